This design comes from an exercise in tuning for small area, a short achievable clock period and few clock cycles on the open sky130 flow, not from production work. At most, simulation tests tie the RTL to the original design; equivalence was not proved. Runs are listed by start time; runs that overlapped did not see each other's results, and the first one shown may already differ from the original design. Some runs may be left out. An edit can pass the tests and still lose a function that they never use. No functional check of the RTL was part of runs 2, 6 to 8 and 10. Power and IR drop assume default switching activity.

--- constraint.sdc ---
create_clock -name core_clock -period 17.5 [get_ports {clk}]
set_input_delay 3.5000 -clock core_clock [delete_from_list [all_inputs] [get_ports {clk}]]
set_output_delay 3.5000 -clock core_clock [all_outputs]
set_load 0.01 [all_outputs]
--- config.mk ---
export PLATFORM = sky130hd
export DESIGN_NAME = blcore
export DESIGN_NICKNAME = blcore
export VERILOG_FILES = /design/flow/design.v
export SDC_FILE = /design/flow/constraint.sdc
export NUM_CORES = 8
export LEC_CHECK = 0
export CAP_MARGIN = 20
export CORE_MARGIN = 2
export CORE_UTILIZATION = 35
export SETUP_SLACK_MARGIN = 0.2
export SLEW_MARGIN = 20
--- run.sh ---
#!/bin/bash
# synth_recipe.tcl (not shown) runs the flow's synth.tcl, then flattens the netlist and writes it again
# the make line also repeats each setting of config.mk as NAME=value (left out here)
make -C /OpenROAD-flow-scripts/flow DESIGN_CONFIG=/design/flow/config.mk WORK_HOME=/design/flow/orfs CLKGATE_MAP_FILE= SYNTH_SCRIPT=/design/flow/synth_recipe.tcl finish
--- design.v ---
module blcore (
    input  wire        clk,
    input  wire        rst,
    input  wire        req,
    input  wire        we,
    input  wire [10:0] addr,
    input  wire [31:0] wdata,
    output wire        ack,
    output wire        berr,
    output reg  [31:0] rdata
);
    localparam [10:0] A_CFG    = 11'h000;
    localparam [10:0] A_STATUS = 11'h004;
    localparam [10:0] A_CMD    = 11'h008;
    localparam [10:0] A_OPA    = 11'h00C;
    localparam [10:0] A_OPB    = 11'h010;
    localparam [10:0] A_RES    = 11'h014;
    localparam [10:0] A_SYM    = 11'h018;
    localparam [10:0] A_ERRPOS = 11'h020;
    localparam [7:0] OP_NOP    = 8'h00;
    localparam [7:0] OP_REV    = 8'h01;
    localparam [7:0] OP_ENC    = 8'h02;
    localparam [7:0] OP_DEC    = 8'h03;
    localparam [7:0] OP_XENC   = 8'h04;
    localparam [7:0] OP_XDEC   = 8'h05;
    localparam [7:0] OP_PACK   = 8'h06;
    localparam [7:0] OP_UNPACK = 8'h07;
    localparam [7:0] OP_CLRERR = 8'h0F;
    localparam [3:0] E_NONE      = 4'd0;
    localparam [3:0] E_UNKCHAR   = 4'd1;
    localparam [3:0] E_TOOLARGE  = 4'd4;
    localparam [3:0] E_INVSYM    = 4'd5;
    localparam [3:0] E_OPRANGE   = 4'd6;
    localparam [3:0] E_ILLEGAL   = 4'd7;
    reg        cfg_mode;
    reg        cfg_profile;
    reg [3:0]  cfg_gate;
    reg [7:0]  cfg_fallback;
    reg [3:0]  st_err;
    reg        st_sticky;
    reg [31:0] errpos;
    reg [31:0] opa;
    reg [31:0] opb;
    reg [31:0] res;
    reg [23:0] sym;
    reg [7:0]  chartab [0:255];    
    function [7:0] alpha;
        input [6:0] i;
        begin
            if (i < 7'd10)       alpha = 8'h30 + {1'b0, i};
            else if (i < 7'd36)  alpha = 8'h61 + {1'b0, i} - 8'd10;
            else if (i < 7'd62)  alpha = 8'h41 + {1'b0, i} - 8'd36;
            else begin
                case (i)
                    7'd62:   alpha = 8'h21;   
                    7'd63:   alpha = 8'h40;   
                    7'd64:   alpha = 8'h24;   
                    7'd65:   alpha = 8'h25;   
                    7'd66:   alpha = 8'h3F;   
                    7'd67:   alpha = 8'h26;   
                    7'd68:   alpha = 8'h3C;   
                    7'd69:   alpha = 8'h28;   
                    default: alpha = 8'h29;   
                endcase
            end
        end
    endfunction
    function [7:0] sym_index;
        input [7:0] b;
        begin
            if (b >= 8'h30 && b <= 8'h39)      sym_index = {1'b1, b[6:0] - 7'h30};
            else if (b >= 8'h61 && b <= 8'h7A) sym_index = {1'b1, b[6:0] - 7'h61 + 7'd10};
            else if (b >= 8'h41 && b <= 8'h5A) sym_index = {1'b1, b[6:0] - 7'h41 + 7'd36};
            else begin
                case (b)
                    8'h21:   sym_index = {1'b1, 7'd62};
                    8'h40:   sym_index = {1'b1, 7'd63};
                    8'h24:   sym_index = {1'b1, 7'd64};
                    8'h25:   sym_index = {1'b1, 7'd65};
                    8'h3F:   sym_index = {1'b1, 7'd66};
                    8'h26:   sym_index = {1'b1, 7'd67};
                    8'h3C:   sym_index = {1'b1, 7'd68};
                    8'h28:   sym_index = {1'b1, 7'd69};
                    8'h29:   sym_index = {1'b1, 7'd70};
                    default: sym_index = 8'h00;
                endcase
            end
        end
    endfunction
    function [15:0] rev16;
        input [15:0] x;
        integer k;
        begin
            for (k = 0; k < 16; k = k + 1)
                rev16[k] = x[15 - k];
        end
    endfunction
    function [7:0] rev8;
        input [7:0] x;
        integer k;
        begin
            for (k = 0; k < 8; k = k + 1)
                rev8[k] = x[7 - k];
        end
    endfunction
    wire in_tab   = addr[10];
    wire aligned  = (addr[1:0] == 2'b00);
    wire reg_hit  = (addr == A_CFG) || (addr == A_STATUS) || (addr == A_CMD) ||
                    (addr == A_OPA) || (addr == A_OPB) || (addr == A_RES) ||
                    (addr == A_SYM) || (addr == A_ERRPOS);
    wire mapped   = aligned && (reg_hit || in_tab);
    assign ack  = req && !rst;
    assign berr = !mapped;
    always @(*) begin
        rdata = 32'h0;
        if (in_tab)
            rdata = {24'h0, chartab[addr[9:2]]};
        else begin
            case (addr)
                A_CFG:    rdata = {16'h0, cfg_fallback, 2'b00, cfg_gate, cfg_profile, cfg_mode};
                A_STATUS: rdata = {26'h0, st_sticky, 1'b0, st_err};
                A_OPA:    rdata = opa;
                A_OPB:    rdata = opb;
                A_RES:    rdata = res;
                A_SYM:    rdata = {8'h0, sym};
                A_ERRPOS: rdata = errpos;
                default:  rdata = 32'h0;
            endcase
        end
    end
    wire do_write = req && we && mapped && !rst;
    wire do_cmd   = do_write && (addr == A_CMD);
    wire [7:0] op    = wdata[7:0];
    wire [1:0] wsel  = wdata[9:8];
    wire       rsv_bad = (wdata[31:10] != 22'h0) || (wsel == 2'b11);
    wire       op_ok = (op <= OP_UNPACK) || (op == OP_CLRERR);
    wire       illegal = rsv_bad || !op_ok;
    wire       w16 = (wsel == 2'b10) || ((wsel == 2'b00) && cfg_mode);
    wire [31:0] maxval = w16 ? 32'h0000_FFFF : 32'h0000_00FF;
    wire       opa_over = (opa > maxval);
    wire [15:0] rev_opa = w16 ? rev16(opa[15:0]) : {8'h0, rev8(opa[7:0])};
    wire [31:0] enc_limit = w16 ? 32'd357910 : 32'd5040;
    wire [18:0] enc_in = (op == OP_XENC) ? {3'b000, rev_opa} : opa[18:0];
    wire [18:0] enc_q1 = enc_in / 19'd71;
    wire [6:0]  enc_d0 = enc_in % 19'd71;
    wire [18:0] enc_q2 = enc_q1 / 19'd71;
    wire [6:0]  enc_d1 = enc_q1 % 19'd71;
    wire [6:0]  enc_d2 = enc_q2[6:0];
    wire [23:0] enc_sym = w16 ? {alpha(enc_d0), alpha(enc_d1), alpha(enc_d2)}
                              : {8'h00, alpha(enc_d0), alpha(enc_d1)};
    wire [7:0] si0 = sym_index(sym[7:0]);
    wire [7:0] si1 = sym_index(sym[15:8]);
    wire [7:0] si2 = sym_index(sym[23:16]);
    wire       dec_bad = !si0[7] || !si1[7] || (w16 && !si2[7]);
    wire [1:0] dec_pos = !si0[7] ? 2'd0 : (!si1[7] ? 2'd1 : 2'd2);
    wire [18:0] dec_val = w16 ? ({12'h0, si0[6:0]} * 19'd5041 + {12'h0, si1[6:0]} * 19'd71 + {12'h0, si2[6:0]})
                              : ({12'h0, si0[6:0]} * 19'd71 + {12'h0, si1[6:0]});
    wire        dec_over = ({13'h0, dec_val} > maxval);
    wire [15:0] rev_dec = w16 ? rev16(dec_val[15:0]) : {8'h0, rev8(dec_val[7:0])};
    wire [7:0] pack_ent = chartab[opa[7:0]];
    wire [15:0] pack_word = w16 ? {{3{cfg_profile}}, opb[5:0], pack_ent[6:0]}
                                : {3'b000, opb[5:0], pack_ent[6:0]};
    reg [7:0] unp_char;
    reg       unp_hit;
    integer   c;
    always @(*) begin
        unp_char = cfg_fallback;
        unp_hit  = 1'b0;
        for (c = 255; c >= 0; c = c - 1) begin
            if (chartab[c][7] && (chartab[c][6:0] == opa[6:0])) begin
                unp_char = c[7:0];
                unp_hit  = 1'b1;
            end
        end
    end
    wire [5:0] unp_col = w16 ? opa[12:7] : {5'b0, opa[7]};
    wire [2:0] unp_ld  = w16 ? opa[15:13] : 3'b000;
    wire [31:0] unp_res = {7'h0, !unp_hit, unp_char, unp_ld, unp_col, opa[6:0]};
    reg [3:0]  c_err;
    reg [31:0] c_errpos;
    reg        c_wr_res;
    reg [31:0] c_res;
    reg        c_wr_sym;
    reg [23:0] c_sym;
    always @(*) begin
        c_err    = E_NONE;
        c_errpos = 32'h0;
        c_wr_res = 1'b0;
        c_res    = 32'h0;
        c_wr_sym = 1'b0;
        c_sym    = 24'h0;
        if (illegal) begin
            c_err = E_ILLEGAL;
        end else begin
            case (op)
                OP_REV: begin
                    if (opa_over) c_err = E_OPRANGE;
                    else begin
                        c_wr_res = 1'b1;
                        c_res    = {16'h0, rev_opa};
                    end
                end
                OP_ENC: begin
                    if (opa > enc_limit) c_err = E_OPRANGE;
                    else begin
                        c_wr_sym = 1'b1;
                        c_sym    = enc_sym;
                    end
                end
                OP_XENC: begin
                    if (opa_over) c_err = E_OPRANGE;
                    else begin
                        c_wr_sym = 1'b1;
                        c_sym    = enc_sym;
                    end
                end
                OP_DEC: begin
                    if (dec_bad) begin
                        c_err    = E_INVSYM;
                        c_errpos = {16'd1, 14'd0, dec_pos};
                    end else begin
                        c_wr_res = 1'b1;
                        c_res    = {13'h0, dec_val};
                    end
                end
                OP_XDEC: begin
                    if (dec_bad) begin
                        c_err    = E_INVSYM;
                        c_errpos = {16'd1, 14'd0, dec_pos};
                    end else if (dec_over) begin
                        c_err = E_OPRANGE;
                    end else begin
                        c_wr_res = 1'b1;
                        c_res    = {16'h0, rev_dec};
                    end
                end
                OP_PACK: begin
                    if (opa > 32'hFF || opb > 32'h3F) c_err = E_OPRANGE;
                    else if (!pack_ent[7])             c_err = E_UNKCHAR;
                    else if (!w16 && opb[5:1] != 5'h0) c_err = E_TOOLARGE;
                    else begin
                        c_wr_res = 1'b1;
                        c_res    = {16'h0, pack_word};
                    end
                end
                OP_UNPACK: begin
                    if (opa_over) c_err = E_OPRANGE;
                    else begin
                        c_wr_res = 1'b1;
                        c_res    = unp_res;
                    end
                end
                default: ;   
            endcase
        end
    end
    wire cmd_nop    = !illegal && (op == OP_NOP);
    wire cmd_clrerr = !illegal && (op == OP_CLRERR);
    integer i;
    always @(posedge clk) begin
        if (rst) begin
            cfg_mode     <= 1'b1;
            cfg_profile  <= 1'b0;
            cfg_gate     <= 4'h0;
            cfg_fallback <= 8'h20;
            st_err       <= 4'h0;
            st_sticky    <= 1'b0;
            errpos       <= 32'h0;
            opa          <= 32'h0;
            opb          <= 32'h0;
            res          <= 32'h0;
            sym          <= 24'h0;
            for (i = 0; i < 256; i = i + 1)
                chartab[i] <= 8'h00;
        end else if (do_write) begin
            if (in_tab)
                chartab[addr[9:2]] <= wdata[7:0];
            else begin
                case (addr)
                    A_CFG: begin
                        cfg_mode     <= wdata[0];
                        cfg_profile  <= wdata[1];
                        cfg_gate     <= wdata[5:2];
                        cfg_fallback <= wdata[15:8];
                    end
                    A_OPA: opa <= wdata;
                    A_OPB: opb <= wdata;
                    A_SYM: sym <= wdata[23:0];
                    A_CMD: begin
                        if (!cmd_nop) begin
                            st_err <= c_err;
                            errpos <= c_errpos;
                            if (c_err != E_NONE) st_sticky <= 1'b1;
                            else if (cmd_clrerr) st_sticky <= 1'b0;
                            if (c_wr_res) res <= c_res;
                            if (c_wr_sym) sym <= c_sym;
                        end
                    end
                    default: ;
                endcase
            end
        end
    end
endmodule
==> run summary, run 1 <==
* Status: complete, no violations
* Power per Cell Area at ~75 nW/um2
* Largest stage delay, worst path at about 0.56 ns
* Fmax at 60.8 MHz
* Largest net degree at the start of global routing at between 100 and 150
* Boundary Pins at a little over 80
* Clk sink count at between 2000 and 2500
* Peak VDD IR at around 75 uV
* Clock tree buffer depth at 4
* Max_cap viols at 0
* Gr usage total at 25.9%
* Post-DR vias/cell at between 6 and 7
* Global-route wire length before repair at approximately 850 mm
* Vias in the first global route at about 110k
* Area delta synth->final at 12.2%
* CTS tree: built
* Library cells used by synthesis at roughly 140
* Ratio of cells with drive above 1 in the final layout at a little over a fifth
* Post-synth EDFFs at about 2000
* Layout Nets at approximately 13000
* DRC at 0
* CTS H-tree depth at 5
* Util after Layout at around two fifths
* Die ar. at 450000 um2
* Skew final at about 0.044 ns
* Post-synth top area cell: edfxtp_1
* Ys async rst share at 0%
* Synthesis Warnings at 1
* Post-route ant nets at 0
* Cell mode on critical path: buf_4
* Hold-fix buffers at CTS at 0
* P_leak at 57.1 nW
* Number of port buffers at 80
* Max FO, Critical Path at 6
* Top_reg_cell synth: edfxtp_1
* # rows at ~240
* Average wire per standard cell at about 31 um
* Post-synthesis sequential area ratio at around two fifths
* Via count at approximately 120k
* Worst hold path type: reg2reg
* Crit path time final at between 15 and 20 ns
* CTS buffer count at 262
* Filler instances at about 42000
* DP Cell Count at about 19000
* Final Cycle Share at 94.0%
* WP data required at 18.35 ns
* Detailed Route WL at between 600 and 700 mm
* RSZ-0062 raised after global routing: no
* Non-filler cells, final at 19278
* Iter 0 DRT Violations at approximately 17000
* #FFs+latches synth at approximately 2200
* Setup tns final at 0 ns
* Synth Area per Inst at 11.9 um2
* Syn Std Cell Area at 156000 um2
* Pre-Repair DR Iteration Count at 8
* Die width at 671 um
* Finish-stage setup viols at 0
* Clk slew on worst S/H paths at 0.06 ns
* Initial core utilization at 35.2%
* Commonest non-fill, non-tap cell in the layout: edfxtp_1
* Worst slew margin at around an eighth
* Initial antenna violation count at 64
* Slowest cell on the critical path: or4_4
* Mapped Cells at around 13000
* Critical Setup Path Class: in2reg
* Post-detail-place hpwl at approximately 420 mm
* Critical Path Start Type: primary input
* Clock root cell: clkbuf_16
* Final slew viol count at 0
* Slew @ Worst Pin at 1.30 ns
* DIE HEIGHT at 671 um
* Worst skew pair latency at about 0.94 ns
* Top cells by area, synth: edfxtp_1 (40%), mux4_2 (19%), xnor2_1 (9.7%), and2_1 (7.9%), nor2_1 (2.2%)
* Most frequent cells in the layout: edfxtp_1 (2048), and2_1 (1965), xnor2_1 (1709)
* Core box area at ~440000 um2
* Grt ovf at 0
* CP arrival at 17.30 ns
* Setup crit end kind: flop
* Routability congestion estimate at 0.980
* Area fraction of the dominant cell type after synthesis at about two fifths
* Final hold vios at 0
==> report_power, final <==
part | internal, W | switching (W) | leakage [nW]
Clock | 0.00305 | 0.00234 | 3.97
Sequential | 0.00597 | 0.000282 | 20.6
Combinational | 0.000625 | 0.000897 | 32.6
Total | 0.00964 | 0.00352 | 57.1
==> worst max-delay path: cells and delay by family <==
kind	cells	cell delay [ns]
muxes	3	0.57
adders and majority gates	3	0.69
and+or+nand+nor	17	4.46
xor gates and xnor gates	4	0.63
buffers and inverters	9	1.46
AOI/OAI and AO/OA	29	5.99
==> Yosys cell counts, drive strengths merged (15+ instances only) <==
| library cell | count |
|---|---|
| nor3 | 133 |
| o31ai | 40 |
| nand4 | 523 |
| edfxtp | 2048 |
| dfxtp | 142 |
| nor2 | 906 |
| inv | 242 |
| a21o | 55 |
| fa | 61 |
| buf | 256 |
| mux4 | 1338 |
| o22ai | 24 |
| o21ai | 214 |
| ha | 201 |
| or4 | 18 |
| and2 | 1968 |
| nand3 | 126 |
| or2 | 284 |
| o21a | 27 |
| nor2b | 30 |
| nand2b | 29 |
| a221oi | 25 |
| nand2 | 555 |
| a31oi | 51 |
| xnor2 | 1718 |
| nor4 | 81 |
| mux2i | 50 |
| clkbuf | 721 |
| o21bai | 26 |
| o2111ai | 19 |
| a2111oi | 21 |
| o211ai | 41 |
| a21oi | 351 |
| a22oi | 63 |
| o221ai | 15 |
| mux2 | 20 |
| a21boi | 20 |
| a211oi | 66 |
| or3 | 21 |
| xor2 | 173 |
| and3 | 153 |
==> what timing repair did <==
item | CTS | global route
setup buffers | 0 | 4
setup endpoints to repair | 0 | 14
resized for setup | 0 | 20
==> per-stage QoR <==
| step | cell area, um2 | hold WS, ns | worst slack, ns | power [W] |
|---|---|---|---|---|
| floorplan | 156000 | 0.432 | 0.201 | 0.00712 |
| global placement | 166000 | 0.440 | 0.0600 | 0.00780 |
| detailed placement | 166000 | 0.445 | -0.102 | 0.00781 |
| CTS | 174000 | 0.455 | 0.825 | 0.0131 |
| global route | 174000 | 0.469 | 0.192 | 0.0134 |
| finish | 175000 | 0.455 | 1.04 | 0.0132 |
==> layout make-up <==
type	instances	area, um2	area share (%)
multi-input cells	9674	87300	50.0
flip-flops and latches	2190	64400	36.9
well taps	5904	7390	4.23
clock buffers	310	6910	3.96
repair buffers	766	6370	3.65
clock inverters	147	1230	0.702
inverters	245	927	0.531
diodes	42	105	0.0602
==> worst paths after layout <==
kind	start	depth (start not counted)	slack [ns]	end
max	wdata[9]	65	1.04	sym[12]
max reg2reg	opa[12]	65	3.02	sym[12]
min	res[24]	2	0.45	res[24]
min reg2reg	res[24]	2	0.45	res[24]
==> routing by layer <==
metal	wire (um)	part of all wire [%]	GRT usage, %	vias up
met1	230000	38	34.7	59136
met5	285	0.047	0	-
met2	259000	43	38.4	7666
met4	35300	5.9	12.8	40
li1	-	-	-	48757
met3	76300	13	7.41	1476
==> sequential cells by signal (all words and copies together) (netlist names), 3 cells and up, named ones only <==
register	cells
sym	24
res	25
cfg_fallback	8
cfg_gate	4
errpos	3
opa	32
opb	32
chartab	2048
st_err	3
==> cell families after synthesis <==
group,Yosys count,share of synthesized area (%)
flops,2190,41.4
xor+xnor,1891,10.7
fa+ha+maj,269,2.45
mux,1408,19.9
buf+inv,1222,2.98
simple gates,4874,17.2
compound gates,1232,5.46
Testbench counts, summed over its fixed seeds: cycles 56,088.
==> run 2, diff against run 1 <==
==> design.v (replaced) <==
module blcore (
    input  wire        clk,
    input  wire        rst,
    input  wire        req,
    input  wire        we,
    input  wire [10:0] addr,
    input  wire [31:0] wdata,
    output wire        ack,
    output wire        berr,
    output wire [31:0] rdata
);
    localparam [10:0] A_CFG    = 11'h000;
    localparam [10:0] A_STATUS = 11'h004;
    localparam [10:0] A_CMD    = 11'h008;
    localparam [10:0] A_OPA    = 11'h00C;
    localparam [10:0] A_OPB    = 11'h010;
    localparam [10:0] A_RES    = 11'h014;
    localparam [10:0] A_SYM    = 11'h018;
    localparam [10:0] A_ERRPOS = 11'h020;
    localparam [3:0] E_NONE      = 4'd0;
    localparam [3:0] E_UNKCHAR   = 4'd1;
    localparam [3:0] E_TOOLARGE  = 4'd4;
    localparam [3:0] E_INVSYM    = 4'd5;
    localparam [3:0] E_OPRANGE   = 4'd6;
    localparam [3:0] E_ILLEGAL   = 4'd7;
    reg        cfg_mode;
    reg        cfg_profile;
    reg [3:0]  cfg_gate;
    reg [7:0]  cfg_fallback;
    reg [3:0]  st_err;
    reg        st_sticky;
    reg        ep_len;           
    reg [1:0]  ep_pos;           
    reg [31:0] opa;
    reg [31:0] opb;
    reg [24:0] res;              
    reg [23:0] sym;
    reg [2047:0] tab;            
    reg        ph1;              
    reg        ph2;              
    reg [10:0] addr_q;
    reg [31:0] rdq;
    reg        berr_q;
    reg        enc_pend;
    reg        enc_w16;
    reg [18:0] enc_x;
    function [7:0] alpha;
        input [6:0] i;
        begin
            if (i < 7'd10)       alpha = 8'h30 + {1'b0, i};
            else if (i < 7'd36)  alpha = 8'h61 + {1'b0, i} - 8'd10;
            else if (i < 7'd62)  alpha = 8'h41 + {1'b0, i} - 8'd36;
            else begin
                case (i)
                    7'd62:   alpha = 8'h21;   
                    7'd63:   alpha = 8'h40;   
                    7'd64:   alpha = 8'h24;   
                    7'd65:   alpha = 8'h25;   
                    7'd66:   alpha = 8'h3F;   
                    7'd67:   alpha = 8'h26;   
                    7'd68:   alpha = 8'h3C;   
                    7'd69:   alpha = 8'h28;   
                    default: alpha = 8'h29;   
                endcase
            end
        end
    endfunction
    function [7:0] sym_index;
        input [7:0] b;
        begin
            if (b >= 8'h30 && b <= 8'h39)      sym_index = {1'b1, b[6:0] - 7'h30};
            else if (b >= 8'h61 && b <= 8'h7A) sym_index = {1'b1, b[6:0] - 7'h61 + 7'd10};
            else if (b >= 8'h41 && b <= 8'h5A) sym_index = {1'b1, b[6:0] - 7'h41 + 7'd36};
            else begin
                case (b)
                    8'h21:   sym_index = {1'b1, 7'd62};
                    8'h40:   sym_index = {1'b1, 7'd63};
                    8'h24:   sym_index = {1'b1, 7'd64};
                    8'h25:   sym_index = {1'b1, 7'd65};
                    8'h3F:   sym_index = {1'b1, 7'd66};
                    8'h26:   sym_index = {1'b1, 7'd67};
                    8'h3C:   sym_index = {1'b1, 7'd68};
                    8'h28:   sym_index = {1'b1, 7'd69};
                    8'h29:   sym_index = {1'b1, 7'd70};
                    default: sym_index = 8'h00;
                endcase
            end
        end
    endfunction
    function [15:0] rev16;
        input [15:0] x;
        integer k;
        begin
            for (k = 0; k < 16; k = k + 1)
                rev16[k] = x[15 - k];
        end
    endfunction
    function [7:0] rev8;
        input [7:0] x;
        integer k;
        begin
            for (k = 0; k < 8; k = k + 1)
                rev8[k] = x[7 - k];
        end
    endfunction
    wire       go      = req && !rst;
    wire       lo0     = (addr[1:0] == 2'b00);
    wire [2:0] ar      = addr[4:2];
    wire       in_regs = lo0 && (addr[10:5] == 6'h00);
    wire fast_rd = !we && in_regs && (ar == 3'd1 || ar == 3'd5 || ar == 3'd6);
    wire fast_wr = we && lo0 && (addr[10] ||
                   (addr[9:5] == 5'h00 && (ar == 3'd0 || ar == 3'd2 || ar == 3'd3 ||
                                           ar == 3'd4 || ar == 3'd6)));
    wire conflict = enc_pend && !addr[10] && addr[3] && !addr[2];
    wire fast     = (fast_rd || fast_wr) && !conflict;
    assign ack  = go && (ph2 || (fast && !ph1));
    assign berr = berr_q;
    assign rdata = ph2 ? rdq
                 : (!addr[4] ? {26'h0, st_sticky, 1'b0, st_err}
                 : (!addr[3] ? {7'h0, res} : {8'h0, sym}));
    function mapped_f;
        input [10:0] a;
        begin
            mapped_f = (a[1:0] == 2'b00) &&
                       (a[10] || (a == A_CFG) || (a == A_STATUS) || (a == A_CMD) ||
                        (a == A_OPA) || (a == A_OPB) || (a == A_RES) ||
                        (a == A_SYM) || (a == A_ERRPOS));
        end
    endfunction
    wire mapped   = mapped_f(addr);
    wire do_write = ack && we && mapped;
    wire do_cmd   = do_write && (addr == A_CMD);
    wire [7:0] tsel    = ph1 ? addr_q[9:2] : opa[7:0];
    wire [7:0] tab_rd  = tab[8*tsel +: 8];
    wire [7:0] op      = wdata[7:0];
    wire [1:0] wsel    = wdata[9:8];
    wire       rsv_bad = (wdata[31:10] != 22'h0) || (wsel == 2'b11);
    wire       op_ok   = (op[7:3] == 5'h00) || (op == 8'h0F);
    wire       illegal = rsv_bad || !op_ok;
    wire       w16     = (wsel == 2'b10) || ((wsel == 2'b00) && cfg_mode);
    wire       opa_hi16 = (opa[31:16] != 16'h0);
    wire       opa_hi8  = opa_hi16 || (opa[15:8] != 8'h0);
    wire       opa_over = w16 ? opa_hi16 : opa_hi8;
    wire o_rev    = (op[7:3] == 5'h00) && (op[2:0] == 3'd1);
    wire o_enc    = (op[7:3] == 5'h00) && (op[2:0] == 3'd2);
    wire o_dec    = (op[7:3] == 5'h00) && (op[2:0] == 3'd3);
    wire o_xenc   = (op[7:3] == 5'h00) && (op[2:0] == 3'd4);
    wire o_xdec   = (op[7:3] == 5'h00) && (op[2:0] == 3'd5);
    wire o_pack   = (op[7:3] == 5'h00) && (op[2:0] == 3'd6);
    wire o_unpack = (op[7:3] == 5'h00) && (op[2:0] == 3'd7);
    wire o_nop    = (op == 8'h00);
    wire o_clrerr = (op == 8'h0F);
    wire [15:0] rev_opa = w16 ? rev16(opa[15:0]) : {8'h0, rev8(opa[7:0])};
    wire enc_big16 = (opa[31:19] != 13'h0) || (opa[18:0] > 19'd357910);
    wire enc_big8  = (opa[31:13] != 19'h0) || (opa[12:0] > 13'd5040);
    wire enc_big   = w16 ? enc_big16 : enc_big8;
    wire [7:0] si0 = sym_index(sym[7:0]);
    wire [7:0] si1 = sym_index(sym[15:8]);
    wire [7:0] si2 = sym_index(sym[23:16]);
    wire [6:0] i0 = si0[6:0];
    wire [6:0] i1 = si1[6:0];
    wire [6:0] i2 = si2[6:0];
    wire       dec_bad = !si0[7] || !si1[7] || (w16 && !si2[7]);
    wire [1:0] dec_pos = !si0[7] ? 2'd0 : (!si1[7] ? 2'd1 : 2'd2);
    wire [12:0] dec_v8  = {6'h0, i0} * 13'd71 + {6'h0, i1};
    wire [18:0] dec_v16 = {12'h0, i0} * 19'd5041 + {12'h0, i1} * 19'd71 + {12'h0, i2};
    wire [18:0] dec_val = w16 ? dec_v16 : {6'h0, dec_v8};
    wire dec_over16 = (i0 > 7'd13) || ((i0 == 7'd13) && ((i1 != 7'd0) || (i2 > 7'd2)));
    wire dec_over8  = (i0 > 7'd3)  || ((i0 == 7'd3) && (i1 > 7'd42));
    wire dec_over   = w16 ? dec_over16 : dec_over8;
    wire [15:0] rev_dec = w16 ? rev16(dec_v16[15:0]) : {8'h0, rev8(dec_v8[7:0])};
    wire        opb_big   = (opb[31:6] != 26'h0);
    wire        opb_gt1   = (opb[5:1] != 5'h0);
    wire [15:0] pack_word = w16 ? {{3{cfg_profile}}, opb[5:0], tab_rd[6:0]}
                                : {8'h00, opb[0], tab_rd[6:0]};
    wire [255:0] hit;
    genvar g;
    generate
        for (g = 0; g < 256; g = g + 1) begin : g_hit
            assign hit[g] = tab[8*g+7] && (tab[8*g +: 7] == opa[6:0]);
        end
    endgenerate
    wire [255:0] pv0 = hit;
    wire [127:0] pv1;  wire [127:0] pi1;
    wire [63:0]  pv2;  wire [127:0] pi2;
    wire [31:0]  pv3;  wire [95:0]  pi3;
    wire [15:0]  pv4;  wire [63:0]  pi4;
    wire [7:0]   pv5;  wire [39:0]  pi5;
    wire [3:0]   pv6;  wire [23:0]  pi6;
    wire [1:0]   pv7;  wire [13:0]  pi7;
    wire         pv8;  wire [7:0]   pi8;
    generate
        for (g = 0; g < 128; g = g + 1) begin : g_p1
            assign pv1[g] = pv0[2*g] | pv0[2*g+1];
            assign pi1[g] = !pv0[2*g];
        end
        for (g = 0; g < 64; g = g + 1) begin : g_p2
            assign pv2[g] = pv1[2*g] | pv1[2*g+1];
            assign pi2[2*g+1:2*g] = pv1[2*g] ? {1'b0, pi1[2*g]} : {1'b1, pi1[2*g+1]};
        end
        for (g = 0; g < 32; g = g + 1) begin : g_p3
            assign pv3[g] = pv2[2*g] | pv2[2*g+1];
            assign pi3[3*g+2:3*g] = pv2[2*g] ? {1'b0, pi2[4*g+1:4*g]} : {1'b1, pi2[4*g+3:4*g+2]};
        end
        for (g = 0; g < 16; g = g + 1) begin : g_p4
            assign pv4[g] = pv3[2*g] | pv3[2*g+1];
            assign pi4[4*g+3:4*g] = pv3[2*g] ? {1'b0, pi3[6*g+2:6*g]} : {1'b1, pi3[6*g+5:6*g+3]};
        end
        for (g = 0; g < 8; g = g + 1) begin : g_p5
            assign pv5[g] = pv4[2*g] | pv4[2*g+1];
            assign pi5[5*g+4:5*g] = pv4[2*g] ? {1'b0, pi4[8*g+3:8*g]} : {1'b1, pi4[8*g+7:8*g+4]};
        end
        for (g = 0; g < 4; g = g + 1) begin : g_p6
            assign pv6[g] = pv5[2*g] | pv5[2*g+1];
            assign pi6[6*g+5:6*g] = pv5[2*g] ? {1'b0, pi5[10*g+4:10*g]} : {1'b1, pi5[10*g+9:10*g+5]};
        end
        for (g = 0; g < 2; g = g + 1) begin : g_p7
            assign pv7[g] = pv6[2*g] | pv6[2*g+1];
            assign pi7[7*g+6:7*g] = pv6[2*g] ? {1'b0, pi6[12*g+5:12*g]} : {1'b1, pi6[12*g+11:12*g+6]};
        end
    endgenerate
    assign pv8 = pv7[0] | pv7[1];
    assign pi8 = pv7[0] ? {1'b0, pi7[6:0]} : {1'b1, pi7[13:7]};
    wire [7:0]  unp_char = pv8 ? pi8 : cfg_fallback;
    wire [24:0] unp_res  = {!pv8, unp_char, opa[15:0]};
    reg [3:0]  c_err;
    reg        c_ep;
    reg        c_wr_res;
    reg [24:0] c_res;
    reg        c_enc;
    always @(*) begin
        c_err    = E_NONE;
        c_ep     = 1'b0;
        c_wr_res = 1'b0;
        c_res    = 25'h0;
        c_enc    = 1'b0;
        if (illegal) begin
            c_err = E_ILLEGAL;
        end else if (o_rev) begin
            if (opa_over) c_err = E_OPRANGE;
            else begin
                c_wr_res = 1'b1;
                c_res    = {9'h0, rev_opa};
            end
        end else if (o_enc) begin
            if (enc_big) c_err = E_OPRANGE;
            else         c_enc = 1'b1;
        end else if (o_xenc) begin
            if (opa_over) c_err = E_OPRANGE;
            else          c_enc = 1'b1;
        end else if (o_dec) begin
            if (dec_bad) begin
                c_err = E_INVSYM;
                c_ep  = 1'b1;
            end else begin
                c_wr_res = 1'b1;
                c_res    = {6'h0, dec_val};
            end
        end else if (o_xdec) begin
            if (dec_bad) begin
                c_err = E_INVSYM;
                c_ep  = 1'b1;
            end else if (dec_over) begin
                c_err = E_OPRANGE;
            end else begin
                c_wr_res = 1'b1;
                c_res    = {9'h0, rev_dec};
            end
        end else if (o_pack) begin
            if (opa_hi8 || opb_big)     c_err = E_OPRANGE;
            else if (!tab_rd[7])        c_err = E_UNKCHAR;
            else if (!w16 && opb_gt1)   c_err = E_TOOLARGE;
            else begin
                c_wr_res = 1'b1;
                c_res    = {9'h0, pack_word};
            end
        end else if (o_unpack) begin
            if (opa_over) c_err = E_OPRANGE;
            else begin
                c_wr_res = 1'b1;
                c_res    = unp_res;
            end
        end
    end
    wire cmd_run    = do_cmd && (illegal || !o_nop);
    wire cmd_clrerr = !illegal && o_clrerr;
    wire [18:0] enc_opnd = o_xenc ? {3'b000, rev_opa} : opa[18:0];
    wire [42:0] enc_p1 = {24'h0, enc_x} * 43'd236299;
    wire [47:0] enc_p2 = {29'h0, enc_x} * 48'd106501;
    wire [12:0] enc_q1 = enc_p1[36:24];
    wire [6:0]  enc_d2 = enc_p2[35:29];
    wire [6:0]  enc_d0 = enc_x[6:0] - enc_q1[6:0] * 7'd71;
    wire [6:0]  enc_d1 = enc_q1[6:0] - enc_d2 * 7'd71;
    wire [23:0] enc_sym = enc_w16 ? {alpha(enc_d0), alpha(enc_d1), alpha(enc_d2)}
                                  : {8'h00, alpha(enc_d0), alpha(enc_d1)};
    reg [31:0] slow_rd;
    always @(*) begin
        slow_rd = 32'h0;
        if (addr_q[10])
            slow_rd = {24'h0, tab_rd};
        else begin
            case (addr_q)
                A_CFG:    slow_rd = {16'h0, cfg_fallback, 2'b00, cfg_gate, cfg_profile, cfg_mode};
                A_STATUS: slow_rd = {26'h0, st_sticky, 1'b0, st_err};
                A_OPA:    slow_rd = opa;
                A_OPB:    slow_rd = opb;
                A_RES:    slow_rd = {7'h0, res};
                A_SYM:    slow_rd = {8'h0, sym};
                A_ERRPOS: slow_rd = {15'h0, ep_len, 14'h0, ep_pos};
                default:  slow_rd = 32'h0;
            endcase
        end
    end
    always @(posedge clk) begin
        addr_q <= addr;
        if (rst || !req || ack) begin
            ph1 <= 1'b0;
            ph2 <= 1'b0;
        end else begin
            ph1 <= !ph1 && !ph2;
            ph2 <= ph1;
        end
        if (ph1) begin
            rdq    <= slow_rd;
            berr_q <= !mapped_f(addr_q);
        end else begin
            berr_q <= 1'b0;
        end
    end
    wire       tab_wr = do_write && addr[10];
    wire [7:0] tab_wd = wdata[7:0] & {8{!rst}};
    generate
        for (g = 0; g < 256; g = g + 1) begin : g_tab
            always @(posedge clk)
                if (rst || (tab_wr && addr[9:2] == g))
                    tab[8*g +: 8] <= tab_wd;
        end
    endgenerate
    always @(posedge clk) begin
        if (rst) begin
            cfg_mode     <= 1'b1;
            cfg_profile  <= 1'b0;
            cfg_gate     <= 4'h0;
            cfg_fallback <= 8'h20;
            st_err       <= 4'h0;
            st_sticky    <= 1'b0;
            ep_len       <= 1'b0;
            ep_pos       <= 2'd0;
            opa          <= 32'h0;
            opb          <= 32'h0;
            res          <= 25'h0;
            sym          <= 24'h0;
            enc_pend     <= 1'b0;
        end else begin
            enc_pend <= 1'b0;
            if (enc_pend)
                sym <= enc_sym;
            if (do_write && !addr[10]) begin
                case (addr)
                    A_CFG: begin
                        cfg_mode     <= wdata[0];
                        cfg_profile  <= wdata[1];
                        cfg_gate     <= wdata[5:2];
                        cfg_fallback <= wdata[15:8];
                    end
                    A_OPA: opa <= wdata;
                    A_OPB: opb <= wdata;
                    A_SYM: sym <= wdata[23:0];
                    default: ;
                endcase
            end
            if (cmd_run) begin
                st_err <= c_err;
                ep_len <= c_ep;
                ep_pos <= c_ep ? dec_pos : 2'd0;
                if (c_err != E_NONE) st_sticky <= 1'b1;
                else if (cmd_clrerr) st_sticky <= 1'b0;
                if (c_wr_res) res <= c_res;
                if (c_enc) enc_pend <= 1'b1;
            end
        end
    end
    always @(posedge clk) begin
        if (cmd_run && c_enc) begin
            enc_x   <= enc_opnd;
            enc_w16 <= w16;
        end
    end
endmodule
==> run 2 against run 1 <==
Effect of this change:
- still clean on timing, DRC and antenna
- sequential power grew 6.1%
- worst setup slack improved by 5.5 ns
- combinational power is 11% lower
- worst hold slack improved by 0.019 ns
- clock skew increased by 0.073 ns
- clock power grew 1%
- largest cell class is now registers
==> run summary, run 2 <==
* Largest net degree at the start of global routing at 171 (was 133)
* Worst skew pair latency at 0.93 ns (was 0.94 ns)
* Top cells by area, synth: edfxtp_1 (47%), xnor2_1 (10%), mux4_2 (8.3%), ha_1 (4.4%), nand2_1 (3.8%) (was edfxtp_1 (40%), mux4_2 (19%), xnor2_1 (9.7%), and2_1 (7.9%), nor2_1 (2.2%))
* Finish-stage setup viols at 0 (unchanged)
* Power per Cell Area at 90.6 nW/um2 (was 75.4 nW/um2)
* Worst Hold Slack at 0.474 ns (was 0.455 ns)
* Reg2reg setup slack at 6.53 ns (was 3.02 ns)
* # rows at 227 (was 244)
* Filler instances at 36333 (was 41877)
* Crit path time final at 10.97 ns (was 16.46 ns)
* Design Area, Final at 148000 um2 (was 175000 um2)
* Post-route ant nets at 0 (unchanged)
* Detailed Route WL at 450 mm (was 600 mm)
* Worst slew margin at 10.3% (was 13.4%)
* #FFs+latches synth at 2249 (was 2190)
* Pre-Repair DR Iteration Count at 10 (was 8)
* Post-DR vias/cell at 5.81 (was 6.07)
* Post-synth EDFFs at 2100 (was 2048)
* Area delta synth->final at 10.1% (was 12.2%)
* Die ar. at 390000 um2 (was 450000 um2)
* Critical Setup Path Class: reg2reg (was in2reg)
* Worst R2R Path Depth at 37 (was 65)
* Ratio of cells with drive above 1 in the final layout at 11.2% (was 21.9%)
* Max reg flops at 2048 (unchanged)
* Boundary Pins at 81 (unchanged)
* Via count at 93689 (was 117075)
* Area fraction of the dominant cell type after synthesis at 46.8% (was 39.5%)
* Clk slew on worst S/H paths at 0.06 ns (about the same)
* Iter 0 DRT Violations at 12885 (was 17466)
* Slowest cell on the critical path: edfxtp_1 (was or4_4)
* Status: complete, no violations (unchanged)
* Commonest non-fill, non-tap cell in the layout: edfxtp_1 (unchanged)
* Post-synth top area cell: edfxtp_1 (unchanged)
* Post-detail-place hpwl at 303 mm (was 421 mm)
* Synth top cells by count: edfxtp_1 (2100), xnor2_1 (1554), nand2_1 (1380), nor2_1 (539), nand4_1 (516) (was edfxtp_1 (2048), and2_1 (1965), xnor2_1 (1714), mux4_2 (1338), nor2_1 (900))
* P_leak at 52.8 nW (was 57.1 nW)
* Top-count cell post-synth: edfxtp_1 (unchanged)
* Reg with most FFs: tab (was chartab)
* Layout Nets at 11607 (was 13448)
* Skew final at 0.117 ns (was 0.0442 ns)
* Average wire per standard cell at 27.9 um (was 31.1 um)
* Hold EP: opb[28] (was res[24])
* Gr usage total at 22.4% (was 25.9%)
* CP delay by family, top: adder cells (was compound AO/OA/AOI/OAI gates)
* Library cells used by synthesis at 119 (was 137)
* Setup tns final at 0 ns (unchanged)
* Most frequent cells in the layout: edfxtp_1 (2100), xnor2_1 (1554), nand2_1 (1380) (was edfxtp_1 (2048), and2_1 (1965), xnor2_1 (1709))
* Grt ovf at 0 (unchanged)
* Mapped Cells at 10939 (was 13086)
* Core box area at 383000 um2 (was 442000 um2)
* Max FO, Critical Path at 10 (was 6)
* Hold Startpoint: opb[28] (was res[24])
* Initial core utilization at 35.2% (about the same)
* Fmax at 91.2 MHz (was 60.8 MHz)
* Final Cycle Share at 62.7% (was 94.0%)
* Vias in the first global route at 90703 (was 109980)
* Synth Area per Inst at 12.3 um2 (was 11.9 um2)
* Number of port buffers at 80 (unchanged)
* Setup crit end kind: flop (unchanged)
* Max_cap viols at 0 (unchanged)
* Crit path buf inv count at 9 (unchanged)
* Top_reg_cell synth: edfxtp_1 (unchanged)
* CTS buffer count at 262 (unchanged)
* Cts repair resizes at 0 (unchanged)
* CTS tree: built (unchanged)
* Min-Delay Path Depth at 2 (unchanged)
* Initial antenna violation count at 21 (was 64)
* Worst hold path type: reg2reg (unchanged)
* Clock tree buffer depth at 4 (unchanged)
* Placed Instance Area at 140000 um2 (was 166000 um2)
* Largest stage delay, worst path at 0.71 ns (was 0.56 ns)
* Die width at 624 um (was 671 um)
* RSZ-0062 raised after global routing: no (unchanged)
* Cell mode on critical path: inv_1 (was buf_4)
* CTS H-tree depth at 5 (unchanged)
* Final slew viol count at 0 (unchanged)
* Slew @ Worst Pin at 1.33 ns (was 1.30 ns)
* Peak VDD IR at 68.5 uV (was 74.6 uV)
* Critical Path Start Type: flop (was primary input)
* Final hold vios at 0 (unchanged)
* Hold-fix buffers at CTS at 0 (unchanged)
* Routability congestion estimate at 0.951 (was 0.980)
* Synthesis Warnings at 1 (unchanged)
* DIE HEIGHT at 624 um (was 671 um)
* DRC at 0 (unchanged)
* R2r endpoint: sym[2] (was sym[12])
* WP data required at 18.25 ns (was 18.35 ns)
* Clock root cell: clkbuf_16 (unchanged)
* Worst R2R Start: enc_x[4] (was opa[12])
* CP arrival at 11.72 ns (was 17.30 ns)
* Post-synthesis sequential area ratio at 49.0% (was 41.4%)
* Clk sink count at 2249 (was 2190)
* Ys async rst share at 0% (unchanged)
* Global-route wire length before repair at 648 mm (was 845 mm)
* Postcts setup bufs at 0 (unchanged)
* Syn Std Cell Area at 135000 um2 (was 156000 um2)
run 2: how the worst max path moves through the flow:
stage,startpoint,to,cells after the start
2_1_floorplan,wdata[1],tab[1001],3
3_3_place_gp,enc_x[4],sym[2],36
3_5_place_dp,enc_x[4],sym[2],37
4_1_cts,enc_x[4],sym[2],37
5_1_grt,enc_x[4],sym[2],37
6_report,enc_x[4],sym[2],37
run 2: stage by stage:
stage	setup WS (ns)	util, %	cells	power [W]
floorplan	5.75	-	10939	0.00752
global placement	6.65	36.5	15641	0.00805
detailed placement	6.55	36.5	15642	0.00806
CTS	6.51	38.7	16112	0.0134
global route	5.78	38.7	16113	0.0138
finish	6.53	38.7	16121	0.0134
run 2: worst register-to-register path, delay by kind of cell, from the launching register on:
family / cells / cell delay [ns]
adders and majority gates: 11 / 4.83
AOI/OAI and AO/OA: 13 / 3.18
buffers and inverters: 9 / 1.13
xor gates and xnor gates: 1 / 0.34
and+or+nand+nor: 2 / 0.51
DFF: 1 / 0.71
muxes: 1 / 0.16
run 2: area by class of cell:
type                    count  area, um2  share of cell area (%)
diodes                      8       20.0                  0.0135
clock inverters           148       1430                   0.961
flip-flops and latches   2249      66100                    44.5
repair buffers            289       2600                    1.75
multi-input cells        7572      63100                    42.6
clock buffers             322       6940                    4.68
well taps                5038       6300                    4.25
inverters                 495       1870                    1.26
run 2: report_power, final:
part	switching [W]	total (W)	leakage (nW)	internal [W]
Combinational	0.000813	0.00136	27.3	0.000550
Clock	0.00231	0.00545	4.06	0.00314
Sequential	0.000292	0.00663	21.5	0.00634
Total	0.00341	0.0134	52.8	0.0100
run 2: kinds of logic (layout without fill, tap and decap cells):
family / Yosys count / in the layout / synth area share [%]
buf+inv: 1118 / 1254 / 4.45
simple gates: 3185 / 3185 / 11.3
other cells: 0 / 8 / 0
compound gates: 1151 / 1151 / 5.86
xor+xnor: 1874 / 1874 / 12.2
fa+ha+maj: 691 / 691 / 7.60
flops: 2249 / 2249 / 49.0
mux: 671 / 671 / 9.61
run 2: routing by layer:
layer	share of wire [%]	up-vias	wire (um)	GRT usage (%)
met5	0.019	-	84	0
met4	3.4	12	15300	6.70
li1	-	40117	-	-
met2	42	5430	191000	33.0
met3	13	770	57300	6.87
met1	41	47360	186000	31.6
==> run 3, diff against run 2 <==
--- a/design.v
+++ b/design.v
@@ -34,16 +34,18 @@
     reg [31:0] opa;
     reg [31:0] opb;
     reg [24:0] res;              
-    reg [23:0] sym;
+    reg [23:0] sym;              
+    reg [2:0]  sym_v;            
     reg [2047:0] tab;            
     reg        ph1;              
     reg        ph2;              
     reg [10:0] addr_q;
     reg [31:0] rdq;
     reg        berr_q;
-    reg        enc_pend;
-    reg        enc_w16;
-    reg [18:0] enc_x;
+    reg        p_rev, p_dec, p_xdec, p_pack, p_unpack, p_enc;
+    reg        pend;             
+    reg        pw16;             
+    reg [18:0] enc_x;            
     function [7:0] alpha;
         input [6:0] i;
         begin
@@ -111,13 +113,12 @@
     wire fast_wr = we && lo0 && (addr[10] ||
                    (addr[9:5] == 5'h00 && (ar == 3'd0 || ar == 3'd2 || ar == 3'd3 ||
                                            ar == 3'd4 || ar == 3'd6)));
-    wire conflict = enc_pend && !addr[10] && addr[3] && !addr[2];
-    wire fast     = (fast_rd || fast_wr) && !conflict;
+    wire fast     = pend ? (fast_rd && !addr[4]) : (fast_rd || fast_wr);
     assign ack  = go && (ph2 || (fast && !ph1));
     assign berr = berr_q;
     assign rdata = ph2 ? rdq
                  : (!addr[4] ? {26'h0, st_sticky, 1'b0, st_err}
-                 : (!addr[3] ? {7'h0, res} : {8'h0, sym}));
+                 : (!addr[3] ? {7'h0, res} : {8'h0, sym_rd}));
     function mapped_f;
         input [10:0] a;
         begin
@@ -150,29 +151,92 @@
     wire o_unpack = (op[7:3] == 5'h00) && (op[2:0] == 3'd7);
     wire o_nop    = (op == 8'h00);
     wire o_clrerr = (op == 8'h0F);
-    wire [15:0] rev_opa = w16 ? rev16(opa[15:0]) : {8'h0, rev8(opa[7:0])};
     wire enc_big16 = (opa[31:19] != 13'h0) || (opa[18:0] > 19'd357910);
     wire enc_big8  = (opa[31:13] != 19'h0) || (opa[12:0] > 13'd5040);
     wire enc_big   = w16 ? enc_big16 : enc_big8;
-    wire [7:0] si0 = sym_index(sym[7:0]);
-    wire [7:0] si1 = sym_index(sym[15:8]);
-    wire [7:0] si2 = sym_index(sym[23:16]);
+    wire [7:0] si0 = {sym_v[0], sym[6:0]};
+    wire [7:0] si1 = {sym_v[1], sym[14:8]};
+    wire [7:0] si2 = {sym_v[2], sym[22:16]};
     wire [6:0] i0 = si0[6:0];
     wire [6:0] i1 = si1[6:0];
     wire [6:0] i2 = si2[6:0];
     wire       dec_bad = !si0[7] || !si1[7] || (w16 && !si2[7]);
     wire [1:0] dec_pos = !si0[7] ? 2'd0 : (!si1[7] ? 2'd1 : 2'd2);
-    wire [12:0] dec_v8  = {6'h0, i0} * 13'd71 + {6'h0, i1};
-    wire [18:0] dec_v16 = {12'h0, i0} * 19'd5041 + {12'h0, i1} * 19'd71 + {12'h0, i2};
-    wire [18:0] dec_val = w16 ? dec_v16 : {6'h0, dec_v8};
     wire dec_over16 = (i0 > 7'd13) || ((i0 == 7'd13) && ((i1 != 7'd0) || (i2 > 7'd2)));
     wire dec_over8  = (i0 > 7'd3)  || ((i0 == 7'd3) && (i1 > 7'd42));
     wire dec_over   = w16 ? dec_over16 : dec_over8;
-    wire [15:0] rev_dec = w16 ? rev16(dec_v16[15:0]) : {8'h0, rev8(dec_v8[7:0])};
-    wire        opb_big   = (opb[31:6] != 26'h0);
-    wire        opb_gt1   = (opb[5:1] != 5'h0);
-    wire [15:0] pack_word = w16 ? {{3{cfg_profile}}, opb[5:0], tab_rd[6:0]}
-                                : {8'h00, opb[0], tab_rd[6:0]};
+    wire opb_big = (opb[31:6] != 26'h0);
+    wire opb_gt1 = (opb[5:1] != 5'h0);
+    reg [3:0] c_err;
+    reg       c_ep;
+    always @(*) begin
+        c_err = E_NONE;
+        c_ep  = 1'b0;
+        if (illegal)
+            c_err = E_ILLEGAL;
+        else if ((o_rev || o_xenc || o_unpack) && opa_over)
+            c_err = E_OPRANGE;
+        else if (o_enc && enc_big)
+            c_err = E_OPRANGE;
+        else if ((o_dec || o_xdec) && dec_bad) begin
+            c_err = E_INVSYM;
+            c_ep  = 1'b1;
+        end else if (o_xdec && dec_over)
+            c_err = E_OPRANGE;
+        else if (o_pack) begin
+            if (opa_hi8 || opb_big)     c_err = E_OPRANGE;
+            else if (!tab_rd[7])        c_err = E_UNKCHAR;
+            else if (!w16 && opb_gt1)   c_err = E_TOOLARGE;
+        end
+    end
+    wire cmd_run    = do_cmd && (illegal || !o_nop);
+    wire cmd_ok     = do_cmd && !illegal && (c_err == E_NONE);
+    wire cmd_clrerr = !illegal && o_clrerr;
+    wire [15:0] rev_opa_c = w16 ? rev16(opa[15:0]) : {8'h0, rev8(opa[7:0])};
+    wire [18:0] dec_v16_r0 = {12'd0, i0[6:0]};
+    wire [18:0] dec_v16_r1 = ~({8'd0, i0[6:0], 4'd0});
+    wire [18:0] dec_v16_r2 = ~({6'd0, i0[6:0], 6'd0});
+    wire [18:0] dec_v16_r3 = {2'd0, i0[6:0], 10'd0};
+    wire [18:0] dec_v16_r4 = {i0[6:0], 12'd0};
+    wire [18:0] dec_v16_r5 = ~({12'd0, i1[6:0]});
+    wire [18:0] dec_v16_r6 = {9'd0, i1[6:0], 3'd0};
+    wire [18:0] dec_v16_r7 = {6'd0, i1[6:0], 6'd0};
+    wire [18:0] dec_v16_r8 = {12'd0, i2[6:0]};
+    wire [18:0] dec_v16_k = 19'd3;
+    wire [18:0] dec_v16_s0_0 = dec_v16_r0 ^ dec_v16_r1 ^ dec_v16_r2;
+    wire [18:0] dec_v16_c0_0 = {((dec_v16_r0[17:0] & dec_v16_r1[17:0]) | (dec_v16_r0[17:0] & dec_v16_r2[17:0]) | (dec_v16_r1[17:0] & dec_v16_r2[17:0])), 1'b0};
+    wire [18:0] dec_v16_s0_1 = dec_v16_r3 ^ dec_v16_r4 ^ dec_v16_r5;
+    wire [18:0] dec_v16_c0_1 = {((dec_v16_r3[17:0] & dec_v16_r4[17:0]) | (dec_v16_r3[17:0] & dec_v16_r5[17:0]) | (dec_v16_r4[17:0] & dec_v16_r5[17:0])), 1'b0};
+    wire [18:0] dec_v16_s0_2 = dec_v16_r6 ^ dec_v16_r7 ^ dec_v16_r8;
+    wire [18:0] dec_v16_c0_2 = {((dec_v16_r6[17:0] & dec_v16_r7[17:0]) | (dec_v16_r6[17:0] & dec_v16_r8[17:0]) | (dec_v16_r7[17:0] & dec_v16_r8[17:0])), 1'b0};
+    wire [18:0] dec_v16_s1_0 = dec_v16_s0_0 ^ dec_v16_c0_0 ^ dec_v16_s0_1;
+    wire [18:0] dec_v16_c1_0 = {((dec_v16_s0_0[17:0] & dec_v16_c0_0[17:0]) | (dec_v16_s0_0[17:0] & dec_v16_s0_1[17:0]) | (dec_v16_c0_0[17:0] & dec_v16_s0_1[17:0])), 1'b0};
+    wire [18:0] dec_v16_s1_1 = dec_v16_c0_1 ^ dec_v16_s0_2 ^ dec_v16_c0_2;
+    wire [18:0] dec_v16_c1_1 = {((dec_v16_c0_1[17:0] & dec_v16_s0_2[17:0]) | (dec_v16_c0_1[17:0] & dec_v16_c0_2[17:0]) | (dec_v16_s0_2[17:0] & dec_v16_c0_2[17:0])), 1'b0};
+    wire [18:0] dec_v16_s2_0 = dec_v16_s1_0 ^ dec_v16_c1_0 ^ dec_v16_s1_1;
+    wire [18:0] dec_v16_c2_0 = {((dec_v16_s1_0[17:0] & dec_v16_c1_0[17:0]) | (dec_v16_s1_0[17:0] & dec_v16_s1_1[17:0]) | (dec_v16_c1_0[17:0] & dec_v16_s1_1[17:0])), 1'b0};
+    wire [18:0] dec_v16_s3_0 = dec_v16_s2_0 ^ dec_v16_c2_0 ^ dec_v16_c1_1;
+    wire [18:0] dec_v16_c3_0 = {((dec_v16_s2_0[17:0] & dec_v16_c2_0[17:0]) | (dec_v16_s2_0[17:0] & dec_v16_c1_1[17:0]) | (dec_v16_c2_0[17:0] & dec_v16_c1_1[17:0])), 1'b0};
+    wire [18:0] dec_v16_s4_0 = dec_v16_s3_0 ^ dec_v16_c3_0 ^ dec_v16_k;
+    wire [18:0] dec_v16_c4_0 = {((dec_v16_s3_0[17:0] & dec_v16_c3_0[17:0]) | (dec_v16_s3_0[17:0] & dec_v16_k[17:0]) | (dec_v16_c3_0[17:0] & dec_v16_k[17:0])), 1'b0};
+    wire [18:0] dec_v16 = dec_v16_s4_0 + dec_v16_c4_0;
+    wire [12:0] dec_v8_r0 = ~({6'd0, i0[6:0]});
+    wire [12:0] dec_v8_r1 = {3'd0, i0[6:0], 3'd0};
+    wire [12:0] dec_v8_r2 = {i0[6:0], 6'd0};
+    wire [12:0] dec_v8_r3 = {6'd0, i1[6:0]};
+    wire [12:0] dec_v8_k = 13'd1;
+    wire [12:0] dec_v8_s0_0 = dec_v8_r0 ^ dec_v8_r1 ^ dec_v8_r2;
+    wire [12:0] dec_v8_c0_0 = {((dec_v8_r0[11:0] & dec_v8_r1[11:0]) | (dec_v8_r0[11:0] & dec_v8_r2[11:0]) | (dec_v8_r1[11:0] & dec_v8_r2[11:0])), 1'b0};
+    wire [12:0] dec_v8_s1_0 = dec_v8_s0_0 ^ dec_v8_c0_0 ^ dec_v8_r3;
+    wire [12:0] dec_v8_c1_0 = {((dec_v8_s0_0[11:0] & dec_v8_c0_0[11:0]) | (dec_v8_s0_0[11:0] & dec_v8_r3[11:0]) | (dec_v8_c0_0[11:0] & dec_v8_r3[11:0])), 1'b0};
+    wire [12:0] dec_v8_s2_0 = dec_v8_s1_0 ^ dec_v8_c1_0 ^ dec_v8_k;
+    wire [12:0] dec_v8_c2_0 = {((dec_v8_s1_0[11:0] & dec_v8_c1_0[11:0]) | (dec_v8_s1_0[11:0] & dec_v8_k[11:0]) | (dec_v8_c1_0[11:0] & dec_v8_k[11:0])), 1'b0};
+    wire [12:0] dec_v8 = dec_v8_s2_0 + dec_v8_c2_0;
+    wire [18:0] dec_val = pw16 ? dec_v16 : {6'h0, dec_v8};
+    wire [15:0] rev_dec = pw16 ? rev16(dec_v16[15:0]) : {8'h0, rev8(dec_v8[7:0])};
+    wire [15:0] rev_opa = pw16 ? rev16(opa[15:0]) : {8'h0, rev8(opa[7:0])};
+    wire [15:0] pack_word = pw16 ? {{3{cfg_profile}}, opb[5:0], tab_rd[6:0]}
+                                 : {8'h00, opb[0], tab_rd[6:0]};
     wire [255:0] hit;
     genvar g;
     generate
@@ -223,76 +287,87 @@
     assign pi8 = pv7[0] ? {1'b0, pi7[6:0]} : {1'b1, pi7[13:7]};
     wire [7:0]  unp_char = pv8 ? pi8 : cfg_fallback;
     wire [24:0] unp_res  = {!pv8, unp_char, opa[15:0]};
-    reg [3:0]  c_err;
-    reg        c_ep;
-    reg        c_wr_res;
-    reg [24:0] c_res;
-    reg        c_enc;
-    always @(*) begin
-        c_err    = E_NONE;
-        c_ep     = 1'b0;
-        c_wr_res = 1'b0;
-        c_res    = 25'h0;
-        c_enc    = 1'b0;
-        if (illegal) begin
-            c_err = E_ILLEGAL;
-        end else if (o_rev) begin
-            if (opa_over) c_err = E_OPRANGE;
-            else begin
-                c_wr_res = 1'b1;
-                c_res    = {9'h0, rev_opa};
-            end
-        end else if (o_enc) begin
-            if (enc_big) c_err = E_OPRANGE;
-            else         c_enc = 1'b1;
-        end else if (o_xenc) begin
-            if (opa_over) c_err = E_OPRANGE;
-            else          c_enc = 1'b1;
-        end else if (o_dec) begin
-            if (dec_bad) begin
-                c_err = E_INVSYM;
-                c_ep  = 1'b1;
-            end else begin
-                c_wr_res = 1'b1;
-                c_res    = {6'h0, dec_val};
-            end
-        end else if (o_xdec) begin
-            if (dec_bad) begin
-                c_err = E_INVSYM;
-                c_ep  = 1'b1;
-            end else if (dec_over) begin
-                c_err = E_OPRANGE;
-            end else begin
-                c_wr_res = 1'b1;
-                c_res    = {9'h0, rev_dec};
-            end
-        end else if (o_pack) begin
-            if (opa_hi8 || opb_big)     c_err = E_OPRANGE;
-            else if (!tab_rd[7])        c_err = E_UNKCHAR;
-            else if (!w16 && opb_gt1)   c_err = E_TOOLARGE;
-            else begin
-                c_wr_res = 1'b1;
-                c_res    = {9'h0, pack_word};
-            end
-        end else if (o_unpack) begin
-            if (opa_over) c_err = E_OPRANGE;
-            else begin
-                c_wr_res = 1'b1;
-                c_res    = unp_res;
-            end
-        end
-    end
-    wire cmd_run    = do_cmd && (illegal || !o_nop);
-    wire cmd_clrerr = !illegal && o_clrerr;
-    wire [18:0] enc_opnd = o_xenc ? {3'b000, rev_opa} : opa[18:0];
-    wire [42:0] enc_p1 = {24'h0, enc_x} * 43'd236299;
-    wire [47:0] enc_p2 = {29'h0, enc_x} * 48'd106501;
-    wire [12:0] enc_q1 = enc_p1[36:24];
-    wire [6:0]  enc_d2 = enc_p2[35:29];
-    wire [6:0]  enc_d0 = enc_x[6:0] - enc_q1[6:0] * 7'd71;
-    wire [6:0]  enc_d1 = enc_q1[6:0] - enc_d2 * 7'd71;
-    wire [23:0] enc_sym = enc_w16 ? {alpha(enc_d0), alpha(enc_d1), alpha(enc_d2)}
-                                  : {8'h00, alpha(enc_d0), alpha(enc_d1)};
+    wire [24:0] p_res = ({25{p_rev}}    & {9'h0, rev_opa})
+                      | ({25{p_dec}}    & {6'h0, dec_val})
+                      | ({25{p_xdec}}   & {9'h0, rev_dec})
+                      | ({25{p_pack}}   & {9'h0, pack_word})
+                      | ({25{p_unpack}} & unp_res);
+    wire [15:0] enc_pq_r0 = ~({12'd0, enc_x[18:15]});
+    wire [15:0] enc_pq_r1 = ~({10'd0, enc_x[18:13]});
+    wire [15:0] enc_pq_r2 = {8'd0, enc_x[18:11]};
+    wire [15:0] enc_pq_r3 = ~({4'd0, enc_x[18:7]});
+    wire [15:0] enc_pq_r4 = ~({2'd0, enc_x[18:5]});
+    wire [15:0] enc_pq_r5 = {enc_x[17:2]};
+    wire [15:0] enc_pq_r6 = ~({enc_x[15:0]});
+    wire [15:0] enc_pq_r7 = {enc_x[12:0], 3'd0};
+    wire [15:0] enc_pq_k = 16'd6;
+    wire [15:0] enc_pq_s0_0 = enc_pq_r0 ^ enc_pq_r1 ^ enc_pq_r2;
+    wire [15:0] enc_pq_c0_0 = {((enc_pq_r0[14:0] & enc_pq_r1[14:0]) | (enc_pq_r0[14:0] & enc_pq_r2[14:0]) | (enc_pq_r1[14:0] & enc_pq_r2[14:0])), 1'b0};
+    wire [15:0] enc_pq_s0_1 = enc_pq_r3 ^ enc_pq_r4 ^ enc_pq_r5;
+    wire [15:0] enc_pq_c0_1 = {((enc_pq_r3[14:0] & enc_pq_r4[14:0]) | (enc_pq_r3[14:0] & enc_pq_r5[14:0]) | (enc_pq_r4[14:0] & enc_pq_r5[14:0])), 1'b0};
+    wire [15:0] enc_pq_s0_2 = enc_pq_r6 ^ enc_pq_r7 ^ enc_pq_k;
+    wire [15:0] enc_pq_c0_2 = {((enc_pq_r6[14:0] & enc_pq_r7[14:0]) | (enc_pq_r6[14:0] & enc_pq_k[14:0]) | (enc_pq_r7[14:0] & enc_pq_k[14:0])), 1'b0};
+    wire [15:0] enc_pq_s1_0 = enc_pq_s0_0 ^ enc_pq_c0_0 ^ enc_pq_s0_1;
+    wire [15:0] enc_pq_c1_0 = {((enc_pq_s0_0[14:0] & enc_pq_c0_0[14:0]) | (enc_pq_s0_0[14:0] & enc_pq_s0_1[14:0]) | (enc_pq_c0_0[14:0] & enc_pq_s0_1[14:0])), 1'b0};
+    wire [15:0] enc_pq_s1_1 = enc_pq_c0_1 ^ enc_pq_s0_2 ^ enc_pq_c0_2;
+    wire [15:0] enc_pq_c1_1 = {((enc_pq_c0_1[14:0] & enc_pq_s0_2[14:0]) | (enc_pq_c0_1[14:0] & enc_pq_c0_2[14:0]) | (enc_pq_s0_2[14:0] & enc_pq_c0_2[14:0])), 1'b0};
+    wire [15:0] enc_pq_s2_0 = enc_pq_s1_0 ^ enc_pq_c1_0 ^ enc_pq_s1_1;
+    wire [15:0] enc_pq_c2_0 = {((enc_pq_s1_0[14:0] & enc_pq_c1_0[14:0]) | (enc_pq_s1_0[14:0] & enc_pq_s1_1[14:0]) | (enc_pq_c1_0[14:0] & enc_pq_s1_1[14:0])), 1'b0};
+    wire [15:0] enc_pq_s3_0 = enc_pq_s2_0 ^ enc_pq_c2_0 ^ enc_pq_c1_1;
+    wire [15:0] enc_pq_c3_0 = {((enc_pq_s2_0[14:0] & enc_pq_c2_0[14:0]) | (enc_pq_s2_0[14:0] & enc_pq_c1_1[14:0]) | (enc_pq_c2_0[14:0] & enc_pq_c1_1[14:0])), 1'b0};
+    wire [15:0] enc_pq = enc_pq_s3_0 + enc_pq_c3_0;
+    wire [6:0] enc_q = enc_pq[15:9];
+    wire [20:0] enc_pd_r0 = {17'd0, enc_x[18:15]};
+    wire [20:0] enc_pd_r1 = {15'd0, enc_x[18:13]};
+    wire [20:0] enc_pd_r2 = {4'd0, enc_x[18:2]};
+    wire [20:0] enc_pd_r3 = ~({2'd0, enc_x[18:0]});
+    wire [20:0] enc_pd_r4 = {enc_x[18:0], 2'd0};
+    wire [20:0] enc_pd_k = 21'd3;
+    wire [20:0] enc_pd_s0_0 = enc_pd_r0 ^ enc_pd_r1 ^ enc_pd_r2;
+    wire [20:0] enc_pd_c0_0 = {((enc_pd_r0[19:0] & enc_pd_r1[19:0]) | (enc_pd_r0[19:0] & enc_pd_r2[19:0]) | (enc_pd_r1[19:0] & enc_pd_r2[19:0])), 1'b0};
+    wire [20:0] enc_pd_s0_1 = enc_pd_r3 ^ enc_pd_r4 ^ enc_pd_k;
+    wire [20:0] enc_pd_c0_1 = {((enc_pd_r3[19:0] & enc_pd_r4[19:0]) | (enc_pd_r3[19:0] & enc_pd_k[19:0]) | (enc_pd_r4[19:0] & enc_pd_k[19:0])), 1'b0};
+    wire [20:0] enc_pd_s1_0 = enc_pd_s0_0 ^ enc_pd_c0_0 ^ enc_pd_s0_1;
+    wire [20:0] enc_pd_c1_0 = {((enc_pd_s0_0[19:0] & enc_pd_c0_0[19:0]) | (enc_pd_s0_0[19:0] & enc_pd_s0_1[19:0]) | (enc_pd_c0_0[19:0] & enc_pd_s0_1[19:0])), 1'b0};
+    wire [20:0] enc_pd_s2_0 = enc_pd_s1_0 ^ enc_pd_c1_0 ^ enc_pd_c0_1;
+    wire [20:0] enc_pd_c2_0 = {((enc_pd_s1_0[19:0] & enc_pd_c1_0[19:0]) | (enc_pd_s1_0[19:0] & enc_pd_c0_1[19:0]) | (enc_pd_c1_0[19:0] & enc_pd_c0_1[19:0])), 1'b0};
+    wire [20:0] enc_pd = enc_pd_s2_0 + enc_pd_c2_0;
+    wire [6:0] enc_d2 = enc_pd[20:14];
+    wire [6:0] enc_d0_r0 = enc_x[6:0];
+    wire [6:0] enc_d0_r1 = {enc_q[6:0]};
+    wire [6:0] enc_d0_r2 = ~({enc_q[3:0], 3'd0});
+    wire [6:0] enc_d0_r3 = ~({enc_q[0:0], 6'd0});
+    wire [6:0] enc_d0_k = 7'd2;
+    wire [6:0] enc_d0_s0_0 = enc_d0_r0 ^ enc_d0_r1 ^ enc_d0_r2;
+    wire [6:0] enc_d0_c0_0 = {((enc_d0_r0[5:0] & enc_d0_r1[5:0]) | (enc_d0_r0[5:0] & enc_d0_r2[5:0]) | (enc_d0_r1[5:0] & enc_d0_r2[5:0])), 1'b0};
+    wire [6:0] enc_d0_s1_0 = enc_d0_s0_0 ^ enc_d0_c0_0 ^ enc_d0_r3;
+    wire [6:0] enc_d0_c1_0 = {((enc_d0_s0_0[5:0] & enc_d0_c0_0[5:0]) | (enc_d0_s0_0[5:0] & enc_d0_r3[5:0]) | (enc_d0_c0_0[5:0] & enc_d0_r3[5:0])), 1'b0};
+    wire [6:0] enc_d0_s2_0 = enc_d0_s1_0 ^ enc_d0_c1_0 ^ enc_d0_k;
+    wire [6:0] enc_d0_c2_0 = {((enc_d0_s1_0[5:0] & enc_d0_c1_0[5:0]) | (enc_d0_s1_0[5:0] & enc_d0_k[5:0]) | (enc_d0_c1_0[5:0] & enc_d0_k[5:0])), 1'b0};
+    wire [6:0] enc_d0 = enc_d0_s2_0 + enc_d0_c2_0;
+    wire [6:0] enc_d1_r0 = enc_q;
+    wire [6:0] enc_d1_r1 = {enc_d2[6:0]};
+    wire [6:0] enc_d1_r2 = ~({enc_d2[3:0], 3'd0});
+    wire [6:0] enc_d1_r3 = ~({enc_d2[0:0], 6'd0});
+    wire [6:0] enc_d1_k = 7'd2;
+    wire [6:0] enc_d1_s0_0 = enc_d1_r0 ^ enc_d1_r1 ^ enc_d1_r2;
+    wire [6:0] enc_d1_c0_0 = {((enc_d1_r0[5:0] & enc_d1_r1[5:0]) | (enc_d1_r0[5:0] & enc_d1_r2[5:0]) | (enc_d1_r1[5:0] & enc_d1_r2[5:0])), 1'b0};
+    wire [6:0] enc_d1_s1_0 = enc_d1_s0_0 ^ enc_d1_c0_0 ^ enc_d1_r3;
+    wire [6:0] enc_d1_c1_0 = {((enc_d1_s0_0[5:0] & enc_d1_c0_0[5:0]) | (enc_d1_s0_0[5:0] & enc_d1_r3[5:0]) | (enc_d1_c0_0[5:0] & enc_d1_r3[5:0])), 1'b0};
+    wire [6:0] enc_d1_s2_0 = enc_d1_s1_0 ^ enc_d1_c1_0 ^ enc_d1_k;
+    wire [6:0] enc_d1_c2_0 = {((enc_d1_s1_0[5:0] & enc_d1_c1_0[5:0]) | (enc_d1_s1_0[5:0] & enc_d1_k[5:0]) | (enc_d1_c1_0[5:0] & enc_d1_k[5:0])), 1'b0};
+    wire [6:0] enc_d1 = enc_d1_s2_0 + enc_d1_c2_0;
+    wire [23:0] enc_sym = pw16 ? {1'b0, enc_d0, 1'b0, enc_d1, 1'b0, enc_d2}
+                               : {8'h00, 1'b0, enc_d0, 1'b0, enc_d1};
+    wire [23:0] sym_rd = {sym_v[2] ? alpha(sym[22:16]) : sym[23:16],
+                          sym_v[1] ? alpha(sym[14:8])  : sym[15:8],
+                          sym_v[0] ? alpha(sym[6:0])   : sym[7:0]};
+    wire [7:0]  swi0 = sym_index(wdata[7:0]);
+    wire [7:0]  swi1 = sym_index(wdata[15:8]);
+    wire [7:0]  swi2 = sym_index(wdata[23:16]);
+    wire [23:0] sym_wr = {swi2[7] ? {1'b0, swi2[6:0]} : wdata[23:16],
+                          swi1[7] ? {1'b0, swi1[6:0]} : wdata[15:8],
+                          swi0[7] ? {1'b0, swi0[6:0]} : wdata[7:0]};
     reg [31:0] slow_rd;
     always @(*) begin
         slow_rd = 32'h0;
@@ -305,7 +380,7 @@
                 A_OPA:    slow_rd = opa;
                 A_OPB:    slow_rd = opb;
                 A_RES:    slow_rd = {7'h0, res};
-                A_SYM:    slow_rd = {8'h0, sym};
+                A_SYM:    slow_rd = {8'h0, sym_rd};
                 A_ERRPOS: slow_rd = {15'h0, ep_len, 14'h0, ep_pos};
                 default:  slow_rd = 32'h0;
             endcase
@@ -350,11 +425,28 @@
             opb          <= 32'h0;
             res          <= 25'h0;
             sym          <= 24'h0;
-            enc_pend     <= 1'b0;
+            sym_v        <= 3'b000;
+            p_rev        <= 1'b0;
+            p_dec        <= 1'b0;
+            p_xdec       <= 1'b0;
+            p_pack       <= 1'b0;
+            p_unpack     <= 1'b0;
+            p_enc        <= 1'b0;
+            pend         <= 1'b0;
         end else begin
-            enc_pend <= 1'b0;
-            if (enc_pend)
-                sym <= enc_sym;
+            if (p_rev || p_dec || p_xdec || p_pack || p_unpack)
+                res <= p_res;
+            if (p_enc) begin
+                sym   <= enc_sym;
+                sym_v <= {pw16, 2'b11};
+            end
+            p_rev    <= cmd_ok && o_rev;
+            p_dec    <= cmd_ok && o_dec;
+            p_xdec   <= cmd_ok && o_xdec;
+            p_pack   <= cmd_ok && o_pack;
+            p_unpack <= cmd_ok && o_unpack;
+            p_enc    <= cmd_ok && (o_enc || o_xenc);
+            pend     <= cmd_ok && !o_clrerr && !o_nop;
             if (do_write && !addr[10]) begin
                 case (addr)
                     A_CFG: begin
@@ -365,7 +457,10 @@
                     end
                     A_OPA: opa <= wdata;
                     A_OPB: opb <= wdata;
-                    A_SYM: sym <= wdata[23:0];
+                    A_SYM: begin
+                        sym   <= sym_wr;
+                        sym_v <= {swi2[7], swi1[7], swi0[7]};
+                    end
                     default: ;
                 endcase
             end
@@ -375,15 +470,13 @@
                 ep_pos <= c_ep ? dec_pos : 2'd0;
                 if (c_err != E_NONE) st_sticky <= 1'b1;
                 else if (cmd_clrerr) st_sticky <= 1'b0;
-                if (c_wr_res) res <= c_res;
-                if (c_enc) enc_pend <= 1'b1;
             end
         end
     end
     always @(posedge clk) begin
-        if (cmd_run && c_enc) begin
-            enc_x   <= enc_opnd;
-            enc_w16 <= w16;
+        if (do_cmd) begin
+            pw16  <= w16;
+            enc_x <= o_xenc ? {3'b000, rev_opa_c} : opa[18:0];
         end
     end
 endmodule
--- a/config.mk
+++ b/config.mk
@@ -7,6 +7,6 @@
 export LEC_CHECK = 0
 export CAP_MARGIN = 20
 export CORE_MARGIN = 2
-export CORE_UTILIZATION = 35
-export SETUP_SLACK_MARGIN = 0.2
+export CORE_UTILIZATION = 50
+export SETUP_SLACK_MARGIN = 5
 export SLEW_MARGIN = 20
==> run 3 against run 2 <==
Effect of this change:
- still clean on timing, DRC and antenna
- die area is 32% lower
- first-iteration DRC count is 4.9% higher
- synthesized cell count grew 0.65%
- cell area shrank 3.8%
- combinational power is 7% higher
- cell count decreased by 9.6%
- global-route usage up 13 points
- utilization grew 16 points
- clock skew is 0.029 ns lower
- sequential share of layout area up 1.9 points
- largest cell class unchanged
- largest power group unchanged
==> run summary, run 3 <==
* Global-route wire length before repair at 679 mm (was 648 mm)
* CP arrival at 6.42 ns (was 11.72 ns)
* Area fraction of the dominant cell type after synthesis at 48.0% (was 46.8%)
* Max reg flops at 2048 (unchanged)
* Sequential Power Share at 50.2% (was 49.3%)
* # rows at 188 (was 227)
* Clock root cell: clkbuf_16 (unchanged)
* Status: complete, no violations (unchanged)
* Fmax at 101 MHz (was 91.2 MHz)
* Routability congestion estimate at 0.998 (was 0.951)
* Boundary Pins at 81 (unchanged)
* Worst hold path type: reg2reg (unchanged)
* Top-count cell post-synth: edfxtp_1 (unchanged)
* Initial core utilization at 50.2% (was 35.2%)
* Top cells by area, synth: edfxtp_1 (48%), xnor2_1 (11%), mux4_2 (7.7%), nand2_1 (3.8%), ha_1 (2.9%) (was edfxtp_1 (47%), xnor2_1 (10%), mux4_2 (8.3%), ha_1 (4.4%), nand2_1 (3.8%))
* Post-synth top area cell: edfxtp_1 (unchanged)
* Die ar. at 267000 um2 (was 390000 um2)
* Commonest non-fill, non-tap cell in the layout: edfxtp_1 (unchanged)
* Post-DR vias/cell at 6.62 (was 5.81)
* Final Cycle Share at 56.7% (was 62.7%)
* Power per Cell Area at 93.5 nW/um2 (was 90.6 nW/um2)
* Crit path time final at 9.92 ns (was 10.97 ns)
* RSZ-0062 raised after global routing: no (unchanged)
* Most frequent cells in the layout: edfxtp_1 (2100), xnor2_1 (1669), nand2_1 (1343) (was edfxtp_1 (2100), xnor2_1 (1554), nand2_1 (1380))
* Max_cap viols at 0 (unchanged)
* Setup crit end kind: primary output (was flop)
* Post-detail-place hpwl at 310 mm (was 303 mm)
* Clock tree buffer depth at 4 (unchanged)
* Grt ovf at 0 (unchanged)
* Max FO, Critical Path at 9 (was 10)
* Postcts setup bufs at 0 (unchanged)
* Post-synth EDFFs at 2100 (unchanged)
* Clk sink count at 2258 (was 2249)
* Area delta synth->final at 8.52% (was 10.1%)
* Worst Hold Slack at 0.475 ns (was 0.474 ns)
* Sw Pwr at 0.00344 W (was 0.00341 W)
* Worst skew pair latency at 0.95 ns (was 0.93 ns)
* Finish-stage setup viols at 0 (unchanged)
* Number of port buffers at 80 (unchanged)
* Largest net degree at the start of global routing at 146 (was 171)
* Synth Area per Inst at 11.9 um2 (was 12.3 um2)
* Post-synthesis sequential area ratio at 50.4% (was 49.0%)
* Ratio of cells with drive above 1 in the final layout at 10.6% (was 11.2%)
* Clk slew on worst S/H paths at 0.06 ns (about the same)
* Skew final at 0.0884 ns (was 0.117 ns)
* Clk pwr share at 39.0% (was 40.5%)
* Initial antenna violation count at 23 (was 21)
* Critical Path Start Type: primary input (was flop)
* DRC at 0 (unchanged)
* Peak VDD IR at 91.4 uV (was 68.5 uV)
* CTS tree: built (unchanged)
* Detailed Route WL at 480 mm (was 450 mm)
* Critical Setup Path Class: in2out (was reg2reg)
* Net Sw Frac at 25.8% (was 25.4%)
* WP data required at 14.00 ns (was 18.25 ns)
* P_leak at 47.9 nW (was 52.8 nW)
* DIE HEIGHT at 517 um (was 624 um)
* Core box area at 262000 um2 (was 383000 um2)
* Reg with most FFs: tab (unchanged)
* Pre-Repair DR Iteration Count at 13 (was 10)
* Average wire per standard cell at 32.9 um (was 27.9 um)
* Internal power at 0.00989 W (was 0.0100 W)
* Area of the multi-input gates at 59600 um2 (was 63100 um2)
* Vias in the first global route at 93747 (was 90703)
* Via count at 96471 (was 93689)
* Synth top cells by count: edfxtp_1 (2100), xnor2_1 (1669), nand2_1 (1343), nor2_1 (571), nand4_1 (522) (was edfxtp_1 (2100), xnor2_1 (1554), nand2_1 (1380), nor2_1 (539), nand4_1 (516))
* Ys async rst share at 0% (unchanged)
* CTS H-tree depth at 4 (was 5)
* Seq. cell area at 66300 um2 (was 66100 um2)
* Die width at 517 um (was 624 um)
* Final slew viol count at 0 (unchanged)
* Gr usage total at 35.2% (was 22.4%)
* Cts repair resizes at 0 (unchanged)
* Syn Std Cell Area at 131000 um2 (was 135000 um2)
* Post-route ant nets at 0 (unchanged)
* Final hold vios at 0 (unchanged)
* Slew @ Worst Pin at 1.31 ns (was 1.33 ns)
* Top_reg_cell synth: edfxtp_1 (unchanged)
* Layout Nets at 11318 (was 11607)
* Mapped Cells at 11010 (was 10939)
* Logic pwr share at 10.8% (was 10.1%)
* Library cells used by synthesis at 109 (was 119)
* Filler instances at 21998 (was 36333)
* Worst slew margin at 10.4% (was 10.3%)
* Synthesis Warnings at 1 (unchanged)
* CTS buffer count at 244 (was 262)
* Hold-fix buffers at CTS at 0 (unchanged)
* Iter 0 DRT Violations at 13510 (was 12885)
* Setup tns final at 0 ns (unchanged)
* #FFs+latches synth at 2258 (was 2249)
run 3: cell types whose count changed in the layout (fill, tap and decap cells not counted), moves of 28 or more:
cell | before | now
nand2_1 | 1380 | 1343
a311oi_1 | 10 | 104
o211ai_1 | 46 | 123
mux4_2 | 495 | 449
a21oi_1 | 252 | 427
xnor2_1 | 1554 | 1669
o21ai_0 | 181 | 305
a211oi_1 | 54 | 126
xor2_1 | 316 | 202
inv_1 | 489 | 454
nor2_1 | 520 | 548
ha_1 | 479 | 302
fa_1 | 212 | 129
mux2i_1 | 153 | 83
run 3: cell type report:
cell class                      count  area share, %
Timing Repair Buffer              307           1.95
Clock inverter                    158           1.05
Clock buffer                      288           4.46
Inverter                          463           1.23
Sequential cell                  2258           46.4
Multi-Input combinational cell   7566           41.8
Tap cell                         3515           3.08
Antenna cell                       21         0.0368
run 3: cells by family (layout without fill, tap and decap cells):
family,Yosys count,count (layout),synth area share [%]
other,0,21,0
multiplexers,545,545,8.45
flip-flops,2258,2258,50.4
buffers and inverters,1186,1216,4.64
AO/OA/AOI/OAI,1598,1598,8.05
AND/OR/NAND/NOR,3117,3117,11.1
adder cells (fa/ha/maj),433,433,4.85
XOR/XNOR,1873,1873,12.5
run 3: power by group through the flow:
| stage | sequential [W] | combinational, W | clock [W] |
|---|---|---|---|
| floorplan | 0.00667 | 0.000926 | 0 |
| global placement | 0.00677 | 0.00138 | 0 |
| detailed placement | 0.00679 | 0.00140 | 0 |
| CTS | 0.00667 | 0.00141 | 0.00522 |
| global route | 0.00671 | 0.00151 | 0.00542 |
| finish | 0.00669 | 0.00145 | 0.00520 |
run 3: worst paths after layout:
path                   from  endpoint  slack (ns)  cells past startpoint
setup reg to reg  enc_x[15]   sym[22]        9.12                     29
hold / removal      opb[25]   opb[25]        0.47                      2
hold reg to reg     opb[25]   opb[25]        0.47                      2
setup / recovery    addr[6]       ack        7.58                      6
run 3: per-layer routing:
metal	part of all wire, %	track usage, %
met5	0.025	0
met4	6.4	19.3
met3	12	8.74
met2	45	54.6
met1	37	45.5
run 3: critical path, stage by stage:
cell and delay [ns]:
clkdlybuf4s50_1 0.67, or4_1 0.87, o21ai_0 0.29, o211ai_1 0.17, a21oi_1 0.31, clkdlybuf4s50_1 0.60
run 3: per-stage QoR:
stage	instance area (um2)	setup WS [ns]	util (%)	power (W)	cells
after detailed placement	135000	7.67	51.4	0.00819	14108
after CTS	143000	7.66	54.4	0.0133	14554
after floorplan	131000	5.97	-	0.00759	11010
after global routing	143000	7.49	54.4	0.0136	14559
after global placement	135000	7.67	51.4	0.00816	14107
final	143000	7.58	54.4	0.0133	14576
Testbench counts for the RTL of run 3, summed over its fixed seeds: cycles 56,088.
==> run 4, diff against run 3 <==
--- a/config.mk
+++ b/config.mk
@@ -7,6 +7,6 @@
 export LEC_CHECK = 0
 export CAP_MARGIN = 20
 export CORE_MARGIN = 2
-export CORE_UTILIZATION = 50
+export CORE_UTILIZATION = 65
 export SETUP_SLACK_MARGIN = 5
 export SLEW_MARGIN = 20
==> run 4 against run 3 <==
Effect of this change:
- clock-buffer cell count shrank 2
- sequential share of layout area is 0.57 points higher
- critical path type unchanged
- sequential power about the same
==> run summary, run 4 <==
* Final hold vios at 0 (unchanged)
* Max FO, Critical Path at 9 (unchanged)
* Clock tree buffer depth at 3 (was 4)
* Worst Setup SP: addr[8] (was addr[6])
* Worst Hold Slack at 0.476 ns (was 0.475 ns)
* Via count at 97595 (was 96471)
* Pre-Repair DR Iteration Count at 12 (was 13)
* # rows at 165 (was 188)
* DRC at 0 (unchanged)
* Library cells used by synthesis at 109 (unchanged)
* Most frequent cells in the layout: edfxtp_1 (2100), xnor2_1 (1669), nand2_1 (1343) (unchanged)
* Largest net degree at the start of global routing at 169 (was 146)
* Cts repair resizes at 0 (unchanged)
* Critical Path Start Type: primary input (unchanged)
* CP arrival at 6.47 ns (was 6.42 ns)
* Peak VDD IR at 117 uV (was 91.4 uV)
* Iter 0 DRT Violations at 15840 (was 13510)
* Post-route ant nets at 0 (unchanged)
* Post-DR vias/cell at 7.13 (was 6.62)
* Logic pwr share at 11.1% (was 10.8%)
* Setup crit end kind: primary output (unchanged)
* Number of port buffers at 80 (unchanged)
* Sw Pwr at 0.00340 W (was 0.00344 W)
* Gr usage total at 43.7% (was 35.2%)
* Detailed Route WL at 454 mm (was 480 mm)
* Post-detail-place hpwl at 293 mm (was 310 mm)
* Max_cap viols at 0 (unchanged)
* DIE HEIGHT at 454 um (was 517 um)
* Reg2reg setup slack at 9.15 ns (was 9.12 ns)
* Initial antenna violation count at 15 (was 23)
* Synthesis Warnings at 1 (unchanged)
* Util after Layout at 69.9% (was 54.4%)
* Die ar. at 206000 um2 (was 267000 um2)
* Clk pwr share at 37.6% (was 39.0%)
* CTS tree: built (unchanged)
* Core box area at 202000 um2 (was 262000 um2)
* Internal power at 0.00962 W (was 0.00989 W)
* CTS buffer count at 230 (was 244)
* Post-synthesis sequential area ratio at 50.4% (unchanged)
* Fmax at 100 MHz (was 101 MHz)
* #FFs+latches synth at 2258 (unchanged)
* Clock root cell: clkbuf_16 (unchanged)
* Critical Setup Path Class: in2out (unchanged)
* Vias in the first global route at 93469 (was 93747)
* RSZ-0062 raised after global routing: no (unchanged)
* Area delta synth->final at 7.22% (was 8.52%)
* Layout Nets at 11287 (was 11318)
* Ys async rst share at 0% (unchanged)
* Crit path time final at 9.97 ns (was 9.92 ns)
* Ratio of cells with drive above 1 in the final layout at 10.3% (was 10.6%)
* Net Sw Frac at 26.1% (was 25.8%)
* Hold Startpoint: opb[16] (was opb[25])
* Hold-fix buffers at CTS at 0 (unchanged)
* Skew final at 0.0578 ns (was 0.0884 ns)
* Average wire per standard cell at 33.1 um (was 32.9 um)
* Grt ovf at 0 (unchanged)
* P_leak at 47.5 nW (was 47.9 nW)
* CTS H-tree depth at 4 (unchanged)
* Top cells by area, synth: edfxtp_1 (48%), xnor2_1 (11%), mux4_2 (7.7%), nand2_1 (3.8%), ha_1 (2.9%) (unchanged)
* Reg with most FFs: tab (unchanged)
* Syn Std Cell Area at 131000 um2 (unchanged)
* Worst slew margin at 11.0% (was 10.4%)
* Setup tns final at 0 ns (unchanged)
* Post-synth EDFFs at 2100 (unchanged)
* Worst hold path type: reg2reg (unchanged)
* Post-synth top area cell: edfxtp_1 (unchanged)
* Clk slew on worst S/H paths at 0.06 ns (about the same)
* Clk sink count at 2258 (unchanged)
* Power per Cell Area at 92.3 nW/um2 (was 93.5 nW/um2)
* Max reg flops at 2048 (unchanged)
* Routability congestion estimate at 1.03 (was 0.998)
* Finish-stage setup viols at 0 (unchanged)
* Status: complete, no violations (unchanged)
* Final Cycle Share at 57.0% (was 56.7%)
* Synth top cells by count: edfxtp_1 (2100), xnor2_1 (1669), nand2_1 (1343), nor2_1 (571), nand4_1 (522) (unchanged)
* Sequential Power Share at 51.4% (was 50.2%)
* Mapped Cells at 11010 (unchanged)
* Commonest non-fill, non-tap cell in the layout: edfxtp_1 (unchanged)
* Global-route wire length before repair at 650 mm (was 679 mm)
* Die width at 454 um (was 517 um)
* Top-count cell post-synth: edfxtp_1 (unchanged)
* Non-filler cells, final at 13690 (was 14576)
* Worst R2R Start: enc_x[15] (unchanged)
* DP Cell Count at 13248 (was 14108)
* Slew @ Worst Pin at 1.32 ns (was 1.31 ns)
* Postcts setup bufs at 0 (unchanged)
* Top_reg_cell synth: edfxtp_1 (unchanged)
* Synth Area per Inst at 11.9 um2 (unchanged)
* Final slew viol count at 0 (unchanged)
* Initial core utilization at 65.2% (was 50.2%)
* Area fraction of the dominant cell type after synthesis at 48.0% (unchanged)
* Boundary Pins at 81 (unchanged)
* Worst skew pair latency at 0.92 ns (was 0.95 ns)
* WP data required at 14.00 ns (about the same)
-- run 4: cell counts after synthesis --
No cell type changed its count.
-- run 4: logic make-up (layout without fill, tap and decap cells) --
kind of cell	after synthesis	after routing	synth area share (%)
AOI/OAI and AO/OA	1598	1598	8.05
xor gates and xnor gates	1873	1873	12.5
adders and majority gates	433	433	4.85
buffers and inverters	1186	1183	4.64
DFF	2258	2258	50.4
muxes	545	545	8.45
other	0	11	0
and+or+nand+nor	3117	3117	11.1
-- run 4: final timing paths --
| check | cells after the start | endpoint |
|---|---|---|
| worst max-delay path | 6 | ack |
| worst min-delay path | 2 | opb[16] |
| worst max register to register | 27 | sym[6] |
| worst min register to register | 2 | opb[16] |
-- run 4: routing by layer --
metal | global-route usage, % | vias up | wire length [um]
li1 | - | 40194 | -
met2 | 63.4 | 7733 | 195000
met4 | 25.3 | 14 | 30800
met3 | 13.3 | 1468 | 64800
met1 | 58.5 | 48186 | 163000
met5 | 0.560 | - | 241
-- run 4: per-stage QoR --
stage          total power, W  area, um2  setup WS [ns]
4_1_cts                0.0129     141000           7.56
6_report               0.0130     141000           7.53
3_3_place_gp          0.00812     133000           7.49
5_1_grt                0.0133     141000           7.48
2_1_floorplan         0.00759     131000           5.97
3_5_place_dp          0.00816     134000           7.55
-- run 4: critical path: stages --
cell	delay, ns
clkdlybuf4s50_1	0.70
or4_1	0.98
o21ai_0	0.31
o211ai_1	0.16
a21oi_1	0.24
clkdlybuf4s50_1	0.58
-- run 4: final cells by class --
class | count | area [um2]
inverter | 463 | 1750
multi-input combinational | 7566 | 59600
clock buffer | 286 | 6030
sequential | 2258 | 66300
timing repair buffer | 290 | 2600
tap | 2672 | 3340
fill | 14282 | 60700
antenna | 11 | 27.5
clock inverter | 144 | 1340
-- run 4: power groups by stage --
stage / logic [W] / registers [W] / clock network, W
after floorplan: 0.000926 / 0.00667 / 0
after global placement: 0.00136 / 0.00676 / 0
after detailed placement: 0.00138 / 0.00678 / 0
after CTS: 0.00139 / 0.00667 / 0.00488
after global routing: 0.00149 / 0.00671 / 0.00509
final: 0.00144 / 0.00669 / 0.00489
==> run 5, diff against run 4 <==
==> flow/run.sh (new file) <==
#!/bin/bash
# Standard ORFS layout (standard.sh) with the timing repair aimed
# below the clock period: repair_timing in floorplan, CTS and global route
# works towards setup slack SETUP_SLACK_MARGIN (ns) at the design's clock.
# The SDC, synthesis and every other step are the standard ones.
set -euo pipefail
MARGIN=$(cat flow/margin.txt)
bash standard.sh SETUP_SLACK_MARGIN=$MARGIN finish > flow_make.log 2>&1
==> flow/margin.txt (new file) <==
9.5
==> standard.sh (new file) <==
#!/bin/bash
# synth_recipe.tcl (not shown) runs the flow's synth.tcl, then flattens the netlist and writes it again
# the make line also repeats each setting of config.mk as NAME=value (left out here)
make -C /OpenROAD-flow-scripts/flow DESIGN_CONFIG=/design/flow/config.mk WORK_HOME=/design/flow/orfs CLKGATE_MAP_FILE= SYNTH_SCRIPT=/design/flow/synth_recipe.tcl "${@:-finish}"
--- a/config.mk
+++ b/config.mk
@@ -7,6 +7,5 @@
 export LEC_CHECK = 0
 export CAP_MARGIN = 20
 export CORE_MARGIN = 2
-export CORE_UTILIZATION = 65
-export SETUP_SLACK_MARGIN = 5
+export CORE_UTILIZATION = 55
 export SLEW_MARGIN = 20
removed: run.sh
==> run 5 against run 4 <==
Effect of this change:
- worst hold slack got worse by 0.0062 ns
- clock skew increased by 0.011 ns
- die area increased by 18%
- critical endpoint unchanged
- highest routed layer unchanged
==> run summary, run 5 <==
* Max reg flops at 2048 (unchanged)
* Iter 0 DRT Violations at 13484 (was 15840)
* DP Cell Count at 13766 (was 13248)
* Detailed Route WL at 478 mm (was 454 mm)
* CTS buffer count at 235 (was 230)
* Clk slew on worst S/H paths at 0.06 ns (about the same)
* Layout Nets at 11368 (was 11287)
* RSZ-0062 raised after global routing: yes (was no)
* Status: complete, no violations (unchanged)
* Post-synth top area cell: edfxtp_1 (unchanged)
* Post-synth EDFFs at 2100 (unchanged)
* Area delta synth->final at 9.14% (was 7.22%)
* Syn Std Cell Area at 131000 um2 (unchanged)
* Critical Setup Path Class: in2out (unchanged)
* Initial antenna violation count at 21 (was 15)
* Worst Hold Slack at 0.470 ns (was 0.476 ns)
* Post-route ant nets at 0 (unchanged)
* Max_cap viols at 0 (unchanged)
* Clock tree buffer depth at 3 (unchanged)
* Setup tns final at 0 ns (unchanged)
* Util after Layout at 60.3% (was 69.9%)
* Mapped Cells at 11010 (unchanged)
* Worst R2R Path Depth at 14 (was 27)
* DRC at 0 (unchanged)
* Fmax at 119 MHz (was 100 MHz)
* Average wire per standard cell at 33.5 um (was 33.1 um)
* Commonest non-fill, non-tap cell in the layout: edfxtp_1 (unchanged)
* Worst Setup SP: addr[8] (unchanged)
* CP arrival at 4.92 ns (was 6.47 ns)
* Synthesis Warnings at 1 (unchanged)
* Hold EP: ep_len (was opb[16])
* Vias in the first global route at 93015 (was 93469)
* Clock root cell: clkbuf_16 (unchanged)
* Non-filler cells, final at 14283 (was 13690)
* Boundary Pins at 81 (unchanged)
* Reg2reg setup slack at 9.70 ns (was 9.15 ns)
* R2r endpoint: res[18] (was sym[6])
* Peak VDD IR at 100 uV (was 117 uV)
* Synth Area per Inst at 11.9 um2 (unchanged)
* P_leak at 48.5 nW (was 47.5 nW)
* Final hold vios at 0 (unchanged)
* WP data required at 14.00 ns (about the same)
* Post-synthesis sequential area ratio at 50.4% (unchanged)
* Area fraction of the dominant cell type after synthesis at 48.0% (unchanged)
* PnR worst setup slack at 9.08 ns (was 7.53 ns)
* Global-route wire length before repair at 676 mm (was 650 mm)
* Ys async rst share at 0% (unchanged)
* CTS H-tree depth at 4 (unchanged)
* Crit path time final at 8.42 ns (was 9.97 ns)
* Hold Startpoint: ep_len (was opb[16])
* Post-DR vias/cell at 6.78 (was 7.13)
* Final Cycle Share at 48.1% (was 57.0%)
* CTS tree: built (unchanged)
* Skew final at 0.0685 ns (was 0.0578 ns)
* Worst R2R Start: opa[3] (was enc_x[15])
* Finish-stage setup viols at 0 (unchanged)
* DIE HEIGHT at 493 um (was 454 um)
* Post-detail-place hpwl at 307 mm (was 293 mm)
* Library cells used by synthesis at 109 (unchanged)
* Worst skew pair latency at 0.95 ns (was 0.92 ns)
* Clk sink count at 2258 (unchanged)
* Core box area at 238000 um2 (was 202000 um2)
* DP Worst Slack at 7.84 ns (was 7.55 ns)
* Top-count cell post-synth: edfxtp_1 (unchanged)
* Reg with most FFs: tab (unchanged)
* Most frequent cells in the layout: edfxtp_1 (2100), xnor2_1 (1667), nand2_1 (1341) (was edfxtp_1 (2100), xnor2_1 (1669), nand2_1 (1343))
* Worst hold path type: reg2reg (unchanged)
* Routability congestion estimate at 0.986 (was 1.03)
* Number of port buffers at 80 (unchanged)
* Critical Path Start Type: primary input (unchanged)
* Pre-Repair DR Iteration Count at 24 (was 12)
* Final slew viol count at 0 (unchanged)
* Top cells by area, synth: edfxtp_1 (48%), xnor2_1 (11%), mux4_2 (7.7%), nand2_1 (3.8%), ha_1 (2.9%) (unchanged)
* Slew @ Worst Pin at 1.23 ns (was 1.32 ns)
* Min-Delay Path Depth at 2 (unchanged)
* Grt ovf at 0 (unchanged)
* Top_reg_cell synth: edfxtp_1 (unchanged)
* Gr usage total at 38.5% (was 43.7%)
* Via count at 96897 (was 97595)
* Max FO, Critical Path at 2 (was 9)
* # rows at 179 (was 165)
* Die ar. at 243000 um2 (was 206000 um2)
* #FFs+latches synth at 2258 (unchanged)
* Power per Cell Area at 94.9 nW/um2 (was 92.3 nW/um2)
* Largest net degree at the start of global routing at 151 (was 169)
* Die width at 493 um (was 454 um)
* Synth top cells by count: edfxtp_1 (2100), xnor2_1 (1669), nand2_1 (1343), nor2_1 (571), nand4_1 (522) (unchanged)
* Worst slew margin at 17.6% (was 11.0%)
* Ratio of cells with drive above 1 in the final layout at 11.9% (was 10.3%)
* Initial core utilization at 55.3% (was 65.2%)
* Setup crit end kind: primary output (unchanged)
==> run 5: cell types whose count changed in the layout (fill, tap and decap cells not counted), moves of 9 or more <==
cell and delta:
a21oi_1 -10, clkinv_1 -11, buf_4 +61, o21ai_1 +12, clkinvlp_4 +10, buf_2 +10, inv_1 -11, bufinv_16 +28
buf_6 +9, clkdlybuf4s50_1 -32, o21ai_0 -18, clkbuf_1 -12
==> run 5: repair_timing <==
item	CTS	global route
gates cloned	2	1
setup endpoints to repair	29	141
pin swaps	10	20
setup buffers	28	23
resized for setup	150	72
hold buffers	0	0
==> run 5: how the worst max path moves through the flow <==
stage / cells past startpoint / endpoint
final: 6 / ack
after global routing: 6 / ack
after CTS: 6 / ack
after detailed placement: 6 / ack
after global placement: 6 / ack
after floorplan: 4 / tab[1003]
==> run 5: layout make-up <==
class | instances | area [um2]
inverters | 463 | 1790
well taps | 3167 | 3960
repair buffers | 365 | 3260
flip-flops and latches | 2258 | 66300
diodes | 16 | 40.0
fillers | 19124 | 94400
multi-input cells | 7567 | 59800
clock inverters | 172 | 2350
clock buffers | 275 | 6050
==> run 5: per-stage QoR <==
| stage | total power, W | area, um2 |
|---|---|---|
| after floorplan | 0.00758 | 132000 |
| after global placement | 0.00816 | 134000 |
| after detailed placement | 0.00819 | 134000 |
| after CTS | 0.0136 | 143000 |
| after global routing | 0.0139 | 143000 |
| final | 0.0136 | 143000 |
==> run 5: where the power goes <==
| part | internal [W] | switching (W) |
|---|---|---|
| Sequential | 0.00636 | 0.000323 |
| Combinational | 0.000569 | 0.000904 |
| Clock | 0.00316 | 0.00230 |
==> run 5: logic make-up (layout without fill, tap and decap cells) <==
family,count (synthesis),count (layout),synth area share [%]
other,0,16,0
and+or+nand+nor,3117,3118,11.1
xor gates and xnor gates,1873,1873,12.5
adders and majority gates,433,433,4.85
AOI/OAI and AO/OA,1598,1598,8.05
buffers and inverters,1186,1275,4.64
muxes,545,545,8.45
DFF,2258,2258,50.4
==> run 5: worst max-delay path, cell delays in order <==
cell,delay [ns]
buf_12,0.10
or4_4,0.65
o21ai_2,0.15
o211ai_1,0.13
a21oi_2,0.21
buf_2,0.17
==> run 5: per-layer routing <==
layer | global-route usage [%] | wire, um | up-vias | share of wire (%)
li1 | - | - | 40360 | -
met1 | 53.0 | 185000 | 48726 | 39
met2 | 57.3 | 208000 | 6620 | 44
met3 | 9.47 | 59000 | 1163 | 12
met4 | 19.1 | 26200 | 28 | 5.5
met5 | 0 | 196 | - | 0.041
==> run 6, diff against run 5 <==
--- a/design.v
+++ b/design.v
@@ -108,12 +108,11 @@
     wire       go      = req && !rst;
     wire       lo0     = (addr[1:0] == 2'b00);
     wire [2:0] ar      = addr[4:2];
-    wire       in_regs = lo0 && (addr[10:5] == 6'h00);
-    wire fast_rd = !we && in_regs && (ar == 3'd1 || ar == 3'd5 || ar == 3'd6);
-    wire fast_wr = we && lo0 && (addr[10] ||
-                   (addr[9:5] == 5'h00 && (ar == 3'd0 || ar == 3'd2 || ar == 3'd3 ||
-                                           ar == 3'd4 || ar == 3'd6)));
-    wire fast     = pend ? (fast_rd && !addr[4]) : (fast_rd || fast_wr);
+    wire hi0     = (addr[9:5] == 5'h00);
+    wire rd_ok   = (ar == 3'd1) || (!pend && (ar == 3'd5 || ar == 3'd6));
+    wire fast_rd = !we && lo0 && !addr[10] && hi0 && rd_ok;
+    wire fast_wr = we && lo0 && !pend && (addr[10] || (hi0 && ar != 3'd7));
+    wire fast    = fast_rd || fast_wr;
     assign ack  = go && (ph2 || (fast && !ph1));
     assign berr = berr_q;
     assign rdata = ph2 ? rdq
@@ -132,7 +131,26 @@
     wire do_write = ack && we && mapped;
     wire do_cmd   = do_write && (addr == A_CMD);
     wire [7:0] tsel    = ph1 ? addr_q[9:2] : opa[7:0];
-    wire [7:0] tab_rd  = tab[8*tsel +: 8];
+    wire [15:0] tsel_lo, tsel_hi;
+    wire [7:0]  tab_rd;
+    genvar g, h, b;
+    generate
+        for (g = 0; g < 16; g = g + 1) begin : g_tdec
+            assign tsel_lo[g] = (tsel[3:0] == g);
+            assign tsel_hi[g] = (tsel[7:4] == g);
+        end
+        for (b = 0; b < 8; b = b + 1) begin : g_trd
+            wire [15:0] grp;
+            for (h = 0; h < 16; h = h + 1) begin : g_grp
+                wire [15:0] col;
+                for (g = 0; g < 16; g = g + 1) begin : g_col
+                    assign col[g] = tab[8*(16*h+g)+b] & tsel_lo[g];
+                end
+                assign grp[h] = (|col) & tsel_hi[h];
+            end
+            assign tab_rd[b] = |grp;
+        end
+    endgenerate
     wire [7:0] op      = wdata[7:0];
     wire [1:0] wsel    = wdata[9:8];
     wire       rsv_bad = (wdata[31:10] != 22'h0) || (wsel == 2'b11);
@@ -238,7 +256,6 @@
     wire [15:0] pack_word = pw16 ? {{3{cfg_profile}}, opb[5:0], tab_rd[6:0]}
                                  : {8'h00, opb[0], tab_rd[6:0]};
     wire [255:0] hit;
-    genvar g;
     generate
         for (g = 0; g < 256; g = g + 1) begin : g_hit
             assign hit[g] = tab[8*g+7] && (tab[8*g +: 7] == opa[6:0]);
==> flow/run.sh (replaced) <==
#!/bin/bash
# Standard ORFS layout (standard.sh, unchanged synthesis) with:
# - timing repair (floorplan, CTS, global route) aimed below the clock
#   period: repair_timing works towards setup slack SETUP_SLACK_MARGIN ns
#   at the design's clock;
# - clock tree sinks clustered into larger groups and no dummy loads.
# The SDC and every other step are the standard ones. make's output goes to
# flow_make.log; each ORFS step keeps its own log under orfs/logs.
set -euo pipefail
MARGIN=$(cat flow/margin.txt)
CTS=$(cat flow/cts_args.txt)
bash standard.sh "SETUP_SLACK_MARGIN=$MARGIN" "CTS_ARGS=$CTS" finish > flow_make.log 2>&1
==> flow/cts_args.txt (new file) <==
-sink_clustering_enable -repair_clock_nets -sink_clustering_size 20 -sink_clustering_max_diameter 60 -dont_use_dummy_load
==> flow/margin.txt (replaced) <==
10.5
==> run 6 against run 5 <==
Effect of this change:
- still clean
- die area decreased by 5.4%
- area after synthesis decreased by 5.5%
- via count increased by 0.80%
- cell area decreased by 6.6%
- flip-flop and latch count unchanged
- critical path type unchanged
- critical endpoint unchanged
==> run summary, run 6 <==
* Status: complete, no violations (unchanged)
* Boundary Pins at 81 (unchanged)
* Grt ovf at 0 (unchanged)
* Clk slew on worst S/H paths at 0.07 ns (was 0.06 ns)
* Clock root cell: clkbuf_16 (unchanged)
* CP delay by family, top: simple AND/OR/NAND/NOR gates (unchanged)
* CTS H-tree depth at 4 (unchanged)
* Post-route ant nets at 0 (unchanged)
* Hold Startpoint: ep_pos[1] (was ep_len)
* Area fraction of the dominant cell type after synthesis at 50.7% (was 48.0%)
* Post-synthesis sequential area ratio at 53.3% (was 50.4%)
* Top cells by area, synth: edfxtp_1 (51%), xnor2_1 (11%), a22oi_1 (3.6%), ha_1 (3.1%), nand4_1 (2.6%) (was edfxtp_1 (48%), xnor2_1 (11%), mux4_2 (7.7%), nand2_1 (3.8%), ha_1 (2.9%))
* Top_reg_cell synth: edfxtp_1 (unchanged)
* Setup tns final at 0 ns (unchanged)
* Power per Cell Area at 86.4 nW/um2 (was 94.9 nW/um2)
* Detailed Route WL at 532 mm (was 478 mm)
* DRC at 0 (unchanged)
* Number of port buffers at 80 (unchanged)
* Reg with most FFs: tab (unchanged)
* DIE HEIGHT at 479 um (was 493 um)
* Library cells used by synthesis at 110 (was 109)
* CTS tree: built (unchanged)
* Max reg flops at 2048 (unchanged)
* Average wire per standard cell at 39.9 um (was 33.5 um)
* Min-Delay Path Depth at 2 (unchanged)
* Reg2reg setup slack at 10.29 ns (was 9.70 ns)
* WP data required at 14.00 ns (about the same)
* Non-filler cells, final at 13331 (was 14283)
* Met1 Routed Length at 190 mm (was 185 mm)
* Worst path cell trace: buf_8 > or4b_4 > o211ai_1 > a21oi_2 > nor3_2 > o21a_1 > buf_2 (was buf_12 > or4_4 > o21ai_2 > o211ai_1 > a21oi_2 > buf_2)
* Post-synth top area cell: edfxtp_1 (unchanged)
* Initial antenna violation count at 41 (was 21)
* Post-DR vias/cell at 7.33 (was 6.78)
* #FFs+latches synth at 2258 (unchanged)
* Pre-Repair DR Iteration Count at 10 (was 24)
* Commonest non-fill, non-tap cell in the layout: edfxtp_1 (unchanged)
* Top-count cell post-synth: edfxtp_1 (unchanged)
* Most frequent cells in the layout: edfxtp_1 (2100), xnor2_1 (1559), a22oi_1 (589) (was edfxtp_1 (2100), xnor2_1 (1667), nand2_1 (1341))
* Worst slew margin at 5.76% (was 17.6%)
* Global-route wire length before repair at 725 mm (was 676 mm)
* DR top layer: met5 (unchanged)
* Gr usage total at 45.0% (was 38.5%)
* Hold EP: ep_pos[1] (was ep_len)
* Initial core utilization at 55.3% (about the same)
* Post-synth EDFFs at 2100 (unchanged)
* Clk sink count at 2258 (unchanged)
* Final Cycle Share at 48.2% (was 48.1%)
* Synthesis Warnings at 1 (unchanged)
* Via count at 97674 (was 96897)
* Crit path buf inv count at 2 (unchanged)
* Finish-stage setup viols at 0 (unchanged)
* Core box area at 225000 um2 (was 238000 um2)
* DR WL met2 at 224 mm (was 208 mm)
* Die width at 479 um (was 493 um)
* # rows at 174 (was 179)
* Syn Std Cell Area at 124000 um2 (was 131000 um2)
* Ys async rst share at 0% (unchanged)
* R2r endpoint: sym[14] (was res[18])
* Fmax at 118 MHz (was 119 MHz)
* Vias in the first global route at 91449 (was 93015)
* Largest stage delay, worst path at 0.53 ns (was 0.65 ns)
* Clock tree buffer depth at 3 (unchanged)
* Iter 0 DRT Violations at 17186 (was 13484)
* Ratio of cells with drive above 1 in the final layout at 9.14% (was 11.9%)
* Pwr Total at 0.0116 W (was 0.0136 W)
* Mapped Cells at 10324 (was 11010)
* Setup crit end kind: primary output (unchanged)
* Critical Path Start Type: primary input (unchanged)
* DP Cell Count at 12995 (was 13766)
* Post-detail-place hpwl at 348 mm (was 307 mm)
* Slowest cell on the critical path: or4b_4 (was or4_4)
* Hold-fix buffers at CTS at 0 (unchanged)
* Max_cap viols at 0 (unchanged)
* Worst skew pair latency at 0.88 ns (was 0.95 ns)
* Worst R2R Path Depth at 30 (was 14)
* Area delta synth->final at 7.89% (was 9.14%)
* Synth Area per Inst at 12.0 um2 (was 11.9 um2)
* Final hold vios at 0 (unchanged)
* Critical Setup Path Class: in2out (unchanged)
* Final slew viol count at 0 (unchanged)
* Worst hold path type: reg2reg (unchanged)
* Synth top cells by count: edfxtp_1 (2100), xnor2_1 (1565), nor2_1 (613), a22oi_1 (602), nand2_1 (516) (was edfxtp_1 (2100), xnor2_1 (1669), nand2_1 (1343), nor2_1 (571), nand4_1 (522))
* Die ar. at 230000 um2 (was 243000 um2)
* CP arrival at 4.94 ns (was 4.92 ns)
* Skew final at 0.120 ns (was 0.0685 ns)
* Largest net degree at the start of global routing at 147 (was 151)
* Met3 wire len at 77.1 mm (was 59.0 mm)
* Crit path time final at 8.44 ns (was 8.42 ns)
* Slew @ Worst Pin at 1.40 ns (was 1.23 ns)
* Worst R2R Start: enc_x[10] (was opa[3])
* Max FO, Critical Path at 3 (was 2)
* P_leak at 45.0 nW (was 48.5 nW)
* Layout Nets at 10777 (was 11368)
* CTS buffer count at 176 (was 235)
* Peak VDD IR at 109 uV (was 100 uV)
* RSZ-0062 raised after global routing: yes (unchanged)
* Routability congestion estimate at 1.02 (was 0.986)
-- run 6: final cells by class --
class                           count  area [um2]
Clock buffer                      176        4400
Fill cell                       18226       90600
Timing Repair Buffer              456        4140
Antenna cell                       42         105
Sequential cell                  2258       66300
Inverter                          378        1470
Multi-Input combinational cell   7029       54000
Tap cell                         2992        3740
-- run 6: stage by stage --
stage / area [um2] / util [%] / hold WS, ns / setup WS, ns
final: 134000 / 59.7 / 0.468 / 9.06
after global placement: 127000 / 56.7 / 0.457 / 7.62
after floorplan: 125000 / - / 0.431 / 8.85
after CTS: 133000 / 59.3 / 0.462 / 9.01
after detailed placement: 128000 / 56.8 / 0.451 / 7.74
after global routing: 134000 / 59.6 / 0.482 / 9.03
-- run 6: timing repair --
action	4_1_cts	5_1_grt
resized for setup	324	83
cloned	5	1
pin swaps	73	70
endpoints found under the setup margin	2007	52
setup buffers	71	39
-- run 6: how the worst max path moves through the flow --
stage / to / start / depth (start not counted) / slack (ns)
after floorplan: tab[1001] / rst / 4 / 8.85
after global placement: ack / addr[6] / 7 / 7.62
after detailed placement: ack / addr[6] / 7 / 7.74
after CTS: ack / addr[8] / 7 / 9.01
after global routing: ack / addr[1] / 7 / 9.03
final: ack / addr[1] / 7 / 9.06
-- run 6: per-layer routing --
layer | vias up | global-route usage (%)
li1 | 38798 | -
met1 | 48443 | 58.5
met2 | 8475 | 64.7
met3 | 1914 | 15.1
met4 | 44 | 28.6
met5 | - | 0.373
-- run 6: worst min-delay path, delay by kind of cell, from the launching register on --
family | cells | cell delay (ns)
flip-flops | 1 | 0.32
AO/OA/AOI/OAI | 1 | 0.05
AND/OR/NAND/NOR | 1 | 0.05
-- run 6: kinds of logic after synthesis --
group	count (synthesis)	share of synthesized area [%]
adder cells (fa/ha/maj)	434	5.13
XOR/XNOR	1882	13.3
AND/OR/NAND/NOR	2328	9.49
flip-flops	2258	53.3
AO/OA/AOI/OAI	2313	13.7
buffers and inverters	1038	4.46
multiplexers	71	0.586
-- run 6: power by group --
part	internal, W	leakage, nW	switching, W
combinational	0.000414	21.3	0.000823
clock	0.00176	2.17	0.00185
sequential	0.00636	21.6	0.000378
total	0.00853	45.0	0.00305
==> run 7, diff against run 6 <==
==> flow/run.sh (replaced) <==
#!/bin/bash
# Standard ORFS layout (standard.sh, unchanged synthesis) with:
# - timing repair (floorplan, CTS, global route) aimed below the clock
#   period: repair_timing works towards setup slack SETUP_SLACK_MARGIN ns
#   at the design's clock;
# - port buffers of a plain buffer cell (buffer_ports -buffer_cell) instead of
#   the default pick, a delay cell; every port is still buffered;
# - clock tree sinks clustered into larger groups and no dummy loads.
# The SDC and every other step are the standard ones. make's output goes to
# flow_make.log; each ORFS step keeps its own log under orfs/logs.
set -euo pipefail
MARGIN=$(cat flow/margin.txt)
CTS=$(cat flow/cts_args.txt)
bash standard.sh "SETUP_SLACK_MARGIN=$MARGIN" "CTS_ARGS=$CTS" \
    "BUFFER_PORTS_ARGS=-buffer_cell sky130_fd_sc_hd__buf_4" finish > flow_make.log 2>&1
==> flow/cts_args.txt (replaced) <==
-sink_clustering_enable -repair_clock_nets -sink_clustering_size 25 -sink_clustering_max_diameter 70 -dont_use_dummy_load
==> run 7 against run 6 <==
Effect of this change:
- utilization fell by 0.44 points
- sequential share of layout area rose by 0.37 points
- clock-buffer cell count fell by 27
- first-iteration DRC count rose by 1.7%
- flip-flop and latch count did not move
- fmax rose by 0.75%
- synthesized cell count did not move
- power fell by 2.6%
- register-to-register slack barely moved
- combinational power barely moved
- worst hold slack got worse by 0.012 ns
- clock power fell by 7.8%
- still clean
- largest cell class unchanged
==> run summary, run 7 <==
* Power per Cell Area at 84.7 nW/um2 (was 86.4 nW/um2)
* Syn Std Cell Area at 124000 um2 (unchanged)
* Worst skew pair latency at 0.88 ns (about the same)
* Post-DR vias/cell at 7.32 (was 7.33)
* Routability congestion estimate at 1.03 (was 1.02)
* DR WL met2 at 222 mm (was 224 mm)
* Die ar. at 230000 um2 (unchanged)
* Status: complete, no violations (unchanged)
* Slowest cell on the critical path: or4_4 (was or4b_4)
* Final Cycle Share at 47.9% (was 48.2%)
* Iter 0 DRT Violations at 17486 (was 17186)
* Layout Nets at 10718 (was 10777)
* RSZ-0062 raised after global routing: yes (unchanged)
* Worst slew margin at 7.08% (was 5.76%)
* Met1 Routed Length at 191 mm (was 190 mm)
* Cell mode on critical path: buf_12
* Grt ovf at 0 (unchanged)
* Skew final at 0.0924 ns (was 0.120 ns)
* Via count at 97154 (was 97674)
* Ratio of cells with drive above 1 in the final layout at 9.04% (was 9.14%)
* Clock tree buffer depth at 3 (unchanged)
* Die width at 479 um (unchanged)
* Core box area at 225000 um2 (unchanged)
* Clk pwr share at 29.5% (was 31.2%)
* DP Worst Slack at 8.94 ns (was 7.74 ns)
* CTS H-tree depth at 4 (unchanged)
* Slew @ Worst Pin at 1.39 ns (was 1.40 ns)
* Max reg flops at 2048 (unchanged)
* Top cells by area, synth: edfxtp_1 (51%), xnor2_1 (11%), a22oi_1 (3.6%), ha_1 (3.1%), nand4_1 (2.6%) (unchanged)
* Clk sink count at 2258 (unchanged)
* Internal power at 0.00826 W (was 0.00853 W)
* Finish-stage setup viols at 0 (unchanged)
* Crit path time final at 8.38 ns (was 8.44 ns)
* Post-synth EDFFs at 2100 (unchanged)
* Largest stage delay, worst path at 0.54 ns (was 0.53 ns)
* Worst path cell trace: buf_12 > or4_4 > buf_12 > nor2_4 > a21oi_2 > nor3_2 > o21a_1 > buf_6 (was buf_8 > or4b_4 > o211ai_1 > a21oi_2 > nor3_2 > o21a_1 > buf_2)
* Detailed Route WL at 529 mm (was 532 mm)
* Sequential Power Share at 59.6% (was 58.2%)
* Worst hold path type: reg2reg (unchanged)
* Max FO, Critical Path at 2 (was 3)
* CTS tree: built (unchanged)
* Critical Setup Path Class: in2out (unchanged)
* Net Sw Frac at 26.7% (was 26.3%)
* Synth top cells by count: edfxtp_1 (2100), xnor2_1 (1565), nor2_1 (613), a22oi_1 (602), nand2_1 (516) (unchanged)
* DRC at 0 (unchanged)
* P_leak at 44.5 nW (was 45.0 nW)
* Post-route ant nets at 0 (unchanged)
* Max_cap viols at 0 (unchanged)
* Fmax at 119 MHz (was 118 MHz)
* Largest net degree at the start of global routing at 150 (was 147)
* Setup tns final at 0 ns (unchanged)
* Vias in the first global route at 91185 (was 91449)
* Final hold vios at 0 (unchanged)
* Initial core utilization at 55.3% (unchanged)
* CP arrival at 4.88 ns (was 4.94 ns)
* Post-synth top area cell: edfxtp_1 (unchanged)
* Pre-Repair DR Iteration Count at 10 (unchanged)
* WP data required at 14.00 ns (about the same)
* Peak VDD IR at 98.0 uV (was 109 uV)
* Area delta synth->final at 7.09% (was 7.89%)
* Placed Instance Area at 127000 um2 (was 128000 um2)
* Initial antenna violation count at 37 (was 41)
* DP Cell Count at 12994 (was 12995)
* Clk slew on worst S/H paths at 0.05 ns (was 0.07 ns)
* Reg with most FFs: tab (unchanged)
* PnR worst setup slack at 9.12 ns (was 9.06 ns)
* Post-synthesis sequential area ratio at 53.3% (unchanged)
* # rows at 174 (unchanged)
* Top_reg_cell synth: edfxtp_1 (unchanged)
* Hold-fix buffers at CTS at 0 (unchanged)
* #FFs+latches synth at 2258 (unchanged)
* Number of port buffers at 80 (unchanged)
* Synth Area per Inst at 12.0 um2 (unchanged)
* Pwr Total at 0.0113 W (was 0.0116 W)
* Non-filler cells, final at 13272 (was 13331)
* CP delay by family, top: simple AND/OR/NAND/NOR gates (unchanged)
* Global-route wire length before repair at 723 mm (was 725 mm)
* Gr usage total at 44.7% (was 45.0%)
* CTS buffer count at 149 (was 176)
* Logic pwr share at 10.9% (was 10.7%)
* Library cells used by synthesis at 110 (unchanged)
* Crit path buf inv count at 3 (was 2)
* Met3 wire len at 75.5 mm (was 77.1 mm)
* Sw Pwr at 0.00302 W (was 0.00305 W)
* DR top layer: met5 (unchanged)
* Post-detail-place hpwl at 346 mm (was 348 mm)
* DIE HEIGHT at 479 um (unchanged)
* Top-count cell post-synth: edfxtp_1 (unchanged)
* Clock root cell: clkbuf_16 (unchanged)
* Setup crit end kind: primary output (unchanged)
* Most frequent cells in the layout: edfxtp_1 (2100), xnor2_1 (1560), a22oi_1 (589) (was edfxtp_1 (2100), xnor2_1 (1559), a22oi_1 (589))
* Critical Path Start Type: primary input (unchanged)
* Area fraction of the dominant cell type after synthesis at 50.7% (unchanged)
* Design Area, Final at 133000 um2 (was 134000 um2)
* Commonest non-fill, non-tap cell in the layout: edfxtp_1 (unchanged)
* Mapped Cells at 10324 (unchanged)
* Average wire per standard cell at 39.8 um (was 39.9 um)
* Final slew viol count at 0 (unchanged)
* Ys async rst share at 0% (unchanged)
* Boundary Pins at 81 (unchanged)
* Synthesis Warnings at 1 (unchanged)
[run 7: changes by cell type in the layout (fill, tap and decap cells not counted), sizes merged, moves of 3 or more]
cell / before / now
clkdlybuf4s50: 39 / 0
dlymetal6s2s: 3 / 0
buf: 411 / 421
clkbuf: 178 / 150
[run 7: metal layers]
metal	up-vias	track usage [%]
li1	38667	-
met1	48325	58.1
met2	8303	64.3
met3	1812	14.9
met4	47	28.4
met5	-	0.476
[run 7: cell families after synthesis]
logic type | after synthesis | share of synthesized area (%)
multiplexers | 71 | 0.586
buffers and inverters | 1038 | 4.46
AO/OA/AOI/OAI | 2313 | 13.7
AND/OR/NAND/NOR | 2328 | 9.49
XOR/XNOR | 1882 | 13.3
adder cells (fa/ha/maj) | 434 | 5.13
flip-flops | 2258 | 53.3
[run 7: worst paths after layout]
kind	from	end	slack, ns	depth (start not counted)
worst max-delay path	addr[7]	ack	9.12	8
worst min-delay path	ep_pos[1]	ep_pos[1]	0.46	2
worst max register to register	opa[4]	res[18]	10.28	15
worst min register to register	ep_pos[1]	ep_pos[1]	0.46	2
[run 7: power groups by stage]
stage               combinational (W)  sequential (W)  clock [W]
CTS                           0.00117         0.00669    0.00330
floorplan                    0.000664         0.00667          0
finish                        0.00123         0.00672    0.00333
detailed placement            0.00116         0.00682          0
global placement              0.00115         0.00681          0
global route                  0.00126         0.00673    0.00349
[run 7: through the flow]
step / hold slack, ns / utilization (%)
after floorplan: 0.431 / -
after global placement: 0.443 / 56.7
after detailed placement: 0.450 / 56.7
after CTS: 0.455 / 58.8
after global routing: 0.481 / 59.2
final: 0.456 / 59.2
[run 7: layout make-up]
| cell class | count | area (um2) |
|---|---|---|
| Sequential cell | 2258 | 66300 |
| Timing Repair Buffer | 423 | 3750 |
| Inverter | 378 | 1470 |
| Fill cell | 18296 | 91600 |
| Antenna cell | 42 | 105 |
| Multi-Input combinational cell | 7030 | 54000 |
| Tap cell | 2992 | 3740 |
| Clock buffer | 149 | 3730 |
[run 7: worst register-to-register path: cells and delay by family (launching register included)]
family	cells	cell delay, ns
simple gates	7	2.94
buf+inv	4	2.42
flops	1	0.89
compound gates	3	0.65
xor+xnor	1	0.16
[run 7: repair_timing]
item,in CTS,in global routing
setup buffers,53,25
pin swaps,41,68
setup endpoints to repair,107,305
gates resized for setup,113,122
cloned,4,2
==> run 8, diff against run 7 <==
--- a/design.v
+++ b/design.v
@@ -105,19 +105,12 @@
                 rev8[k] = x[7 - k];
         end
     endfunction
-    wire       go      = req && !rst;
-    wire       lo0     = (addr[1:0] == 2'b00);
-    wire [2:0] ar      = addr[4:2];
-    wire hi0     = (addr[9:5] == 5'h00);
-    wire rd_ok   = (ar == 3'd1) || (!pend && (ar == 3'd5 || ar == 3'd6));
-    wire fast_rd = !we && lo0 && !addr[10] && hi0 && rd_ok;
-    wire fast_wr = we && lo0 && !pend && (addr[10] || (hi0 && ar != 3'd7));
-    wire fast    = fast_rd || fast_wr;
-    assign ack  = go && (ph2 || (fast && !ph1));
+    blcore_ack u_ack (.req(req), .rst(rst), .we(we), .addr(addr), .pend(pend),
+                      .ph1(ph1), .ph2(ph2), .ack(ack));
     assign berr = berr_q;
-    assign rdata = ph2 ? rdq
-                 : (!addr[4] ? {26'h0, st_sticky, 1'b0, st_err}
-                 : (!addr[3] ? {7'h0, res} : {8'h0, sym_rd}));
+    blcore_rdmux u_rdmux (.a4(addr[4]), .a3(addr[3]), .ph2(ph2), .rdq(rdq),
+                          .status({st_sticky, 1'b0, st_err}), .res(res),
+                          .sym(sym_rd), .rdata(rdata));
     function mapped_f;
         input [10:0] a;
         begin
@@ -497,3 +490,35 @@
         end
     end
 endmodule
+module blcore_ack (
+    input  wire        req,
+    input  wire        rst,
+    input  wire        we,
+    input  wire [10:0] addr,
+    input  wire        pend,
+    input  wire        ph1,
+    input  wire        ph2,
+    output wire        ack
+);
+    wire       lo0     = (addr[1:0] == 2'b00);
+    wire [2:0] ar      = addr[4:2];
+    wire       hi0     = (addr[9:5] == 5'h00);
+    wire       rd_ok   = (ar == 3'd1) || (!pend && (ar == 3'd5 || ar == 3'd6));
+    wire       fast_rd = !we && lo0 && !addr[10] && hi0 && rd_ok;
+    wire       fast_wr = we && lo0 && !pend && (addr[10] || (hi0 && ar != 3'd7));
+    wire       fast    = fast_rd || fast_wr;
+    assign ack = req && !rst && (ph2 || (fast && !ph1));
+endmodule
+module blcore_rdmux (
+    input  wire        a4,
+    input  wire        a3,
+    input  wire        ph2,
+    input  wire [31:0] rdq,
+    input  wire [5:0]  status,
+    input  wire [24:0] res,
+    input  wire [23:0] sym,
+    output wire [31:0] rdata
+);
+    assign rdata = ph2 ? rdq
+                 : (!a4 ? {26'h0, status} : (!a3 ? {7'h0, res} : {8'h0, sym}));
+endmodule
--- a/config.mk
+++ b/config.mk
@@ -9,3 +9,4 @@
 export CORE_MARGIN = 2
 export CORE_UTILIZATION = 55
 export SLEW_MARGIN = 20
+export SYNTH_HIERARCHICAL = 1
==> run 8 against run 7 <==
Effect of this change:
- still clean on timing, DRC and antenna
- worst hold slack gained 0.016 ns
- critical path depth shrank 3
- clock power shrank 2%
- utilization grew 0.19 points
- register-to-register slack lost 0.22 ns
- worst setup slack gained 0.26 ns
- sequential share of layout area shrank 0.056 points
- first-iteration DRC count grew 5.6%
- clock skew shrank 0.0072 ns
- critical path type unchanged
==> run summary, run 8 <==
* Status: complete, no violations (unchanged)
* Library cells used by synthesis at 105 (was 110)
* Boundary Pins at 81 (unchanged)
* Via count at 98543 (was 97154)
* Post-synth EDFFs at 2100 (unchanged)
* Worst skew pair latency at 0.88 ns (about the same)
* Core box area at 224000 um2 (was 225000 um2)
* Worst Setup SP: addr[8] (was addr[7])
* Top cells by area, synth: edfxtp_1 (51%), xnor2_1 (12%), a22oi_1 (4.3%), ha_1 (3.1%), nand4_1 (2.7%) (was edfxtp_1 (51%), xnor2_1 (11%), a22oi_1 (3.6%), ha_1 (3.1%), nand4_1 (2.6%))
* Top_reg_cell synth: edfxtp_1 (unchanged)
* DRC at 0 (unchanged)
* Vias in the first global route at 92078 (was 91185)
* Filler instances at 18385 (was 18296)
* Pre-Repair DR Iteration Count at 10 (unchanged)
* Detailed Route WL at 539 mm (was 529 mm)
* Logic pwr share at 10.4% (was 10.9%)
* Post-synth top area cell: edfxtp_1 (unchanged)
* RSZ-0062 raised after global routing: yes (unchanged)
* Worst slew margin at 7.24% (was 7.08%)
* Iter 0 DRT Violations at 18467 (was 17486)
* Layout Nets at 10877 (was 10718)
* #FFs+latches synth at 2258 (unchanged)
* Peak VDD IR at 124 uV (was 98.0 uV)
* Sequential Power Share at 60.3% (was 59.6%)
* DP Worst Slack at 8.36 ns (was 8.94 ns)
* Placed Instance Area at 128000 um2 (was 127000 um2)
* Final Cycle Share at 46.4% (was 47.9%)
* PnR worst setup slack at 9.38 ns (was 9.12 ns)
* Clk pwr share at 29.3% (was 29.5%)
* Number of port buffers at 80 (unchanged)
* Slowest cell on the critical path: nor3_4 (was or4_4)
* CP arrival at 4.62 ns (was 4.88 ns)
* Synth Area per Inst at 11.8 um2 (was 12.0 um2)
* Top-count cell post-synth: edfxtp_1 (unchanged)
* Routability congestion estimate at 1.03 (about the same)
* Design Area, Final at 133000 um2 (about the same)
* Die width at 479 um (about the same)
* Max FO, Critical Path at 2 (unchanged)
* Setup tns final at 0 ns (unchanged)
* Sw Pwr at 0.00295 W (was 0.00302 W)
* Clk slew on worst S/H paths at 0.07 ns (was 0.05 ns)
* Clock tree buffer depth at 3 (unchanged)
* Pwr Total at 0.0112 W (was 0.0113 W)
* Global-route wire length before repair at 734 mm (was 723 mm)
* Setup crit end kind: primary output (unchanged)
* Max_cap viols at 0 (unchanged)
* # rows at 174 (unchanged)
* Ys async rst share at 0% (unchanged)
* Max reg flops at 2048 (unchanged)
* Area fraction of the dominant cell type after synthesis at 50.9% (was 50.7%)
* Syn Std Cell Area at 124000 um2 (about the same)
* Final slew viol count at 0 (unchanged)
* Critical Setup Path Class: in2out (unchanged)
* Clk sink count at 2258 (unchanged)
* Die ar. at 229000 um2 (was 230000 um2)
* Initial antenna violation count at 42 (was 37)
* Commonest non-fill, non-tap cell in the layout: edfxtp_1 (unchanged)
* Reg with most FFs: tab (unchanged)
* WP data required at 14.00 ns (about the same)
* CTS tree: built (unchanged)
* CTS buffer count at 145 (was 149)
* Clock root cell: clkbuf_16 (unchanged)
* Slew @ Worst Pin at 1.37 ns (was 1.39 ns)
* Post-route ant nets at 0 (unchanged)
* Worst hold path type: reg2reg (unchanged)
* Critical Path Start Type: primary input (unchanged)
* Grt ovf at 0 (unchanged)
* Initial core utilization at 55.2% (was 55.3%)
* Non-filler cells, final at 13419 (was 13272)
* Worst path cell trace: buf_12 > nor3_4 > a311oi_4 > nor4b_4 > buf_4 (was buf_12 > or4_4 > buf_12 > nor2_4 > a21oi_2 > nor3_2 > o21a_1 > buf_6)
* CP delay by family, top: simple AND/OR/NAND/NOR gates (unchanged)
* Average wire per standard cell at 40.2 um (was 39.8 um)
* Power per Cell Area at 83.8 nW/um2 (was 84.7 nW/um2)
* Ratio of cells with drive above 1 in the final layout at 8.63% (was 9.04%)
* Final hold vios at 0 (unchanged)
* Internal power at 0.00822 W (was 0.00826 W)
* DP Cell Count at 13156 (was 12994)
* DIE HEIGHT at 479 um (about the same)
* Worst R2R Start: opa[1] (was opa[4])
* Crit path buf inv count at 2 (was 3)
* Synth top cells by count: edfxtp_1 (2100), xnor2_1 (1685), a22oi_1 (704), nand2_1 (628), nor2_1 (606) (was edfxtp_1 (2100), xnor2_1 (1565), nor2_1 (613), a22oi_1 (602), nand2_1 (516))
* Gr usage total at 45.7% (was 44.7%)
* CTS H-tree depth at 4 (unchanged)
* Synthesis Warnings at 7 (was 1)
* Fmax at 123 MHz (was 119 MHz)
* Largest stage delay, worst path at 0.34 ns (was 0.54 ns)
* Post-detail-place hpwl at 350 mm (was 346 mm)
* Net Sw Frac at 26.4% (was 26.7%)
* Skew final at 0.0852 ns (was 0.0924 ns)
* Crit path time final at 8.12 ns (was 8.38 ns)
* Area delta synth->final at 7.59% (was 7.09%)
* Finish-stage setup viols at 0 (unchanged)
* Mapped Cells at 10486 (was 10324)
* Largest net degree at the start of global routing at 147 (was 150)
* Hold Startpoint: opb[30] (was ep_pos[1])
* Most frequent cells in the layout: edfxtp_1 (2100), xnor2_1 (1678), a22oi_1 (703) (was edfxtp_1 (2100), xnor2_1 (1560), a22oi_1 (589))
* Post-DR vias/cell at 7.34 (was 7.32)
* P_leak at 43.3 nW (was 44.5 nW)
* Post-synthesis sequential area ratio at 53.5% (was 53.3%)
run 8: layout make-up:
class,count,area (um2),share of cell area (%)
repair buffers,423,3830,2.88
multi-input cells,7185,54200,40.7
clock buffers,145,3630,2.72
diodes,32,80.1,0.0601
well taps,2992,3740,2.81
flip-flops and latches,2258,66300,49.7
inverters,384,1470,1.10
run 8: what timing repair did:
action,in CTS,in global routing
cloned,8,0
pin swaps,49,51
resized for setup,149,81
hold buffers,0,0
setup endpoints to repair,1882,1130
setup buffers,37,38
run 8: cell families (layout without fill, tap and decap cells):
family / Yosys count / count (layout) / synth area share (%)
AOI/OAI and AO/OA: 2295 / 2295 / 13.5
other: 1 / 34 / 0.00303
buffers and inverters: 1047 / 952 / 3.82
xor gates and xnor gates: 1880 / 1880 / 13.3
and+or+nand+nor: 2478 / 2481 / 9.94
DFF: 2258 / 2258 / 53.5
adders and majority gates: 435 / 435 / 5.15
muxes: 92 / 92 / 0.774
run 8: power groups by stage:
stage	Combinational [W]	Sequential, W	Clock [W]
3_5_place_dp	0.00109	0.00683	0
6_report	0.00116	0.00673	0.00328
4_1_cts	0.00111	0.00670	0.00324
2_1_floorplan	0.000657	0.00667	0
5_1_grt	0.00119	0.00674	0.00343
3_3_place_gp	0.00107	0.00682	0
run 8: metal layers:
metal,vias up,global-route usage [%],part of all wire [%]
li1,39053,-,-
met1,48545,58.0,35
met2,8874,67.0,43
met3,2037,14.1,14
met4,34,31.3,8.4
met5,-,0.269,0.045
run 8: final timing paths:
kind / depth (start not counted) / to / slack [ns]
worst max register to register: 13 / rdq[0] / 10.06
worst min register to register: 2 / opb[30] / 0.47
worst max-delay path: 5 / ack / 9.38
worst min-delay path: 2 / opb[30] / 0.47
run 8: Yosys stat by module (local to each module, per instance):
module        flip-flops and latches  area, um2  cells inside  copies in the design
blcore                          2258     123000         10382                     1
blcore_ack                         0       91.3            12                     1
blcore_rdmux                       0        647            92                     1
run 8: worst min-delay path: stages (launching register included):
cell and delay (ns):
dfxtp_1 0.32, nand2_1 0.06, a21oi_1 0.05
run 8: metrics by stage:
stage | hold slack, ns | util, %
6_report | 0.472 | 59.4
5_1_grt | 0.496 | 59.4
4_1_cts | 0.472 | 59.0
3_5_place_dp | 0.462 | 57.0
3_3_place_gp | 0.454 | 56.9
2_1_floorplan | 0.432 | -
==> run 9, diff against run 8 <==
--- a/design.v
+++ b/design.v
@@ -40,7 +40,7 @@
     reg        ph1;              
     reg        ph2;              
     reg [10:0] addr_q;
-    reg [31:0] rdq;
+    reg [7:0]  rdq;              
     reg        berr_q;
     reg        p_rev, p_dec, p_xdec, p_pack, p_unpack, p_enc;
     reg        pend;             
@@ -108,7 +108,7 @@
     blcore_ack u_ack (.req(req), .rst(rst), .we(we), .addr(addr), .pend(pend),
                       .ph1(ph1), .ph2(ph2), .ack(ack));
     assign berr = berr_q;
-    blcore_rdmux u_rdmux (.a4(addr[4]), .a3(addr[3]), .ph2(ph2), .rdq(rdq),
+    blcore_rdmux u_rdmux (.a4(addr[4]), .a3(addr[3]), .ph2(ph2), .slow(slow_rd),
                           .status({st_sticky, 1'b0, st_err}), .res(res),
                           .sym(sym_rd), .rdata(rdata));
     function mapped_f;
@@ -204,33 +204,6 @@
     wire cmd_ok     = do_cmd && !illegal && (c_err == E_NONE);
     wire cmd_clrerr = !illegal && o_clrerr;
     wire [15:0] rev_opa_c = w16 ? rev16(opa[15:0]) : {8'h0, rev8(opa[7:0])};
-    wire [18:0] dec_v16_r0 = {12'd0, i0[6:0]};
-    wire [18:0] dec_v16_r1 = ~({8'd0, i0[6:0], 4'd0});
-    wire [18:0] dec_v16_r2 = ~({6'd0, i0[6:0], 6'd0});
-    wire [18:0] dec_v16_r3 = {2'd0, i0[6:0], 10'd0};
-    wire [18:0] dec_v16_r4 = {i0[6:0], 12'd0};
-    wire [18:0] dec_v16_r5 = ~({12'd0, i1[6:0]});
-    wire [18:0] dec_v16_r6 = {9'd0, i1[6:0], 3'd0};
-    wire [18:0] dec_v16_r7 = {6'd0, i1[6:0], 6'd0};
-    wire [18:0] dec_v16_r8 = {12'd0, i2[6:0]};
-    wire [18:0] dec_v16_k = 19'd3;
-    wire [18:0] dec_v16_s0_0 = dec_v16_r0 ^ dec_v16_r1 ^ dec_v16_r2;
-    wire [18:0] dec_v16_c0_0 = {((dec_v16_r0[17:0] & dec_v16_r1[17:0]) | (dec_v16_r0[17:0] & dec_v16_r2[17:0]) | (dec_v16_r1[17:0] & dec_v16_r2[17:0])), 1'b0};
-    wire [18:0] dec_v16_s0_1 = dec_v16_r3 ^ dec_v16_r4 ^ dec_v16_r5;
-    wire [18:0] dec_v16_c0_1 = {((dec_v16_r3[17:0] & dec_v16_r4[17:0]) | (dec_v16_r3[17:0] & dec_v16_r5[17:0]) | (dec_v16_r4[17:0] & dec_v16_r5[17:0])), 1'b0};
-    wire [18:0] dec_v16_s0_2 = dec_v16_r6 ^ dec_v16_r7 ^ dec_v16_r8;
-    wire [18:0] dec_v16_c0_2 = {((dec_v16_r6[17:0] & dec_v16_r7[17:0]) | (dec_v16_r6[17:0] & dec_v16_r8[17:0]) | (dec_v16_r7[17:0] & dec_v16_r8[17:0])), 1'b0};
-    wire [18:0] dec_v16_s1_0 = dec_v16_s0_0 ^ dec_v16_c0_0 ^ dec_v16_s0_1;
-    wire [18:0] dec_v16_c1_0 = {((dec_v16_s0_0[17:0] & dec_v16_c0_0[17:0]) | (dec_v16_s0_0[17:0] & dec_v16_s0_1[17:0]) | (dec_v16_c0_0[17:0] & dec_v16_s0_1[17:0])), 1'b0};
-    wire [18:0] dec_v16_s1_1 = dec_v16_c0_1 ^ dec_v16_s0_2 ^ dec_v16_c0_2;
-    wire [18:0] dec_v16_c1_1 = {((dec_v16_c0_1[17:0] & dec_v16_s0_2[17:0]) | (dec_v16_c0_1[17:0] & dec_v16_c0_2[17:0]) | (dec_v16_s0_2[17:0] & dec_v16_c0_2[17:0])), 1'b0};
-    wire [18:0] dec_v16_s2_0 = dec_v16_s1_0 ^ dec_v16_c1_0 ^ dec_v16_s1_1;
-    wire [18:0] dec_v16_c2_0 = {((dec_v16_s1_0[17:0] & dec_v16_c1_0[17:0]) | (dec_v16_s1_0[17:0] & dec_v16_s1_1[17:0]) | (dec_v16_c1_0[17:0] & dec_v16_s1_1[17:0])), 1'b0};
-    wire [18:0] dec_v16_s3_0 = dec_v16_s2_0 ^ dec_v16_c2_0 ^ dec_v16_c1_1;
-    wire [18:0] dec_v16_c3_0 = {((dec_v16_s2_0[17:0] & dec_v16_c2_0[17:0]) | (dec_v16_s2_0[17:0] & dec_v16_c1_1[17:0]) | (dec_v16_c2_0[17:0] & dec_v16_c1_1[17:0])), 1'b0};
-    wire [18:0] dec_v16_s4_0 = dec_v16_s3_0 ^ dec_v16_c3_0 ^ dec_v16_k;
-    wire [18:0] dec_v16_c4_0 = {((dec_v16_s3_0[17:0] & dec_v16_c3_0[17:0]) | (dec_v16_s3_0[17:0] & dec_v16_k[17:0]) | (dec_v16_c3_0[17:0] & dec_v16_k[17:0])), 1'b0};
-    wire [18:0] dec_v16 = dec_v16_s4_0 + dec_v16_c4_0;
     wire [12:0] dec_v8_r0 = ~({6'd0, i0[6:0]});
     wire [12:0] dec_v8_r1 = {3'd0, i0[6:0], 3'd0};
     wire [12:0] dec_v8_r2 = {i0[6:0], 6'd0};
@@ -243,6 +216,18 @@
     wire [12:0] dec_v8_s2_0 = dec_v8_s1_0 ^ dec_v8_c1_0 ^ dec_v8_k;
     wire [12:0] dec_v8_c2_0 = {((dec_v8_s1_0[11:0] & dec_v8_c1_0[11:0]) | (dec_v8_s1_0[11:0] & dec_v8_k[11:0]) | (dec_v8_c1_0[11:0] & dec_v8_k[11:0])), 1'b0};
     wire [12:0] dec_v8 = dec_v8_s2_0 + dec_v8_c2_0;
+    wire [18:0] dec_v16_r0 = ~({6'd0, dec_v8[12:0]});
+    wire [18:0] dec_v16_r1 = {3'd0, dec_v8[12:0], 3'd0};
+    wire [18:0] dec_v16_r2 = {dec_v8[12:0], 6'd0};
+    wire [18:0] dec_v16_r3 = {12'd0, i2[6:0]};
+    wire [18:0] dec_v16_k = 19'd1;
+    wire [18:0] dec_v16_s0_0 = dec_v16_r0 ^ dec_v16_r1 ^ dec_v16_r2;
+    wire [18:0] dec_v16_c0_0 = {((dec_v16_r0[17:0] & dec_v16_r1[17:0]) | (dec_v16_r0[17:0] & dec_v16_r2[17:0]) | (dec_v16_r1[17:0] & dec_v16_r2[17:0])), 1'b0};
+    wire [18:0] dec_v16_s1_0 = dec_v16_s0_0 ^ dec_v16_c0_0 ^ dec_v16_r3;
+    wire [18:0] dec_v16_c1_0 = {((dec_v16_s0_0[17:0] & dec_v16_c0_0[17:0]) | (dec_v16_s0_0[17:0] & dec_v16_r3[17:0]) | (dec_v16_c0_0[17:0] & dec_v16_r3[17:0])), 1'b0};
+    wire [18:0] dec_v16_s2_0 = dec_v16_s1_0 ^ dec_v16_c1_0 ^ dec_v16_k;
+    wire [18:0] dec_v16_c2_0 = {((dec_v16_s1_0[17:0] & dec_v16_c1_0[17:0]) | (dec_v16_s1_0[17:0] & dec_v16_k[17:0]) | (dec_v16_c1_0[17:0] & dec_v16_k[17:0])), 1'b0};
+    wire [18:0] dec_v16 = dec_v16_s2_0 + dec_v16_c2_0;
     wire [18:0] dec_val = pw16 ? dec_v16 : {6'h0, dec_v8};
     wire [15:0] rev_dec = pw16 ? rev16(dec_v16[15:0]) : {8'h0, rev8(dec_v8[7:0])};
     wire [15:0] rev_opa = pw16 ? rev16(opa[15:0]) : {8'h0, rev8(opa[7:0])};
@@ -382,7 +367,7 @@
     always @(*) begin
         slow_rd = 32'h0;
         if (addr_q[10])
-            slow_rd = {24'h0, tab_rd};
+            slow_rd = {24'h0, rdq};
         else begin
             case (addr_q)
                 A_CFG:    slow_rd = {16'h0, cfg_fallback, 2'b00, cfg_gate, cfg_profile, cfg_mode};
@@ -406,7 +391,7 @@
             ph2 <= ph1;
         end
         if (ph1) begin
-            rdq    <= slow_rd;
+            rdq    <= tab_rd;
             berr_q <= !mapped_f(addr_q);
         end else begin
             berr_q <= 1'b0;
@@ -513,12 +498,12 @@
     input  wire        a4,
     input  wire        a3,
     input  wire        ph2,
-    input  wire [31:0] rdq,
+    input  wire [31:0] slow,
     input  wire [5:0]  status,
     input  wire [24:0] res,
     input  wire [23:0] sym,
     output wire [31:0] rdata
 );
-    assign rdata = ph2 ? rdq
+    assign rdata = ph2 ? slow
                  : (!a4 ? {26'h0, status} : (!a3 ? {7'h0, res} : {8'h0, sym}));
 endmodule
==> run 9 against run 8 <==
Effect of this change:
- still clean
- fmax barely moved
- die area hardly changed
- cell area shrank 0.81%
- clock-buffer cell count is the same
- combinational power is essentially flat
- worst setup slack improved by 0.0027 ns
- routed wire length decreased by 0.87%
- area after synthesis barely moved
- cell count rose by 0.10%
- clock skew is 0.025 ns higher
==> run summary, run 9 <==
* Status: complete, no violations (unchanged)
* Filler instances at 18530 (was 18385)
* Max FO, Critical Path at 4 (was 2)
* Post-detail-place hpwl at 350 mm (about the same)
* Top cells by area, synth: edfxtp_1 (50%), xnor2_1 (11%), a22oi_1 (4.1%), ha_1 (2.9%), nand4_1 (2.6%) (was edfxtp_1 (51%), xnor2_1 (12%), a22oi_1 (4.3%), ha_1 (3.1%), nand4_1 (2.7%))
* Final Cycle Share at 46.4% (about the same)
* Largest net degree at the start of global routing at 153 (was 147)
* Initial core utilization at 55.2% (about the same)
* Reg2reg setup slack at 10.49 ns (was 10.06 ns)
* Clock tree buffer depth at 3 (unchanged)
* DIE HEIGHT at 478 um (was 479 um)
* RSZ-0062 raised after global routing: yes (unchanged)
* #FFs+latches synth at 2234 (was 2258)
* Die ar. at 229000 um2 (about the same)
* Adder-cell share of the synthesized area at 4.61% (was 5.15%)
* CP arrival at 4.62 ns (about the same)
* Die width at 478 um (was 479 um)
* Power per Cell Area at 83.9 nW/um2 (was 83.8 nW/um2)
* Biggest regs: tab: 2048 flops, opa: 32 flops, opb: 32 flops
* CTS tree: built (unchanged)
* Synth Area per Inst at 11.9 um2 (was 11.8 um2)
* Largest family of logic cells by synthesized area: compound AO/OA/AOI/OAI gates (unchanged)
* Critical Setup Path Class: in2out (unchanged)
* Area delta synth->final at 6.74% (was 7.59%)
* Worst Setup SP: we (was addr[8])
* Worst skew pair latency at 0.87 ns (was 0.88 ns)
* Worst R2R Start: opa[0] (was opa[1])
* Iter 0 DRT Violations at 17460 (was 18467)
* Seq. cell area at 65600 um2 (was 66300 um2)
* Worst hold path type: reg2reg (unchanged)
* Post-route ant nets at 0 (unchanged)
* Syn Std Cell Area at 124000 um2 (about the same)
* Global-route wire length before repair at 731 mm (was 734 mm)
* Post-DR vias/cell at 7.35 (was 7.34)
* Layout Nets at 10827 (was 10877)
* Compound-Gate Fraction of Synth Area at 13.3% (was 13.5%)
* Cell mode on critical path: buf_4
* Finish-stage setup viols at 0 (unchanged)
* Library cells used by synthesis at 118 (was 105)
* Routability congestion estimate at 1.07 (was 1.03)
* Pre-Repair DR Iteration Count at 9 (was 10)
* Synth top cells by count: edfxtp_1 (2076), xnor2_1 (1557), a22oi_1 (684), nand2_1 (623), nor2_1 (602) (was edfxtp_1 (2100), xnor2_1 (1685), a22oi_1 (704), nand2_1 (628), nor2_1 (606))
* Placed Instance Area at 127000 um2 (was 128000 um2)
* DRC at 0 (unchanged)
* Via count at 98692 (was 98543)
* Pwr Total at 0.0111 W (was 0.0112 W)
* DP Cell Count at 13137 (was 13156)
* Non-filler cells, final at 13433 (was 13419)
* Number of port buffers at 80 (unchanged)
* Slew @ Worst Pin at 1.37 ns (about the same)
* Largest stage delay, worst path at 0.30 ns (was 0.34 ns)
* Area fraction of the dominant cell type after synthesis at 50.3% (was 50.9%)
* Slowest cell on the critical path: nor4b_4 (was nor3_4)
* Area of the multi-input gates at 53600 um2 (was 54200 um2)
* Post-synth EDFFs at 2076 (was 2100)
* Post-synthesis mux area share at 0.840% (was 0.774%)
* P_leak at 43.1 nW (was 43.3 nW)
* Synthesis Warnings at 7 (unchanged)
* Xor/xnor share of the synthesized area at 13.3% (about the same)
* Design Area, Final at 132000 um2 (was 133000 um2)
* Core box area at 224000 um2 (unchanged)
* Clk slew on worst S/H paths at 0.09 ns (was 0.07 ns)
* Grt ovf at 0 (unchanged)
* Hold Startpoint: cfg_gate[2] (was opb[30])
* Gr usage total at 45.3% (was 45.7%)
* # rows at 174 (unchanged)
* WP data required at 14.00 ns (about the same)
* Max reg flops at 2048 (unchanged)
* Post-synth top area cell: edfxtp_1 (unchanged)
* Initial antenna violation count at 54 (was 42)
* Worst path cell trace: buf_4 > o21ai_0 > a211o_1 > a21oi_2 > nor4b_4 > buf_4 (was buf_12 > nor3_4 > a311oi_4 > nor4b_4 > buf_4)
* Mapped Cells at 10427 (was 10486)
* Detailed Route WL at 534 mm (was 539 mm)
* Vias in the first global route at 91266 (was 92078)
* Commonest non-fill, non-tap cell in the layout: edfxtp_1 (unchanged)
* Post-synthesis sequential area ratio at 52.9% (was 53.5%)
* Most frequent cells in the layout: edfxtp_1 (2076), xnor2_1 (1548), a22oi_1 (678) (was edfxtp_1 (2100), xnor2_1 (1678), a22oi_1 (703))
* Average wire per standard cell at 39.8 um (was 40.2 um)
* Crit path time final at 8.12 ns (about the same)
* Post-synthesis simple-gate area fraction at 10.4% (was 9.94%)
* Max_cap viols at 0 (unchanged)
* Clock root cell: clkbuf_16 (unchanged)
* Setup crit end kind: primary output (unchanged)
* Setup tns final at 0 ns (unchanged)
* CTS H-tree depth at 4 (unchanged)
* Peak VDD IR at 96.9 uV (was 124 uV)
* CTS buffer count at 145 (unchanged)
* Top-count cell post-synth: edfxtp_1 (unchanged)
* Worst slew margin at 8.28% (was 7.24%)
* Boundary Pins at 81 (unchanged)
* Ratio of cells with drive above 1 in the final layout at 8.91% (was 8.63%)
* Critical Path Start Type: primary input (unchanged)
* Hold-fix buffers at CTS at 0 (unchanged)
* Fmax at 123 MHz (about the same)
* Final hold vios at 0 (unchanged)
* Reg with most FFs: tab (unchanged)
* Skew final at 0.110 ns (was 0.0852 ns)
* Ys async rst share at 0% (unchanged)
* Clk sink count at 2234 (was 2258)
* Final slew viol count at 0 (unchanged)
* Top_reg_cell synth: edfxtp_1 (unchanged)
-- run 9: kinds of logic (layout without fill, tap and decap cells) --
| kind of cell | count (synthesis) | count (layout) |
|---|---|---|
| and+or+nand+nor | 2458 | 2461 |
| AOI/OAI and AO/OA | 2341 | 2341 |
| DFF | 2234 | 2234 |
| xor gates and xnor gates | 1875 | 1875 |
| buffers and inverters | 1026 | 981 |
| adders and majority gates | 393 | 393 |
| muxes | 99 | 99 |
| other | 1 | 57 |
-- run 9: stage by stage --
stage | hold WS, ns | setup WS [ns] | util, %
floorplan | 0.431 | 9.04 | -
global placement | 0.441 | 8.91 | 56.5
detailed placement | 0.450 | 8.95 | 56.5
CTS | 0.460 | 9.47 | 58.6
global route | 0.494 | 9.33 | 58.9
finish | 0.460 | 9.38 | 58.9
-- run 9: what timing repair did --
action                                  CTS  global route
pin swaps                                60            40
resized for setup                       121            82
setup buffers                            46            28
cloned                                    7             0
endpoints found under the setup margin  500           152
-- run 9: layer usage --
| layer | GRT usage [%] | up-vias | wire length, um |
|---|---|---|---|
| li1 | - | 39148 | - |
| met1 | 60.2 | 49028 | 195000 |
| met2 | 64.5 | 8717 | 224000 |
| met3 | 16.3 | 1759 | 80700 |
| met4 | 24.7 | 40 | 34200 |
| met5 | 0 | - | 275 |
-- run 9: per-module statistics from Yosys (local to each module, per instance) --
module	flip-flops and latches	cell area (um2)
blcore	2234	123000
blcore_rdmux	0	647
blcore_ack	0	91.3
-- run 9: final timing paths --
path	cells after the start	end
min	2	cfg_gate[2]
min reg2reg	2	cfg_gate[2]
max reg2reg	14	res[19]
max	6	ack
-- run 9: report_power, final --
part | switching, W | internal [W] | total (W)
logic | 0.000787 | 0.000387 | 0.00117
registers | 0.000370 | 0.00629 | 0.00666
clock network | 0.00178 | 0.00147 | 0.00325
total | 0.00294 | 0.00815 | 0.0111
-- run 9: worst max-delay path: cells and delay by family --
family          cells  cell delay [ns]
compound gates      3             0.52
simple gates        1             0.30
buf+inv             2             0.29
-- run 9: area by class of cell --
cell class,instances,share of cell area (%)
tap,2992,2.83
inverter,362,1.06
timing repair buffer,474,3.09
sequential,2234,49.6
antenna,55,0.104
clock buffer,145,2.75
multi-input combinational,7171,40.6
Testbench counts for the RTL of run 9, summed over its fixed seeds: cycles 56,088.
==> run 10, diff against run 9 <==
--- a/design.v
+++ b/design.v
@@ -43,9 +43,9 @@
     reg [7:0]  rdq;              
     reg        berr_q;
     reg        p_rev, p_dec, p_xdec, p_pack, p_unpack, p_enc;
+    reg        p_x;              
     reg        pend;             
     reg        pw16;             
-    reg [18:0] enc_x;            
     function [7:0] alpha;
         input [6:0] i;
         begin
@@ -105,8 +105,11 @@
                 rev8[k] = x[7 - k];
         end
     endfunction
+    wire ack_i;
     blcore_ack u_ack (.req(req), .rst(rst), .we(we), .addr(addr), .pend(pend),
                       .ph1(ph1), .ph2(ph2), .ack(ack));
+    blcore_ack u_ack_i (.req(req), .rst(rst), .we(we), .addr(addr), .pend(pend),
+                        .ph1(ph1), .ph2(ph2), .ack(ack_i));
     assign berr = berr_q;
     blcore_rdmux u_rdmux (.a4(addr[4]), .a3(addr[3]), .ph2(ph2), .slow(slow_rd),
                           .status({st_sticky, 1'b0, st_err}), .res(res),
@@ -121,7 +124,7 @@
         end
     endfunction
     wire mapped   = mapped_f(addr);
-    wire do_write = ack && we && mapped;
+    wire do_write = ack_i && we && mapped;
     wire do_cmd   = do_write && (addr == A_CMD);
     wire [7:0] tsel    = ph1 ? addr_q[9:2] : opa[7:0];
     wire [15:0] tsel_lo, tsel_hi;
@@ -203,7 +206,6 @@
     wire cmd_run    = do_cmd && (illegal || !o_nop);
     wire cmd_ok     = do_cmd && !illegal && (c_err == E_NONE);
     wire cmd_clrerr = !illegal && o_clrerr;
-    wire [15:0] rev_opa_c = w16 ? rev16(opa[15:0]) : {8'h0, rev8(opa[7:0])};
     wire [12:0] dec_v8_r0 = ~({6'd0, i0[6:0]});
     wire [12:0] dec_v8_r1 = {3'd0, i0[6:0], 3'd0};
     wire [12:0] dec_v8_r2 = {i0[6:0], 6'd0};
@@ -287,6 +289,7 @@
                       | ({25{p_xdec}}   & {9'h0, rev_dec})
                       | ({25{p_pack}}   & {9'h0, pack_word})
                       | ({25{p_unpack}} & unp_res);
+    wire [18:0] enc_x = p_x ? {3'b000, rev_opa} : opa[18:0];
     wire [15:0] enc_pq_r0 = ~({12'd0, enc_x[18:15]});
     wire [15:0] enc_pq_r1 = ~({10'd0, enc_x[18:13]});
     wire [15:0] enc_pq_r2 = {8'd0, enc_x[18:11]};
@@ -383,7 +386,7 @@
     end
     always @(posedge clk) begin
         addr_q <= addr;
-        if (rst || !req || ack) begin
+        if (rst || !req || ack_i) begin
             ph1 <= 1'b0;
             ph2 <= 1'b0;
         end else begin
@@ -471,7 +474,7 @@
     always @(posedge clk) begin
         if (do_cmd) begin
             pw16  <= w16;
-            enc_x <= o_xenc ? {3'b000, rev_opa_c} : opa[18:0];
+            p_x   <= o_xenc;
         end
     end
 endmodule
==> flow/run.sh (replaced) <==
#!/bin/bash
# Standard ORFS layout (standard.sh, unchanged synthesis) with:
# - timing repair (floorplan, CTS, global route) aimed below the clock
#   period: repair_timing works towards setup slack SETUP_SLACK_MARGIN ns
#   at the design's clock, and may resize a cell to any cell of the same
#   function (MATCH_CELL_FOOTPRINT=0), not only one of the same footprint;
# - port buffers of a plain buffer cell (buffer_ports -buffer_cell) instead of
#   the default pick, a delay cell; every port is still buffered;
# - clock tree sinks clustered into larger groups and no dummy loads.
# The SDC and every other step are the standard ones. make's output goes to
# flow_make.log; each ORFS step keeps its own log under orfs/logs.
set -euo pipefail
MARGIN=$(cat flow/margin.txt)
CTS=$(cat flow/cts_args.txt)
bash standard.sh "SETUP_SLACK_MARGIN=$MARGIN" "CTS_ARGS=$CTS" MATCH_CELL_FOOTPRINT=0 \
    "BUFFER_PORTS_ARGS=-buffer_cell sky130_fd_sc_hd__buf_4" finish > flow_make.log 2>&1
==> flow/margin.txt (replaced) <==
10.0
--- a/config.mk
+++ b/config.mk
@@ -7,6 +7,7 @@
 export LEC_CHECK = 0
 export CAP_MARGIN = 20
 export CORE_MARGIN = 2
-export CORE_UTILIZATION = 55
+export CORE_UTILIZATION = 62
+export PLACE_DENSITY = 0.7
 export SLEW_MARGIN = 20
 export SYNTH_HIERARCHICAL = 1
==> run 10 against run 9 <==
Effect of this change:
- clock skew shrank 0.012 ns
- critical path depth grew 30
- clock power decreased by 4%
- non-clock buffer count down 58
- combinational power about the same
- largest cell class unchanged
- critical path type is now reg2reg
- still clean
- worst hold slack worse by 0.0073 ns
- power down 1.8%
- synthesized cell count about the same
- area after synthesis is 0.60% lower
==> run summary, run 10 <==
* Synth top cells by count: edfxtp_1 (2058), xnor2_1 (1708), a22oi_1 (663), nand2_1 (660), nor2_1 (633) (was edfxtp_1 (2076), xnor2_1 (1557), a22oi_1 (684), nand2_1 (623), nor2_1 (602))
* M1 GR Usage at 62.6% (was 60.2%)
* Commonest non-fill, non-tap cell in the layout: edfxtp_1 (unchanged)
* Initial antenna violation count at 46 (was 54)
* Top_reg_cell synth: edfxtp_1 (unchanged)
* Area fraction of the dominant cell type after synthesis at 50.2% (was 50.3%)
* Post-synthesis sequential area ratio at 52.8% (was 52.9%)
* Die width at 450 um (was 478 um)
* Power per Cell Area at 83.4 nW/um2 (was 83.9 nW/um2)
* Area delta synth->final at 6.09% (was 6.74%)
* Cell mode on critical path: inv_2 (was buf_4)
* Hold EP: ep_pos[1] (was cfg_gate[2])
* RSZ-0062 raised after global routing: yes (unchanged)
* Peak VDD IR at 114 uV (was 96.9 uV)
* Pwr Total at 0.0109 W (was 0.0111 W)
* Max reg flops at 2048 (unchanged)
* Grt met2 use at 69.5% (was 64.5%)
* Via count at 100177 (was 98692)
* P_leak at 42.0 nW (was 43.1 nW)
* CTS H-tree depth at 4 (unchanged)
* Post-DR vias/cell at 7.71 (was 7.35)
* Average wire per standard cell at 39.8 um (about the same)
* Number of port buffers at 80 (unchanged)
* CTS buffer count at 134 (was 145)
* R2r endpoint: sym[14] (was res[19])
* Placed Instance Area at 125000 um2 (was 127000 um2)
* Routability congestion estimate at 1.07 (about the same)
* Worst hold path type: reg2reg (unchanged)
* GRT Max-Usage Layer: met2 (unchanged)
* Vias in the first global route at 93872 (was 91266)
* CTS tree: built (unchanged)
* CP arrival at 8.84 ns (was 4.62 ns)
* Ratio of cells with drive above 1 in the final layout at 8.33% (was 8.91%)
* WP data required at 18.23 ns (was 14.00 ns)
* Synthesis Warnings at 7 (unchanged)
* Ys async rst share at 0% (unchanged)
* Setup tns final at 0 ns (unchanged)
* Mapped Cells at 10421 (was 10427)
* Max_cap viols at 0 (unchanged)
* Global-route wire length before repair at 717 mm (was 731 mm)
* Slew @ Worst Pin at 1.31 ns (was 1.37 ns)
* Syn Std Cell Area at 123000 um2 (was 124000 um2)
* Die ar. at 202000 um2 (was 229000 um2)
* Clock root cell: clkbuf_16 (unchanged)
* Fmax at 123 MHz (about the same)
* Filler instances at 15037 (was 18530)
* Final hold vios at 0 (unchanged)
* # rows at 163 (was 174)
* Clk sink count at 2216 (was 2234)
* Library cells used by synthesis at 128 (was 118)
* Reg2reg setup slack at 9.39 ns (was 10.49 ns)
* DRC at 0 (unchanged)
* Setup crit end kind: flop (was primary output)
* Critical Setup Path Class: reg2reg (was in2out)
* Skew final at 0.0985 ns (was 0.110 ns)
* Gr usage total at 49.9% (was 45.3%)
* Most frequent cells in the layout: edfxtp_1 (2058), xnor2_1 (1704), a22oi_1 (660) (was edfxtp_1 (2076), xnor2_1 (1548), a22oi_1 (678))
* Design Area, Final at 131000 um2 (was 132000 um2)
* Boundary Pins at 81 (unchanged)
* Pre-Repair DR Iteration Count at 12 (was 9)
* Post-synth EDFFs at 2058 (was 2076)
* Largest net degree at the start of global routing at 155 (was 153)
* Layout Nets at 10718 (was 10827)
* Top cells by area, synth: edfxtp_1 (50%), xnor2_1 (12%), a22oi_1 (4.0%), nand4_1 (2.8%), ha_1 (2.8%) (was edfxtp_1 (50%), xnor2_1 (11%), a22oi_1 (4.1%), ha_1 (2.9%), nand4_1 (2.6%))
* Final Cycle Share at 46.3% (was 46.4%)
* Slowest cell on the critical path: fa_2 (was nor4b_4)
* Clk slew on worst S/H paths at 0.06 ns (was 0.09 ns)
* Max FO, Critical Path at 5 (was 4)
* Worst R2R Start: p_x (was opa[0])
* Top-count cell post-synth: edfxtp_1 (unchanged)
* Worst R2R Path Depth at 36 (was 14)
* Hold Startpoint: ep_pos[1] (was cfg_gate[2])
* Post-synth top area cell: edfxtp_1 (unchanged)
* Crit path time final at 8.11 ns (was 8.12 ns)
* Min-Delay Path Depth at 2 (unchanged)
* Critical Path Start Type: flop (was primary input)
* Routing usage on met3 at 21.5% (was 16.3%)
* Synth Area per Inst at 11.8 um2 (was 11.9 um2)
* Post-route ant nets at 0 (unchanged)
* Grt ovf at 0 (unchanged)
* Reg with most FFs: tab (unchanged)
* Initial core utilization at 62.4% (was 55.2%)
* Biggest regs: tab: 2048 flops, opa: 32 flops, opb: 32 flops (unchanged)
* Finish-stage setup viols at 0 (unchanged)
* Detailed Route WL at 518 mm (was 534 mm)
* Status: complete, no violations (unchanged)
* Core box area at 197000 um2 (was 224000 um2)
* Clock tree buffer depth at 3 (unchanged)
* Worst skew pair latency at 0.89 ns (was 0.87 ns)
* Post-detail-place hpwl at 337 mm (was 350 mm)
* Iter 0 DRT Violations at 20324 (was 17460)
* DIE HEIGHT at 450 um (was 478 um)
* Largest stage delay, worst path at 0.59 ns (was 0.30 ns)
* Worst slew margin at 12.3% (was 8.28%)
* #FFs+latches synth at 2216 (was 2234)
* Final slew viol count at 0 (unchanged)
run 10: cell count changes in the layout (fill, tap and decap cells not counted), moves of 25 or more:
cell and delta:
a221o_1 +50, o21ai_0 -160, o21bai_1 +250, inv_1 -33
xor2_1 -132, buf_4 -57, nor3_1 +31, a21oi_1 +25
nand4_1 +43, nand2_1 +39, a221oi_1 -27, o21ai_1 -111
xnor2_1 +156
run 10: routing by layer:
| metal | part of all wire [%] | wire length [um] | up-vias |
|---|---|---|---|
| li1 | - | - | 38834 |
| met1 | 33 | 172000 | 48188 |
| met2 | 41 | 212000 | 10509 |
| met3 | 17 | 89200 | 2596 |
| met4 | 8.4 | 43700 | 50 |
| met5 | 0.14 | 727 | - |
run 10: cell type report:
class	instances	area, um2	area share (%)
Antenna cell	55	138	0.105
Clock buffer	134	3350	2.57
Inverter	340	1310	1.00
Multi-Input combinational cell	7199	53600	41.1
Sequential cell	2216	65000	49.8
Tap cell	2640	3300	2.53
Timing Repair Buffer	416	3820	2.93
run 10: critical path: cells and delay by family (launching register included):
kind	cells	cell delay [ns]
AND/OR/NAND/NOR	5	1.00
AO/OA/AOI/OAI	6	1.05
XOR/XNOR	5	1.04
adder cells (fa/ha/maj)	10	3.67
buffers and inverters	9	0.74
flip-flops	1	0.45
multiplexers	1	0.10
run 10: Yosys stat by module, one instance, submodules excluded:
module / flops+latches / cells inside
blcore_ack: 0 / 12
blcore: 2216 / 10305
blcore_rdmux: 0 / 92
run 10: metrics by stage:
step	worst slack [ns]	hold slack, ns	std cells	util, %
after floorplan	8.66	0.431	10422	-
after global placement	7.62	0.441	12704	63.5
after detailed placement	7.71	0.445	12705	63.5
after CTS	9.36	0.453	12915	65.8
after global routing	9.11	0.472	12958	66.2
final	9.39	0.453	13000	66.2
run 10: worst max-delay path by stage:
stage | slack [ns] | to | from | cells past startpoint
floorplan | 8.66 | tab[1006] | rst | 4
global route | 9.11 | sym[14] | p_x | 40
finish | 9.39 | sym[14] | p_x | 36
CTS | 9.36 | sym[14] | p_x | 40
global placement | 7.62 | sym[14] | pw16 | 35
detailed placement | 7.71 | sym[14] | pw16 | 35
run 10: repair_timing:
item	4_1_cts	5_1_grt
cloned	10	1
hold endpoints to repair	0	0
setup buffers	66	25
hold buffers	0	0
gates resized for setup	107	66
setup endpoints to repair	49	66
pin swaps	37	47
run 10: logic make-up (layout without fill, tap and decap cells):
logic type / Yosys count / in the layout / share of synthesized area (%)
AO/OA/AOI/OAI: 2298 / 2298 / 13.7
buffers and inverters: 1009 / 890 / 4.55
adder cells (fa/ha/maj): 368 / 368 / 4.29
flip-flops: 2216 / 2216 / 52.8
multiplexers: 77 / 77 / 0.673
AND/OR/NAND/NOR: 2553 / 2555 / 10.4
XOR/XNOR: 1899 / 1899 / 13.6
other: 1 / 57 / 0.00305
run 10: power breakdown:
group | switching (W) | internal (W)
combinational | 0.000771 | 0.000391
sequential | 0.000362 | 0.00624
clock | 0.00176 | 0.00136
total | 0.00289 | 0.00800
==> run 11, diff against run 10 <==
--- a/design.v
+++ b/design.v
@@ -43,9 +43,9 @@
     reg [7:0]  rdq;              
     reg        berr_q;
     reg        p_rev, p_dec, p_xdec, p_pack, p_unpack, p_enc;
-    reg        p_x;              
     reg        pend;             
     reg        pw16;             
+    reg [18:0] enc_x;            
     function [7:0] alpha;
         input [6:0] i;
         begin
@@ -206,6 +206,7 @@
     wire cmd_run    = do_cmd && (illegal || !o_nop);
     wire cmd_ok     = do_cmd && !illegal && (c_err == E_NONE);
     wire cmd_clrerr = !illegal && o_clrerr;
+    wire [15:0] rev_opa_c = w16 ? rev16(opa[15:0]) : {8'h0, rev8(opa[7:0])};
     wire [12:0] dec_v8_r0 = ~({6'd0, i0[6:0]});
     wire [12:0] dec_v8_r1 = {3'd0, i0[6:0], 3'd0};
     wire [12:0] dec_v8_r2 = {i0[6:0], 6'd0};
@@ -289,7 +290,6 @@
                       | ({25{p_xdec}}   & {9'h0, rev_dec})
                       | ({25{p_pack}}   & {9'h0, pack_word})
                       | ({25{p_unpack}} & unp_res);
-    wire [18:0] enc_x = p_x ? {3'b000, rev_opa} : opa[18:0];
     wire [15:0] enc_pq_r0 = ~({12'd0, enc_x[18:15]});
     wire [15:0] enc_pq_r1 = ~({10'd0, enc_x[18:13]});
     wire [15:0] enc_pq_r2 = {8'd0, enc_x[18:11]};
@@ -474,7 +474,7 @@
     always @(posedge clk) begin
         if (do_cmd) begin
             pw16  <= w16;
-            p_x   <= o_xenc;
+            enc_x <= o_xenc ? {3'b000, rev_opa_c} : opa[18:0];
         end
     end
 endmodule
--- a/config.mk
+++ b/config.mk
@@ -7,7 +7,6 @@
 export LEC_CHECK = 0
 export CAP_MARGIN = 20
 export CORE_MARGIN = 2
-export CORE_UTILIZATION = 62
-export PLACE_DENSITY = 0.7
+export CORE_UTILIZATION = 55
 export SLEW_MARGIN = 20
 export SYNTH_HIERARCHICAL = 1
==> run 11 against run 10 <==
Effect of this change:
- largest power group unchanged
- critical path type is now in2out
- register-to-register slack better by 0.46 ns
- worst setup slack improved by 0.14 ns
- largest cell class unchanged
- clock skew grew 0.0026 ns
- clock-buffer cell count rose by 15
- area after synthesis up 0.68%
- flip-flop and latch count is 18 higher
- power rose by 2.4%
==> run summary, run 11 <==
* Routability congestion estimate at 1.04 (was 1.07)
* Worst slew margin at 6.57% (was 12.3%)
* Synth Area per Inst at 11.9 um2 (was 11.8 um2)
* DIE HEIGHT at 479 um (was 450 um)
* Final hold vios at 0 (unchanged)
* Global-route wire length before repair at 736 mm (was 717 mm)
* Average wire per standard cell at 39.9 um (was 39.8 um)
* Vias in the first global route at 92006 (was 93872)
* Clock tree buffer depth at 3 (unchanged)
* Synthesis Warnings at 7 (unchanged)
* Peak VDD IR at 115 uV (was 114 uV)
* Gr usage total at 45.4% (was 49.9%)
* Clock root cell: clkbuf_16 (unchanged)
* #FFs+latches synth at 2234 (was 2216)
* Worst path cell trace: buf_16 > and4bb_1 > a211o_1 > a21oi_2 > nor4b_4 > buf_4
* Slowest cell on the critical path: a211o_1 (was fa_2)
* Ys async rst share at 0% (unchanged)
* Worst R2R Start: opa[1] (was p_x)
* # rows at 174 (was 163)
* CTS buffer count at 149 (was 134)
* Finish-stage setup viols at 0 (unchanged)
* WP data required at 14.00 ns (was 18.23 ns)
* Crit path time final at 7.97 ns (was 8.11 ns)
* Clk slew on worst S/H paths at 0.07 ns (was 0.06 ns)
* R2r endpoint: res[18] (was sym[14])
* Die ar. at 229000 um2 (was 202000 um2)
* Status: complete, no violations (unchanged)
* Final Cycle Share at 45.5% (was 46.3%)
* Via count at 98887 (was 100177)
* Ratio of cells with drive above 1 in the final layout at 8.24% (was 8.33%)
* Area fraction of the dominant cell type after synthesis at 50.3% (was 50.2%)
* Hold-fix buffers at CTS at 0 (unchanged)
* Largest stage delay, worst path at 0.24 ns (was 0.59 ns)
* Biggest regs: tab: 2048 flops, opa: 32 flops, opb: 32 flops (unchanged)
* Non-filler cells, final at 13410 (was 13000)
* Worst R2R Path Depth at 13 (was 36)
* DP Cell Count at 13129 (was 12705)
* P_leak at 43.0 nW (was 42.0 nW)
* Detailed Route WL at 536 mm (was 518 mm)
* PnR worst setup slack at 9.53 ns (was 9.39 ns)
* Boundary Pins at 81 (unchanged)
* Most frequent cells in the layout: edfxtp_1 (2076), xnor2_1 (1551), a22oi_1 (678) (was edfxtp_1 (2058), xnor2_1 (1704), a22oi_1 (660))
* Max reg flops at 2048 (unchanged)
* RSZ-0062 raised after global routing: yes (unchanged)
* Number of port buffers at 80 (unchanged)
* Worst hold path type: reg2reg (unchanged)
* CTS tree: built (unchanged)
* Syn Std Cell Area at 124000 um2 (was 123000 um2)
* Critical Path Start Type: primary input (was flop)
* DRC at 0 (unchanged)
* Hold EP: cfg_gate[3] (was ep_pos[1])
* Critical Setup Path Class: in2out (was reg2reg)
* Reg with most FFs: tab (unchanged)
* Fmax at 126 MHz (was 123 MHz)
* Area delta synth->final at 6.33% (was 6.09%)
* Final slew viol count at 0 (unchanged)
* Max_cap viols at 0 (unchanged)
* Post-synth EDFFs at 2076 (was 2058)
* Setup tns final at 0 ns (unchanged)
* Iter 0 DRT Violations at 17955 (was 20324)
* Synth top cells by count: edfxtp_1 (2076), xnor2_1 (1557), a22oi_1 (684), nand2_1 (623), nor2_1 (603) (was edfxtp_1 (2058), xnor2_1 (1708), a22oi_1 (663), nand2_1 (660), nor2_1 (633))
* Post-DR vias/cell at 7.37 (was 7.71)
* Commonest non-fill, non-tap cell in the layout: edfxtp_1 (unchanged)
* Post-synth top area cell: edfxtp_1 (unchanged)
* Power per Cell Area at 84.6 nW/um2 (was 83.4 nW/um2)
* Die width at 479 um (was 450 um)
* Clk sink count at 2234 (was 2216)
* Hold Startpoint: cfg_gate[3] (was ep_pos[1])
* Post-detail-place hpwl at 355 mm (was 337 mm)
* Slew @ Worst Pin at 1.40 ns (was 1.31 ns)
* Filler instances at 18524 (was 15037)
* Max FO, Critical Path at 5 (unchanged)
* Min-Delay Path Depth at 2 (unchanged)
* Top cells by area, synth: edfxtp_1 (50%), xnor2_1 (11%), a22oi_1 (4.1%), ha_1 (2.9%), nand4_1 (2.6%) (was edfxtp_1 (50%), xnor2_1 (12%), a22oi_1 (4.0%), nand4_1 (2.8%), ha_1 (2.8%))
* Initial antenna violation count at 51 (was 46)
* Core box area at 224000 um2 (was 197000 um2)
* Layout Nets at 10804 (was 10718)
* Post-synthesis sequential area ratio at 52.9% (was 52.8%)
* Largest net degree at the start of global routing at 152 (was 155)
* Post-route ant nets at 0 (unchanged)
* Reg2reg setup slack at 9.85 ns (was 9.39 ns)
* Grt ovf at 0 (unchanged)
* CP arrival at 4.47 ns (was 8.84 ns)
* Skew final at 0.101 ns (was 0.0985 ns)
* Initial core utilization at 55.2% (was 62.4%)
* Top-count cell post-synth: edfxtp_1 (unchanged)
* CTS H-tree depth at 4 (unchanged)
* DP Worst Slack at 9.21 ns (was 7.71 ns)
* Mapped Cells at 10439 (was 10421)
* Pre-Repair DR Iteration Count at 10 (was 12)
* Seq. cell area at 65500 um2 (was 65000 um2)
* Area of the multi-input gates at 53400 um2 (was 53600 um2)
* Worst skew pair latency at 0.88 ns (was 0.89 ns)
* Top_reg_cell synth: edfxtp_1 (unchanged)
* Setup crit end kind: primary output (was flop)
* Library cells used by synthesis at 118 (was 128)
-- run 11: changes by cell type after synthesis, sizes merged, moves of 22 or more --
cell    before   now
xnor2     1708  1557
o21bai     275    19
inv        336   362
xor2       187   317
a22oi      664   686
nor3       141   107
nor2       640   603
o21ai      211   483
a221o       65    15
a21oi      293   267
a221oi     124   149
nand4      554   521
nand2      661   629
a41oi       34    56
-- run 11: how the worst max path moves through the flow --
stage                   from         to  slack (ns)
floorplan           wdata[4]  tab[1004]        9.04
global placement     addr[3]        ack        9.22
detailed placement   addr[3]        ack        9.21
CTS                  addr[3]        ack        9.52
global route         addr[3]        ack        9.49
finish               addr[3]        ack        9.53
-- run 11: critical path, delay by kind of cell --
kind / cells / cell delay [ns]
AOI/OAI and AO/OA: 2 / 0.42
buffers and inverters: 2 / 0.28
and+or+nand+nor: 2 / 0.26
-- run 11: layout make-up --
| class | count | share of cell area [%] |
|---|---|---|
| flip-flops and latches | 2234 | 49.7 |
| inverters | 362 | 1.05 |
| repair buffers | 438 | 2.89 |
| well taps | 2992 | 2.84 |
| diodes | 55 | 0.104 |
| clock buffers | 149 | 2.83 |
| multi-input cells | 7180 | 40.5 |
-- run 11: power breakdown --
part	internal (W)	switching, W	total, W
Combinational	0.000383	0.000789	0.00117
Clock	0.00151	0.00182	0.00332
Sequential	0.00629	0.000364	0.00666
Total	0.00818	0.00297	0.0112
-- run 11: kinds of logic (layout without fill, tap and decap cells) --
logic type | Yosys count | after routing | synth area share (%)
multiplexers | 99 | 99 | 0.839
buffers and inverters | 1026 | 949 | 4.66
AND/OR/NAND/NOR | 2466 | 2466 | 10.4
XOR/XNOR | 1875 | 1875 | 13.3
flip-flops | 2234 | 2234 | 52.9
other | 1 | 57 | 0.00303
adder cells (fa/ha/maj) | 393 | 393 | 4.61
AO/OA/AOI/OAI | 2345 | 2345 | 13.4
-- run 11: repair_timing --
item | in CTS | in global routing
resized for setup | 42 | 58
cloned | 3 | 0
endpoints found under the setup margin | 39 | 75
pin swaps | 7 | 32
setup buffers | 30 | 36
-- run 11: metal layers --
layer	part of all wire, %	GRT usage [%]	up-vias
met5	0.093	0	-
met4	7.0	26.0	38
met3	15	15.8	1965
met2	42	64.8	8990
met1	36	60.2	48774
li1	-	-	39120
-- run 11: through the flow --
stage	utilization [%]	area, um2	hold WS (ns)	power, W
5_1_grt	58.6	132000	0.471	0.0113
4_1_cts	58.3	131000	0.461	0.0110
3_5_place_dp	56.5	127000	0.451	0.00785
2_1_floorplan	-	124000	0.431	0.00726
3_3_place_gp	56.4	127000	0.446	0.00783
6_report	58.7	132000	0.469	0.0112
-- run 11: per-module statistics from Yosys, one instance, submodules excluded --
module        flops+latches  cells inside
blcore                 2234         10323
blcore_ack                0            12
blcore_rdmux              0            92
Testbench counts for the RTL of run 11, summed over its fixed seeds: cycles 56,088.
==> run 12, diff against run 11 <==
==> flow/margin.txt (replaced) <==
9.7
--- a/config.mk
+++ b/config.mk
@@ -7,6 +7,7 @@
 export LEC_CHECK = 0
 export CAP_MARGIN = 20
 export CORE_MARGIN = 2
-export CORE_UTILIZATION = 55
+export CORE_UTILIZATION = 62
+export PLACE_DENSITY = 0.7
 export SLEW_MARGIN = 20
 export SYNTH_HIERARCHICAL = 1
==> run 12 against run 11 <==
Effect of this change:
- still clean on timing, DRC and antenna
- routed wire length fell by 3.7%
- cell area fell by 0.99%
- via count rose by 1.1%
- worst hold slack got worse by 0.0060 ns
- fmax fell by 0.52%
- combinational power barely moved
- clock-buffer cell count fell by 12
- synthesized cell count did not move
- power fell by 1.7%
- sequential share of layout area rose by 0.49 points
- largest cell class unchanged
==> run summary, run 12 <==
* Grt ovf at 0 (unchanged)
* Detailed Route WL at 516 mm (was 536 mm)
* Logic pwr share at 10.5% (about the same)
* WP data required at 14.00 ns (about the same)
* Top_reg_cell synth: edfxtp_1 (unchanged)
* Slowest cell on the critical path: a221o_1 (was a211o_1)
* Global-route wire length before repair at 712 mm (was 736 mm)
* Worst slew margin at 4.28% (was 6.57%)
* Peak VDD IR at 113 uV (was 115 uV)
* Ratio of cells with drive above 1 in the final layout at 7.48% (was 8.24%)
* Post-route ant nets at 0 (unchanged)
* PnR worst setup slack at 9.49 ns (was 9.53 ns)
* Worst skew pair latency at 0.88 ns (about the same)
* Routability congestion estimate at 1.05 (was 1.04)
* RSZ-0062 raised after global routing: yes (unchanged)
* Clk sink count at 2234 (unchanged)
* Fmax at 125 MHz (was 126 MHz)
* #FFs+latches synth at 2234 (unchanged)
* Average wire per standard cell at 39.6 um (was 39.9 um)
* Reg with most FFs: tab (unchanged)
* Worst path cell trace: buf_16 > mux2_4 > a221o_1 > buf_6 (was buf_16 > and4bb_1 > a211o_1 > a21oi_2 > nor4b_4 > buf_4)
* Setup crit end kind: primary output (unchanged)
* Post-synth EDFFs at 2076 (unchanged)
* Area fraction of the dominant cell type after synthesis at 50.3% (unchanged)
* Synth Area per Inst at 11.9 um2 (unchanged)
* DP Worst Slack at 9.04 ns (was 9.21 ns)
* Clk pwr share at 28.8% (was 29.8%)
* Final hold vios at 0 (unchanged)
* Crit path time final at 8.01 ns (was 7.97 ns)
* Syn Std Cell Area at 124000 um2 (unchanged)
* P_leak at 42.5 nW (was 43.0 nW)
* Pre-Repair DR Iteration Count at 9 (was 10)
* CTS tree: built (unchanged)
* Finish-stage setup viols at 0 (unchanged)
* Worst hold path type: reg2reg (unchanged)
* Area delta synth->final at 5.28% (was 6.33%)
* Largest net degree at the start of global routing at 153 (was 152)
* Status: complete, no violations (unchanged)
* Worst Hold Slack at 0.463 ns (was 0.469 ns)
* Max reg flops at 2048 (unchanged)
* Number of port buffers at 80 (unchanged)
* Biggest regs: tab: 2048 flops, opa: 32 flops, opb: 32 flops (unchanged)
* Mapped Cells at 10439 (unchanged)
* Gr usage total at 49.5% (was 45.4%)
* Initial antenna violation count at 39 (was 51)
* Synth top cells by count: edfxtp_1 (2076), xnor2_1 (1557), a22oi_1 (684), nand2_1 (623), nor2_1 (603) (unchanged)
* DIE HEIGHT at 451 um (was 479 um)
* Commonest non-fill, non-tap cell in the layout: edfxtp_1 (unchanged)
* Final slew viol count at 0 (unchanged)
* # rows at 164 (was 174)
* Sequential Power Share at 60.7% (was 59.7%)
* CTS H-tree depth at 4 (unchanged)
* Most frequent cells in the layout: edfxtp_1 (2076), xnor2_1 (1555), a22oi_1 (678) (was edfxtp_1 (2076), xnor2_1 (1551), a22oi_1 (678))
* Net Sw Frac at 26.4% (was 26.6%)
* Largest stage delay, worst path at 0.42 ns (was 0.24 ns)
* Power per Cell Area at 84.0 nW/um2 (was 84.6 nW/um2)
* Crit path buf inv count at 2 (unchanged)
* CP delay by family, top: compound AO/OA/AOI/OAI gates (unchanged)
* CP arrival at 4.51 ns (was 4.47 ns)
* Post-synth top area cell: edfxtp_1 (unchanged)
* Post-DR vias/cell at 7.68 (was 7.37)
* Library cells used by synthesis at 118 (unchanged)
* Iter 0 DRT Violations at 19959 (was 17955)
* Slew @ Worst Pin at 1.44 ns (was 1.40 ns)
* Die width at 451 um (was 479 um)
* Internal power at 0.00807 W (was 0.00818 W)
* Clk slew on worst S/H paths at 0.05 ns (was 0.07 ns)
* Placed Instance Area at 126000 um2 (was 127000 um2)
* Die ar. at 203000 um2 (was 229000 um2)
* Post-detail-place hpwl at 337 mm (was 355 mm)
* Vias in the first global route at 93109 (was 92006)
* Top cells by area, synth: edfxtp_1 (50%), xnor2_1 (11%), a22oi_1 (4.1%), ha_1 (2.9%), nand4_1 (2.6%) (unchanged)
* Synthesis Warnings at 7 (unchanged)
* Clock tree buffer depth at 3 (unchanged)
* Design Area, Final at 130000 um2 (was 132000 um2)
* Max_cap viols at 0 (unchanged)
* Clock root cell: clkbuf_16 (unchanged)
* Sw Pwr at 0.00289 W (was 0.00297 W)
* Top-count cell post-synth: edfxtp_1 (unchanged)
* Max FO, Critical Path at 5 (unchanged)
* Initial core utilization at 62.2% (was 55.2%)
* Skew final at 0.0832 ns (was 0.101 ns)
* DRC at 0 (unchanged)
* Critical Setup Path Class: in2out (unchanged)
* Layout Nets at 10755 (was 10804)
* Post-synthesis sequential area ratio at 52.9% (unchanged)
* Critical Path Start Type: primary input (unchanged)
* Core box area at 199000 um2 (was 224000 um2)
* Hold-fix buffers at CTS at 0 (unchanged)
* Ys async rst share at 0% (unchanged)
* Boundary Pins at 81 (unchanged)
* Final Cycle Share at 45.8% (was 45.5%)
* Via count at 100005 (was 98887)
* Setup tns final at 0 ns (unchanged)
* CTS buffer count at 137 (was 149)
run 12: final timing paths:
path                from          end  slack [ns]  cells after the start
min reg2reg  cfg_gate[2]  cfg_gate[2]        0.46                      2
min          cfg_gate[2]  cfg_gate[2]        0.46                      2
max reg2reg          ph1       res[5]        9.69                     15
max              addr[3]     rdata[5]        9.49                      4
run 12: power by group through the flow:
stage | Clock, W | Combinational (W) | Sequential [W]
after floorplan | 0 | 0.000658 | 0.00660
after global placement | 0 | 0.00106 | 0.00673
after detailed placement | 0 | 0.00108 | 0.00674
after CTS | 0.00311 | 0.00109 | 0.00662
after global routing | 0.00328 | 0.00118 | 0.00666
final | 0.00315 | 0.00115 | 0.00665
run 12: routing by layer:
layer  track usage [%]  vias to the layer above  wire (um)
met2              69.6                    10185     213000
met5                 0                        -        268
met1              61.8                    48344     170000
met3              18.6                     2420      84400
met4              37.4                       40      47900
li1                  -                    39016          -
run 12: layout make-up:
type	count	area, um2
fill	15188	68800
multi-input combinational	7180	53200
sequential	2234	65500
inverter	362	1380
clock buffer	137	3430
timing repair buffer	401	3460
antenna	45	113
tap	2656	3320
run 12: through the flow:
stage	util, %	instances	power, W
final	65.5	13015	0.0110
after global routing	65.4	12973	0.0111
after CTS	65.2	12930	0.0108
after detailed placement	63.3	12778	0.00782
after global placement	63.3	12776	0.00779
after floorplan	-	10440	0.00726
run 12: worst register-to-register path, stage by stage, from the launching register on:
cell and delay [ns]:
dfxtp_2 0.31, buf_4 0.57, mux2_4 0.67, buf_4 0.63, buf_4 0.73, a211oi_4 0.12
buf_4 0.35, buf_4 0.44, a22o_1 0.31, a221oi_1 0.56, and3_1 0.33, a41oi_1 0.45
nor4_1 0.91, nand4_1 0.62, a221oi_1 0.59, nor3_1 0.09
run 12: cells by family (layout without fill, tap and decap cells):
logic type / after synthesis / in the layout / share of synthesized area, %
and+or+nand+nor: 2466 / 2466 / 10.4
AOI/OAI and AO/OA: 2345 / 2345 / 13.4
DFF: 2234 / 2234 / 52.9
xor gates and xnor gates: 1875 / 1875 / 13.3
buffers and inverters: 1026 / 900 / 4.66
adders and majority gates: 393 / 393 / 4.61
muxes: 99 / 99 / 0.839
other: 1 / 47 / 0.00303
run 12: Yosys stat by module (local to each module, per instance):
module,flip-flops and latches,cells inside,copies in the design,area (um2)
blcore,2234,10323,1,123000
blcore_rdmux,0,92,1,647
blcore_ack,0,12,2,91.3
run 12: timing repair:
item | 4_1_cts | 5_1_grt
cloned | 2 | 0
setup buffers | 13 | 31
resized for setup | 38 | 32
pin swaps | 7 | 12
endpoints found under the hold margin | 0 | 0
setup endpoints to repair | 29 | 31
==> run 13, diff against run 12 <==
==> flow/cts_args.txt (replaced) <==
-sink_clustering_enable -repair_clock_nets -sink_clustering_size 30 -sink_clustering_max_diameter 80 -dont_use_dummy_load
==> flow/margin.txt (replaced) <==
9.8
--- a/config.mk
+++ b/config.mk
@@ -7,7 +7,6 @@
 export LEC_CHECK = 0
 export CAP_MARGIN = 20
 export CORE_MARGIN = 2
-export CORE_UTILIZATION = 62
-export PLACE_DENSITY = 0.7
+export CORE_UTILIZATION = 58
 export SLEW_MARGIN = 20
 export SYNTH_HIERARCHICAL = 1
==> run 13 against run 12 <==
Effect of this change:
- still clean
- worst setup slack better by 0.031 ns
- fmax up 0.39%
- register-to-register slack better by 0.10 ns
- sequential power about the same
- clock-buffer cell count down 21
- synthesized cell count unchanged
- worst hold slack worse by 0.0082 ns
- sequential share of layout area about the same
- power down 2.4%
==> run summary, run 13 <==
* DP Cell Count at 12952 (was 12778)
* Core box area at 212000 um2 (was 199000 um2)
* Final Cycle Share at 45.6% (was 45.8%)
* Reg2reg setup slack at 9.79 ns (was 9.69 ns)
* Worst hold path type: reg2reg (unchanged)
* P_leak at 42.4 nW (was 42.5 nW)
* Top cells by area, synth: edfxtp_1 (50%), xnor2_1 (11%), a22oi_1 (4.1%), ha_1 (2.9%), nand4_1 (2.6%) (unchanged)
* CTS buffer count at 116 (was 137)
* Slew @ Worst Pin at 1.35 ns (was 1.44 ns)
* Ys async rst share at 0% (unchanged)
* Top_reg_cell synth: edfxtp_1 (unchanged)
* Worst Setup SP: addr[7] (was addr[3])
* Hold Startpoint: cfg_gate[1] (was cfg_gate[2])
* Placed Instance Area at 126000 um2 (about the same)
* Biggest regs: tab: 2048 flops, opa: 32 flops, opb: 32 flops (unchanged)
* Layout Nets at 10751 (was 10755)
* Skew final at 0.154 ns (was 0.0832 ns)
* RSZ-0062 raised after global routing: yes (unchanged)
* Setup crit end kind: primary output (unchanged)
* Synth Area per Inst at 11.9 um2 (unchanged)
* Max FO, Critical Path at 2 (was 5)
* Average wire per standard cell at 39.6 um (about the same)
* Area fraction of the dominant cell type after synthesis at 50.3% (unchanged)
* Detailed Route WL at 523 mm (was 516 mm)
* Max reg flops at 2048 (unchanged)
* Routability congestion estimate at 1.03 (was 1.05)
* Post-DR vias/cell at 7.53 (was 7.68)
* Iter 0 DRT Violations at 19400 (was 19959)
* Ratio of cells with drive above 1 in the final layout at 7.53% (was 7.48%)
* Via count at 99221 (was 100005)
* Worst slew margin at 9.28% (was 4.28%)
* Gr usage total at 46.8% (was 49.5%)
* Worst R2R Start: opa[2] (was ph1)
* Global-route wire length before repair at 719 mm (was 712 mm)
* Worst R2R Path Depth at 13 (was 15)
* Die ar. at 217000 um2 (was 203000 um2)
* Sequential Power Share at 62.2% (was 60.7%)
* Internal power at 0.00784 W (was 0.00807 W)
* Mapped Cells at 10439 (unchanged)
* Clock tree buffer depth at 3 (unchanged)
* Synthesis Warnings at 7 (unchanged)
* Non-filler cells, final at 13185 (was 13015)
* R2r endpoint: res[1] (was res[5])
* Initial core utilization at 58.4% (was 62.2%)
* Status: complete, no violations (unchanged)
* Critical Path Start Type: primary input (unchanged)
* Boundary Pins at 81 (unchanged)
* Number of port buffers at 80 (unchanged)
* Crit path time final at 7.98 ns (was 8.01 ns)
* CP arrival at 4.48 ns (was 4.51 ns)
* CTS tree: built (unchanged)
* Post-synth top area cell: edfxtp_1 (unchanged)
* Syn Std Cell Area at 124000 um2 (unchanged)
* Clk pwr share at 26.9% (was 28.8%)
* CTS H-tree depth at 3 (was 4)
* Filler instances at 17012 (was 15188)
* DIE HEIGHT at 466 um (was 451 um)
* Final hold vios at 0 (unchanged)
* Design Area, Final at 130000 um2 (about the same)
* Hold-fix buffers at CTS at 0 (unchanged)
* Fmax at 125 MHz (about the same)
* Min-Delay Path Depth at 2 (unchanged)
* # rows at 169 (was 164)
* Power per Cell Area at 82.1 nW/um2 (was 84.0 nW/um2)
* Post-synthesis sequential area ratio at 52.9% (unchanged)
* Pwr Total at 0.0107 W (was 0.0110 W)
* #FFs+latches synth at 2234 (unchanged)
* Sw Pwr at 0.00286 W (was 0.00289 W)
* Post-synth EDFFs at 2076 (unchanged)
* Worst skew pair latency at 0.88 ns (about the same)
* Pre-Repair DR Iteration Count at 10 (was 9)
* Vias in the first global route at 91823 (was 93109)
* Area delta synth->final at 5.20% (was 5.28%)
* Grt ovf at 0 (unchanged)
* Largest net degree at the start of global routing at 143 (was 153)
* Clock root cell: clkbuf_16 (unchanged)
* Peak VDD IR at 134 uV (was 113 uV)
* Hold EP: cfg_gate[1] (was cfg_gate[2])
* Commonest non-fill, non-tap cell in the layout: edfxtp_1 (unchanged)
* Clk slew on worst S/H paths at 0.07 ns (was 0.05 ns)
* Post-detail-place hpwl at 344 mm (was 337 mm)
* Finish-stage setup viols at 0 (unchanged)
* Final slew viol count at 0 (unchanged)
* Top-count cell post-synth: edfxtp_1 (unchanged)
* Die width at 466 um (was 451 um)
* Synth top cells by count: edfxtp_1 (2076), xnor2_1 (1557), a22oi_1 (684), nand2_1 (623), nor2_1 (603) (unchanged)
* Util after Layout at 61.4% (was 65.5%)
* Setup tns final at 0 ns (unchanged)
* Clk sink count at 2234 (unchanged)
* WP data required at 14.00 ns (about the same)
* Net Sw Frac at 26.7% (was 26.4%)
* Initial antenna violation count at 50 (was 39)
* Reg with most FFs: tab (unchanged)
* Max_cap viols at 0 (unchanged)
* DRC at 0 (unchanged)
* Library cells used by synthesis at 118 (unchanged)
* Logic pwr share at 10.9% (was 10.5%)
* Most frequent cells in the layout: edfxtp_1 (2076), xnor2_1 (1554), a22oi_1 (678) (was edfxtp_1 (2076), xnor2_1 (1555), a22oi_1 (678))
* Critical Setup Path Class: in2out (unchanged)
* Post-route ant nets at 0 (unchanged)
-- run 13: cell types whose count changed in the layout (fill, tap and decap cells not counted), sizes merged --
cell,delta
nand2b,+2
clkbuf,-20
clkinv,+1
diode,+9
clkinvlp,-1
buf,+14
-- run 13: cell type report --
cell class | count | area (um2) | share of cell area (%)
Sequential cell | 2234 | 65500 | 50.3
Tap cell | 2821 | 3530 | 2.71
Antenna cell | 54 | 135 | 0.104
Timing Repair Buffer | 416 | 3570 | 2.74
Inverter | 362 | 1380 | 1.06
Multi-Input combinational cell | 7182 | 53300 | 40.9
Clock buffer | 116 | 2900 | 2.23
-- run 13: power groups by stage --
stage	clock, W	combinational (W)	sequential, W
2_1_floorplan	0	0.000658	0.00660
3_3_place_gp	0	0.00107	0.00674
3_5_place_dp	0	0.00109	0.00675
4_1_cts	0.00284	0.00110	0.00663
5_1_grt	0.00301	0.00119	0.00667
6_report	0.00288	0.00117	0.00666
-- run 13: worst max-delay path by stage --
stage | end | depth (start not counted)
6_report | ack | 5
5_1_grt | ack | 5
4_1_cts | ack | 5
3_5_place_dp | ack | 5
3_3_place_gp | ack | 5
2_1_floorplan | tab[1004] | 3
-- run 13: repair_timing --
action,4_1_cts,5_1_grt
gates cloned,4,1
pin swaps,8,13
endpoints found under the setup margin,32,45
setup buffers,22,27
resized for setup,57,36
-- run 13: Yosys stat by module (local to each module, per instance) --
module	cells	times used	area, um2	flip-flops and latches
blcore_ack	12	2	91.3	0
blcore	10323	1	123000	2234
blcore_rdmux	92	1	647	0
-- run 13: worst max-delay path: stages --
cell and delay (ns):
buf_12 0.11, nor3_4 0.29, a311oi_4 0.16, nor4b_4 0.27, buf_4 0.16
-- run 13: kinds of logic after synthesis --
logic type | after synthesis | share of synthesized area (%)
xor gates and xnor gates | 1875 | 13.3
other | 1 | 0.00303
buffers and inverters | 1026 | 4.66
DFF | 2234 | 52.9
adders and majority gates | 393 | 4.61
and+or+nand+nor | 2466 | 10.4
muxes | 99 | 0.839
AOI/OAI and AO/OA | 2345 | 13.4
-- run 13: stage by stage --
stage          hold WS, ns  setup slack [ns]
2_1_floorplan        0.431              9.04
3_3_place_gp         0.442              9.08
3_5_place_dp         0.445              9.10
4_1_cts              0.456              9.54
5_1_grt              0.492              9.52
6_report             0.454              9.52
-- run 13: metal layers --
| metal | vias up | global-route usage [%] | share of wire (%) |
|---|---|---|---|
| met3 | 2007 | 16.5 | 16 |
| met4 | 38 | 28.6 | 7.3 |
| met2 | 9482 | 66.0 | 41 |
| met1 | 48682 | 61.7 | 35 |
| li1 | 39012 | - | - |
| met5 | - | 0.461 | 0.082 |

afterwards: timing with drivers on the ports:
The results above use ideal ports. As a check the final layouts listed here were re-extracted and re-timed, cells and wires unchanged.
Step 1 sets driving cells, clkbuf_16 on the clock port and buf_2 on the other inputs (assumed; they add their load-dependent delay and slew).
Step 2 also shifts input and output timing later by t, the mid clock arrival at the registers, as if the neighbouring blocks saw the same clock.
a / b / c = ideal / step 1 / step 2; a / b = the first two.
| run | shift t [ns] | setup slack, ns | worst slew at a driven data input, ns |
|---|---|---|---|
| run 1 | 1.035 | 1.042 / 1.132 / 0.097 | 0.24 |
| run 2 | 0.979 | 6.532 / 6.532 / 6.532 | 0.18 |
| run 3 | 1.015 | 7.584 / 7.513 / 7.513 | 0.12 |
| run 4 | 0.993 | 7.528 / 7.506 / 7.506 | 0.21 |
| run 5 | 1.002 | 9.083 / 9.011 / 8.436 | 0.15 |
| run 6 | 0.912 | 9.057 / 8.970 / 8.970 | 0.15 |
| run 7 | 0.922 | 9.119 / 9.024 / 9.024 | 0.36 |
| run 8 | 0.938 | 9.382 / 9.043 / 9.043 | 0.53 |
| run 9 | 0.914 | 9.385 / 9.189 / 9.189 | 0.36 |
| run 10 | 0.924 | 9.393 / 9.291 / 9.022 | 0.28 |
| run 11 | 0.938 | 9.534 / 9.364 / 9.157 | 0.20 |
| run 12 | 0.934 | 9.492 / 9.271 / 9.271 | 0.23 |
| run 13 | 0.893 | 9.523 / 9.366 / 9.105 | 0.21 |
After both steps setup and hold are still met in every run listed. For run 1, which loses most, drivers alone change the setup slack by +0.090 ns; drivers and shift together by -0.945 ns.
